From an optimization exercise on the open Yosys and OpenROAD flow, aimed at small area, a short achievable clock period and few clock cycles per item; shortcuts taken in it are not production practice. RTL that was checked went through simulation tests only; none was proved equivalent to the original. Order is by start time. A run may have started before the one above it ended, and the first run may already hold edits. Some runs may be left out. An edit can pass the tests and still lose a function that they never use. For runs 2 to 4, 9 to 13, 17 to 19 and 28, only the layout was checked, not whether the RTL still works. The flow treats the clock pin as an ideal source, which a real chip does not have.

===== flow/run.sh =====
#!/bin/bash
# synth_recipe.tcl (not shown) runs the flow's synth.tcl, then flattens the netlist and writes it again
# the make line also repeats each setting of config.mk as NAME=value (left out here)
make -C /OpenROAD-flow-scripts/flow DESIGN_CONFIG=/design/flow/config.mk WORK_HOME=/design/flow/orfs CLKGATE_MAP_FILE= SYNTH_SCRIPT=/design/flow/synth_recipe.tcl finish

===== flow/config.mk =====
export PLATFORM = sky130hd
export DESIGN_NAME = rle_plane_enc
export DESIGN_NICKNAME = rle_plane_enc
export VERILOG_FILES = /design/flow/design.v
export SDC_FILE = /design/flow/constraint.sdc
export NUM_CORES = 4
export LEC_CHECK = 0
export CAP_MARGIN = 20
export CORE_MARGIN = 2
export CORE_UTILIZATION = 40
export SLEW_MARGIN = 20

===== flow/constraint.sdc =====
create_clock -name core_clock -period 10.0 [get_ports {clk}]
set_input_delay 2.0000 -clock core_clock [delete_from_list [all_inputs] [get_ports {clk}]]
set_output_delay 2.0000 -clock core_clock [all_outputs]
set_load 0.01 [all_outputs]

===== flow/design.v =====
module rle_plane_enc (
    input  wire       clk,
    input  wire       rst,
    input  wire       in_valid,
    output wire       in_ready,
    input  wire [7:0] in_data,
    input  wire       in_last,
    output reg        out_valid,
    input  wire       out_ready,
    output reg  [7:0] out_data,
    output reg        out_last
);
    localparam [3:0] S_IN       = 4'd0,
                     S_CLOSE    = 4'd1,
                     S_APPEND   = 4'd2,
                     S_GDONE    = 4'd3,
                     S_LIT_HDR  = 4'd4,
                     S_LIT_DATA = 4'd5,
                     S_RUN_HDR  = 4'd6,
                     S_RUN_VAL  = 4'd7;
    localparam [1:0] RET_RUN    = 2'd0,    
                     RET_APPEND = 2'd1,    
                     RET_GDONE  = 2'd2,    
                     RET_END    = 2'd3;    
    reg [3:0] state;
    reg [1:0] ret;
    reg [7:0] gval;
    reg [6:0] glen;          
    reg       last_grp;         
    reg [7:0] nb;
    reg       nb_last;
    reg       have_nb;
    reg [7:0] lit [0:127];
    reg [7:0] lcnt;          
    reg [7:0] idx;
    reg [1:0] acnt;          
    reg       fresh;         
    reg       one;           
    reg       short_tok;     
    assign in_ready = (state == S_IN);
    always @(*) begin
        out_valid = 1'b0;
        out_data  = 8'd0;
        out_last  = 1'b0;
        case (state)
            S_LIT_HDR: begin
                out_valid = 1'b1;
                out_data  = (one && lcnt >= 8'd2) ? 8'd128 + lcnt : lcnt;
            end
            S_LIT_DATA: begin
                out_valid = 1'b1;
                out_data  = lit[idx[6:0]];
                out_last  = (ret == RET_END) && (short_tok || idx + 8'd1 == lcnt);
            end
            S_RUN_HDR: begin
                out_valid = 1'b1;
                out_data  = 8'd128 + {1'b0, glen};
            end
            S_RUN_VAL: begin
                out_valid = 1'b1;
                out_data  = gval;
                out_last  = last_grp;
            end
            default: ;
        endcase
    end
    wire out_fire = out_valid && out_ready;
    always @(posedge clk) begin
        if (rst) begin
            state   <= S_IN;
            ret     <= RET_RUN;
            glen    <= 7'd0;
            last_grp   <= 1'b0;
            have_nb <= 1'b0;
            lcnt    <= 8'd0;
            idx     <= 8'd0;
            acnt    <= 2'd0;
            fresh   <= 1'b1;
            one     <= 1'b0;
            short_tok <= 1'b0;
        end else begin
            case (state)
                S_IN: if (in_valid) begin
                    if (glen != 7'd0 && in_data == gval && glen != 7'd127) begin
                        glen <= glen + 7'd1;
                        if (in_last) begin
                            last_grp <= 1'b1;
                            state <= S_CLOSE;
                        end
                    end else if (glen == 7'd0) begin
                        gval <= in_data;
                        glen <= 7'd1;
                        if (in_last) begin
                            last_grp <= 1'b1;
                            state <= S_CLOSE;
                        end
                    end else begin
                        nb      <= in_data;
                        nb_last <= in_last;
                        have_nb <= 1'b1;
                        state   <= S_CLOSE;
                    end
                end
                S_CLOSE: begin
                    if (glen >= 7'd4) begin
                        if (lcnt != 8'd0) begin
                            ret   <= RET_RUN;
                            state <= S_LIT_HDR;
                        end else begin
                            state <= S_RUN_HDR;
                        end
                    end else begin
                        one   <= fresh;
                        fresh <= 1'b0;
                        acnt  <= glen[1:0];
                        state <= S_APPEND;
                    end
                end
                S_APPEND: begin
                    lit[lcnt[6:0]] <= gval;
                    lcnt <= lcnt + 8'd1;
                    acnt <= acnt - 2'd1;
                    if (lcnt == 8'd127) begin
                        if (acnt != 2'd1)
                            ret <= RET_APPEND;
                        else if (last_grp)
                            ret <= RET_END;
                        else
                            ret <= RET_GDONE;
                        state <= S_LIT_HDR;
                    end else if (acnt == 2'd1) begin
                        state <= S_GDONE;
                    end
                end
                S_GDONE: begin
                    glen <= 7'd0;
                    if (have_nb) begin
                        gval    <= nb;
                        glen    <= 7'd1;
                        have_nb <= 1'b0;
                        if (nb_last) begin
                            last_grp <= 1'b1;
                            state <= S_CLOSE;
                        end else begin
                            state <= S_IN;
                        end
                    end else if (last_grp) begin
                        if (lcnt != 8'd0) begin
                            ret   <= RET_END;
                            state <= S_LIT_HDR;
                        end else begin
                            last_grp <= 1'b0;
                            fresh <= 1'b1;
                            state <= S_IN;
                        end
                    end else begin
                        state <= S_IN;
                    end
                end
                S_LIT_HDR: if (out_fire) begin
                    short_tok <= one && lcnt >= 8'd2;
                    idx       <= 8'd0;
                    if (ret == RET_RUN || ret == RET_END)
                        fresh <= 1'b1;
                    state <= S_LIT_DATA;
                end
                S_LIT_DATA: if (out_fire) begin
                    idx <= idx + 8'd1;
                    if (short_tok || idx + 8'd1 == lcnt) begin
                        lcnt <= 8'd0;
                        case (ret)
                            RET_RUN:    state <= S_RUN_HDR;
                            RET_APPEND: state <= S_APPEND;
                            RET_GDONE:  state <= S_GDONE;
                            default: begin
                                glen  <= 7'd0;
                                last_grp <= 1'b0;
                                fresh <= 1'b1;
                                one   <= 1'b0;
                                state <= S_IN;
                            end
                        endcase
                    end
                end
                S_RUN_HDR: if (out_fire) state <= S_RUN_VAL;
                S_RUN_VAL: if (out_fire) begin
                    fresh <= 1'b1;
                    glen  <= 7'd0;
                    if (last_grp) begin
                        last_grp <= 1'b0;
                        state <= S_IN;
                    end else begin
                        state <= S_GDONE;
                    end
                end
                default: state <= S_IN;
            endcase
        end
    end
endmodule

==> results of run 1 <==
-- state kept, by name (all words and copies together) (netlist names), named ones only --
register	cells
lit	1024
gval	8
idx	8
lcnt	8
nb	8
glen	7
state	4
acnt	2
ret	2
fresh	1
have_nb	1
last_grp	1
nb_last	1
one	1
short_tok	1
-- layer usage --
| layer | wire, um | GRT usage | part of all wire | up-vias |
|---|---|---|---|---|
| li1 | - | - | - | 9029 |
| met5 | 14 | 0 | 0.00014 | - |
| met1 | 43600 | 0.263 | 0.43 | 11426 |
| met2 | 49000 | 0.294 | 0.48 | 855 |
| met3 | 6870 | 0.0277 | 0.067 | 139 |
| met4 | 2300 | 0.0541 | 0.023 | 2 |
-- layout by cell type (no fill, tap or decap), types with 12 or more instances in the layout --
cell / instances
buf_4: 39
edfxtp_1: 1041
clkinv_2: 21
xnor2_1: 15
dfxtp_1: 38
clkinv_1: 16
a21oi_1: 25
inv_1: 16
nand2_1: 89
clkbuf_1: 19
o21ai_0: 30
mux4_2: 295
mux2i_1: 48
nor3_1: 17
nor2_1: 178
clkdlybuf4s50_1: 23
nor2b_1: 18
or3_1: 12
clkbuf_16: 109
nand3_1: 36
-- through the flow --
step / setup slack, ps / area [um^2] / utilization / std cells / hold WS (ps)
after detailed placement: 3650 / 45000 / 0.420 / 3514 / 470
after floorplan: 5530 / 43200 / - / 2165 / 448
after global routing: 2730 / 48600 / 0.454 / 3714 / 502
final: 2930 / 48600 / 0.454 / 3715 / 489
after global placement: 3570 / 45000 / 0.420 / 3512 / 468
after CTS: 2920 / 48500 / 0.453 / 3711 / 490
-- cells by family after synthesis --
| kind of cell | Yosys count | synth area share |
|---|---|---|
| xor gates and xnor gates | 22 | 0.00446 |
| muxes | 350 | 0.167 |
| buffers and inverters | 136 | 0.0146 |
| other | 1 | 0.0000869 |
| and+or+nand+nor | 408 | 0.0427 |
| AOI/OAI and AO/OA | 153 | 0.0242 |
| adders and majority gates | 11 | 0.00319 |
| DFF | 1084 | 0.744 |
-- final cells by class --
class	instances	share of cell area
flip-flops and latches	1084	0.661
inverters	17	0.00131
diodes	1	0.0000515
clock inverters	68	0.0150
clock buffers	129	0.0579
well taps	1403	0.0361
repair buffers	68	0.0134
multi-input cells	945	0.215
-- critical path: stages, from the launching register on --
cell	delay, ps
dfxtp_4	730
buf_12	420
buf_16	410
mux4_2	620
mux4_2	470
a22oi_1	380
nand2_1	190
or3_1	430
clkdlybuf4s50_1	500
-- Yosys cell counts, types with 11 or more instances --
library cell | number | share of area
edfxtp_1 | 1041 | 0.72
mux4_2 | 295 | 0.15
nor2_1 | 184 | 0.016
nand2_1 | 89 | 0.0077
clkbuf_1 | 65 | 0.0057
mux2i_1 | 48 | 0.011
dfxtp_1 | 43 | 0.020
nand3_1 | 36 | 0.0042
o21ai_0 | 30 | 0.0035
a21oi_1 | 25 | 0.0029
buf_2 | 23 | 0.0027
nor2b_1 | 18 | 0.0026
nor3_1 | 18 | 0.0021
inv_1 | 16 | 0.0014
xnor2_1 | 15 | 0.0030
buf_1 | 13 | 0.0011
buf_4 | 12 | 0.0021
or3_1 | 12 | 0.0017
a22oi_1 | 11 | 0.0019
ha_1 | 11 | 0.0032
o22ai_1 | 11 | 0.0016
-- final timing paths --
check             slack [ps]              endpoint
hold / removal           490    fresh$_SDFFE_PP1P_
hold reg to reg          490    fresh$_SDFFE_PP1P_
setup reg to reg        6210  lit[26][7]$_DFFE_PP_
setup / recovery        2930           out_data[2]
==> results_dict.tcl, run 1 <==
set metrics [dict create \
    status "timing/DRC/antenna clean" \
    setup_tns_ps 0 \
    io_pins 24 \
    grt_antenna_before_repair 2 \
    clk_pin_slew_ps 70 \
    required_ps 8000 \
    detail-route-antenna-nets 0 \
    die_y_um 333 \
    vias 21451 \
    cts.sinks 1084 \
    cp-end-kind "primary output" \
    period_minus_slack_ps 7070 \
    hp-class "flop to flop" \
    htreeDepth 3 \
    wire_per_inst_um 27.4 \
    clock.fmax_mhz 142 \
    critPathLaunchType "flop" \
    postSynthNetCount 2189 \
    fill_cells 8873 \
    async_flop_share 0 \
    ctsResizeCount 0 \
    cts_tree "done" \
    nets 2247 \
    grt_usage 0.184 \
    multiInputGateArea_mm2 0.0105 \
    min_from "fresh$_SDFFE_PP1P_" \
    crit_path_max_fanout 65 \
    cts_setup_buffers 0 \
    viasPerCell 5.77 \
    core.rowCount 120 \
    fin_skew_ps 28.5 \
    hold_depth 1 \
    synth_area_mm2 0.0432 \
    dpl.hpwl_mm 60.3 \
    fin_crit_sh 0.707 \
    yosys_warnings 1 \
    holdBufCountCts 0 \
    ys_ff_latch 1084 \
    clk_latency_ps 690 \
    dr.pass1.iters 5 \
    ff2ff_path_depth 6 \
    numCtsBuffers 107 \
    drive_gt1_frac 0.228 \
    core_area_mm2 0.107 \
    drt_iter0_markers 2457 \
    avgSynthCellArea_um2 19.9 \
    synth_edf_count 1041 \
    clk_path_buf_depth 3 \
    seq_area_frac_synth 0.744 \
    worstReg2RegStart "state[2]$_SDFFE_PP0P_" \
    die_w_um 333 \
    grt_max_degree 138 \
    finalSetupViolCount 0 \
    wl_mm 102 \
    initial_utilization 0.403 \
    drv_slew 0 \
    io_buffers 23 \
    grt.overflow.total 0 \
    hold_viol 0 \
    synth_cell_type_count 68 \
    worstSetupPathType "flop to primary output" \
    grt_pass1_wl_mm 150 \
    root_buffer "clkbuf_16" \
    grt_pass1_vias 21851 \
    area_growth_pct 12.6 \
    max_slew.worst_pin.slew_ps 1100 \
    cap_violations 0 \
    syn_inst 2165 \
    ys.flop_type "edfxtp_1" \
    place_congestion 0.885 \
    worst_ep_arrival_time_ps 5070 \
    seqCellArea_mm2 0.0321 \
    rsz0062_at_grt "false" \
    drc 0 \
    dieArea_mm2 0.111 \
    slew_headroom 0.263 \
]
Testbench counts, summed over its fixed seeds: cycles 161,252, bytes 55,362.
Power of run 1 is not shown: the default activity estimate is doubtful for this run.
==> run 2: changes to the inputs <==
==> flow/design.v (replaced) <==
module rle_plane_enc (
    input  wire       clk,
    input  wire       rst,
    input  wire       in_valid,
    output reg        in_ready,
    input  wire [7:0] in_data,
    input  wire       in_last,
    output reg        out_valid,
    input  wire       out_ready,
    output reg  [7:0] out_data,
    output reg        out_last
);
    localparam integer N  = 132;    
    localparam integer PW = 8;      
    localparam integer M  = 8;      
    localparam [1:0] T_DEAD = 2'd0, T_LIT = 2'd1, T_RUN = 2'd2, T_RUNL = 2'd3;
    reg [7:0] wd0, wd1, wd2, wd3, wd4;
    reg       wl0, wl1, wl2, wl3, wl4;
    reg [2:0] wc;
    wire acc = in_valid && in_ready;
    reg [7:0] sval;       
    reg [6:0] scnt;       
    reg       srun;       
    reg [6:0] lcnt;       
    reg       lone;       
    reg       cont;       
    localparam integer FD = 4;
    reg [8:0] hq [0:FD-1];
    reg [1:0] hq_wp, hq_rp;
    reg [2:0] hq_n;
    wire hq_full  = (hq_n == FD);
    wire hq_empty = (hq_n == 0);
    reg [10*N-1:0] ring;
    reg [PW-1:0]   ptr;         
    reg [PW-1:0]   dy;          
    reg            fa;          
    reg            clr;         
    wire [1:0] tap_tag = ring[10*N-1 -: 2];
    wire [7:0] tap_dat = ring[10*N-3 -: 8];
    wire [1:0] n2_tag  = ring[10*(N-1)-1 -: 2];
    wire       pey     = (dy == N-1);           
    reg [7:0] lrem;       
    reg       shortf;     
    reg       vdone;      
    reg       eopc;       
    localparam integer OQ = 3;
    reg [8:0] oq [0:OQ-1];
    reg [1:0] oq_wp, oq_rp;
    reg [1:0] oq_n;
    reg       can_out;    
    wire la_ok = (wc >= 3'd4) || (wc >= 3'd1 && wl0) || (wc >= 3'd2 && wl1) ||
                 (wc >= 3'd3 && wl2);
    wire e_ok  = (wc != 3'd0) && la_ok;
    wire eq01 = (wd1 == wd0);
    wire eq02 = (wd2 == wd0);
    wire eq03 = (wd3 == wd0);
    wire new_str = (scnt == 7'd0) || (wd0 != sval) || (scnt == 7'd127);
    wire run_start = new_str && !wl0 && !wl1 && !wl2 && eq01 && eq02 && eq03;
    wire is_run = new_str ? run_start : srun;
    wire is_lit = !is_run;
    wire [6:0] c1 = scnt + 7'd1;                  
    wire b1 = !wl0 && eq01 && (c1 != 7'd127);     
    wire b2 = b1 && !wl1 && eq02 && (c1 != 7'd126);
    wire end1 = b1 && (wl1 || c1 == 7'd126 || !eq02);
    wire end2 = b2 && (wl2 || c1 == 7'd125 || !eq03);
    wire run_cont = !new_str && srun;
    wire rq_val = run_cont && end1;
    wire rq_hdr = run_cont && end2;
    wire rq_lit = is_lit;
    wire rq_any = rq_lit || rq_val || rq_hdr;
    wire [7:0] lcnt1 = {1'b0, lcnt} + 8'd1;
    wire lone1  = (lcnt == 7'd0) ? !cont : (lone && !new_str);
    wire lclose = rq_lit && (wl0 || lcnt1 == 8'd128);
    wire rclose = run_start && (lcnt != 7'd0);
    wire push   = lclose || rclose;
    wire [7:0] hdr_l = (lone1 && lcnt1 >= 8'd2) ? (8'd128 + lcnt1) : lcnt1;
    wire [7:0] hdr_r = (lone && lcnt >= 7'd2) ? (8'd128 + {1'b0, lcnt}) : {1'b0, lcnt};
    wire [8:0] push_ent = rclose ? {hdr_r, 1'b0} : {hdr_l, wl0};
    wire sos = (lcnt == 7'd0);
    wire [7:0] w_dat = rq_hdr ? (8'd128 + {1'b0, c1} + 8'd2) : wd0;
    wire [1:0] w_tag = rq_lit ? T_LIT : (rq_val && wl1) ? T_RUNL : T_RUN;
    wire tap_live = (tap_tag != T_DEAD) && !clr;
    wire is_head  = tap_live && fa;
    wire head_lit = (tap_tag == T_LIT);
    wire lit_ok   = (lrem != 8'd0);
    wire take_drop = is_head && head_lit && lit_ok && vdone;
    wire take_out  = is_head && can_out && (head_lit ? (lit_ok && !vdone) : 1'b1);
    wire consume   = take_drop || take_out;
    wire skip      = is_head && !consume;
    wire fa_next = fa ? (skip ? pey : 1'b1) : pey;
    wire slot0_free = fa && (!tap_live || consume);
    reg  near_free;                  
    integer j;
    always @(*) begin
        near_free = 1'b0;
        for (j = 1; j < M; j = j + 1)
            if (dy == j && ring[10*(j-1)+9 -: 2] == T_DEAD && !clr)
                near_free = 1'b1;
    end
    wire lit_next = rq_lit && !sos;
    wire wr_ok = lit_next ? ((dy == 0) ? slot0_free : near_free)
                          : (slot0_free && (!rq_lit || dy != 0));
    wire adv   = e_ok && (!rq_any || wr_ok) && (!push || !hq_full);
    wire write = adv && rq_any;
    wire [PW-1:0] wslot = lit_next ? dy : {PW{1'b0}};
    wire [8:0] hq_head = hq[hq_rp];
    wire hdr_go = !clr && (lrem == 8'd0) && !consume && can_out && !hq_empty &&
                  (n2_tag == T_LIT) && fa_next;
    wire [7:0] hh = hq_head[8:1];
    wire h_short = hh[7] && (hh[6:0] != 7'd0);
    wire       opush = take_out || hdr_go;
    wire [7:0] odat  = hdr_go ? hh : tap_dat;
    wire       olast = hdr_go ? 1'b0 :
                       head_lit ? (eopc && (shortf || lrem == 8'd1)) :
                       (tap_tag == T_RUNL);
    reg [10*N-1:0] ring_n;
    integer i;
    always @(*) begin
        ring_n = {ring[10*(N-1)-1:0],
                  {((clr || consume) ? T_DEAD : tap_tag), tap_dat}};
        for (i = 0; i < M; i = i + 1)
            if (write && wslot == i)
                ring_n[10*i+9 -: 10] = {w_tag, w_dat};
    end
    wire [2:0] wc_a = wc - {2'b0, adv};      
    wire [2:0] wc_n = wc_a + {2'b0, acc};
    wire out_pop  = out_valid && out_ready;
    wire out_room = !out_valid || out_ready;      
    wire oq_empty = (oq_n == 2'd0);
    wire o_load_q = out_room && !oq_empty;
    wire o_load_d = out_room && oq_empty && opush;
    wire oq_push  = opush && !o_load_d;
    wire [1:0] oq_n_n = oq_n + {1'b0, oq_push} - {1'b0, o_load_q};
    always @(posedge clk) begin
        if (adv) begin
            wd0 <= wd1; wl0 <= wl1;
            wd1 <= wd2; wl1 <= wl2;
            wd2 <= wd3; wl2 <= wl3;
            wd3 <= wd4; wl3 <= wl4;
        end
        if (acc) begin
            case (wc_a)
                3'd0: begin wd0 <= in_data; wl0 <= in_last; end
                3'd1: begin wd1 <= in_data; wl1 <= in_last; end
                3'd2: begin wd2 <= in_data; wl2 <= in_last; end
                3'd3: begin wd3 <= in_data; wl3 <= in_last; end
                default: begin wd4 <= in_data; wl4 <= in_last; end
            endcase
        end
        ring <= ring_n;
        if (adv && push) hq[hq_wp] <= push_ent;
        if (oq_push) oq[oq_wp] <= {olast, odat};
        if (o_load_q) begin
            out_data <= oq[oq_rp][7:0];
            out_last <= oq[oq_rp][8];
        end else if (o_load_d) begin
            out_data <= odat;
            out_last <= olast;
        end
        if (rst) begin
            wc       <= 3'd0;
            in_ready <= 1'b0;
            scnt     <= 7'd0;
            srun     <= 1'b0;
            lcnt     <= 7'd0;
            lone     <= 1'b0;
            cont     <= 1'b0;
            hq_wp    <= 2'd0;
            hq_rp    <= 2'd0;
            hq_n     <= 3'd0;
            ptr      <= {PW{1'b0}};
            dy       <= {PW{1'b0}};
            fa       <= 1'b1;
            clr      <= 1'b1;
            lrem     <= 8'd0;
            shortf   <= 1'b0;
            vdone    <= 1'b0;
            eopc     <= 1'b0;
            out_valid <= 1'b0;
            oq_wp    <= 2'd0;
            oq_rp    <= 2'd0;
            oq_n     <= 2'd0;
            can_out  <= 1'b0;
        end else begin
            wc       <= wc_n;
            in_ready <= (wc_n != 3'd5);
            if (adv) begin
                sval <= wd0;
                scnt <= wl0 ? 7'd0 : (new_str ? 7'd1 : c1);
                srun <= is_run;
                if (rq_lit) begin
                    if (lclose) begin
                        lcnt <= 7'd0;
                        cont <= !wl0;
                    end else begin
                        lcnt <= lcnt1[6:0];
                        lone <= lone1;
                    end
                end else if (run_start) begin
                    lcnt <= 7'd0;
                    cont <= 1'b0;
                end else if (wl0) begin
                    cont <= 1'b0;
                end
            end
            if (adv && push) hq_wp <= hq_wp + 2'd1;
            if (hdr_go) hq_rp <= hq_rp + 2'd1;
            hq_n <= hq_n + {2'b0, adv && push} - {2'b0, hdr_go};
            ptr <= (ptr == N-1) ? {PW{1'b0}} : ptr + 1'b1;
            if (ptr == N-1) clr <= 1'b0;
            if (write && wslot == 0)
                dy <= {PW{1'b0}};
            else if (!write)
                dy <= (dy == N-1) ? {PW{1'b0}} : dy + 1'b1;
            fa  <= fa_next;
            if (hdr_go) begin
                lrem   <= h_short ? {6'd0, hh[1:0]} : hh;
                shortf <= h_short;
                vdone  <= 1'b0;
                eopc   <= hq_head[0];
            end else if (consume && head_lit) begin
                lrem  <= lrem - 8'd1;
                vdone <= shortf && (lrem != 8'd1);
            end
            if (out_room) out_valid <= o_load_q || o_load_d;
            if (oq_push) oq_wp <= (oq_wp == OQ-1) ? 2'd0 : oq_wp + 2'd1;
            if (o_load_q) oq_rp <= (oq_rp == OQ-1) ? 2'd0 : oq_rp + 2'd1;
            oq_n    <= oq_n_n;
            can_out <= (oq_n_n != OQ);
        end
    end
endmodule
==> results_dict.tcl, run 2 <==
set metrics [dict create \
    status "timing/DRC/antenna clean" \
    clk_path_buf_depth 3 \
    synth_cell_type_count 68 \
    clk_latency_ps 730 \
    synth_commonest_cells "dfxtp_1 (1,425), nor2_1 (101), nand2_1 (99), edfxtp_1 (89), a21oi_1 (78)" \
    synth_top_area_frac 0.776 \
    detail-route-antenna-nets 0 \
    worst_ep_arrival_time_ps 6420 \
    clock.fmax_mhz 171 \
    numCtsBuffers 142 \
    seq_area_frac_synth 0.848 \
    grt_max_degree 53 \
    ff2ff_path_depth 16 \
    setup.worst_path.start "wd0[4]$_DFF_P_" \
    min_from "ring[1087]$_DFF_P_" \
    io_buffers 23 \
    ctsResizeCount 0 \
    cp-end-kind "flop" \
    ys.flop_type "dfxtp_1" \
    period_minus_slack_ps 5850 \
    die_y_um 307 \
    syn_inst 2359 \
    top_regs "ring: 1320 flops, hq: 36 flops, oq: 27 flops" \
    area_growth_pct 17.2 \
    crit_path_max_fanout 52 \
    grt_pass1_wl_mm 87.4 \
    synth.most_common_cell "dfxtp_1" \
    cts_setup_buffers 0 \
    rsz0062_at_grt "false" \
    reg2reg_to "wd1[2]$_DFF_P_" \
    grt_pass1_vias 16736 \
    drt_iter0_markers 804 \
    hp-class "flop to flop" \
    dpl.hpwl_mm 30.1 \
    synth_edf_count 89 \
    worstSetupPathType "flop to flop" \
    grt_usage 0.115 \
    critPathBufInv 3 \
    max_stage_delay_ps 820 \
    worstReg2RegStart "wd0[4]$_DFF_P_" \
    dieArea_mm2 0.0944 \
    holdBufCountCts 0 \
    grt_antenna_before_repair 0 \
    core_area_mm2 0.0914 \
    grt.overflow.total 0 \
    clk_pin_slew_ps 60 \
    n_antenna_cell 0 \
    cts_tree "done" \
    max_slew.worst_pin.slew_ps 1090 \
    r2r_slack_ps 4150 \
    path_depth 16 \
    postSynthNetCount 2400 \
    hold_viol 0 \
    viasPerCell 4.28 \
    fin_skew_ps 23.9 \
    crit_chain "xor2_1, nor4_1, and3_1, or4_1, mux2i_2, o21a_1, o21ai_1, buf_4, inv_2, buf_4, ha_1, ha_1, xnor2_1, nand3_1, nor2_1, a21oi_1" \
    setup_tns_ps 0 \
    synth_area_mm2 0.0368 \
    dr.pass1.iters 5 \
    io_pins 24 \
    wire_per_inst_um 13.9 \
    place_congestion 0.786 \
    final_cell_mix "dfxtp_1 (1,425), clkbuf_16 (146), nor2_1 (101)" \
    crit_path_top_delay_cell "nor4_1" \
    required_ps 10570 \
    cap_violations 0 \
    yosys_warnings 1 \
    largest_reg_flops 1320 \
    drc 0 \
    root_buffer "clkbuf_16" \
    core.rowCount 111 \
    synth_largest_area_cell "dfxtp_1" \
    critPathLaunchType "flop" \
    netlist_top_cells_area "dfxtp_1 (78%), edfxtp_1 (7.3%), mux2_2 (2.1%)" \
    cts.sinks 1514 \
    drive_gt1_frac 0.124 \
    final_common_cell "dfxtp_1" \
    avgSynthCellArea_um2 15.6 \
    fin_crit_sh 0.585 \
    critPathCapture "wd1[2]$_DFF_P_" \
    slew_headroom 0.274 \
    finalSetupViolCount 0 \
    wl_mm 52.5 \
    nets 2519 \
    ys_ff_latch 1514 \
    vias 16136 \
    drv_slew 0 \
    async_flop_share 0 \
    initial_utilization 0.403 \
    critical_path.top_delay_family "simple AND/OR/NAND/NOR gates" \
    htreeDepth 4 \
    die_w_um 307 \
]
-- run 2: cell types whose count changed after synthesis, sizes merged, moves of 27 or more --
cell,change
a21oi,+53
edfxtp,-952
xnor2,+27
mux4,-286
buf,-38
mux2,+61
nor2,-83
dfxtp,+1382
-- run 2: logic make-up after synthesis --
family                     synth area share
AOI/OAI and AO/OA                    0.0301
xor gates and xnor gates             0.0167
adders and majority gates           0.00973
buffers and inverters               0.00939
DFF                                   0.848
muxes                                0.0395
and+or+nand+nor                      0.0464
-- run 2: layout make-up --
class,instances,area [um^2]
Clock inverter,54,693
Inverter,30,113
Timing Repair Buffer,33,300
Tap cell,1186,1480
Multi-Input combinational cell,757,5250
Fill cell,7825,48300
Clock buffer,199,4070
Sequential cell,1514,31200
-- run 2: worst min-delay path by stage --
stage / end / slack [ps] / depth (start not counted)
final: ring[1097]$_DFF_P_ / 300 / 0
after global routing: ring[1097]$_DFF_P_ / 300 / 0
after CTS: ring[1097]$_DFF_P_ / 300 / 0
after detailed placement: ring[103]$_DFF_P_ / 310 / 0
after global placement: ring[1088]$_DFF_P_ / 310 / 0
after floorplan: ring[1000]$_DFF_P_ / 310 / 0
-- run 2: metal layers --
layer,vias up,global-route usage,share of wire
met5,-,0,0
met4,0,0.0550,0.027
met3,119,0.0294,0.038
met2,262,0.172,0.43
met1,7678,0.157,0.50
li1,8077,-,-
-- run 2: metrics by stage --
| stage | instance area (um^2) | hold WS (ps) | worst slack, ps | util | std cells |
|---|---|---|---|---|---|
| 5_1_grt | 43100 | 304 | 3640 | 0.472 | 3773 |
| 6_report | 43100 | 301 | 4150 | 0.472 | 3773 |
| 2_1_floorplan | 36800 | 310 | 5270 | - | 2359 |
| 3_5_place_dp | 38300 | 312 | 4200 | 0.420 | 3520 |
| 3_3_place_gp | 38300 | 310 | 4330 | 0.420 | 3520 |
| 4_1_cts | 43100 | 304 | 4210 | 0.472 | 3773 |
Power of run 2 is not shown: the default activity estimate is doubtful for this run.
==> run 3: changes to the inputs <==
--- a/flow/config.mk
+++ b/flow/config.mk
@@ -10,2 +10,4 @@
 export CORE_UTILIZATION = 40
+export CTS_BUF_LIST = sky130_fd_sc_hd__clkbuf_4
+export CTS_CLUSTER_SIZE = 30
 export SLEW_MARGIN = 20
==> results_dict.tcl, run 3 <==
set metrics [dict create \
    status "timing/DRC/antenna clean" \
    root_buffer "clkbuf_4" \
    async_flop_share 0 \
    synth_top_area_frac 0.776 \
    io_buffers 23 \
    critPathLaunchType "flop" \
    viasPerCell 4.21 \
    hold_viol 0 \
    ys.flop_type "dfxtp_1" \
    synth_area_mm2 0.0368 \
    grt_max_degree 53 \
    netlist_top_cells_area "dfxtp_1 (78%), edfxtp_1 (7.3%), mux2_2 (2.1%)" \
    multiInputGateArea_mm2 0.00525 \
    core_area_mm2 0.0914 \
    grt.overflow.total 0 \
    rsz0062_at_grt "false" \
    numCtsBuffers 367 \
    top_regs "ring: 1320 flops, hq: 36 flops, oq: 27 flops" \
    grt_antenna_before_repair 2 \
    clk_path_buf_depth 4 \
    place_congestion 0.786 \
    initial_utilization 0.403 \
    grt_pass1_wl_mm 92.1 \
    cap_violations 0 \
    postSynthNetCount 2400 \
    seq_area_frac_synth 0.848 \
    synth_edf_count 89 \
    synth.most_common_cell "dfxtp_1" \
    nets 2744 \
    min_from "ring[837]$_DFF_P_" \
    drc 0 \
    grt_pass1_vias 18754 \
    wire_per_inst_um 13.1 \
    detail-route-antenna-nets 0 \
    largest_reg_flops 1320 \
    htreeDepth 5 \
    setup_tns_ps 0 \
    grt_usage 0.120 \
    slew_headroom 0.271 \
    vias 17473 \
    die_w_um 307 \
    synth_cell_type_count 68 \
    die_y_um 307 \
    fin_crit_sh 0.578 \
    required_ps 10930 \
    drv_slew 0 \
    synth_commonest_cells "dfxtp_1 (1,425), nor2_1 (101), nand2_1 (99), edfxtp_1 (89), a21oi_1 (78)" \
    dr.pass1.iters 5 \
    hp-class "flop to flop" \
    finalSetupViolCount 0 \
    cts.sinks 1514 \
    cp-end-kind "flop" \
    holdBufCountCts 0 \
    synth_largest_area_cell "dfxtp_1" \
    max_slew.worst_pin.slew_ps 1090 \
    ys_ff_latch 1514 \
    fin_skew_ps 78.5 \
    drive_gt1_frac 0.225 \
    yosys_warnings 1 \
    fill_cells 8060 \
    worst_ep_arrival_time_ps 6710 \
    core.rowCount 111 \
    crit_path_max_fanout 52 \
    dpl.hpwl_mm 30.1 \
    worstSetupPathType "flop to flop" \
    syn_inst 2359 \
    clk_pin_slew_ps 60 \
    ctsResizeCount 0 \
    avgSynthCellArea_um2 15.6 \
    area_growth_pct 16.7 \
    cts_setup_buffers 0 \
    dieArea_mm2 0.0944 \
    final_common_cell "dfxtp_1" \
    period_minus_slack_ps 5780 \
    clock.fmax_mhz 173 \
    io_pins 24 \
    cts_tree "done" \
    final_cell_mix "dfxtp_1 (1,425), clkbuf_4 (544), nor2_1 (101)" \
    drt_iter0_markers 758 \
    setup.worst_path.start "scnt[0]$_SDFFE_PP0N_" \
    clk_latency_ps 1070 \
    worstReg2RegStart "scnt[0]$_SDFFE_PP0N_" \
    seqCellArea_mm2 0.0312 \
    wl_mm 54.3 \
]
==> run 3: logic make-up after synthesis <==
family          Yosys count  synth area share
mux                     125            0.0395
buf+inv                  88           0.00939
simple gates            351            0.0464
flops                  1514             0.848
xor+xnor                 70            0.0167
fa+ha+maj                28           0.00973
compound gates          183            0.0301
==> run 3: metrics by stage <==
stage / hold slack [ps] / setup slack (ps) / utilization / instance area [um^2] / cells
detailed placement: 312 / 4200 / 0.420 / 38300 / 3520
floorplan: 310 / 5270 / - / 36800 / 2359
global placement: 310 / 4330 / 0.420 / 38300 / 3520
CTS: 247 / 4210 / 0.470 / 42900 / 4148
global route: 243 / 3630 / 0.470 / 42900 / 4153
finish: 265 / 4220 / 0.470 / 42900 / 4153
==> run 3: path summary, 6_finish.rpt <==
check	cells past startpoint	slack, ps	to
max reg2reg	17	4220	wd1[1]$_DFF_P_
max	17	4220	wd1[1]$_DFF_P_
min	0	270	ring[847]$_DFF_P_
min reg2reg	0	270	ring[847]$_DFF_P_
==> run 3: cell type report <==
class                      count  share of cell area
antenna                        5            0.000291
clock buffer                 544              0.0951
clock inverter                84              0.0114
inverter                      30             0.00262
multi-input combinational    757               0.122
sequential                  1514               0.727
tap                         1186              0.0346
timing repair buffer          33             0.00699
==> run 3: worst max-delay path, stage by stage, from the launching register on <==
cell and delay, ps:
dfxtp_1 520, ha_1 370, nand4_1 120, o2bb2a_1 340, and3_1 270, or4_1 660, mux2i_2 360, o21a_1 230
o21ai_1 80, buf_4 230, inv_2 70, buf_4 620, ha_1 300, ha_1 220, xnor2_1 210, nand3_1 670
nor2_1 260, a21oi_1 60
==> run 3: layer usage <==
metal	vias up	routed length, um	global-route usage
li1	8755	-	-
met1	8236	26800	0.155
met2	357	23900	0.175
met3	125	2200	0.0371
met4	0	1470	0.0771
met5	-	0	0
Power of run 3 is not shown: the default activity estimate is doubtful for this run.
==> run 4: changes to the inputs <==
--- a/flow/config.mk
+++ b/flow/config.mk
@@ -7,2 +7,3 @@
 export LEC_CHECK = 0
+export ABC_CLOCK_PERIOD_IN_PS = 3000
 export CAP_MARGIN = 20
@@ -10,4 +11,4 @@
 export CORE_UTILIZATION = 40
-export CTS_BUF_LIST = sky130_fd_sc_hd__clkbuf_4
-export CTS_CLUSTER_SIZE = 30
+export CTS_BUF_LIST = sky130_fd_sc_hd__clkbuf_2 sky130_fd_sc_hd__clkbuf_4
+export CTS_CLUSTER_SIZE = 40
 export SLEW_MARGIN = 20
==> results_dict.tcl, run 4 <==
set metrics [dict create \
    placed_cells 3520 \
    wire_per_inst_um 13.1 \
    seq_area_frac_synth 0.848 \
    nets 2744 \
    synth_cell_type_count 68 \
    drv_slew 0 \
    max_stage_delay_ps 670 \
    rsz0062_at_grt "false" \
    crit_path_top_delay_cell "nand3_1" \
    worstSetupPathType "flop to flop" \
    numCtsBuffers 367 \
    hold_ws_ps 227 \
    ys_ff_latch 1514 \
    postSynthNetCount 2400 \
    grt_pass1_vias 18789 \
    drt_iter0_markers 828 \
    core.rowCount 111 \
    synth_edf_count 89 \
    synth_largest_area_cell "dfxtp_1" \
    dieArea_mm2 0.0944 \
    slew_headroom 0.259 \
    synth_comb_area_leader "simple AND/OR/NAND/NOR gates" \
    synth-xor-area-share 0.0167 \
    area_growth_pct 16.8 \
    fin_skew_ps 110 \
    detail-route-antenna-nets 0 \
    syn_inst 2359 \
    holdBufCountCts 0 \
    crit_path_max_fanout 52 \
    period_minus_slack_ps 5770 \
    vias 17536 \
    cap_violations 0 \
    clk_path_buf_depth 4 \
    clock.fmax_mhz 173 \
    max_slew.worst_pin.slew_ps 1110 \
    synth_commonest_cells "dfxtp_1 (1,425), nor2_1 (101), nand2_1 (99), edfxtp_1 (89), a21oi_1 (78)" \
    grt_pass1_wl_mm 92.1 \
    die_w_um 307 \
    cts.sinks 1514 \
    clk_latency_ps 1140 \
    grt_antenna_before_repair 2 \
    critPathLaunchType "flop" \
    fin_crit_sh 0.577 \
    synth_fa_ha_area_frac 0.00973 \
    hp-class "flop to flop" \
    final_cell_mix "dfxtp_1 (1,425), clkbuf_4 (552), nor2_1 (101)" \
    crit_chain "ha_1, nand4_1, o2bb2a_1, and3_1, or4_1, mux2i_2, o21a_1, o21ai_1, buf_4, inv_2, buf_4, ha_1, ha_1, xnor2_1, nand3_1, nor2_1, a21oi_1" \
    dr.pass1.iters 5 \
    fin_ws_ps 4230 \
    initial_utilization 0.403 \
    io_buffers 23 \
    synth-compound-area-share 0.0301 \
    synthMuxAreaShare 0.0395 \
    synth_top_area_frac 0.776 \
    final_common_cell "dfxtp_1" \
    top_regs "ring: 1320 flops, hq: 36 flops, oq: 27 flops" \
    dpl.hpwl_mm 30.1 \
    die_y_um 307 \
    core_area_mm2 0.0914 \
    htreeDepth 5 \
    cpMostUsedCell "ha_1" \
    grt_max_degree 53 \
    grt.overflow.total 0 \
    root_buffer "clkbuf_4" \
    ys.flop_type "dfxtp_1" \
    place_congestion 0.786 \
    clk_pin_slew_ps 60 \
    fill_cells 8052 \
    setup_tns_ps 0 \
    final_cell_count_no_fill 4163 \
    r2r_slack_ps 4230 \
    viasPerCell 4.21 \
    grt_usage 0.120 \
    ctsResizeCount 0 \
    netlist_top_cells_area "dfxtp_1 (78%), edfxtp_1 (7.3%), mux2_2 (2.1%)" \
    place_ws_ps 4200 \
    drive_gt1_frac 0.227 \
    synth.most_common_cell "dfxtp_1" \
    async_flop_share 0 \
    hold_viol 0 \
    avgSynthCellArea_um2 15.6 \
    largest_reg_flops 1320 \
    wl_mm 54.5 \
    finalSetupViolCount 0 \
    io_pins 24 \
    worst_ep_arrival_time_ps 6690 \
    yosys_warnings 1 \
    synth-simple-area-share 0.0464 \
    required_ps 10920 \
    cts_setup_buffers 0 \
    cp-end-kind "flop" \
    synth_area_mm2 0.0368 \
    status "timing/DRC/antenna clean" \
    cts_tree "done" \
    drc 0 \
]
[run 4: cell counts after synthesis]
Identical to the previous run, type by type.
[run 4: cells by family after synthesis]
logic type,Yosys count
AOI/OAI and AO/OA,183
xor gates and xnor gates,70
adders and majority gates,28
buffers and inverters,88
DFF,1514
muxes,125
and+or+nand+nor,351
[run 4: cell type report]
| type | count | area, um^2 | area share |
|---|---|---|---|
| Sequential cell | 1514 | 31200 | 0.726 |
| Timing Repair Buffer | 33 | 300 | 0.00699 |
| Multi-Input combinational cell | 757 | 5250 | 0.122 |
| Clock buffer | 552 | 4140 | 0.0964 |
| Antenna cell | 5 | 12.5 | 0.000291 |
| Clock inverter | 86 | 473 | 0.0110 |
| Inverter | 30 | 113 | 0.00262 |
| Tap cell | 1186 | 1480 | 0.0345 |
[run 4: final timing paths]
kind	start	to	depth (start not counted)
max	scnt[0]$_SDFFE_PP0N_	wd1[1]$_DFF_P_	17
min	ring[945]$_DFF_P_	ring[955]$_DFF_P_	0
max reg2reg	scnt[0]$_SDFFE_PP0N_	wd1[1]$_DFF_P_	17
min reg2reg	ring[945]$_DFF_P_	ring[955]$_DFF_P_	0
[run 4: per-stage QoR]
| step | utilization | instance area [um^2] |
|---|---|---|
| 3_3_place_gp | 0.420 | 38300 |
| 2_1_floorplan | - | 36800 |
| 4_1_cts | 0.470 | 43000 |
| 5_1_grt | 0.470 | 43000 |
| 3_5_place_dp | 0.420 | 38300 |
| 6_report | 0.470 | 43000 |
[run 4: layer usage]
layer  global-route usage  up-vias  wire length, um
met5                    0        -                0
met4               0.0727        0             1550
met3               0.0390      144             2080
met2                0.176      339            24000
met1                0.155     8285            26900
li1                     -     8768                -
[run 4: worst max-delay path, delay by kind of cell, from the launching register on]
family,cells,cell delay (ps)
compound gates,4,710
xor+xnor,1,210
fa+ha+maj,3,890
buf+inv,3,920
flops,1,520
mux,1,360
simple gates,5,1990
Power of run 4 is not shown: the default activity estimate is doubtful for this run.
==> run 5: changes to the inputs <==
--- a/flow/design.v
+++ b/flow/design.v
@@ -18,6 +18,10 @@
     reg       wl0, wl1, wl2, wl3, wl4;
-    reg [2:0] wc;
+    reg       we0, we1, we2, we3, we4;
+    reg [4:0] wv;                
+    reg [7:0] lastb;             
     wire acc = in_valid && in_ready;
+    wire in_eq = (in_data == lastb);
     reg [7:0] sval;       
     reg [6:0] scnt;       
+    reg       sc0, sc124, sc125, sc126, sc127;    
     reg       srun;       
@@ -35,2 +39,4 @@
     reg [PW-1:0]   dy;          
+    reg [M-1:0]    dyo;         
+    reg            pey;         
     reg            fa;          
@@ -40,4 +46,4 @@
     wire [1:0] n2_tag  = ring[10*(N-1)-1 -: 2];
-    wire       pey     = (dy == N-1);           
     reg [7:0] lrem;       
+    reg       lz, l1;     
     reg       shortf;     
@@ -50,9 +56,8 @@
     reg       can_out;    
-    wire la_ok = (wc >= 3'd4) || (wc >= 3'd1 && wl0) || (wc >= 3'd2 && wl1) ||
-                 (wc >= 3'd3 && wl2);
-    wire e_ok  = (wc != 3'd0) && la_ok;
-    wire eq01 = (wd1 == wd0);
-    wire eq02 = (wd2 == wd0);
-    wire eq03 = (wd3 == wd0);
-    wire new_str = (scnt == 7'd0) || (wd0 != sval) || (scnt == 7'd127);
+    wire la_ok = wv[3] || (wv[0] && wl0) || (wv[1] && wl1) || (wv[2] && wl2);
+    wire e_ok  = wv[0] && la_ok;
+    wire eq01 = we1;
+    wire eq02 = we1 && we2;
+    wire eq03 = we1 && we2 && we3;
+    wire new_str = sc0 || !we0 || sc127;
     wire run_start = new_str && !wl0 && !wl1 && !wl2 && eq01 && eq02 && eq03;
@@ -61,6 +66,6 @@
     wire [6:0] c1 = scnt + 7'd1;                  
-    wire b1 = !wl0 && eq01 && (c1 != 7'd127);     
-    wire b2 = b1 && !wl1 && eq02 && (c1 != 7'd126);
-    wire end1 = b1 && (wl1 || c1 == 7'd126 || !eq02);
-    wire end2 = b2 && (wl2 || c1 == 7'd125 || !eq03);
+    wire b1 = !wl0 && eq01 && !sc126;             
+    wire b2 = b1 && !wl1 && eq02 && !sc125;
+    wire end1 = b1 && (wl1 || sc125 || !eq02);
+    wire end2 = b2 && (wl2 || sc124 || !eq03);
     wire run_cont = !new_str && srun;
@@ -84,3 +89,3 @@
     wire head_lit = (tap_tag == T_LIT);
-    wire lit_ok   = (lrem != 8'd0);
+    wire lit_ok   = !lz;
     wire take_drop = is_head && head_lit && lit_ok && vdone;
@@ -96,13 +101,14 @@
         for (j = 1; j < M; j = j + 1)
-            if (dy == j && ring[10*(j-1)+9 -: 2] == T_DEAD && !clr)
+            if (dyo[j] && ring[10*(j-1)+9 -: 2] == T_DEAD)
                 near_free = 1'b1;
+        near_free = near_free && !clr;
     end
     wire lit_next = rq_lit && !sos;
-    wire wr_ok = lit_next ? ((dy == 0) ? slot0_free : near_free)
-                          : (slot0_free && (!rq_lit || dy != 0));
+    wire wr_ok = lit_next ? (dyo[0] ? slot0_free : near_free)
+                          : (slot0_free && (!rq_lit || !dyo[0]));
     wire adv   = e_ok && (!rq_any || wr_ok) && (!push || !hq_full);
     wire write = adv && rq_any;
-    wire [PW-1:0] wslot = lit_next ? dy : {PW{1'b0}};
+    wire [M-1:0] wsel = lit_next ? dyo : {{(M-1){1'b0}}, 1'b1};
     wire [8:0] hq_head = hq[hq_rp];
-    wire hdr_go = !clr && (lrem == 8'd0) && !consume && can_out && !hq_empty &&
+    wire hdr_go = !clr && lz && !consume && can_out && !hq_empty &&
                   (n2_tag == T_LIT) && fa_next;
@@ -113,3 +119,3 @@
     wire       olast = hdr_go ? 1'b0 :
-                       head_lit ? (eopc && (shortf || lrem == 8'd1)) :
+                       head_lit ? (eopc && (shortf || l1)) :
                        (tap_tag == T_RUNL);
@@ -121,7 +127,15 @@
         for (i = 0; i < M; i = i + 1)
-            if (write && wslot == i)
+            if (write && wsel[i])
                 ring_n[10*i+9 -: 10] = {w_tag, w_dat};
     end
-    wire [2:0] wc_a = wc - {2'b0, adv};      
-    wire [2:0] wc_n = wc_a + {2'b0, acc};
+    wire [5:0] wvx = {1'b0, wv};
+    wire [4:0] ld;
+    genvar g;
+    generate for (g = 0; g < 5; g = g + 1) begin : gld
+        if (g == 0)
+            assign ld[g] = acc && (adv ? (wvx[0] && !wvx[1]) : !wvx[0]);
+        else
+            assign ld[g] = acc && (adv ? (wvx[g] && !wvx[g+1]) : (wvx[g-1] && !wvx[g]));
+    end endgenerate
+    wire [4:0] wv_n = (adv ? {1'b0, wv[4:1]} : wv) | ld;
     wire out_pop  = out_valid && out_ready;
@@ -134,17 +148,12 @@
     always @(posedge clk) begin
-        if (adv) begin
-            wd0 <= wd1; wl0 <= wl1;
-            wd1 <= wd2; wl1 <= wl2;
-            wd2 <= wd3; wl2 <= wl3;
-            wd3 <= wd4; wl3 <= wl4;
-        end
-        if (acc) begin
-            case (wc_a)
-                3'd0: begin wd0 <= in_data; wl0 <= in_last; end
-                3'd1: begin wd1 <= in_data; wl1 <= in_last; end
-                3'd2: begin wd2 <= in_data; wl2 <= in_last; end
-                3'd3: begin wd3 <= in_data; wl3 <= in_last; end
-                default: begin wd4 <= in_data; wl4 <= in_last; end
-            endcase
-        end
+        if (ld[0]) begin wd0 <= in_data; wl0 <= in_last; we0 <= in_eq; end
+        else if (adv) begin wd0 <= wd1; wl0 <= wl1; we0 <= we1; end
+        if (ld[1]) begin wd1 <= in_data; wl1 <= in_last; we1 <= in_eq; end
+        else if (adv) begin wd1 <= wd2; wl1 <= wl2; we1 <= we2; end
+        if (ld[2]) begin wd2 <= in_data; wl2 <= in_last; we2 <= in_eq; end
+        else if (adv) begin wd2 <= wd3; wl2 <= wl3; we2 <= we3; end
+        if (ld[3]) begin wd3 <= in_data; wl3 <= in_last; we3 <= in_eq; end
+        else if (adv) begin wd3 <= wd4; wl3 <= wl4; we3 <= we4; end
+        if (ld[4]) begin wd4 <= in_data; wl4 <= in_last; we4 <= in_eq; end
+        if (acc) lastb <= in_data;
         ring <= ring_n;
@@ -160,3 +169,12 @@
         if (rst) begin
-            wc       <= 3'd0;
+            wv       <= 5'd0;
+            sc0      <= 1'b1;
+            sc124    <= 1'b0;
+            sc125    <= 1'b0;
+            sc126    <= 1'b0;
+            sc127    <= 1'b0;
+            dyo      <= {{(M-1){1'b0}}, 1'b1};
+            pey      <= 1'b0;
+            lz       <= 1'b1;
+            l1       <= 1'b0;
             in_ready <= 1'b0;
@@ -184,4 +202,4 @@
         end else begin
-            wc       <= wc_n;
-            in_ready <= (wc_n != 3'd5);
+            wv       <= wv_n;
+            in_ready <= !wv_n[4];
             if (adv) begin
@@ -189,2 +207,7 @@
                 scnt <= wl0 ? 7'd0 : (new_str ? 7'd1 : c1);
+                sc0   <= wl0;
+                sc124 <= !wl0 && !new_str && (c1 == 7'd124);
+                sc125 <= !wl0 && !new_str && (c1 == 7'd125);
+                sc126 <= !wl0 && !new_str && (c1 == 7'd126);
+                sc127 <= !wl0 && !new_str && (c1 == 7'd127);
                 srun <= is_run;
@@ -210,6 +233,11 @@
             if (ptr == N-1) clr <= 1'b0;
-            if (write && wslot == 0)
-                dy <= {PW{1'b0}};
-            else if (!write)
-                dy <= (dy == N-1) ? {PW{1'b0}} : dy + 1'b1;
+            if (write && wsel[0]) begin
+                dy  <= {PW{1'b0}};
+                dyo <= {{(M-1){1'b0}}, 1'b1};
+                pey <= 1'b0;
+            end else if (!write) begin
+                dy  <= pey ? {PW{1'b0}} : dy + 1'b1;
+                dyo <= {dyo[M-2:0], pey};
+                pey <= (dy == N-2);
+            end
             fa  <= fa_next;
@@ -217,2 +245,4 @@
                 lrem   <= h_short ? {6'd0, hh[1:0]} : hh;
+                lz     <= 1'b0;
+                l1     <= !h_short && (hh == 8'd1);
                 shortf <= h_short;
@@ -222,2 +252,4 @@
                 lrem  <= lrem - 8'd1;
+                lz    <= l1;
+                l1    <= (lrem == 8'd2);
                 vdone <= shortf && (lrem != 8'd1);
--- a/flow/config.mk
+++ b/flow/config.mk
@@ -7,3 +7,3 @@
 export LEC_CHECK = 0
-export ABC_CLOCK_PERIOD_IN_PS = 3000
+export ABC_CLOCK_PERIOD_IN_PS = 2500
 export CAP_MARGIN = 20
@@ -11,4 +11,2 @@
 export CORE_UTILIZATION = 40
-export CTS_BUF_LIST = sky130_fd_sc_hd__clkbuf_2 sky130_fd_sc_hd__clkbuf_4
-export CTS_CLUSTER_SIZE = 40
 export SLEW_MARGIN = 20
==> results_dict.tcl, run 5 <==
set metrics [dict create \
    fin_skew_ps 19.0 \
    synth.most_common_cell "dfxtp_1" \
    drive_gt1_frac 0.145 \
    worstSetupPathType "flop to flop" \
    max_stage_delay_ps 1010 \
    hold_viol 0 \
    drc 0 \
    initial_utilization 0.402 \
    syn_inst 2284 \
    setup.worst_path.start "lcnt[1]$_SDFFE_PP0P_" \
    async_flop_share 0 \
    clk_latency_ps 720 \
    r2r_slack_ps 4960 \
    worstReg2RegStart "lcnt[1]$_SDFFE_PP0P_" \
    drt_iter0_markers 1008 \
    required_ps 10460 \
    finalSetupViolCount 0 \
    rsz0062_at_grt "false" \
    clk_path_buf_depth 3 \
    period_minus_slack_ps 5040 \
    core.rowCount 112 \
    ys.flop_type "dfxtp_1" \
    cts_tree "done" \
    dpl.hpwl_mm 27.1 \
    crit_path_top_delay_cell "o41ai_4" \
    netlist_top_cells_area "dfxtp_1 (75%), edfxtp_1 (10%), mux2_2 (3.1%)" \
    critPathCapture "wd3[3]$_DFFE_PP_" \
    top_regs "ring: 1320 flops, hq: 36 flops, oq: 27 flops" \
    synth_cell_type_count 74 \
    wire_per_inst_um 13.0 \
    setup_tns_ps 0 \
    seq_area_frac_synth 0.860 \
    numCtsBuffers 140 \
    hold_ws_ps 314 \
    slew_headroom 0.251 \
    cts_setup_buffers 0 \
    reg2reg_to "wd3[3]$_DFFE_PP_" \
    hp-class "flop to flop" \
    dpl_cell_area_mm2 0.0390 \
    drv_slew 0 \
    ff2ff_path_depth 9 \
    detail-route-antenna-nets 0 \
    wl_mm 49.0 \
    clock.fmax_mhz 198 \
    viasPerCell 4.22 \
    clk_pin_slew_ps 60 \
    root_buffer "clkbuf_16" \
    grt.overflow.total 0 \
    die_w_um 309 \
    synth_area_mm2 0.0373 \
    n_antenna_cell 0 \
    dr.pass1.iters 5 \
    dieArea_mm2 0.0957 \
    cap_violations 0 \
    ys_ff_latch 1537 \
    vias 15916 \
    synth_top_area_frac 0.755 \
    htreeDepth 4 \
    synth_edf_count 130 \
    grt_antenna_before_repair 0 \
    worst_ep_arrival_time_ps 5500 \
    cp-end-kind "flop" \
    status "timing/DRC/antenna clean" \
    fin_crit_sh 0.504 \
    area_growth_pct 17.2 \
    ctsResizeCount 0 \
    postSynthNetCount 2322 \
    grt_pass1_wl_mm 83.0 \
    die_y_um 309 \
    grt_usage 0.106 \
    critPathLaunchType "flop" \
    final_cell_mix "dfxtp_1 (1,407), clkbuf_16 (142), edfxtp_1 (130)" \
    final_common_cell "dfxtp_1" \
    largest_reg_flops 1320 \
    cts.sinks 1537 \
    synth_largest_area_cell "dfxtp_1" \
    nets 2445 \
    stdcell_area_mm2 0.0437 \
    io_pins 24 \
    grt_max_degree 57 \
    yosys_warnings 1 \
    io_buffers 23 \
    place_congestion 0.793 \
    max_slew.worst_pin.slew_ps 1120 \
    holdBufCountCts 0 \
    grt_pass1_vias 16370 \
    crit_path_max_fanout 30 \
    synth_commonest_cells "dfxtp_1 (1,407), edfxtp_1 (130), mux2_2 (103), nand2_1 (81), nor2_1 (77)" \
    avgSynthCellArea_um2 16.3 \
    core_area_mm2 0.0929 \
    crit_chain "inv_1, ha_1, or3b_1, or2_1, nor3b_2, a2111o_1, nand2_1, o41ai_4, mux2_2" \
]
[run 5: cell families (layout without fill, tap and decap cells)]
logic type / after synthesis / in the layout / share of synthesized area
DFF: 1537 / 1537 / 0.860
adders and majority gates: 25 / 25 / 0.00858
muxes: 134 / 134 / 0.0429
buffers and inverters: 71 / 306 / 0.00835
and+or+nand+nor: 322 / 322 / 0.0444
xor gates and xnor gates: 46 / 46 / 0.0108
AOI/OAI and AO/OA: 149 / 149 / 0.0255
[run 5: final cells by class]
cell class / instances / area (um^2)
Tap cell: 1254 / 1570
Fill cell: 7807 / 49200
Sequential cell: 1537 / 32100
Multi-Input combinational cell: 676 / 4980
Timing Repair Buffer: 27 / 255
Clock buffer: 193 / 3940
Inverter: 25 / 93.8
Clock inverter: 61 / 827
[run 5: critical path: cells and delay by family (launching register included)]
kind,cells,cell delay [ps]
flops,1,470
mux,1,420
buf+inv,1,120
simple gates,4,1820
compound gates,2,1750
fa+ha+maj,1,210
[run 5: through the flow]
stage           util  std cells  worst slack [ps]
2_1_floorplan      -       2284              5620
3_3_place_gp   0.419       3519              4550
3_5_place_dp   0.419       3519              4470
4_1_cts        0.471       3773              4450
5_1_grt        0.471       3773              4470
6_report       0.471       3773              4960
[run 5: worst min-delay path by stage]
stage                        from                 end  slack, ps  cells after the start
3_5_place_dp     ring[93]$_DFF_P_   ring[103]$_DFF_P_        310                      0
3_3_place_gp    ring[790]$_DFF_P_   ring[800]$_DFF_P_        310                      0
2_1_floorplan   ring[990]$_DFF_P_  ring[1000]$_DFF_P_        310                      0
5_1_grt         ring[543]$_DFF_P_   ring[553]$_DFF_P_        320                      0
6_report       ring[1202]$_DFF_P_  ring[1212]$_DFF_P_        310                      0
4_1_cts         ring[790]$_DFF_P_   ring[800]$_DFF_P_        310                      0
[run 5: layer usage]
layer | vias up | global-route usage | wire [um]
li1 | 7881 | - | -
met1 | 7602 | 0.146 | 24400
met3 | 136 | 0.0310 | 2370
met2 | 297 | 0.152 | 20600
met5 | - | 0 | 0
met4 | 0 | 0.0531 | 1540
Testbench counts for the RTL of run 5, summed over its fixed seeds: cycles 56,567, bytes 55,362.
Power of run 5 is not shown: the default activity estimate is doubtful for this run.
==> run 6: changes to the inputs <==
--- a/flow/config.mk
+++ b/flow/config.mk
@@ -7,3 +7,2 @@
 export LEC_CHECK = 0
-export ABC_CLOCK_PERIOD_IN_PS = 2500
 export CAP_MARGIN = 20
==> results_dict.tcl, run 6 <==
set metrics [dict create \
    clk_pin_slew_ps 60 \
    wl_met3_mm 2.37 \
    hold_viol 0 \
    fin_ws_ps 4960 \
    max_slew.worst_pin.slew_ps 1120 \
    detail-route-antenna-nets 0 \
    stdcell_area_mm2 0.0437 \
    dieArea_mm2 0.0957 \
    required_ps 10460 \
    drc 0 \
    drt_iter0_markers 1008 \
    dpl_cell_area_mm2 0.0390 \
    synth_cell_type_count 74 \
    period_minus_slack_ps 5040 \
    synth_edf_count 130 \
    postSynthNetCount 2322 \
    final_common_cell "dfxtp_1" \
    clk_latency_ps 720 \
    met2_length_mm 20.6 \
    final_cell_mix "dfxtp_1 (1,407), clkbuf_16 (142), edfxtp_1 (130)" \
    nets 2445 \
    avgSynthCellArea_um2 16.3 \
    io_buffers 23 \
    viasPerCell 4.22 \
    cts_tree "done" \
    synth_commonest_cells "dfxtp_1 (1,407), edfxtp_1 (130), mux2_2 (103), nand2_1 (81), nor2_1 (77)" \
    hp-class "flop to flop" \
    ys_ff_latch 1537 \
    core_area_mm2 0.0929 \
    numCtsBuffers 140 \
    grt_antenna_before_repair 0 \
    slew_headroom 0.251 \
    async_flop_share 0 \
    syn_inst 2284 \
    drive_gt1_frac 0.145 \
    setup_tns_ps 0 \
    initial_utilization 0.402 \
    htreeDepth 4 \
    worst_ep_arrival_time_ps 5500 \
    cp-end-kind "flop" \
    cts_setup_buffers 0 \
    seq_area_frac_synth 0.860 \
    fill_cells 7807 \
    top_layer "met4" \
    ff2ff_path_depth 9 \
    worstSetupPathType "flop to flop" \
    yosys_warnings 1 \
    area_growth_pct 17.2 \
    synth.most_common_cell "dfxtp_1" \
    grt.overflow.total 0 \
    ctsResizeCount 0 \
    grt_pass1_vias 16370 \
    place_congestion 0.793 \
    multiInputGateArea_mm2 0.00498 \
    grt_max_degree 57 \
    cts.sinks 1537 \
    largest_reg_flops 1320 \
    critPathLaunchType "flop" \
    hold_ws_ps 314 \
    wl_mm 49.0 \
    cap_violations 0 \
    holdBufCountCts 0 \
    rsz0062_at_grt "false" \
    top_regs "ring: 1320 flops, hq: 36 flops, oq: 27 flops" \
    synth_area_mm2 0.0373 \
    synth_largest_area_cell "dfxtp_1" \
    clock.fmax_mhz 198 \
    root_buffer "clkbuf_16" \
    clk_path_buf_depth 3 \
    crit_path_max_fanout 30 \
    n_antenna_cell 0 \
    dpl.hpwl_mm 27.1 \
    core.rowCount 112 \
    drv_slew 0 \
    die_y_um 309 \
    status "timing/DRC/antenna clean" \
    synth_top_area_frac 0.755 \
    fin_crit_sh 0.504 \
    netlist_top_cells_area "dfxtp_1 (75%), edfxtp_1 (10%), mux2_2 (3.1%)" \
    place_ws_ps 4470 \
    ys.flop_type "dfxtp_1" \
    io_pins 24 \
    wire_per_inst_um 13.0 \
    hold_depth 0 \
    finalSetupViolCount 0 \
    die_w_um 309 \
    grt_pass1_wl_mm 83.0 \
    vias 15916 \
    seqCellArea_mm2 0.0321 \
    fin_skew_ps 19.0 \
    dr.pass1.iters 5 \
    wl_met1_mm 24.4 \
    grt_usage 0.106 \
]
==> run 6: worst paths after layout <==
check                       startpoint                  to  slack, ps
hold reg to reg     ring[1202]$_DFF_P_  ring[1212]$_DFF_P_        310
setup reg to reg  lcnt[1]$_SDFFE_PP0P_    wd3[3]$_DFFE_PP_       4960
hold / removal      ring[1202]$_DFF_P_  ring[1212]$_DFF_P_        310
setup / recovery  lcnt[1]$_SDFFE_PP0P_    wd3[3]$_DFFE_PP_       4960
==> run 6: cell type report <==
type / instances / area share
Timing Repair Buffer: 27 / 0.00584
Clock buffer: 193 / 0.0900
Sequential cell: 1537 / 0.733
Clock inverter: 61 / 0.0189
Inverter: 25 / 0.00215
Multi-Input combinational cell: 676 / 0.114
Tap cell: 1254 / 0.0359
==> run 6: critical path: stages, from the launching register on <==
cell	delay, ps
dfxtp_1	470
inv_1	120
ha_1	210
or3b_1	170
or2_1	220
nor3b_2	600
a2111o_1	740
nand2_1	830
o41ai_4	1010
mux2_2	420
==> run 6: routing by layer <==
metal  up-vias  global-route usage
met2       297               0.152
met5         -                   0
met4         0              0.0531
met3       136              0.0310
li1       7881                   -
met1      7602               0.146
==> run 6: metrics by stage <==
| stage | instances | utilization |
|---|---|---|
| floorplan | 2284 | - |
| global placement | 3519 | 0.419 |
| detailed placement | 3519 | 0.419 |
| CTS | 3773 | 0.471 |
| global route | 3773 | 0.471 |
| finish | 3773 | 0.471 |
==> run 6: cell families after synthesis <==
kind of cell / Yosys count / share of synthesized area
flops: 1537 / 0.860
mux: 134 / 0.0429
xor+xnor: 46 / 0.0108
buf+inv: 71 / 0.00835
simple gates: 322 / 0.0444
compound gates: 149 / 0.0255
fa+ha+maj: 25 / 0.00858
Power of run 6 is not shown: the default activity estimate is doubtful for this run.
==> run 7: changes to the inputs <==
--- a/flow/config.mk
+++ b/flow/config.mk
@@ -10,2 +10,3 @@
 export CORE_UTILIZATION = 40
+export SETUP_SLACK_MARGIN = 5
 export SLEW_MARGIN = 20
==> results_dict.tcl, run 7 <==
set metrics [dict create \
    synth.most_common_cell "dfxtp_1" \
    final_cell_count_no_fill 3774 \
    place_ws_ps 4470 \
    n_antenna_cell 0 \
    crit_chain "and3b_1, o22ai_1, a21oi_1, o211ai_1, clkinvlp_4, ha_1, inv_1, ha_1, inv_1, fa_1, xor2_1, xnor2_1, nor2_1" \
    cts.sinks 1537 \
    detail-route-antenna-nets 0 \
    hp-class "flop to flop" \
    placed_cells 3519 \
    critPathLaunchType "flop" \
    clk_pin_slew_ps 60 \
    yosys_warnings 1 \
    final_common_cell "dfxtp_1" \
    cts_tree "done" \
    wire_per_inst_um 12.9 \
    dpl.hpwl_mm 27.1 \
    vias 15938 \
    cp-end-kind "flop" \
    hold_viol 0 \
    viasPerCell 4.22 \
    dieArea_mm2 0.0957 \
    critPathBufInv 3 \
    holdBufCountCts 0 \
    drc 0 \
    syn_inst 2284 \
    synth_commonest_cells "dfxtp_1 (1,407), edfxtp_1 (130), mux2_2 (103), nand2_1 (81), nor2_1 (77)" \
    fin_crit_sh 0.469 \
    avgSynthCellArea_um2 16.3 \
    max_stage_delay_ps 970 \
    cap_violations 0 \
    grt_pass1_wl_mm 82.9 \
    seq_area_frac_synth 0.860 \
    period_minus_slack_ps 4690 \
    crit_path_top_delay_cell "o211ai_1" \
    rsz0062_at_grt "true" \
    synth_top_area_frac 0.755 \
    top_regs "ring: 1320 flops, hq: 36 flops, oq: 27 flops" \
    die_y_um 309 \
    io_buffers 23 \
    die_w_um 309 \
    ys.flop_type "dfxtp_1" \
    netlist_top_cells_area "dfxtp_1 (75%), edfxtp_1 (10%), mux2_2 (3.1%)" \
    synth_edf_count 130 \
    drt_iter0_markers 1034 \
    root_buffer "clkbuf_16" \
    synth_area_mm2 0.0373 \
    required_ps 10580 \
    grt.overflow.total 0 \
    drv_slew 0 \
    fin_ws_ps 5310 \
    nets 2446 \
    io_pins 24 \
    critical_path.top_delay_family "compound AO/OA/AOI/OAI gates" \
    postSynthNetCount 2322 \
    grt_usage 0.106 \
    status "timing/DRC/antenna clean" \
    final_cell_mix "dfxtp_1 (1,407), clkbuf_16 (142), edfxtp_1 (130)" \
    final_util 0.471 \
    numCtsBuffers 140 \
    max_slew.worst_pin.slew_ps 1210 \
    fin_skew_ps 20.5 \
    grt_pass1_vias 16392 \
    ys_ff_latch 1537 \
    clock.fmax_mhz 213 \
    slew_headroom 0.187 \
    grt_max_degree 57 \
    fill_cells 7803 \
    htreeDepth 4 \
    largest_reg_flops 1320 \
    worst_ep_arrival_time_ps 5280 \
    dr.pass1.iters 5 \
    setup_tns_ps 0 \
    synth_largest_area_cell "dfxtp_1" \
    area_growth_pct 17.3 \
    crit_path_max_fanout 25 \
    initial_utilization 0.402 \
    wl_mm 48.8 \
    worstSetupPathType "flop to flop" \
    core.rowCount 112 \
    clk_latency_ps 720 \
    synth_cell_type_count 74 \
    clk_path_buf_depth 3 \
    drive_gt1_frac 0.146 \
    core_area_mm2 0.0929 \
    place_congestion 0.793 \
    async_flop_share 0 \
    finalSetupViolCount 0 \
    grt_antenna_before_repair 0 \
]
-- run 7: layout make-up --
| cell class | instances | area (um^2) | area share |
|---|---|---|---|
| Clock inverter | 61 | 827 | 0.0189 |
| Clock buffer | 193 | 3940 | 0.0900 |
| Inverter | 25 | 97.6 | 0.00223 |
| Timing Repair Buffer | 28 | 275 | 0.00629 |
| Sequential cell | 1537 | 32100 | 0.733 |
| Multi-Input combinational cell | 676 | 4980 | 0.114 |
| Tap cell | 1254 | 1570 | 0.0359 |
-- run 7: metrics by stage --
stage | cell area, um^2 | hold slack (ps)
2_1_floorplan | 37300 | 310
3_3_place_gp | 38900 | 311
3_5_place_dp | 39000 | 312
4_1_cts | 43700 | 314
5_1_grt | 43800 | 317
6_report | 43800 | 314
-- run 7: layer usage --
metal,track usage,part of all wire
met3,0.0310,0.047
met1,0.146,0.50
met4,0.0535,0.032
met5,0,0
met2,0.152,0.42
-- run 7: logic make-up (layout without fill, tap and decap cells) --
kind of cell | after synthesis | after routing | share of synthesized area
AOI/OAI and AO/OA | 149 | 149 | 0.0255
xor gates and xnor gates | 46 | 46 | 0.0108
adders and majority gates | 25 | 25 | 0.00858
buffers and inverters | 71 | 307 | 0.00835
DFF | 1537 | 1537 | 0.860
muxes | 134 | 134 | 0.0429
and+or+nand+nor | 322 | 322 | 0.0444
-- run 7: what timing repair did --
item                       in CTS  in global routing
gates cloned                    0                  0
setup buffers                   0                  1
pin swaps                       0                  1
setup endpoints to repair      22                 11
resized for setup               3                  1
-- run 7: path summary, 6_finish.rpt --
path / startpoint / to / slack (ps) / cells past startpoint
worst max-delay path: ring[1319]$_DFF_P_ / hq_n[2]$_SDFF_PP0_ / 5310 / 13
worst max register to register: ring[1319]$_DFF_P_ / hq_n[2]$_SDFF_PP0_ / 5310 / 13
worst min register to register: ring[1202]$_DFF_P_ / ring[1212]$_DFF_P_ / 310 / 0
worst min-delay path: ring[1202]$_DFF_P_ / ring[1212]$_DFF_P_ / 310 / 0
Power of run 7 is not shown: the default activity estimate is doubtful for this run.
==> run 8: changes to the inputs <==
==> flow/flow/run.sh (new file) <==
#!/bin/bash
# Standard ORFS layout (standard.sh, standard synthesis unchanged),
# with timing repair aiming for 7 ns of setup slack at the 10 ns clock.
set -euo pipefail
bash standard.sh SETUP_SLACK_MARGIN=7 finish > flow.log 2>&1
==> flow/standard.sh (new file) <==
#!/bin/bash
# synth_recipe.tcl (not shown) runs the flow's synth.tcl, then flattens the netlist and writes it again
# the make line also repeats each setting of config.mk as NAME=value (left out here)
make -C /OpenROAD-flow-scripts/flow DESIGN_CONFIG=/design/flow/config.mk WORK_HOME=/design/flow/orfs CLKGATE_MAP_FILE= SYNTH_SCRIPT=/design/flow/synth_recipe.tcl "${@:-finish}"
--- a/flow/config.mk
+++ b/flow/config.mk
@@ -10,3 +10,2 @@
 export CORE_UTILIZATION = 40
-export SETUP_SLACK_MARGIN = 5
 export SLEW_MARGIN = 20
removed: flow/run.sh
==> results_dict.tcl, run 8 <==
set metrics [dict create \
    status "timing/DRC/antenna clean" \
    area_growth_pct 22.4 \
    dr.pass1.iters 6 \
    setup_tns_ps 0 \
    clk_pin_slew_ps 60 \
    cp-end-kind "primary output" \
    multiInputGateArea_mm2 0.00597 \
    drt_iter0_markers 985 \
    critPathLaunchType "flop" \
    crit_path_top_delay_cell "edfxtp_1" \
    synth_top_area_frac 0.755 \
    die_w_um 309 \
    syn_inst 2284 \
    grt_antenna_before_repair 0 \
    hp-class "flop to flop" \
    dpl.hpwl_mm 29.2 \
    final_util 0.491 \
    top_regs "ring: 1320 flops, hq: 36 flops, oq: 27 flops" \
    drc 0 \
    worstSetupPathType "flop to primary output" \
    cts_tree "done" \
    initial_utilization 0.402 \
    avgSynthCellArea_um2 16.3 \
    seq_area_frac_synth 0.860 \
    final_cell_mix "dfxtp_1 (1,403), clkbuf_16 (146), edfxtp_1 (130)" \
    fin_skew_ps 28.1 \
    seqCellArea_mm2 0.0321 \
    dieArea_mm2 0.0957 \
    postSynthNetCount 2322 \
    htreeDepth 4 \
    period_minus_slack_ps 3310 \
    netlist_top_cells_area "dfxtp_1 (75%), edfxtp_1 (10%), mux2_2 (3.1%)" \
    root_buffer "clkbuf_16" \
    max_stage_delay_ps 440 \
    grt_max_degree 57 \
    max_slew.worst_pin.slew_ps 871 \
    r2r_slack_ps 6710 \
    wl_mm 55.8 \
    n_antenna_cell 0 \
    fin_crit_sh 0.331 \
    slew_headroom 0.415 \
    place_congestion 0.815 \
    place_ws_ps 5370 \
    grt.overflow.total 0 \
    hold_ws_ps 313 \
    synth_edf_count 130 \
    finalSetupViolCount 0 \
    io_buffers 23 \
    critPathBufInv 1 \
    synth_commonest_cells "dfxtp_1 (1,407), edfxtp_1 (130), mux2_2 (103), nand2_1 (81), nor2_1 (77)" \
    required_ps 8000 \
    numCtsBuffers 139 \
    rsz0062_at_grt "true" \
    clk_latency_ps 730 \
    grt_usage 0.118 \
    ys_ff_latch 1537 \
    detail-route-antenna-nets 0 \
    synth_area_mm2 0.0373 \
    vias 16508 \
    crit_path_max_fanout 1 \
    final_common_cell "dfxtp_1" \
    nets 2546 \
    ys.flop_type "dfxtp_1" \
    wire_per_inst_um 14.4 \
    grt_pass1_vias 16932 \
    fill_cells 7651 \
    largest_reg_flops 1320 \
    viasPerCell 4.26 \
    core_area_mm2 0.0929 \
    async_flop_share 0 \
    cts.sinks 1537 \
    clk_path_buf_depth 3 \
    io_pins 24 \
    fin_ws_ps 6690 \
    worst_ep_arrival_time_ps 1310 \
    synth_largest_area_cell "dfxtp_1" \
    drive_gt1_frac 0.209 \
    clock.fmax_mhz 302 \
    drv_slew 0 \
    crit_chain "buf_6" \
    core.rowCount 112 \
    synth_cell_type_count 74 \
    die_y_um 309 \
    hold_viol 0 \
    yosys_warnings 1 \
    grt_pass1_wl_mm 89.4 \
    cap_violations 0 \
    critical_path.top_delay_family "flip-flops" \
    synth.most_common_cell "dfxtp_1" \
]
-- run 8: cell counts after synthesis --
Identical to the previous run, type by type.
-- run 8: logic make-up (layout without fill, tap and decap cells) --
logic type | after synthesis | in the layout | share of synthesized area
DFF | 1537 | 1537 | 0.860
and+or+nand+nor | 322 | 334 | 0.0444
AOI/OAI and AO/OA | 149 | 150 | 0.0255
muxes | 134 | 134 | 0.0429
buffers and inverters | 71 | 395 | 0.00835
xor gates and xnor gates | 46 | 46 | 0.0108
adders and majority gates | 25 | 25 | 0.00858
-- run 8: final timing paths --
check | start | end | cells past startpoint
worst max-delay path | out_last$_DFFE_PP_ | out_last | 1
worst min-delay path | ring[1174]$_DFF_P_ | ring[1184]$_DFF_P_ | 0
worst max register to register | lcnt[1]$_SDFFE_PP0P_ | hq_n[2]$_SDFF_PP0_ | 16
worst min register to register | ring[1174]$_DFF_P_ | ring[1184]$_DFF_P_ | 0
-- run 8: routing by layer --
layer / GRT usage / wire length (um) / vias to the layer above
met5: 0 / 0 / -
met4: 0.0611 / 1930 / 0
met3: 0.0291 / 2340 / 148
met2: 0.175 / 24400 / 325
met1: 0.159 / 27200 / 7936
li1: - / - / 8099
-- run 8: through the flow --
stage                     area, um^2  instances
after detailed placement       39300       3523
after global placement         39300       3523
final                          45700       3875
after floorplan                37700       2284
after CTS                      45200       3849
after global routing           45700       3875
-- run 8: layout make-up --
type,instances,area share
Clock buffer,201,0.0913
Clock inverter,53,0.0126
Inverter,25,0.00269
Multi-Input combinational cell,689,0.131
Sequential cell,1537,0.703
Tap cell,1254,0.0344
Timing Repair Buffer,116,0.0256
-- run 8: timing repair --
item	CTS	global route
pin swaps	17	14
endpoints found under the setup margin	288	216
hold buffers	0	0
gates resized for setup	154	70
setup buffers	59	21
gates cloned	13	5
Power of run 8 is not shown: the default activity estimate is doubtful for this run.
==> run 9: changes to the inputs <==
--- a/flow/design.v
+++ b/flow/design.v
@@ -12,6 +12,7 @@
 );
-    localparam integer N  = 132;    
-    localparam integer PW = 8;      
+    localparam integer N  = 128;    
+    localparam integer PW = 7;      
     localparam integer M  = 8;      
     localparam [1:0] T_DEAD = 2'd0, T_LIT = 2'd1, T_RUN = 2'd2, T_RUNL = 2'd3;
+    localparam [1:0] K_RUN = 2'd0, K_SOS = 2'd1, K_NEXT = 2'd2;
     reg [7:0] wd0, wd1, wd2, wd3, wd4;
@@ -23,3 +24,2 @@
     wire in_eq = (in_data == lastb);
-    reg [7:0] sval;       
     reg [6:0] scnt;       
@@ -28,2 +28,3 @@
     reg [6:0] lcnt;       
+    reg       lc0, lc127, lge2;                   
     reg       lone;       
@@ -34,4 +35,7 @@
     reg [2:0] hq_n;
-    wire hq_full  = (hq_n == FD);
-    wire hq_empty = (hq_n == 0);
+    reg       hq_full;
+    wire hq_empty = (hq_n == 3'd0);
+    reg [11:0] rq0, rq1;         
+    reg [1:0]  rq_n;
+    reg        rq_room;
     reg [10*N-1:0] ring;
@@ -76,18 +80,21 @@
     wire [7:0] lcnt1 = {1'b0, lcnt} + 8'd1;
-    wire lone1  = (lcnt == 7'd0) ? !cont : (lone && !new_str);
-    wire lclose = rq_lit && (wl0 || lcnt1 == 8'd128);
-    wire rclose = run_start && (lcnt != 7'd0);
+    wire lone1  = lc0 ? !cont : (lone && !new_str);
+    wire lclose = rq_lit && (wl0 || lc127);
+    wire rclose = run_start && !lc0;
     wire push   = lclose || rclose;
-    wire [7:0] hdr_l = (lone1 && lcnt1 >= 8'd2) ? (8'd128 + lcnt1) : lcnt1;
-    wire [7:0] hdr_r = (lone && lcnt >= 7'd2) ? (8'd128 + {1'b0, lcnt}) : {1'b0, lcnt};
+    wire [7:0] hdr_l = (lone1 && !lc0) ? (8'd128 + lcnt1) : lcnt1;
+    wire [7:0] hdr_r = (lone && lge2) ? (8'd128 + {1'b0, lcnt}) : {1'b0, lcnt};
     wire [8:0] push_ent = rclose ? {hdr_r, 1'b0} : {hdr_l, wl0};
-    wire sos = (lcnt == 7'd0);
-    wire [7:0] w_dat = rq_hdr ? (8'd128 + {1'b0, c1} + 8'd2) : wd0;
-    wire [1:0] w_tag = rq_lit ? T_LIT : (rq_val && wl1) ? T_RUNL : T_RUN;
-    wire tap_live = (tap_tag != T_DEAD) && !clr;
+    wire [7:0]  w_dat = rq_hdr ? (8'd131 + {1'b0, scnt}) : wd0;
+    wire [1:0]  w_tag = rq_lit ? T_LIT : (rq_val && wl1) ? T_RUNL : T_RUN;
+    wire [1:0]  w_kind = !rq_lit ? K_RUN : lc0 ? K_SOS : K_NEXT;
+    wire [11:0] rq_new = {w_kind, w_tag, w_dat};
+    wire adv = e_ok && (!rq_any || rq_room) && (!push || !hq_full);
+    wire rq_push = adv && rq_any;
+    wire tap_any  = (tap_tag != T_DEAD);
+    wire tap_live = tap_any && !clr;
     wire is_head  = tap_live && fa;
     wire head_lit = (tap_tag == T_LIT);
-    wire lit_ok   = !lz;
-    wire take_drop = is_head && head_lit && lit_ok && vdone;
-    wire take_out  = is_head && can_out && (head_lit ? (lit_ok && !vdone) : 1'b1);
+    wire take_drop = is_head && head_lit && !lz && vdone;
+    wire take_out  = is_head && can_out && (head_lit ? (!lz && !vdone) : 1'b1);
     wire consume   = take_drop || take_out;
@@ -95,18 +102,19 @@
     wire fa_next = fa ? (skip ? pey : 1'b1) : pey;
+    wire [1:0] rk = rq0[11:10];
+    wire       rqv = (rq_n != 2'd0);
+    wire slot0_dead = !tap_any || consume || clr;    
     wire slot0_free = fa && (!tap_live || consume);
-    reg  near_free;                  
-    integer j;
-    always @(*) begin
-        near_free = 1'b0;
-        for (j = 1; j < M; j = j + 1)
-            if (dyo[j] && ring[10*(j-1)+9 -: 2] == T_DEAD)
-                near_free = 1'b1;
-        near_free = near_free && !clr;
-    end
-    wire lit_next = rq_lit && !sos;
-    wire wr_ok = lit_next ? (dyo[0] ? slot0_free : near_free)
-                          : (slot0_free && (!rq_lit || !dyo[0]));
-    wire adv   = e_ok && (!rq_any || wr_ok) && (!push || !hq_full);
-    wire write = adv && rq_any;
-    wire [M-1:0] wsel = lit_next ? dyo : {{(M-1){1'b0}}, 1'b1};
+    wire [M-1:0] near_dead;                           
+    genvar g;
+    generate for (g = 0; g < M; g = g + 1) begin : gnd
+        if (g == 0)
+            assign near_dead[g] = 1'b0;
+        else
+            assign near_dead[g] = dyo[g] && (ring[10*(g-1)+9 -: 2] == T_DEAD) && !clr;
+    end endgenerate
+    wire near_free = |near_dead;
+    wire wr_ok = (rk == K_NEXT) ? (dyo[0] ? slot0_free : near_free)
+                                : (slot0_free && (rk == K_RUN || !dyo[0]));
+    wire write  = rqv && wr_ok;
+    wire wnear  = write && (rk == K_NEXT) && !dyo[0];    
     wire [8:0] hq_head = hq[hq_rp];
@@ -125,6 +133,11 @@
         ring_n = {ring[10*(N-1)-1:0],
-                  {((clr || consume) ? T_DEAD : tap_tag), tap_dat}};
-        for (i = 0; i < M; i = i + 1)
-            if (write && wsel[i])
-                ring_n[10*i+9 -: 10] = {w_tag, w_dat};
+                  ((write && !wnear) ? rq0[9:8]
+                                     : ((clr || consume) ? T_DEAD : tap_tag)),
+                  (slot0_dead ? rq0[7:0] : tap_dat)};
+        for (i = 1; i < M; i = i + 1) begin
+            if (near_dead[i])
+                ring_n[10*i+7 -: 8] = rq0[7:0];
+            if (wnear && dyo[i])
+                ring_n[10*i+9 -: 2] = rq0[9:8];
+        end
     end
@@ -132,3 +145,2 @@
     wire [4:0] ld;
-    genvar g;
     generate for (g = 0; g < 5; g = g + 1) begin : gld
@@ -140,3 +152,4 @@
     wire [4:0] wv_n = (adv ? {1'b0, wv[4:1]} : wv) | ld;
-    wire out_pop  = out_valid && out_ready;
+    wire [1:0] rq_n_n = rq_n + {1'b0, rq_push} - {1'b0, write};
+    wire [2:0] hq_n_n = hq_n + {2'b0, adv && push} - {2'b0, hdr_go};
     wire out_room = !out_valid || out_ready;      
@@ -159,2 +172,6 @@
         ring <= ring_n;
+        if (write || rq_n == 2'd0)
+            rq0 <= (rq_n == 2'd2) ? rq1 : rq_new;
+        if (rq_push && (rq_n - {1'b0, write}) == 2'd1)
+            rq1 <= rq_new;
         if (adv && push) hq[hq_wp] <= push_ent;
@@ -170,2 +187,4 @@
             wv       <= 5'd0;
+            in_ready <= 1'b0;
+            scnt     <= 7'd0;
             sc0      <= 1'b1;
@@ -175,10 +194,7 @@
             sc127    <= 1'b0;
-            dyo      <= {{(M-1){1'b0}}, 1'b1};
-            pey      <= 1'b0;
-            lz       <= 1'b1;
-            l1       <= 1'b0;
-            in_ready <= 1'b0;
-            scnt     <= 7'd0;
             srun     <= 1'b0;
             lcnt     <= 7'd0;
+            lc0      <= 1'b1;
+            lc127    <= 1'b0;
+            lge2     <= 1'b0;
             lone     <= 1'b0;
@@ -188,4 +204,9 @@
             hq_n     <= 3'd0;
+            hq_full  <= 1'b0;
+            rq_n     <= 2'd0;
+            rq_room  <= 1'b1;
             ptr      <= {PW{1'b0}};
             dy       <= {PW{1'b0}};
+            dyo      <= {{(M-1){1'b0}}, 1'b1};
+            pey      <= 1'b0;
             fa       <= 1'b1;
@@ -193,2 +214,4 @@
             lrem     <= 8'd0;
+            lz       <= 1'b1;
+            l1       <= 1'b0;
             shortf   <= 1'b0;
@@ -205,4 +228,3 @@
             if (adv) begin
-                sval <= wd0;
-                scnt <= wl0 ? 7'd0 : (new_str ? 7'd1 : c1);
+                scnt  <= wl0 ? 7'd0 : (new_str ? 7'd1 : c1);
                 sc0   <= wl0;
@@ -212,14 +234,23 @@
                 sc127 <= !wl0 && !new_str && (c1 == 7'd127);
-                srun <= is_run;
+                srun  <= is_run;
                 if (rq_lit) begin
                     if (lclose) begin
-                        lcnt <= 7'd0;
-                        cont <= !wl0;
+                        lcnt  <= 7'd0;
+                        lc0   <= 1'b1;
+                        lc127 <= 1'b0;
+                        lge2  <= 1'b0;
+                        cont  <= !wl0;
                     end else begin
-                        lcnt <= lcnt1[6:0];
-                        lone <= lone1;
+                        lcnt  <= lcnt1[6:0];
+                        lc0   <= 1'b0;
+                        lc127 <= (lcnt == 7'd126);
+                        lge2  <= !lc0;
+                        lone  <= lone1;
                     end
                 end else if (run_start) begin
-                    lcnt <= 7'd0;
-                    cont <= 1'b0;
+                    lcnt  <= 7'd0;
+                    lc0   <= 1'b1;
+                    lc127 <= 1'b0;
+                    lge2  <= 1'b0;
+                    cont  <= 1'b0;
                 end else if (wl0) begin
@@ -230,6 +261,9 @@
             if (hdr_go) hq_rp <= hq_rp + 2'd1;
-            hq_n <= hq_n + {2'b0, adv && push} - {2'b0, hdr_go};
+            hq_n    <= hq_n_n;
+            hq_full <= (hq_n_n == FD);
+            rq_n    <= rq_n_n;
+            rq_room <= (rq_n_n != 2'd2);
             ptr <= (ptr == N-1) ? {PW{1'b0}} : ptr + 1'b1;
             if (ptr == N-1) clr <= 1'b0;
-            if (write && wsel[0]) begin
+            if (write && !wnear) begin
                 dy  <= {PW{1'b0}};
@@ -254,3 +288,3 @@
                 l1    <= (lrem == 8'd2);
-                vdone <= shortf && (lrem != 8'd1);
+                vdone <= shortf && !l1;
             end
==> results_dict.tcl, run 9 <==
set metrics [dict create \
    initial_utilization 0.404 \
    grt_pass1_vias 17075 \
    wire_per_inst_um 13.4 \
    clk_pin_slew_ps 60 \
    hold_depth 0 \
    r2r_slack_ps 6850 \
    finalSetupViolCount 0 \
    synth_fa_ha_area_frac 0.00849 \
    core_area_mm2 0.0935 \
    min_from "ring[298]$_DFF_P_" \
    grt_max_degree 71 \
    grt_pass1_wl_mm 86.5 \
    htreeDepth 4 \
    async_flop_share 0 \
    hold_viol 0 \
    reg2reg_to "rq_room$_SDFF_PP1_" \
    hp-class "flop to flop" \
    seq_area_frac_synth 0.850 \
    setup.worst_path.start "out_data[2]$_DFFE_PP_" \
    critPathBufInv 1 \
    seqCellArea_mm2 0.0321 \
    drt_iter0_markers 890 \
    dieArea_mm2 0.0968 \
    vias 16456 \
    crit_chain "buf_2" \
    cap_violations 0 \
    postSynthNetCount 2332 \
    synth.most_common_cell "dfxtp_1" \
    netlist_top_cells_area "dfxtp_1 (73%), edfxtp_1 (12%), mux2_2 (2.3%)" \
    detail-route-antenna-nets 0 \
    status "timing/DRC/antenna clean" \
    rsz0062_at_grt "true" \
    area_growth_pct 18.7 \
    dpl.hpwl_mm 28.5 \
    holdBufCountCts 0 \
    final_cell_mix "dfxtp_1 (1,369), edfxtp_1 (154), clkbuf_16 (149)" \
    synth-compound-area-share 0.0278 \
    top_regs "ring: 1280 flops, hq: 36 flops, oq: 27 flops" \
    viasPerCell 4.31 \
    cp-end-kind "primary output" \
    io_pins 24 \
    synth_edf_count 154 \
    fin_crit_sh 0.324 \
    drv_slew 0 \
    place_congestion 0.760 \
    core.rowCount 112 \
    grt.overflow.total 0 \
    multiInputGateArea_mm2 0.00572 \
    wl_mm 51.1 \
    crit_path_max_fanout 1 \
    numCtsBuffers 143 \
    yosys_warnings 1 \
    max_stage_delay_ps 360 \
    dr.pass1.iters 5 \
    placed_cells 3535 \
    critPathCapture "out_data[2]" \
    drc 0 \
    crit_path_top_delay_cell "edfxtp_1" \
    synth_area_mm2 0.0377 \
    critical_path.top_delay_family "flip-flops" \
    grt_antenna_before_repair 0 \
    die_w_um 311 \
    period_minus_slack_ps 3240 \
    path_depth 1 \
    required_ps 8000 \
    slew_headroom 0.407 \
    place_ws_ps 5820 \
    synth_cell_type_count 81 \
    clk_latency_ps 730 \
    io_buffers 23 \
    synth_top_area_frac 0.728 \
    largest_reg_flops 1280 \
    cts.sinks 1526 \
    avgSynthCellArea_um2 16.5 \
    cts_tree "done" \
    drive_gt1_frac 0.177 \
    worstReg2RegStart "wl2$_DFFE_PP_" \
    max_slew.worst_pin.slew_ps 882 \
    worst_ep_arrival_time_ps 1240 \
    final_cell_count_no_fill 3820 \
    fin_skew_ps 49.9 \
    synth-simple-area-share 0.0454 \
    worstSetupPathType "flop to primary output" \
    syn_inst 2294 \
    grt_usage 0.109 \
    synthMuxAreaShare 0.0516 \
    die_y_um 311 \
    ys_ff_latch 1526 \
    synth_commonest_cells "dfxtp_1 (1,372), edfxtp_1 (154), nand2_1 (89), nor2_1 (89), mux2_2 (76)" \
    fin_ws_ps 6760 \
    ys.flop_type "dfxtp_1" \
    critPathLaunchType "flop" \
    root_buffer "clkbuf_16" \
    setup_tns_ps 0 \
    synth_comb_area_leader "multiplexers" \
    synth-xor-area-share 0.00905 \
    clock.fmax_mhz 309 \
    fill_cells 7799 \
    final_common_cell "dfxtp_1" \
    synth_largest_area_cell "dfxtp_1" \
    nets 2498 \
    clk_path_buf_depth 3 \
    ff2ff_path_depth 12 \
]
-- run 9: changes by cell type in the layout (fill, tap and decap cells not counted), moves of 13 or more --
cell / delta
buf_4: -27
buf_6: -20
dfxtp_1: -34
edfxtp_1: +24
mux2_1: +23
mux2_2: +52
mux2_4: -58
nand2_1: +13
-- run 9: worst min path at each step --
| stage | end | slack (ps) |
|---|---|---|
| 2_1_floorplan | ring[1000]$_DFF_P_ | 310 |
| 3_3_place_gp | ring[594]$_DFF_P_ | 310 |
| 3_5_place_dp | ring[1115]$_DFF_P_ | 310 |
| 4_1_cts | ring[338]$_DFF_P_ | 290 |
| 5_1_grt | ring[419]$_DFF_P_ | 290 |
| 6_report | ring[308]$_DFF_P_ | 290 |
-- run 9: layout make-up --
cell class / instances / share of cell area
sequential: 1526 / 0.716
clock inverter: 47 / 0.0135
tap: 1254 / 0.0350
clock buffer: 203 / 0.0929
multi-input combinational: 700 / 0.128
timing repair buffer: 59 / 0.0115
inverter: 29 / 0.00318
timing repair inverter: 1 / 0.000140
antenna: 1 / 0.0000558
-- run 9: cell families after synthesis --
logic type	count (synthesis)
flip-flops	1526
AND/OR/NAND/NOR	326
AO/OA/AOI/OAI	158
multiplexers	152
XOR/XNOR	39
adder cells (fa/ha/maj)	25
buffers and inverters	68
-- run 9: repair_timing --
| item | CTS | global route |
|---|---|---|
| pin swaps | 13 | 13 |
| setup endpoints to repair | 225 | 121 |
| gates cloned | 1 | 0 |
| resized for setup | 72 | 17 |
| setup buffers | 26 | 7 |
| hold endpoints to repair | 0 | 0 |
-- run 9: metrics by stage --
step	hold slack (ps)	instance area, um^2	util
after floorplan	310	38000	-
after global placement	310	39600	0.424
after detailed placement	312	39600	0.424
after CTS	291	44700	0.478
after global routing	291	44800	0.480
final	291	44800	0.480
-- run 9: metal layers --
metal,vias to the layer above,GRT usage,share of wire
met5,-,0,0
met4,0,0.0578,0.032
met3,132,0.0263,0.043
met2,322,0.163,0.44
met1,7936,0.145,0.48
li1,8066,-,-
Power of run 9 is not shown: the default activity estimate is doubtful for this run.
==> run 10: changes to the inputs <==
==> flow/flow/run.sh (replaced) <==
#!/bin/bash
# Standard ORFS layout (standard.sh, standard synthesis unchanged),
# with timing repair aiming for 7 ns of setup slack at the 10 ns clock and
# clock tree synthesis without dummy loads.
set -euo pipefail
bash standard.sh SETUP_SLACK_MARGIN=7 \
  "CTS_ARGS=-sink_clustering_enable -repair_clock_nets -dont_use_dummy_load" \
  finish > flow.log 2>&1
==> results_dict.tcl, run 10 <==
set metrics [dict create \
    status "timing/DRC/antenna clean" \
    wire_per_inst_um 13.6 \
    detail-route-antenna-nets 0 \
    fill_cells 7881 \
    critPathLaunchType "flop" \
    clk_latency_ps 710 \
    fin_skew_ps 75.9 \
    grt_pass1_vias 16865 \
    async_flop_share 0 \
    crit_chain "buf_2" \
    dpl.hpwl_mm 28.5 \
    holdBufCountCts 0 \
    synth.most_common_cell "dfxtp_1" \
    n_antenna_cell 0 \
    rsz0062_at_grt "true" \
    viasPerCell 4.37 \
    grt_max_degree 71 \
    core_area_mm2 0.0935 \
    cap_violations 0 \
    cts.sinks 1526 \
    synth_top_area_frac 0.728 \
    max_slew.worst_pin.slew_ps 917 \
    yosys_warnings 1 \
    clk_path_buf_depth 3 \
    worst_ep_arrival_time_ps 1210 \
    hp-class "flop to flop" \
    htreeDepth 4 \
    crit_path_top_delay_cell "edfxtp_1" \
    cts_tree "done" \
    drt_iter0_markers 745 \
    io_buffers 23 \
    stdcell_area_mm2 0.0438 \
    top_regs "ring: 1280 flops, hq: 36 flops, oq: 27 flops" \
    critical_path.top_delay_family "flip-flops" \
    clk_pin_slew_ps 60 \
    wl_mm 50.8 \
    grt_usage 0.107 \
    synth_edf_count 154 \
    worstSetupPathType "flop to primary output" \
    drive_gt1_frac 0.159 \
    area_growth_pct 15.9 \
    avgSynthCellArea_um2 16.5 \
    clock.fmax_mhz 311 \
    numCtsBuffers 143 \
    place_congestion 0.760 \
    dieArea_mm2 0.0968 \
    dr.pass1.iters 5 \
    fin_crit_sh 0.321 \
    finalSetupViolCount 0 \
    root_buffer "clkbuf_16" \
    synth_area_mm2 0.0377 \
    dpl_cell_area_mm2 0.0396 \
    ys.flop_type "dfxtp_1" \
    synth_cell_type_count 81 \
    die_w_um 311 \
    required_ps 8000 \
    critPathBufInv 1 \
    final_cell_mix "dfxtp_1 (1,368), edfxtp_1 (154), clkbuf_16 (143)" \
    period_minus_slack_ps 3210 \
    final_common_cell "dfxtp_1" \
    seq_area_frac_synth 0.850 \
    core.rowCount 112 \
    largest_reg_flops 1280 \
    ys_ff_latch 1526 \
    grt_pass1_wl_mm 85.3 \
    hold_viol 0 \
    postSynthNetCount 2332 \
    setup_tns_ps 0 \
    syn_inst 2294 \
    synth_commonest_cells "dfxtp_1 (1,372), edfxtp_1 (154), nand2_1 (89), nor2_1 (89), mux2_2 (76)" \
    max_stage_delay_ps 360 \
    nets 2506 \
    io_pins 24 \
    drv_slew 0 \
    netlist_top_cells_area "dfxtp_1 (73%), edfxtp_1 (12%), mux2_2 (2.3%)" \
    drc 0 \
    die_y_um 311 \
    crit_path_max_fanout 1 \
    initial_utilization 0.404 \
    cp-end-kind "primary output" \
    slew_headroom 0.383 \
    synth_largest_area_cell "dfxtp_1" \
    grt_antenna_before_repair 0 \
    grt.overflow.total 0 \
    vias 16274 \
]
-- run 10: cell counts after synthesis --
Identical to the previous run, type by type.
-- run 10: layer usage --
layer / GRT usage / share of wire / vias to the layer above / routed length [um]
met4: 0.0538 / 0.037 / 0 / 1900
met1: 0.142 / 0.48 / 7855 / 24400
li1: - / - / 7981 / -
met3: 0.0278 / 0.043 / 151 / 2160
met2: 0.162 / 0.44 / 287 / 22300
met5: 0 / 0 / - / 0
-- run 10: kinds of logic (layout without fill, tap and decap cells) --
group	Yosys count	in the layout	synth area share
and+or+nand+nor	326	326	0.0454
muxes	152	152	0.0516
xor gates and xnor gates	39	39	0.00905
DFF	1526	1526	0.850
AOI/OAI and AO/OA	158	158	0.0278
adders and majority gates	25	25	0.00849
buffers and inverters	68	240	0.00746
-- run 10: area by class of cell --
class,count,area (um^2),share of cell area
Sequential cell,1526,32100,0.734
Tap cell,1254,1570,0.0359
Timing Repair inverter,1,6.26,0.000143
Timing Repair Buffer,67,581,0.0133
Clock buffer,143,3580,0.0818
Multi-Input combinational cell,700,5780,0.132
Inverter,29,143,0.00326
-- run 10: stage by stage --
| step | hold WS (ps) | setup WS, ps | cells | utilization |
|---|---|---|---|---|
| detailed placement | 312 | 5820 | 3535 | 0.424 |
| CTS | 254 | 6700 | 3706 | 0.466 |
| finish | 258 | 6790 | 3720 | 0.468 |
| global placement | 310 | 5920 | 3535 | 0.424 |
| floorplan | 310 | 6510 | 2294 | - |
| global route | 255 | 6720 | 3720 | 0.468 |
-- run 10: final timing paths --
check / from / to / slack, ps / depth (start not counted)
worst min-delay path: ring[368]$_DFF_P_ / ring[378]$_DFF_P_ / 260 / 0
worst min register to register: ring[368]$_DFF_P_ / ring[378]$_DFF_P_ / 260 / 0
worst max-delay path: out_data[2]$_DFFE_PP_ / out_data[2] / 6790 / 1
worst max register to register: wl1$_DFFE_PP_ / hq_full$_SDFF_PP0_ / 6910 / 12
-- run 10: timing repair --
action / CTS / global route
setup buffers: 27 / 14
setup endpoints to repair: 225 / 134
pin swaps: 13 / 19
resized for setup: 75 / 26
cloned: 1 / 0
endpoints found under the hold margin: 0 / 0
Power of run 10 is not shown: the default activity estimate is doubtful for this run.
==> run 11: changes to the inputs <==
==> flow/flow/run.sh (replaced) <==
#!/bin/bash
# Standard ORFS layout (standard.sh, standard synthesis unchanged),
# with timing repair aiming for 7 ns of setup slack at the 10 ns clock and
# clock tree synthesis with larger sink clusters and no dummy loads.
set -euo pipefail
bash standard.sh SETUP_SLACK_MARGIN=7 \
  "CTS_ARGS=-sink_clustering_enable -repair_clock_nets -dont_use_dummy_load -sink_clustering_size 30 -sink_clustering_max_diameter 120 -buf_list sky130_fd_sc_hd__clkbuf_16" \
  finish > flow.log 2>&1
==> results_dict.tcl, run 11 <==
set metrics [dict create \
    fin_skew_ps 105 \
    synthMuxAreaShare 0.0516 \
    clk_path_buf_depth 3 \
    synth.most_common_cell "dfxtp_1" \
    postSynthNetCount 2332 \
    synth_edf_count 154 \
    synth_fa_ha_area_frac 0.00849 \
    final_cell_mix "dfxtp_1 (1,367), edfxtp_1 (154), nand2_1 (87)" \
    r2r_slack_ps 6970 \
    crit_chain "buf_2" \
    viasPerCell 4.32 \
    worst_ep_arrival_time_ps 1200 \
    finalSetupViolCount 0 \
    grt.overflow.total 0 \
    netlist_top_cells_area "dfxtp_1 (73%), edfxtp_1 (12%), mux2_2 (2.3%)" \
    final_common_cell "dfxtp_1" \
    dr.pass1.iters 5 \
    core.rowCount 112 \
    ys_ff_latch 1526 \
    core_area_mm2 0.0935 \
    root_buffer "clkbuf_16" \
    io_pins 24 \
    htreeDepth 2 \
    synth-xor-area-share 0.00905 \
    place_congestion 0.760 \
    initial_utilization 0.404 \
    synth-simple-area-share 0.0454 \
    grt_pass1_vias 15865 \
    hold_depth 0 \
    rsz0062_at_grt "true" \
    min_from "ring[219]$_DFF_P_" \
    critPathLaunchType "flop" \
    worstReg2RegStart "wl1$_DFFE_PP_" \
    cap_violations 0 \
    vias 15731 \
    area_growth_pct 10.3 \
    grt_max_degree 71 \
    die_w_um 311 \
    critPathBufInv 1 \
    syn_inst 2294 \
    synth_cell_type_count 81 \
    synth-compound-area-share 0.0278 \
    synth_top_area_frac 0.728 \
    yosys_warnings 1 \
    ff2ff_path_depth 13 \
    cts.sinks 1526 \
    grt_pass1_wl_mm 81.2 \
    setup_tns_ps 0 \
    hold_end "ring[229]$_DFF_P_" \
    synth_largest_area_cell "dfxtp_1" \
    slew_headroom 0.386 \
    synth_commonest_cells "dfxtp_1 (1,372), edfxtp_1 (154), nand2_1 (89), nor2_1 (89), mux2_2 (76)" \
    die_y_um 311 \
    reg2reg_to "rq_room$_SDFF_PP1_" \
    wire_per_inst_um 13.3 \
    seq_area_frac_synth 0.850 \
    avgSynthCellArea_um2 16.5 \
    grt_antenna_before_repair 0 \
    drt_iter0_markers 898 \
    hp-class "flop to flop" \
    fin_crit_sh 0.320 \
    worstSetupPathType "flop to primary output" \
    clk_latency_ps 680 \
    async_flop_share 0 \
    io_buffers 23 \
    cp-end-kind "primary output" \
    holdBufCountCts 0 \
    wl_mm 48.5 \
    drc 0 \
    dieArea_mm2 0.0968 \
    dpl.hpwl_mm 28.5 \
    critical_path.top_delay_family "flip-flops" \
    fin_ws_ps 6800 \
    detail-route-antenna-nets 0 \
    drive_gt1_frac 0.130 \
    clock.fmax_mhz 312 \
    drv_slew 0 \
    synth_area_mm2 0.0377 \
    cts_tree "done" \
    synth_comb_area_leader "multiplexers" \
    largest_reg_flops 1280 \
    hold_viol 0 \
    crit_path_max_fanout 1 \
    crit_path_top_delay_cell "edfxtp_1" \
    period_minus_slack_ps 3200 \
    max_stage_delay_ps 380 \
    max_slew.worst_pin.slew_ps 913 \
    required_ps 8000 \
    n_antenna_cell 0 \
    grt_usage 0.0995 \
    status "timing/DRC/antenna clean" \
    clk_pin_slew_ps 100 \
    nets 2428 \
    ys.flop_type "dfxtp_1" \
    top_regs "ring: 1280 flops, hq: 36 flops, oq: 27 flops" \
    numCtsBuffers 57 \
    place_ws_ps 5820 \
]
[run 11: cell counts after synthesis]
Identical to the previous run, type by type.
[run 11: worst max-delay path by stage]
stage / start / end / cells past startpoint
4_1_cts: out_data[6]$_DFFE_PP_ / out_data[6] / 1
6_report: out_data[2]$_DFFE_PP_ / out_data[2] / 1
3_5_place_dp: in_valid / wd3[6]$_DFFE_PP_ / 6
2_1_floorplan: out_ready / can_out$_SDFF_PP0_ / 11
5_1_grt: out_data[0]$_DFFE_PP_ / out_data[0] / 1
3_3_place_gp: in_valid / wd3[3]$_DFFE_PP_ / 6
[run 11: layout make-up]
class,count,area [um^2]
fillers,8086,51800
flip-flops and latches,1526,32100
multi-input cells,700,5710
well taps,1254,1570
clock buffers,57,1430
repair buffers,75,659
inverters,29,150
repair inverters,1,6.26
[run 11: per-stage QoR]
stage	utilization	hold WS [ps]	std cells	instance area, um^2
floorplan	-	310	2294	38000
global placement	0.424	310	3535	39600
detailed placement	0.424	312	3535	39600
CTS	0.442	269	3622	41300
global route	0.445	261	3642	41600
finish	0.445	270	3642	41600
[run 11: kinds of logic after synthesis]
group	after synthesis
buffers and inverters	68
adders and majority gates	25
muxes	152
DFF	1526
xor gates and xnor gates	39
and+or+nand+nor	326
AOI/OAI and AO/OA	158
[run 11: metal layers]
metal	global-route usage	part of all wire
met5	0	0
met4	0.0300	0.022
met3	0.0159	0.031
met2	0.156	0.44
met1	0.142	0.50
[run 11: timing repair]
item / CTS / global route
gates resized for setup: 74 / 22
cloned: 1 / 1
pin swaps: 17 / 16
setup endpoints to repair: 232 / 107
setup buffers: 29 / 19
Power of run 11 is not shown: the default activity estimate is doubtful for this run.
==> run 12: changes to the inputs <==
--- a/flow/design.v
+++ b/flow/design.v
@@ -55,5 +55,5 @@
     reg       eopc;       
-    localparam integer OQ = 3;
+    localparam integer OQ = 1;
     reg [8:0] oq [0:OQ-1];
-    reg [1:0] oq_wp, oq_rp;
+    reg [0:0] oq_wp, oq_rp;
     reg [1:0] oq_n;
@@ -160,2 +160,5 @@
     wire [1:0] oq_n_n = oq_n + {1'b0, oq_push} - {1'b0, o_load_q};
+    reg  [8:0] o_hold;           
+    wire [8:0] o_next = o_load_q ? oq[oq_rp] :
+                        o_load_d ? {olast, odat} : o_hold;
     always @(posedge clk) begin
@@ -178,9 +181,4 @@
         if (oq_push) oq[oq_wp] <= {olast, odat};
-        if (o_load_q) begin
-            out_data <= oq[oq_rp][7:0];
-            out_last <= oq[oq_rp][8];
-        end else if (o_load_d) begin
-            out_data <= odat;
-            out_last <= olast;
-        end
+        {out_last, out_data} <= o_next;
+        o_hold <= o_next;
         if (rst) begin
@@ -220,4 +218,4 @@
             out_valid <= 1'b0;
-            oq_wp    <= 2'd0;
-            oq_rp    <= 2'd0;
+            oq_wp <= 1'b0;
+            oq_rp <= 1'b0;
             oq_n     <= 2'd0;
@@ -290,5 +288,5 @@
             end
-            if (out_room) out_valid <= o_load_q || o_load_d;
-            if (oq_push) oq_wp <= (oq_wp == OQ-1) ? 2'd0 : oq_wp + 2'd1;
-            if (o_load_q) oq_rp <= (oq_rp == OQ-1) ? 2'd0 : oq_rp + 2'd1;
+            out_valid <= !out_room || o_load_q || o_load_d;
+            if (oq_push) oq_wp <= 1'b0;
+            if (o_load_q) oq_rp <= 1'b0;
             oq_n    <= oq_n_n;
--- a/flow/flow/run.sh
+++ b/flow/flow/run.sh
@@ -6,3 +6,3 @@
 bash standard.sh SETUP_SLACK_MARGIN=7 \
-  "CTS_ARGS=-sink_clustering_enable -repair_clock_nets -dont_use_dummy_load -sink_clustering_size 30 -sink_clustering_max_diameter 120 -buf_list sky130_fd_sc_hd__clkbuf_16" \
+  "CTS_ARGS=-sink_clustering_enable -repair_clock_nets -dont_use_dummy_load -sink_clustering_size 25 -sink_clustering_max_diameter 100 -buf_list sky130_fd_sc_hd__clkbuf_16" \
   finish > flow.log 2>&1
==> results_dict.tcl, run 12 <==
set metrics [dict create \
    crit_path_max_fanout 10 \
    place_congestion 0.750 \
    clock.fmax_mhz 311 \
    yosys_warnings 1 \
    grt_antenna_before_repair 1 \
    drive_gt1_frac 0.158 \
    clk_pin_slew_ps 100 \
    synth_cell_type_count 74 \
    numCtsBuffers 70 \
    dpl.hpwl_mm 27.9 \
    period_minus_slack_ps 3220 \
    htreeDepth 3 \
    grt_pass1_wl_mm 80.3 \
    grt_max_degree 74 \
    grt_pass1_vias 15499 \
    rsz0062_at_grt "true" \
    postSynthNetCount 2254 \
    synth_largest_area_cell "dfxtp_1" \
    clk_path_buf_depth 3 \
    setup_tns_ps 0 \
    largest_reg_flops 1280 \
    initial_utilization 0.403 \
    synth_top_area_frac 0.743 \
    die_y_um 307 \
    final_cell_mix "dfxtp_1 (1,359), edfxtp_1 (136), mux2_2 (101)" \
    slew_headroom 0.429 \
    netlist_top_cells_area "dfxtp_1 (74%), edfxtp_1 (11%), mux2_2 (4.0%)" \
    cp-end-kind "flop" \
    ys_ff_latch 1502 \
    nets 2382 \
    hold_viol 0 \
    core_area_mm2 0.0914 \
    drc 0 \
    io_pins 24 \
    status "timing/DRC/antenna clean" \
    n_antenna_cell 0 \
    wire_per_inst_um 13.8 \
    detail-route-antenna-nets 0 \
    avgSynthCellArea_um2 16.6 \
    seq_area_frac_synth 0.854 \
    viasPerCell 4.34 \
    drt_iter0_markers 781 \
    core.rowCount 111 \
    ys.flop_type "dfxtp_1" \
    synth_commonest_cells "dfxtp_1 (1,366), edfxtp_1 (136), mux2_2 (131), nor2_1 (60), nand2_1 (53)" \
    async_flop_share 0 \
    cap_violations 0 \
    syn_inst 2216 \
    vias 15295 \
    cts_tree "done" \
    drv_slew 0 \
    io_buffers 23 \
    hp-class "flop to flop" \
    wl_mm 48.8 \
    worst_ep_arrival_time_ps 3630 \
    fill_cells 7870 \
    die_w_um 307 \
    synth_area_mm2 0.0368 \
    grt.overflow.total 0 \
    required_ps 10410 \
    top_regs "ring: 1280 flops, hq: 36 flops" \
    final_common_cell "dfxtp_1" \
    grt_usage 0.103 \
    fin_skew_ps 73.1 \
    clk_latency_ps 650 \
    finalSetupViolCount 0 \
    dieArea_mm2 0.0944 \
    root_buffer "clkbuf_16" \
    r2r_slack_ps 6780 \
    cts.sinks 1502 \
    max_slew.worst_pin.slew_ps 850 \
    holdBufCountCts 0 \
    synth_edf_count 136 \
    area_growth_pct 12.0 \
    synth.most_common_cell "dfxtp_1" \
    dr.pass1.iters 5 \
    fin_crit_sh 0.322 \
    worstSetupPathType "flop to flop" \
    critPathLaunchType "flop" \
]
run 12: worst paths after layout:
path | cells past startpoint | from | to
hold / removal | 0 | ring[91]$_DFF_P_ | ring[101]$_DFF_P_
setup / recovery | 12 | wl2$_DFFE_PP_ | wd0[0]$_DFFE_PP_
hold reg to reg | 0 | ring[91]$_DFF_P_ | ring[101]$_DFF_P_
setup reg to reg | 12 | wl2$_DFFE_PP_ | wd0[0]$_DFFE_PP_
run 12: metal layers:
| layer | global-route usage | routed length [um] |
|---|---|---|
| met1 | 0.150 | 25200 |
| met2 | 0.151 | 20500 |
| met3 | 0.0220 | 1660 |
| met4 | 0.0378 | 1430 |
| met5 | 0 | 0 |
run 12: cells by family after synthesis:
group / Yosys count / share of synthesized area
flops: 1502 / 0.854
simple gates: 265 / 0.0406
compound gates: 157 / 0.0282
mux: 149 / 0.0488
buf+inv: 71 / 0.00826
xor+xnor: 47 / 0.0112
fa+ha+maj: 25 / 0.00871
run 12: area by class of cell:
cell class	count	area, um^2	share of cell area
repair buffers	91	805	0.0195
flip-flops and latches	1502	31400	0.763
clock buffers	70	1750	0.0425
inverters	33	136	0.00331
multi-input cells	646	5570	0.135
well taps	1186	1480	0.0360
run 12: worst max-delay path, stage by stage (launching register included):
cell       delay [ps]
edfxtp_1          460
or3b_4            440
o31a_1            300
inv_2              90
buf_4             110
buf_6             110
o2bb2ai_4         110
buf_4             170
buf_4             140
buf_4             130
o31ai_2           480
nand2_8           130
mux2_2            310
run 12: repair_timing:
action / CTS / global route
endpoints found under the setup margin: 209 / 101
pin swaps: 16 / 18
resized for setup: 75 / 27
gates cloned: 2 / 2
setup buffers: 30 / 35
run 12: per-stage QoR:
step	utilization	instances	setup slack (ps)	hold WS, ps	instance area, um^2
final	0.451	3528	6780	276	41200
after global routing	0.451	3528	6680	273	41200
after CTS	0.446	3491	6770	259	40800
after detailed placement	0.423	3389	5780	312	38700
after global placement	0.423	3389	5860	312	38700
after floorplan	-	2216	6590	310	37200
Power of run 12 is not shown: the default activity estimate is doubtful for this run.
==> run 13: changes to the inputs <==
--- a/flow/flow/run.sh
+++ b/flow/flow/run.sh
@@ -6,3 +6,3 @@
 bash standard.sh SETUP_SLACK_MARGIN=7 \
-  "CTS_ARGS=-sink_clustering_enable -repair_clock_nets -dont_use_dummy_load -sink_clustering_size 25 -sink_clustering_max_diameter 100 -buf_list sky130_fd_sc_hd__clkbuf_16" \
+  "CTS_ARGS=-sink_clustering_enable -repair_clock_nets -dont_use_dummy_load -sink_clustering_size 30 -sink_clustering_max_diameter 120 -buf_list sky130_fd_sc_hd__clkbuf_16" \
   finish > flow.log 2>&1
==> results_dict.tcl, run 13 <==
set metrics [dict create \
    status "timing/DRC/antenna clean" \
    fin_crit_sh 0.317 \
    place_congestion 0.750 \
    grt_pass1_vias 15289 \
    drc 0 \
    async_flop_share 0 \
    root_buffer "clkbuf_16" \
    worstSetupPathType "flop to primary output" \
    required_ps 8000 \
    use_met2 0.150 \
    ys_ff_latch 1502 \
    synth-simple-area-share 0.0406 \
    die_w_um 307 \
    period_minus_slack_ps 3170 \
    largest_reg_flops 1280 \
    synth_edf_count 136 \
    postSynthNetCount 2254 \
    synth_commonest_cells "dfxtp_1 (1,366), edfxtp_1 (136), mux2_2 (131), nor2_1 (60), nand2_1 (53)" \
    cts.sinks 1502 \
    path_depth 1 \
    dpl.hpwl_mm 27.9 \
    critPathLaunchType "flop" \
    io_buffers 23 \
    synth_area_mm2 0.0368 \
    clk_path_buf_depth 3 \
    dieArea_mm2 0.0944 \
    max_stage_delay_ps 410 \
    htreeDepth 2 \
    dr.pass1.iters 6 \
    ff2ff_path_depth 10 \
    synth_cell_type_count 74 \
    grt_pass1_wl_mm 79.5 \
    drt_iter0_markers 795 \
    cap_violations 0 \
    core_area_mm2 0.0914 \
    synth_largest_area_cell "dfxtp_1" \
    yosys_warnings 1 \
    hold_depth 0 \
    reg2reg_to "hq_full$_SDFF_PP0_" \
    grt_antenna_before_repair 1 \
    vias 15158 \
    fin_ws_ps 6830 \
    clk_latency_ps 630 \
    hold_viol 0 \
    max_slew.worst_pin.slew_ps 754 \
    crit_path_top_delay_cell "edfxtp_1" \
    top_regs "ring: 1280 flops, hq: 36 flops" \
    grt_max_degree 74 \
    core.rowCount 111 \
    critPathBufInv 1 \
    initial_utilization 0.403 \
    clock.fmax_mhz 315 \
    place_ws_ps 5780 \
    avgSynthCellArea_um2 16.6 \
    synth.most_common_cell "dfxtp_1" \
    hp-class "flop to flop" \
    met3_usage 0.0176 \
    area_growth_pct 11.0 \
    drive_gt1_frac 0.149 \
    fin_skew_ps 58.5 \
    io_pins 24 \
    synth-xor-area-share 0.0112 \
    worst_ep_arrival_time_ps 1170 \
    final_cell_mix "dfxtp_1 (1,359), edfxtp_1 (136), mux2_2 (101)" \
    synth_top_area_frac 0.743 \
    min_from "ring[1146]$_DFF_P_" \
    setup_tns_ps 0 \
    rsz0062_at_grt "true" \
    drv_slew 0 \
    final_common_cell "dfxtp_1" \
    slew_headroom 0.497 \
    synth-compound-area-share 0.0282 \
    critical_path.top_delay_family "flip-flops" \
    die_y_um 307 \
    n_antenna_cell 0 \
    detail-route-antenna-nets 0 \
    crit_chain "buf_2" \
    grt-busiest-layer "met2" \
    nets 2358 \
    numCtsBuffers 56 \
    fill_cells 7913 \
    worstReg2RegStart "wl1$_DFFE_PP_" \
    ys.flop_type "dfxtp_1" \
    dpl_cell_area_mm2 0.0387 \
    syn_inst 2216 \
    seq_area_frac_synth 0.854 \
    synth_fa_ha_area_frac 0.00871 \
    stdcell_area_mm2 0.0409 \
    synthMuxAreaShare 0.0488 \
    grt_usage 0.101 \
    cp-end-kind "primary output" \
    viasPerCell 4.33 \
    netlist_top_cells_area "dfxtp_1 (74%), edfxtp_1 (11%), mux2_2 (4.0%)" \
    wl_mm 48.0 \
    grt.overflow.total 0 \
    finalSetupViolCount 0 \
    synth_comb_area_leader "multiplexers" \
    cts_tree "done" \
    grt_util_met1 0.150 \
    wire_per_inst_um 13.7 \
    clk_pin_slew_ps 100 \
    r2r_slack_ps 6900 \
    hold_end "ring[1156]$_DFF_P_" \
    crit_path_max_fanout 1 \
]
==> run 13: kinds of logic (layout without fill, tap and decap cells) <==
family	count (synthesis)	after routing
buf+inv	71	171
mux	149	149
flops	1502	1502
xor+xnor	47	47
compound gates	157	157
simple gates	265	267
fa+ha+maj	25	25
==> run 13: metal layers <==
| metal | routed length (um) | share of wire |
|---|---|---|
| met2 | 20200 | 0.42 |
| met4 | 1210 | 0.025 |
| met5 | 0 | 0 |
| met1 | 25100 | 0.52 |
| met3 | 1510 | 0.032 |
==> run 13: final cells by class <==
cell class,count,area [um^2],area share
sequential,1502,31400,0.770
multi-input combinational,645,5560,0.136
tap,1186,1480,0.0363
clock buffer,56,1400,0.0343
timing repair buffer,82,808,0.0198
inverter,33,150,0.00368
==> run 13: what timing repair did <==
action                                  4_1_cts  5_1_grt
cloned                                        2        3
endpoints found under the setup margin      207      116
hold buffers                                  0        0
setup buffers                                30       24
resized for setup                            74       36
hold endpoints to repair                      0        0
pin swaps                                    17       13
==> run 13: worst max path at each step <==
stage                   startpoint            endpoint  slack [ps]
2_1_floorplan            out_ready  can_out$_SDFF_PP0_        6590
3_3_place_gp              in_valid    wd1[7]$_DFFE_PP_        5860
3_5_place_dp              in_valid    wd2[5]$_DFFE_PP_        5780
4_1_cts        o_hold[1]$_DFFE_PP_         out_data[1]        6770
5_1_grt              wl2$_DFFE_PP_  hq_full$_SDFF_PP0_        6740
6_report       o_hold[5]$_DFFE_PP_         out_data[5]        6830
==> run 13: through the flow <==
| step | instances | utilization | hold WS, ps |
|---|---|---|---|
| after CTS | 3477 | 0.442 | 296 |
| after global routing | 3504 | 0.447 | 306 |
| after floorplan | 2216 | - | 310 |
| after detailed placement | 3389 | 0.423 | 312 |
| after global placement | 3389 | 0.423 | 312 |
| final | 3504 | 0.447 | 308 |
Power of run 13 is not shown: the default activity estimate is doubtful for this run.
==> run 14: changes to the inputs <==
--- a/flow/design.v
+++ b/flow/design.v
@@ -15,3 +15,2 @@
     localparam integer M  = 8;      
-    localparam [1:0] T_DEAD = 2'd0, T_LIT = 2'd1, T_RUN = 2'd2, T_RUNL = 2'd3;
     localparam [1:0] K_RUN = 2'd0, K_SOS = 2'd1, K_NEXT = 2'd2;
@@ -37,6 +36,12 @@
     wire hq_empty = (hq_n == 3'd0);
-    reg [11:0] rq0, rq1;         
+    localparam integer CD = 8;
+    reg [1:0] cq [0:CD-1];       
+    reg [2:0] cq_wp, cq_rp;
+    reg [3:0] cq_n;
+    reg       cq_full;
+    wire cq_empty = (cq_n == 4'd0);
+    reg [9:0] rq0, rq1;          
     reg [1:0]  rq_n;
     reg        rq_room;
-    reg [10*N-1:0] ring;
+    reg [9*N-1:0]  ring;        
     reg [PW-1:0]   ptr;         
@@ -47,5 +52,5 @@
     reg            clr;         
-    wire [1:0] tap_tag = ring[10*N-1 -: 2];
-    wire [7:0] tap_dat = ring[10*N-3 -: 8];
-    wire [1:0] n2_tag  = ring[10*(N-1)-1 -: 2];
+    wire       tap_tag = ring[9*N-1];
+    wire [7:0] tap_dat = ring[9*N-2 -: 8];
+    wire       n2_live = ring[9*(N-1)-1];
     reg [7:0] lrem;       
@@ -54,2 +59,3 @@
     reg       vdone;      
+    reg       rb;         
     reg       eopc;       
@@ -88,13 +94,18 @@
     wire [7:0]  w_dat = rq_hdr ? (8'd131 + {1'b0, scnt}) : wd0;
-    wire [1:0]  w_tag = rq_lit ? T_LIT : (rq_val && wl1) ? T_RUNL : T_RUN;
     wire [1:0]  w_kind = !rq_lit ? K_RUN : lc0 ? K_SOS : K_NEXT;
-    wire [11:0] rq_new = {w_kind, w_tag, w_dat};
-    wire adv = e_ok && (!rq_any || rq_room) && (!push || !hq_full);
+    wire [9:0]  rq_new = {w_kind, w_dat};
+    wire        cpush  = rq_hdr || (rq_lit && lc0);
+    wire [1:0]  c_new  = {rq_hdr, rq_hdr && wl2};
+    wire adv = e_ok && (!rq_any || rq_room) && (!push || !hq_full) &&
+               (!cpush || !cq_full);
     wire rq_push = adv && rq_any;
-    wire tap_any  = (tap_tag != T_DEAD);
+    wire [1:0] ch = cq[cq_rp];
+    wire ch_run  = !cq_empty && ch[1];           
+    wire ch_sos  = !cq_empty && !ch[1];          
+    wire tap_any  = tap_tag;
     wire tap_live = tap_any && !clr;
     wire is_head  = tap_live && fa;
-    wire head_lit = (tap_tag == T_LIT);
-    wire take_drop = is_head && head_lit && !lz && vdone;
-    wire take_out  = is_head && can_out && (head_lit ? (!lz && !vdone) : 1'b1);
+    wire head_lit = !lz;                          
+    wire take_drop = is_head && head_lit && vdone;
+    wire take_out  = is_head && can_out && (head_lit ? !vdone : ch_run);
     wire consume   = take_drop || take_out;
@@ -102,3 +113,3 @@
     wire fa_next = fa ? (skip ? pey : 1'b1) : pey;
-    wire [1:0] rk = rq0[11:10];
+    wire [1:0] rk = rq0[9:8];
     wire       rqv = (rq_n != 2'd0);
@@ -112,3 +123,3 @@
         else
-            assign near_dead[g] = dyo[g] && (ring[10*(g-1)+9 -: 2] == T_DEAD) && !clr;
+            assign near_dead[g] = dyo[g] && !ring[9*(g-1)+8] && !clr;
     end endgenerate
@@ -120,4 +131,4 @@
     wire [8:0] hq_head = hq[hq_rp];
-    wire hdr_go = !clr && lz && !consume && can_out && !hq_empty &&
-                  (n2_tag == T_LIT) && fa_next;
+    wire hdr_go = !clr && lz && !consume && can_out && !hq_empty && ch_sos &&
+                  n2_live && fa_next;
     wire [7:0] hh = hq_head[8:1];
@@ -128,9 +139,8 @@
                        head_lit ? (eopc && (shortf || l1)) :
-                       (tap_tag == T_RUNL);
-    reg [10*N-1:0] ring_n;
+                       (rb && ch[0]);
+    reg [9*N-1:0] ring_n;
     integer i;
     always @(*) begin
-        ring_n = {ring[10*(N-1)-1:0],
-                  ((write && !wnear) ? rq0[9:8]
-                                     : ((clr || consume) ? T_DEAD : tap_tag)),
+        ring_n = {ring[9*(N-1)-1:0],
+                  ((write && !wnear) || (!clr && !consume && tap_tag)),
                   (slot0_dead ? rq0[7:0] : tap_dat)};
@@ -138,5 +148,5 @@
             if (near_dead[i])
-                ring_n[10*i+7 -: 8] = rq0[7:0];
+                ring_n[9*i+7 -: 8] = rq0[7:0];
             if (wnear && dyo[i])
-                ring_n[10*i+9 -: 2] = rq0[9:8];
+                ring_n[9*i+8] = 1'b1;
         end
@@ -154,2 +164,4 @@
     wire [2:0] hq_n_n = hq_n + {2'b0, adv && push} - {2'b0, hdr_go};
+    wire       cpop   = hdr_go || (take_out && !head_lit && rb);
+    wire [3:0] cq_n_n = cq_n + {3'b0, adv && cpush} - {3'b0, cpop};
     wire out_room = !out_valid || out_ready;      
@@ -180,2 +192,3 @@
         if (adv && push) hq[hq_wp] <= push_ent;
+        if (adv && cpush) cq[cq_wp] <= c_new;
         if (oq_push) oq[oq_wp] <= {olast, odat};
@@ -204,2 +217,7 @@
             rq_n     <= 2'd0;
+            cq_wp    <= 3'd0;
+            cq_rp    <= 3'd0;
+            cq_n     <= 4'd0;
+            cq_full  <= 1'b0;
+            rb       <= 1'b0;
             rq_room  <= 1'b1;
@@ -262,2 +280,7 @@
             rq_n    <= rq_n_n;
+            if (adv && cpush) cq_wp <= cq_wp + 3'd1;
+            if (cpop) cq_rp <= cq_rp + 3'd1;
+            cq_n    <= cq_n_n;
+            cq_full <= (cq_n_n == CD);
+            if (take_out && !head_lit) rb <= !rb;
             rq_room <= (rq_n_n != 2'd2);
==> results_dict.tcl, run 14 <==
set metrics [dict create \
    status "timing/DRC/antenna clean" \
    required_ps 8000 \
    holdBufCountCts 0 \
    largest_reg_flops 1152 \
    root_buffer "clkbuf_16" \
    synthMuxAreaShare 0.0447 \
    worst_ep_arrival_time_ps 1150 \
    drv_slew 0 \
    grt_max_degree 78 \
    synth_comb_area_leader "simple AND/OR/NAND/NOR gates" \
    clock.fmax_mhz 318 \
    ys_ff_latch 1401 \
    synth_top_area_frac 0.713 \
    synth_fa_ha_area_frac 0.0122 \
    grt_pass1_wl_mm 79.4 \
    dr.pass1.iters 5 \
    crit_path_max_fanout 1 \
    grt_usage 0.107 \
    critPathBufInv 1 \
    fin_crit_sh 0.315 \
    final_common_cell "dfxtp_1" \
    cts.sinks 1401 \
    netlist_top_cells_area "dfxtp_1 (71%), edfxtp_1 (13%), mux2_2 (3.5%)" \
    wire_per_inst_um 14.0 \
    clk_latency_ps 640 \
    n_antenna_cell 0 \
    yosys_warnings 1 \
    ys.flop_type "dfxtp_1" \
    multiInputGateArea_mm2 0.00604 \
    async_flop_share 0 \
    drc 0 \
    synth.most_common_cell "dfxtp_1" \
    die_y_um 301 \
    synth_area_mm2 0.0352 \
    clk_pin_slew_ps 100 \
    min_from "ring[936]$_DFF_P_" \
    grt_pass1_vias 15280 \
    hp-class "flop to flop" \
    fill_cells 7508 \
    cap_violations 0 \
    max_slew.worst_pin.slew_ps 1010 \
    critPathLaunchType "flop" \
    synth_largest_area_cell "dfxtp_1" \
    slew_headroom 0.323 \
    io_buffers 23 \
    synth-compound-area-share 0.0314 \
    syn_inst 2226 \
    setup_tns_ps 0 \
    core.rowCount 108 \
    dieArea_mm2 0.0904 \
    wl_mm 48.6 \
    period_minus_slack_ps 3150 \
    hold_viol 0 \
    grt_antenna_before_repair 1 \
    core_area_mm2 0.0870 \
    fin_skew_ps 61.5 \
    hold_depth 0 \
    crit_chain "buf_2" \
    synth_commonest_cells "dfxtp_1 (1,253), edfxtp_1 (148), mux2_2 (109), nand2_1 (109), nor2_1 (85)" \
    dpl.hpwl_mm 28.9 \
    final_cell_mix "dfxtp_1 (1,248), edfxtp_1 (148), nand2_1 (107)" \
    worstReg2RegStart "we1$_DFFE_PP_" \
    rsz0062_at_grt "true" \
    viasPerCell 4.40 \
    synth_cell_type_count 75 \
    setup.worst_path.start "o_hold[2]$_DFFE_PP_" \
    seqCellArea_mm2 0.0295 \
    avgSynthCellArea_um2 15.8 \
    postSynthNetCount 2272 \
    synth_edf_count 148 \
    finalSetupViolCount 0 \
    vias 15281 \
    place_congestion 0.767 \
    crit_path_top_delay_cell "edfxtp_1" \
    seq_area_frac_synth 0.839 \
    cp-end-kind "primary output" \
    io_pins 24 \
    path_depth 1 \
    die_w_um 301 \
    critical_path.top_delay_family "flip-flops" \
    top_regs "ring: 1152 flops, hq: 36 flops, cq: 16 flops" \
    drive_gt1_frac 0.143 \
    ff2ff_path_depth 13 \
    clk_path_buf_depth 3 \
    synth-xor-area-share 0.0117 \
    initial_utilization 0.405 \
    area_growth_pct 11.5 \
    htreeDepth 2 \
    numCtsBuffers 52 \
    grt.overflow.total 0 \
    drt_iter0_markers 1114 \
    synth-simple-area-share 0.0515 \
    worstSetupPathType "flop to primary output" \
    max_stage_delay_ps 400 \
    nets 2364 \
    cts_tree "done" \
    detail-route-antenna-nets 0 \
]
[run 14: cell count changes in the layout (fill, tap and decap cells not counted), sizes merged, moves of 10 or more]
cell    before   now
nor2        63    85
edfxtp     136   148
a21oi       39    55
a22o        14     0
nand2       57   109
or3          5    15
mux2       132   109
dfxtp     1366  1253
[run 14: metrics by stage]
stage | instances | setup slack [ps] | hold WS [ps] | area (um^2) | utilization
floorplan | 2226 | 6500 | 310 | 35600 | -
global placement | 3365 | 5780 | 311 | 37000 | 0.426
detailed placement | 3365 | 5800 | 312 | 37000 | 0.426
CTS | 3454 | 6790 | 287 | 38900 | 0.447
global route | 3471 | 6780 | 289 | 39200 | 0.451
finish | 3471 | 6850 | 289 | 39200 | 0.451
[run 14: worst paths after layout]
check | endpoint | slack [ps]
hold / removal | ring[945]$_DFF_P_ | 290
hold reg to reg | ring[945]$_DFF_P_ | 290
setup reg to reg | cq_full$_SDFF_PP0_ | 6880
setup / recovery | out_data[2] | 6850
[run 14: cell families after synthesis]
family	Yosys count
compound gates	172
xor+xnor	47
fa+ha+maj	33
buf+inv	86
flops	1401
mux	127
simple gates	360
[run 14: cell type report]
cell class | instances | area share
clock buffer | 52 | 0.0332
inverter | 43 | 0.00501
multi-input combinational | 740 | 0.154
sequential | 1401 | 0.753
tap | 1155 | 0.0368
timing repair buffer | 80 | 0.0185
[run 14: layer usage]
metal | up-vias | share of wire | global-route usage
li1 | 7574 | - | -
met1 | 7345 | 0.50 | 0.157
met2 | 280 | 0.43 | 0.159
met3 | 82 | 0.047 | 0.0223
met4 | 0 | 0.022 | 0.0297
met5 | - | 0 | 0
[run 14: what timing repair did]
| item | CTS | global route |
|---|---|---|
| resized for setup | 112 | 49 |
| cloned | 2 | 1 |
| endpoints found under the setup margin | 227 | 92 |
| pin swaps | 23 | 29 |
| setup buffers | 35 | 16 |
Testbench counts for the RTL of run 14, summed over its fixed seeds: cycles 56,544, bytes 55,362.
Power of run 14 is not shown: the default activity estimate is doubtful for this run.
==> run 15: changes to the inputs <==
--- a/flow/config.mk
+++ b/flow/config.mk
@@ -9,3 +9,3 @@
 export CORE_MARGIN = 2
-export CORE_UTILIZATION = 40
+export CORE_UTILIZATION = 60
 export SLEW_MARGIN = 20
==> results_dict.tcl, run 15 <==
set metrics [dict create \
    status "timing/DRC/antenna clean" \
    worstSetupPathType "flop to primary output" \
    wl_mm 46.9 \
    htreeDepth 2 \
    crit_path_top_delay_cell "edfxtp_1" \
    synth-xor-area-share 0.0117 \
    initial_utilization 0.609 \
    wire_per_inst_um 15.2 \
    synth_area_mm2 0.0352 \
    largest_reg_flops 1152 \
    netlist_top_cells_area "dfxtp_1 (71%), edfxtp_1 (13%), mux2_2 (3.5%)" \
    clk_pin_slew_ps 100 \
    synthMuxAreaShare 0.0447 \
    critPathBufInv 1 \
    hp-class "flop to flop" \
    final_cell_count_no_fill 3085 \
    synth_top_area_frac 0.713 \
    synth-simple-area-share 0.0515 \
    fin_skew_ps 40.7 \
    synth.most_common_cell "dfxtp_1" \
    grt_pass1_wl_mm 77.6 \
    die_w_um 246 \
    yosys_warnings 1 \
    rsz0062_at_grt "true" \
    die_y_um 246 \
    viasPerCell 4.90 \
    vias 15119 \
    required_ps 8000 \
    max_slew.worst_pin.slew_ps 1140 \
    period_minus_slack_ps 3120 \
    io_buffers 23 \
    synth-compound-area-share 0.0314 \
    drc 0 \
    clk_path_buf_depth 3 \
    grt_antenna_before_repair 0 \
    avgSynthCellArea_um2 15.8 \
    synth_fa_ha_area_frac 0.0122 \
    cp-end-kind "primary output" \
    drv_slew 0 \
    grt_max_degree 78 \
    final_common_cell "dfxtp_1" \
    seq_area_frac_synth 0.839 \
    dieArea_mm2 0.0606 \
    synth_edf_count 148 \
    stdcell_area_mm2 0.0387 \
    slew_headroom 0.235 \
    synth_cell_type_count 75 \
    wl_met3_mm 1.72 \
    top_regs "ring: 1152 flops, hq: 36 flops, cq: 16 flops" \
    root_buffer "clkbuf_16" \
    setup_tns_ps 0 \
    syn_inst 2226 \
    crit_chain "buf_2" \
    grt_usage 0.158 \
    n_antenna_cell 0 \
    met2_length_mm 19.7 \
    dpl_cell_area_mm2 0.0366 \
    worst_ep_arrival_time_ps 1120 \
    finalSetupViolCount 0 \
    async_flop_share 0 \
    core_area_mm2 0.0578 \
    synth_comb_area_leader "simple AND/OR/NAND/NOR gates" \
    dr.pass1.iters 5 \
    drive_gt1_frac 0.138 \
    critPathLaunchType "flop" \
    fill_cells 3994 \
    crit_path_max_fanout 1 \
    top_layer "met4" \
    clock.fmax_mhz 320 \
    postSynthNetCount 2272 \
    critical_path.top_delay_family "flip-flops" \
    wl_met1_mm 24.3 \
    nets 2368 \
    place_congestion 0.743 \
    cts_tree "done" \
    cts.sinks 1401 \
    area_growth_pct 10.0 \
    synth_commonest_cells "dfxtp_1 (1,253), edfxtp_1 (148), mux2_2 (109), nand2_1 (109), nor2_1 (85)" \
    max_stage_delay_ps 380 \
    grt_pass1_vias 14997 \
    ys_ff_latch 1401 \
    detail-route-antenna-nets 0 \
    final_cell_mix "dfxtp_1 (1,248), edfxtp_1 (148), nand2_1 (106)" \
    numCtsBuffers 52 \
    placed_cells 2976 \
    grt.overflow.total 0 \
    cap_violations 0 \
    ys.flop_type "dfxtp_1" \
    core.rowCount 88 \
    fin_crit_sh 0.312 \
    hold_viol 0 \
    synth_largest_area_cell "dfxtp_1" \
    drt_iter0_markers 858 \
    dpl.hpwl_mm 27.4 \
    clk_latency_ps 620 \
    io_pins 24 \
]
[run 15: cell type report]
cell class	count	area (um^2)	area share
Tap cell	765	957	0.0247
Inverter	43	186	0.00481
Clock buffer	52	1300	0.0336
Multi-Input combinational cell	740	5940	0.153
Sequential cell	1401	29500	0.763
Timing Repair Buffer	84	806	0.0208
[run 15: repair_timing]
action,CTS,global route
pin swaps,18,24
setup buffers,32,20
resized for setup,106,35
gates cloned,1,2
setup endpoints to repair,228,97
hold buffers,0,0
[run 15: worst paths after layout]
check                                        start                 end  slack [ps]  cells past startpoint
worst max-delay path            out_last$_DFFE_PP_            out_last        6880                      1
worst min-delay path             ring[782]$_DFF_P_   ring[791]$_DFF_P_         320                      0
worst min register to register   ring[782]$_DFF_P_   ring[791]$_DFF_P_         320                      0
worst max register to register       wl0$_DFFE_PP_  rq_room$_SDFF_PP1_        6910                     14
[run 15: logic make-up (layout without fill, tap and decap cells)]
family / count (synthesis) / in the layout
flops: 1401 / 1401
simple gates: 360 / 361
compound gates: 172 / 172
mux: 127 / 127
buf+inv: 86 / 179
xor+xnor: 47 / 47
fa+ha+maj: 33 / 33
[run 15: metal layers]
| layer | vias to the layer above | global-route usage |
|---|---|---|
| met5 | - | 0 |
| met4 | 0 | 0.0510 |
| met1 | 7229 | 0.240 |
| met3 | 82 | 0.0215 |
| li1 | 7590 | - |
| met2 | 218 | 0.234 |
[run 15: stage by stage]
step,hold slack [ps],setup slack (ps),util
6_report,316,6880,0.670
5_1_grt,325,6760,0.670
4_1_cts,306,6820,0.663
3_5_place_dp,312,5820,0.632
3_3_place_gp,310,5840,0.632
2_1_floorplan,310,6500,-
Power of run 15 is not shown: the default activity estimate is doubtful for this run.
==> run 16: changes to the inputs <==
--- a/flow/config.mk
+++ b/flow/config.mk
@@ -9,3 +9,3 @@
 export CORE_MARGIN = 2
-export CORE_UTILIZATION = 60
+export CORE_UTILIZATION = 70
 export SLEW_MARGIN = 20
==> results_dict.tcl, run 16 <==
set metrics [dict create \
    status "timing/DRC/antenna clean" \
    holdBufCountCts 0 \
    setup_tns_ps 0 \
    nets 2366 \
    clk_path_buf_depth 3 \
    place_ws_ps 5770 \
    die_w_um 228 \
    avgSynthCellArea_um2 15.8 \
    dieArea_mm2 0.0521 \
    synth-compound-area-share 0.0314 \
    synth_edf_count 148 \
    synth_comb_area_leader "simple AND/OR/NAND/NOR gates" \
    grt_pass1_wl_mm 87.6 \
    synth_area_mm2 0.0352 \
    period_minus_slack_ps 3240 \
    grt_usage 0.212 \
    largest_reg_flops 1152 \
    viasPerCell 5.16 \
    crit_path_max_fanout 4 \
    seq_area_frac_synth 0.839 \
    htreeDepth 2 \
    final_common_cell "dfxtp_1" \
    clk_latency_ps 640 \
    slew_headroom 0.260 \
    numCtsBuffers 52 \
    fin_skew_ps 47.7 \
    wl_mm 54.1 \
    vias 15415 \
    ys.flop_type "dfxtp_1" \
    n_antenna_cell 0 \
    critPathLaunchType "flop" \
    ys_ff_latch 1401 \
    netlist_top_cells_area "dfxtp_1 (71%), edfxtp_1 (13%), mux2_2 (3.5%)" \
    hp-class "flop to flop" \
    drc 0 \
    grt.overflow.total 0 \
    io_pins 24 \
    synth_cell_type_count 75 \
    io_buffers 23 \
    synth_top_area_frac 0.713 \
    detail-route-antenna-nets 0 \
    initial_utilization 0.706 \
    postSynthNetCount 2272 \
    die_y_um 228 \
    required_ps 10500 \
    rsz0062_at_grt "true" \
    clk_pin_slew_ps 120 \
    finalSetupViolCount 0 \
    fin_ws_ps 6760 \
    fin_crit_sh 0.324 \
    syn_inst 2226 \
    place_congestion 0.758 \
    async_flop_share 0 \
    max_slew.worst_pin.slew_ps 1110 \
    drt_iter0_markers 1048 \
    synth_commonest_cells "dfxtp_1 (1,253), edfxtp_1 (148), mux2_2 (109), nand2_1 (109), nor2_1 (85)" \
    drive_gt1_frac 0.138 \
    final_cell_mix "dfxtp_1 (1,248), edfxtp_1 (148), nand2_1 (107)" \
    r2r_slack_ps 6760 \
    hold_viol 0 \
    core_area_mm2 0.0499 \
    drv_slew 0 \
    core.rowCount 82 \
    area_growth_pct 9.61 \
    grt_antenna_before_repair 0 \
    grt_pass1_vias 15849 \
    worstSetupPathType "flop to flop" \
    wire_per_inst_um 18.1 \
    worst_ep_arrival_time_ps 3740 \
    yosys_warnings 1 \
    root_buffer "clkbuf_16" \
    fill_cells 2800 \
    synthMuxAreaShare 0.0447 \
    synth_fa_ha_area_frac 0.0122 \
    dpl.hpwl_mm 28.9 \
    cts_tree "done" \
    cp-end-kind "flop" \
    dr.pass1.iters 5 \
    grt_max_degree 78 \
    synth.most_common_cell "dfxtp_1" \
    synth-xor-area-share 0.0117 \
    synth_largest_area_cell "dfxtp_1" \
    synth-simple-area-share 0.0515 \
    top_regs "ring: 1152 flops, hq: 36 flops, cq: 16 flops" \
    cts.sinks 1401 \
    cap_violations 0 \
    clock.fmax_mhz 309 \
]
run 16: path summary, 6_finish.rpt:
path / start / end / cells after the start
max: wl0$_DFFE_PP_ / cq_full$_SDFF_PP0_ / 12
min: ring[1053]$_DFF_P_ / ring[1062]$_DFF_P_ / 0
max reg2reg: wl0$_DFFE_PP_ / cq_full$_SDFF_PP0_ / 12
min reg2reg: ring[1053]$_DFF_P_ / ring[1062]$_DFF_P_ / 0
run 16: routing by layer:
layer  wire [um]  GRT usage
met4         874     0.0417
met1       24700      0.300
met3        2090     0.0350
met2       26500      0.354
met5           0          0
run 16: final cells by class:
| type | count | area [um^2] | share of cell area |
|---|---|---|---|
| Clock buffer | 52 | 1300 | 0.0337 |
| Inverter | 43 | 176 | 0.00457 |
| Multi-Input combinational cell | 740 | 5940 | 0.154 |
| Sequential cell | 1401 | 29500 | 0.765 |
| Tap cell | 672 | 841 | 0.0218 |
| Timing Repair Buffer | 82 | 786 | 0.0204 |
run 16: timing repair:
item,CTS,global route
pin swaps,21,18
endpoints found under the setup margin,224,91
gates cloned,3,0
setup buffers,36,16
gates resized for setup,114,24
run 16: kinds of logic (layout without fill, tap and decap cells):
| group | count (synthesis) | after routing |
|---|---|---|
| simple gates | 360 | 361 |
| fa+ha+maj | 33 | 33 |
| mux | 127 | 127 |
| compound gates | 172 | 172 |
| buf+inv | 86 | 177 |
| xor+xnor | 47 | 47 |
| flops | 1401 | 1401 |
run 16: through the flow:
| step | cells | cell area, um^2 | hold slack, ps | utilization |
|---|---|---|---|---|
| final | 2990 | 38600 | 309 | 0.774 |
| after floorplan | 2226 | 35600 | 310 | - |
| after global placement | 2883 | 36400 | 311 | 0.731 |
| after detailed placement | 2883 | 36400 | 312 | 0.731 |
| after CTS | 2974 | 38300 | 306 | 0.769 |
| after global routing | 2990 | 38600 | 317 | 0.774 |
run 16: worst max-delay path, cell delays in order (launching register included):
cell and delay [ps]:
edfxtp_1 460, buf_6 160, nor4bb_4 330, nand3_2 150
a31oi_4 270, buf_6 140, nand4_1 250, ha_4 390
inv_2 40, ha_4 160, fa_2 540, nor2_1 40
and3_1 160
Power of run 16 is not shown: the default activity estimate is doubtful for this run.
==> run 17: changes to the inputs <==
--- a/flow/design.v
+++ b/flow/design.v
@@ -14,3 +14,3 @@
     localparam integer PW = 7;      
-    localparam integer M  = 8;      
+    localparam integer M  = 4;      
     localparam [1:0] K_RUN = 2'd0, K_SOS = 2'd1, K_NEXT = 2'd2;
--- a/flow/config.mk
+++ b/flow/config.mk
@@ -9,3 +9,3 @@
 export CORE_MARGIN = 2
-export CORE_UTILIZATION = 70
+export CORE_UTILIZATION = 60
 export SLEW_MARGIN = 20
==> results_dict.tcl, run 17 <==
set metrics [dict create \
    clock.fmax_mhz 305 \
    period_minus_slack_ps 3280 \
    root_buffer "clkbuf_16" \
    setup_tns_ps 0 \
    ys_ff_latch 1397 \
    synth_commonest_cells "dfxtp_1 (1,249), edfxtp_1 (148), nand2_1 (104), mux2_2 (83), nor2_1 (72)" \
    io_pins 24 \
    fill_cells 4000 \
    drc 0 \
    clk_latency_ps 630 \
    clk_pin_slew_ps 110 \
    worstSetupPathType "flop to flop" \
    grt.overflow.total 0 \
    finalSetupViolCount 0 \
    top_regs "ring: 1152 flops, hq: 36 flops, cq: 16 flops" \
    synth.most_common_cell "dfxtp_1" \
    synth_edf_count 148 \
    grt_usage 0.156 \
    cp-end-kind "flop" \
    drv_slew 0 \
    vias 14658 \
    synth_largest_area_cell "dfxtp_1" \
    fin_skew_ps 45.5 \
    wire_per_inst_um 15.3 \
    status "timing/DRC/antenna clean" \
    n_antenna_cell 0 \
    ff2ff_path_depth 11 \
    largest_reg_flops 1152 \
    wl_mm 45.7 \
    cts_tree "done" \
    synth_area_mm2 0.0346 \
    max_slew.worst_pin.slew_ps 920 \
    io_buffers 23 \
    grt_pass1_wl_mm 75.4 \
    clk_path_buf_depth 3 \
    holdBufCountCts 0 \
    syn_inst 2129 \
    drive_gt1_frac 0.136 \
    cap_violations 0 \
    setup.worst_path.start "wl0$_DFFE_PP_" \
    dr.pass1.iters 5 \
    critical_path.top_delay_family "adder cells" \
    htreeDepth 2 \
    crit_chain "or2_4, a22o_1, a221o_2, nor4_4, inv_1, ha_1, inv_1, ha_4, fa_2, xnor2_2, nor2_1" \
    area_growth_pct 10.4 \
    seqCellArea_mm2 0.0295 \
    viasPerCell 4.90 \
    critPathCapture "hq_n[2]$_SDFF_PP0_" \
    synth_top_area_frac 0.723 \
    slew_headroom 0.383 \
    hp-class "flop to flop" \
    worstReg2RegStart "wl0$_DFFE_PP_" \
    seq_area_frac_synth 0.852 \
    grt_pass1_vias 14489 \
    grt_max_degree 83 \
    dieArea_mm2 0.0596 \
    rsz0062_at_grt "true" \
    place_congestion 0.820 \
    final_util 0.673 \
    die_y_um 244 \
    cts.sinks 1397 \
    final_cell_mix "dfxtp_1 (1,245), edfxtp_1 (148), nand2_1 (101)" \
    die_w_um 244 \
    critPathBufInv 2 \
    hold_viol 0 \
    reg2reg_to "hq_n[2]$_SDFF_PP0_" \
    worst_ep_arrival_time_ps 3740 \
    async_flop_share 0 \
    multiInputGateArea_mm2 0.00550 \
    ys.flop_type "dfxtp_1" \
    critPathLaunchType "flop" \
    crit_path_top_delay_cell "edfxtp_1" \
    drt_iter0_markers 851 \
    fin_crit_sh 0.328 \
    cpMostUsedCell "inv_1" \
    nets 2286 \
    min_from "ring[33]$_DFF_P_" \
    yosys_warnings 1 \
    netlist_top_cells_area "dfxtp_1 (72%), edfxtp_1 (13%), mux2_2 (2.7%)" \
    r2r_slack_ps 6720 \
    postSynthNetCount 2175 \
    required_ps 10460 \
    dpl.hpwl_mm 26.1 \
    path_depth 11 \
    core.rowCount 87 \
    avgSynthCellArea_um2 16.2 \
    numCtsBuffers 52 \
    core_area_mm2 0.0567 \
    crit_path_max_fanout 6 \
    max_stage_delay_ps 530 \
    detail-route-antenna-nets 0 \
    final_common_cell "dfxtp_1" \
    synth_cell_type_count 74 \
    initial_utilization 0.610 \
    grt_antenna_before_repair 1 \
]
[run 17: area by class of cell]
| class | count | share of cell area |
|---|---|---|
| inverter | 37 | 0.00403 |
| clock buffer | 52 | 0.0341 |
| timing repair buffer | 85 | 0.0209 |
| multi-input combinational | 666 | 0.144 |
| tap | 756 | 0.0248 |
| timing repair inverter | 1 | 0.000131 |
| sequential | 1397 | 0.772 |
[run 17: per-stage QoR]
step | cell area (um^2) | hold WS (ps) | worst slack, ps | cells
after floorplan | 34900 | 310 | 6480 | 2129
after global placement | 35900 | 310 | 5830 | 2880
after detailed placement | 35900 | 312 | 5790 | 2880
after CTS | 37900 | 293 | 6710 | 2979
after global routing | 38200 | 302 | 6610 | 2994
final | 38200 | 296 | 6720 | 2994
[run 17: kinds of logic (layout without fill, tap and decap cells)]
family	Yosys count	after routing	synth area share
buffers and inverters	68	175	0.00753
flip-flops	1397	1397	0.852
adder cells (fa/ha/maj)	33	33	0.0124
AND/OR/NAND/NOR	333	334	0.0493
multiplexers	104	104	0.0383
AO/OA/AOI/OAI	146	147	0.0287
XOR/XNOR	48	48	0.0122
[run 17: repair_timing]
| item | CTS | global route |
|---|---|---|
| hold endpoints to repair | 0 | 0 |
| setup endpoints to repair | 188 | 139 |
| setup buffers | 43 | 13 |
| pin swaps | 28 | 16 |
| gates cloned | 4 | 2 |
| gates resized for setup | 102 | 39 |
[run 17: how the worst min path moves through the flow]
stage / cells past startpoint / to / slack, ps
floorplan: 0 / ring[1000]$_DFF_P_ / 310
global placement: 0 / ring[935]$_DFF_P_ / 310
detailed placement: 0 / ring[173]$_DFF_P_ / 310
CTS: 0 / ring[42]$_DFF_P_ / 290
global route: 0 / ring[782]$_DFF_P_ / 300
finish: 0 / ring[42]$_DFF_P_ / 300
[run 17: metal layers]
| metal | track usage | vias to the layer above | part of all wire |
|---|---|---|---|
| met1 | 0.241 | 7065 | 0.52 |
| li1 | - | 7287 | - |
| met5 | 0 | - | 0 |
| met2 | 0.228 | 224 | 0.42 |
| met3 | 0.0254 | 82 | 0.042 |
| met4 | 0.0470 | 0 | 0.023 |
Power of run 17 is not shown: the default activity estimate is doubtful for this run.
==> run 18: changes to the inputs <==
--- a/flow/design.v
+++ b/flow/design.v
@@ -162,6 +162,12 @@
     wire [4:0] wv_n = (adv ? {1'b0, wv[4:1]} : wv) | ld;
-    wire [1:0] rq_n_n = rq_n + {1'b0, rq_push} - {1'b0, write};
-    wire [2:0] hq_n_n = hq_n + {2'b0, adv && push} - {2'b0, hdr_go};
+    wire       rq_inc = rq_push && !write;
+    wire       rq_dec = write && !rq_push;
+    wire [1:0] rq_n_n = rq_inc ? rq_n + 2'd1 : rq_dec ? rq_n - 2'd1 : rq_n;
+    wire       hq_inc = adv && push && !hdr_go;
+    wire       hq_dec = hdr_go && !(adv && push);
+    wire [2:0] hq_n_n = hq_inc ? hq_n + 3'd1 : hq_dec ? hq_n - 3'd1 : hq_n;
     wire       cpop   = hdr_go || (take_out && !head_lit && rb);
-    wire [3:0] cq_n_n = cq_n + {3'b0, adv && cpush} - {3'b0, cpop};
+    wire       cq_inc = adv && cpush && !cpop;
+    wire       cq_dec = cpop && !(adv && cpush);
+    wire [3:0] cq_n_n = cq_inc ? cq_n + 4'd1 : cq_dec ? cq_n - 4'd1 : cq_n;
     wire out_room = !out_valid || out_ready;      
@@ -173,4 +179,4 @@
     reg  [8:0] o_hold;           
-    wire [8:0] o_next = o_load_q ? oq[oq_rp] :
-                        o_load_d ? {olast, odat} : o_hold;
+    wire [8:0] o_new  = o_load_q ? oq[oq_rp] : {olast, odat};
+    wire [8:0] o_next = (o_load_q || o_load_d) ? o_new : o_hold;
     always @(posedge clk) begin
@@ -195,3 +201,3 @@
         {out_last, out_data} <= o_next;
-        o_hold <= o_next;
+        if (o_load_q || o_load_d) o_hold <= o_new;
         if (rst) begin
@@ -278,3 +284,3 @@
             hq_n    <= hq_n_n;
-            hq_full <= (hq_n_n == FD);
+            hq_full <= hq_inc ? (hq_n == FD-1) : (hq_full && !hq_dec);
             rq_n    <= rq_n_n;
@@ -283,5 +289,5 @@
             cq_n    <= cq_n_n;
-            cq_full <= (cq_n_n == CD);
+            cq_full <= cq_inc ? (cq_n == CD-1) : (cq_full && !cq_dec);
             if (take_out && !head_lit) rb <= !rb;
-            rq_room <= (rq_n_n != 2'd2);
+            rq_room <= rq_inc ? (rq_n == 2'd0) : (rq_room || rq_dec);
             ptr <= (ptr == N-1) ? {PW{1'b0}} : ptr + 1'b1;
==> results_dict.tcl, run 18 <==
set metrics [dict create \
    status "timing/DRC/antenna clean" \
    grt_pass1_wl_mm 75.2 \
    hp-class "flop to flop" \
    final_cell_count_no_fill 3031 \
    grt_pass1_vias 14441 \
    drive_gt1_frac 0.148 \
    dpl_cell_area_mm2 0.0361 \
    htreeDepth 2 \
    clk_pin_slew_ps 120 \
    max_slew.worst_pin.slew_ps 809 \
    syn_inst 2153 \
    synth_largest_area_cell "dfxtp_1" \
    drv_slew 0 \
    vias 14784 \
    period_minus_slack_ps 3300 \
    ys.flop_type "dfxtp_1" \
    crit_path_max_fanout 5 \
    area_growth_pct 10.6 \
    drc 0 \
    hold_viol 0 \
    wire_per_inst_um 15.1 \
    io_buffers 23 \
    fill_cells 4136 \
    dpl.hpwl_mm 26.1 \
    drt_iter0_markers 855 \
    finalSetupViolCount 0 \
    stdcell_area_mm2 0.0384 \
    synth_area_mm2 0.0347 \
    grt.overflow.total 0 \
    slew_headroom 0.459 \
    top_regs "ring: 1152 flops, hq: 36 flops, cq: 16 flops" \
    max_stage_delay_ps 590 \
    cts_tree "done" \
    largest_reg_flops 1152 \
    synth_edf_count 148 \
    required_ps 10370 \
    initial_utilization 0.604 \
    final_common_cell "dfxtp_1" \
    crit_chain "or4b_4, or4_4, o2111a_2, buf_4, buf_6, o21ai_4, mux2i_4, buf_6, buf_16, mux2_4" \
    seqCellArea_mm2 0.0295 \
    avgSynthCellArea_um2 16.1 \
    yosys_warnings 1 \
    rsz0062_at_grt "true" \
    worstSetupPathType "flop to flop" \
    viasPerCell 4.88 \
    cap_violations 0 \
    wl_mm 45.7 \
    critPathLaunchType "flop" \
    fin_crit_sh 0.330 \
    synth_cell_type_count 68 \
    worst_ep_arrival_time_ps 3670 \
    seq_area_frac_synth 0.849 \
    netlist_top_cells_area "dfxtp_1 (72%), edfxtp_1 (13%), mux2_2 (2.9%)" \
    final_cell_mix "dfxtp_1 (1,245), edfxtp_1 (148), nor2_1 (95)" \
    synth.most_common_cell "dfxtp_1" \
    clk_latency_ps 610 \
    grt_antenna_before_repair 2 \
    io_pins 24 \
    cp-end-kind "flop" \
    nets 2312 \
    root_buffer "clkbuf_16" \
    grt_max_degree 79 \
    core_area_mm2 0.0575 \
    cts.sinks 1397 \
    clk_path_buf_depth 3 \
    async_flop_share 0 \
    synth_commonest_cells "dfxtp_1 (1,249), edfxtp_1 (148), nor2_1 (98), mux2_2 (90), nand2_1 (75)" \
    synth_top_area_frac 0.721 \
    detail-route-antenna-nets 0 \
    fin_ws_ps 6700 \
    placed_cells 2905 \
    fin_skew_ps 38.6 \
    die_y_um 244 \
    clock.fmax_mhz 303 \
    setup_tns_ps 0 \
    crit_path_top_delay_cell "or4_4" \
    die_w_um 244 \
    dr.pass1.iters 5 \
    core.rowCount 88 \
    cpMostUsedCell "buf_6" \
    multiInputGateArea_mm2 0.00559 \
    postSynthNetCount 2198 \
    place_congestion 0.792 \
    grt_usage 0.156 \
    holdBufCountCts 0 \
    place_ws_ps 5740 \
    numCtsBuffers 52 \
    ys_ff_latch 1397 \
    dieArea_mm2 0.0598 \
]
run 18: cell types whose count changed after synthesis, sizes merged, moves of 6 or more:
cell,change
o21ai,+18
mux2,+8
nand3b,+9
nor2,+26
nand2,-29
a21oi,+12
a221o,-9
nor3,-6
run 18: layer usage:
layer	track usage	part of all wire
met1	0.245	0.53
met2	0.222	0.41
met3	0.0230	0.037
met4	0.0513	0.025
met5	0	0
run 18: cell families (layout without fill, tap and decap cells):
family	after synthesis	count (layout)	share of synthesized area
DFF	1397	1397	0.849
and+or+nand+nor	313	313	0.0447
AOI/OAI and AO/OA	170	173	0.0316
muxes	113	113	0.0410
buffers and inverters	73	182	0.00811
xor gates and xnor gates	55	55	0.0139
adders and majority gates	32	32	0.0118
other	0	1	0
run 18: stage by stage:
step	util	hold WS, ps
after floorplan	-	310
after global placement	0.628	311
after detailed placement	0.628	312
after CTS	0.661	293
after global routing	0.667	290
final	0.667	290
run 18: final cells by class:
class,count,area share
Sequential cell,1397,0.768
Inverter,33,0.00382
Timing Repair Buffer,97,0.0237
Clock buffer,52,0.0339
Multi-Input combinational cell,686,0.146
Tap cell,765,0.0250
Antenna cell,1,0.0000652
run 18: what timing repair did:
item	in CTS	in global routing
endpoints found under the setup margin	273	119
setup buffers	43	25
cloned	4	1
gates resized for setup	97	39
pin swaps	23	17
run 18: path summary, 6_finish.rpt:
kind / cells past startpoint / slack, ps / start / end
min reg2reg: 0 / 290 / ring[332]$_DFF_P_ / ring[341]$_DFF_P_
max: 10 / 6700 / wl0$_DFFE_PP_ / we2$_DFFE_PP_
min: 0 / 290 / ring[332]$_DFF_P_ / ring[341]$_DFF_P_
max reg2reg: 10 / 6700 / wl0$_DFFE_PP_ / we2$_DFFE_PP_
run 18: critical path: cells and delay by family (launching register included):
kind | cells | cell delay [ps]
AO/OA/AOI/OAI | 2 | 420
AND/OR/NAND/NOR | 2 | 1090
multiplexers | 2 | 620
flip-flops | 1 | 420
buffers and inverters | 4 | 500
Power of run 18 is not shown: the default activity estimate is doubtful for this run.
==> run 19: changes to the inputs <==
--- a/flow/design.v
+++ b/flow/design.v
@@ -14,3 +14,3 @@
     localparam integer PW = 7;      
-    localparam integer M  = 4;      
+    localparam integer M  = 8;      
     localparam [1:0] K_RUN = 2'd0, K_SOS = 2'd1, K_NEXT = 2'd2;
==> results_dict.tcl, run 19 <==
set metrics [dict create \
    dpl.hpwl_mm 28.0 \
    core_area_mm2 0.0579 \
    synth_top_area_frac 0.712 \
    setup.worst_path.start "wl2$_DFFE_PP_" \
    ys_ff_latch 1401 \
    top_regs "ring: 1152 flops, hq: 36 flops, cq: 16 flops" \
    grt_usage 0.161 \
    synth_commonest_cells "dfxtp_1 (1,253), edfxtp_1 (148), mux2_2 (116), nor2_1 (106), nand2_1 (84)" \
    core.rowCount 88 \
    root_buffer "clkbuf_16" \
    stdcell_area_mm2 0.0387 \
    grt_antenna_before_repair 0 \
    grt_pass1_vias 14940 \
    synth_comb_area_leader "simple AND/OR/NAND/NOR gates" \
    synth_edf_count 148 \
    yosys_warnings 1 \
    wire_per_inst_um 15.7 \
    io_pins 24 \
    htreeDepth 2 \
    fill_cells 4071 \
    final_common_cell "dfxtp_1" \
    synth.most_common_cell "dfxtp_1" \
    setup_tns_ps 0 \
    worst_ep_arrival_time_ps 3720 \
    fin_ws_ps 6800 \
    cp-end-kind "flop" \
    seqCellArea_mm2 0.0295 \
    critPathLaunchType "flop" \
    async_flop_share 0 \
    vias 15188 \
    fin_skew_ps 34.5 \
    required_ps 10510 \
    crit_path_max_fanout 4 \
    drive_gt1_frac 0.145 \
    place_ws_ps 5490 \
    seq_area_frac_synth 0.838 \
    final_cell_mix "dfxtp_1 (1,249), edfxtp_1 (148), nor2_1 (99)" \
    initial_utilization 0.609 \
    worstSetupPathType "flop to flop" \
    synthMuxAreaShare 0.0481 \
    clk_pin_slew_ps 110 \
    fin_crit_sh 0.320 \
    synth_cell_type_count 68 \
    hold_viol 0 \
    synth_fa_ha_area_frac 0.0116 \
    synth-compound-area-share 0.0315 \
    numCtsBuffers 52 \
    dpl_cell_area_mm2 0.0366 \
    die_y_um 246 \
    min_from "ring[975]$_DFF_P_" \
    clk_path_buf_depth 3 \
    clk_latency_ps 630 \
    detail-route-antenna-nets 0 \
    n_antenna_cell 0 \
    hp-class "flop to flop" \
    synth-simple-area-share 0.0500 \
    holdBufCountCts 0 \
    rsz0062_at_grt "true" \
    max_slew.worst_pin.slew_ps 847 \
    viasPerCell 4.91 \
    nets 2378 \
    netlist_top_cells_area "dfxtp_1 (71%), edfxtp_1 (13%), mux2_2 (3.7%)" \
    syn_inst 2231 \
    area_growth_pct 9.83 \
    wl_mm 48.7 \
    status "timing/DRC/antenna clean" \
    avgSynthCellArea_um2 15.8 \
    worstReg2RegStart "wl2$_DFFE_PP_" \
    dieArea_mm2 0.0607 \
    grt.overflow.total 0 \
    postSynthNetCount 2276 \
    synth_largest_area_cell "dfxtp_1" \
    synth_area_mm2 0.0352 \
    cap_violations 0 \
    synth-xor-area-share 0.0124 \
    largest_reg_flops 1152 \
    multiInputGateArea_mm2 0.00599 \
    finalSetupViolCount 0 \
    drt_iter0_markers 743 \
    place_congestion 0.747 \
    drv_slew 0 \
    die_w_um 246 \
    slew_headroom 0.434 \
    placed_cells 2986 \
    drc 0 \
    ys.flop_type "dfxtp_1" \
    final_cell_count_no_fill 3096 \
    cts_tree "done" \
    dr.pass1.iters 5 \
    io_buffers 23 \
    clock.fmax_mhz 312 \
    grt_pass1_wl_mm 78.3 \
    cts.sinks 1401 \
    period_minus_slack_ps 3200 \
    grt_max_degree 53 \
]
[run 19: stage by stage]
stage / hold slack (ps) / util
4_1_cts: 300 / 0.662
5_1_grt: 306 / 0.668
2_1_floorplan: 310 / -
6_report: 312 / 0.668
3_5_place_dp: 312 / 0.632
3_3_place_gp: 309 / 0.632
[run 19: final cells by class]
class	count	area share
Sequential cell	1401	0.763
Multi-Input combinational cell	755	0.155
Inverter	37	0.00398
Clock buffer	52	0.0336
Timing Repair Buffer	86	0.0197
Tap cell	765	0.0247
[run 19: worst paths after layout]
path | endpoint | slack, ps | cells after the start
hold / removal | ring[984]$_DFF_P_ | 310 | 0
setup reg to reg | cq_n[3]$_SDFFE_PP0P_ | 6800 | 15
hold reg to reg | ring[984]$_DFF_P_ | 310 | 0
setup / recovery | cq_n[3]$_SDFFE_PP0P_ | 6800 | 15
[run 19: worst max-delay path, cell delays in order (launching register included)]
cell       delay (ps)
edfxtp_1          450
nand2b_4          180
o41a_1            460
a21o_4            260
a2111oi_4         430
nand2_2           160
inv_2             110
ha_4              140
inv_2              50
ha_4              270
nand3b_1          100
a21oi_2           130
nor3_1             50
o21ai_1           100
xor2_1            150
nor2_1             50
[run 19: repair_timing]
action,in CTS,in global routing
setup buffers,30,20
resized for setup,87,36
cloned,4,4
setup endpoints to repair,265,113
pin swaps,13,20
[run 19: metal layers]
metal / vias to the layer above / routed length (um) / GRT usage
li1: 7619 / - / -
met1: 7329 / 24700 / 0.236
met2: 168 / 21500 / 0.250
met3: 72 / 1360 / 0.0239
met4: 0 / 1110 / 0.0473
met5: - / 0 / 0
[run 19: logic make-up (layout without fill, tap and decap cells)]
group           after synthesis  in the layout
simple gates                355            356
fa+ha+maj                    32             32
xor+xnor                     50             50
flops                      1401           1401
mux                         137            137
buf+inv                      79            175
compound gates              177            180
Power of run 19 is not shown: the default activity estimate is doubtful for this run.
==> run 20: changes to the inputs <==
--- a/flow/design.v
+++ b/flow/design.v
@@ -14,3 +14,3 @@
     localparam integer PW = 7;      
-    localparam integer M  = 8;      
+    localparam integer M  = 4;      
     localparam [1:0] K_RUN = 2'd0, K_SOS = 2'd1, K_NEXT = 2'd2;
@@ -33,5 +33,5 @@
     reg [1:0] hq_wp, hq_rp;
-    reg [2:0] hq_n;
-    reg       hq_full;
-    wire hq_empty = (hq_n == 3'd0);
+    reg [FD-1:0] hq_t;           
+    wire hq_full  = hq_t[FD-1];
+    wire hq_empty = !hq_t[0];
     localparam integer CD = 8;
@@ -39,8 +39,8 @@
     reg [2:0] cq_wp, cq_rp;
-    reg [3:0] cq_n;
-    reg       cq_full;
-    wire cq_empty = (cq_n == 4'd0);
+    reg [CD-1:0] cq_t;           
+    wire cq_full  = cq_t[CD-1];
+    wire cq_empty = !cq_t[0];
     reg [9:0] rq0, rq1;          
-    reg [1:0]  rq_n;
-    reg        rq_room;
+    reg [1:0]  rq_t;             
+    wire       rq_room = !rq_t[1];
     reg [9*N-1:0]  ring;        
@@ -66,4 +66,3 @@
     reg       can_out;    
-    wire la_ok = wv[3] || (wv[0] && wl0) || (wv[1] && wl1) || (wv[2] && wl2);
-    wire e_ok  = wv[0] && la_ok;
+    reg  e_ok;            
     wire eq01 = we1;
@@ -114,3 +113,3 @@
     wire [1:0] rk = rq0[9:8];
-    wire       rqv = (rq_n != 2'd0);
+    wire       rqv = rq_t[0];
     wire slot0_dead = !tap_any || consume || clr;    
@@ -162,12 +161,11 @@
     wire [4:0] wv_n = (adv ? {1'b0, wv[4:1]} : wv) | ld;
-    wire       rq_inc = rq_push && !write;
-    wire       rq_dec = write && !rq_push;
-    wire [1:0] rq_n_n = rq_inc ? rq_n + 2'd1 : rq_dec ? rq_n - 2'd1 : rq_n;
-    wire       hq_inc = adv && push && !hdr_go;
-    wire       hq_dec = hdr_go && !(adv && push);
-    wire [2:0] hq_n_n = hq_inc ? hq_n + 3'd1 : hq_dec ? hq_n - 3'd1 : hq_n;
     wire       cpop   = hdr_go || (take_out && !head_lit && rb);
-    wire       cq_inc = adv && cpush && !cpop;
-    wire       cq_dec = cpop && !(adv && cpush);
-    wire [3:0] cq_n_n = cq_inc ? cq_n + 4'd1 : cq_dec ? cq_n - 4'd1 : cq_n;
+    wire       rq_inc = rq_push && !write, rq_dec = write && !rq_push;
+    wire       hq_inc = adv && push && !hdr_go, hq_dec = hdr_go && !(adv && push);
+    wire       cq_inc = adv && cpush && !cpop, cq_dec = cpop && !(adv && cpush);
+    wire wl0_n = ld[0] ? in_last : adv ? wl1 : wl0;
+    wire wl1_n = ld[1] ? in_last : adv ? wl2 : wl1;
+    wire wl2_n = ld[2] ? in_last : adv ? wl3 : wl2;
+    wire e_ok_n = wv_n[0] && (wv_n[3] || wl0_n || (wv_n[1] && wl1_n) ||
+                              (wv_n[2] && wl2_n));
     wire out_room = !out_valid || out_ready;      
@@ -179,4 +177,4 @@
     reg  [8:0] o_hold;           
-    wire [8:0] o_new  = o_load_q ? oq[oq_rp] : {olast, odat};
-    wire [8:0] o_next = (o_load_q || o_load_d) ? o_new : o_hold;
+    wire [8:0] o_next = o_load_q ? oq[oq_rp] :
+                        o_load_d ? {olast, odat} : o_hold;
     always @(posedge clk) begin
@@ -193,5 +191,5 @@
         ring <= ring_n;
-        if (write || rq_n == 2'd0)
-            rq0 <= (rq_n == 2'd2) ? rq1 : rq_new;
-        if (rq_push && (rq_n - {1'b0, write}) == 2'd1)
+        if (write || !rq_t[0])
+            rq0 <= rq_t[1] ? rq1 : rq_new;
+        if (rq_push && (rq_t[1] ? write : (rq_t[0] && !write)))
             rq1 <= rq_new;
@@ -201,3 +199,3 @@
         {out_last, out_data} <= o_next;
-        if (o_load_q || o_load_d) o_hold <= o_new;
+        o_hold <= o_next;
         if (rst) begin
@@ -220,11 +218,9 @@
             hq_rp    <= 2'd0;
-            hq_n     <= 3'd0;
-            hq_full  <= 1'b0;
-            rq_n     <= 2'd0;
+            hq_t     <= {FD{1'b0}};
+            rq_t     <= 2'd0;
             cq_wp    <= 3'd0;
             cq_rp    <= 3'd0;
-            cq_n     <= 4'd0;
-            cq_full  <= 1'b0;
+            cq_t     <= {CD{1'b0}};
+            e_ok     <= 1'b0;
             rb       <= 1'b0;
-            rq_room  <= 1'b1;
             ptr      <= {PW{1'b0}};
@@ -248,2 +244,3 @@
             wv       <= wv_n;
+            e_ok     <= e_ok_n;
             in_ready <= !wv_n[4];
@@ -283,11 +280,11 @@
             if (hdr_go) hq_rp <= hq_rp + 2'd1;
-            hq_n    <= hq_n_n;
-            hq_full <= hq_inc ? (hq_n == FD-1) : (hq_full && !hq_dec);
-            rq_n    <= rq_n_n;
+            if (hq_inc) hq_t <= {hq_t[FD-2:0], 1'b1};
+            else if (hq_dec) hq_t <= {1'b0, hq_t[FD-1:1]};
+            if (rq_inc) rq_t <= {rq_t[0], 1'b1};
+            else if (rq_dec) rq_t <= {1'b0, rq_t[1]};
             if (adv && cpush) cq_wp <= cq_wp + 3'd1;
             if (cpop) cq_rp <= cq_rp + 3'd1;
-            cq_n    <= cq_n_n;
-            cq_full <= cq_inc ? (cq_n == CD-1) : (cq_full && !cq_dec);
+            if (cq_inc) cq_t <= {cq_t[CD-2:0], 1'b1};
+            else if (cq_dec) cq_t <= {1'b0, cq_t[CD-1:1]};
             if (take_out && !head_lit) rb <= !rb;
-            rq_room <= rq_inc ? (rq_n == 2'd0) : (rq_room || rq_dec);
             ptr <= (ptr == N-1) ? {PW{1'b0}} : ptr + 1'b1;
==> results_dict.tcl, run 20 <==
set metrics [dict create \
    root_buffer "clkbuf_16" \
    nets 2258 \
    max_stage_delay_ps 380 \
    synth_area_mm2 0.0346 \
    viasPerCell 4.84 \
    clk_path_buf_depth 3 \
    numCtsBuffers 52 \
    setup_tns_ps 0 \
    clk_latency_ps 620 \
    top_regs "ring: 1152 flops, hq: 36 flops, cq: 16 flops" \
    max_slew.worst_pin.slew_ps 993 \
    final_cell_mix "dfxtp_1 (1,250), edfxtp_1 (145), nor2_1 (127)" \
    drc 0 \
    synth_edf_count 145 \
    largest_reg_flops 1152 \
    critPathBufInv 1 \
    stdcell_area_mm2 0.0377 \
    core.rowCount 88 \
    required_ps 8000 \
    hp-class "flop to flop" \
    n_antenna_cell 0 \
    place_ws_ps 5810 \
    ys_ff_latch 1400 \
    period_minus_slack_ps 3120 \
    rsz0062_at_grt "true" \
    placed_cells 2904 \
    synth.most_common_cell "dfxtp_1" \
    avgSynthCellArea_um2 16.0 \
    hold_viol 0 \
    finalSetupViolCount 0 \
    crit_chain "buf_2" \
    crit_path_top_delay_cell "edfxtp_1" \
    synth_cell_type_count 74 \
    worst_ep_arrival_time_ps 1120 \
    detail-route-antenna-nets 0 \
    postSynthNetCount 2195 \
    syn_inst 2158 \
    netlist_top_cells_area "dfxtp_1 (73%), edfxtp_1 (13%), mux2_2 (2.5%)" \
    yosys_warnings 1 \
    synth_largest_area_cell "dfxtp_1" \
    dpl_cell_area_mm2 0.0358 \
    drive_gt1_frac 0.117 \
    fin_ws_ps 6880 \
    synth_top_area_frac 0.726 \
    die_w_um 244 \
    place_congestion 0.781 \
    core_area_mm2 0.0574 \
    htreeDepth 2 \
    grt_max_degree 90 \
    drv_slew 0 \
    grt_usage 0.149 \
    async_flop_share 0 \
    wire_per_inst_um 14.8 \
    clk_pin_slew_ps 110 \
    crit_path_max_fanout 1 \
    grt.overflow.total 0 \
    grt_antenna_before_repair 2 \
    initial_utilization 0.603 \
    die_y_um 244 \
    dpl.hpwl_mm 25.3 \
    grt_pass1_wl_mm 72.6 \
    worstSetupPathType "flop to primary output" \
    final_cell_count_no_fill 2984 \
    wl_mm 44.0 \
    status "timing/DRC/antenna clean" \
    clock.fmax_mhz 320 \
    final_common_cell "dfxtp_1" \
    ys.flop_type "dfxtp_1" \
    holdBufCountCts 0 \
    seq_area_frac_synth 0.852 \
    slew_headroom 0.338 \
    synth_commonest_cells "dfxtp_1 (1,255), edfxtp_1 (145), nor2_1 (134), nand2_1 (79), mux2_2 (78)" \
    critical_path.top_delay_family "flip-flops" \
    dieArea_mm2 0.0596 \
    drt_iter0_markers 829 \
    io_pins 24 \
    cts.sinks 1400 \
    cts_tree "done" \
    cap_violations 0 \
    grt_pass1_vias 14119 \
    area_growth_pct 8.86 \
    fin_skew_ps 33.2 \
    io_buffers 23 \
    vias 14451 \
    cp-end-kind "primary output" \
    dr.pass1.iters 6 \
    fin_crit_sh 0.312 \
    critPathLaunchType "flop" \
]
==> run 20: cell types whose count changed in the layout (fill, tap and decap cells not counted), sizes merged, moves of 10 or more <==
cell and change:
buf -28, inv -13, mux2 -37, mux2i +11
nand3 -20, nor2 +30, o21ai -10, or3 -11
==> run 20: cell families (layout without fill, tap and decap cells) <==
| kind of cell | after synthesis | after routing | synth area share |
|---|---|---|---|
| AO/OA/AOI/OAI | 165 | 166 | 0.0308 |
| XOR/XNOR | 45 | 45 | 0.0114 |
| adder cells (fa/ha/maj) | 24 | 24 | 0.00868 |
| buffers and inverters | 72 | 132 | 0.00878 |
| flip-flops | 1400 | 1400 | 0.852 |
| multiplexers | 112 | 112 | 0.0405 |
| AND/OR/NAND/NOR | 340 | 340 | 0.0481 |
==> run 20: metrics by stage <==
step / util / hold WS [ps]
after CTS: 0.653 / 294
after global placement: 0.625 / 310
after floorplan: - / 310
after global routing: 0.657 / 299
final: 0.657 / 307
after detailed placement: 0.625 / 312
==> run 20: cell type report <==
class	count	area, um^2
repair buffers	57	561
fillers	4053	19700
clock buffers	52	1300
multi-input cells	687	5270
well taps	765	957
flip-flops and latches	1400	29500
inverters	23	90.1
==> run 20: repair_timing <==
action / in CTS / in global routing
endpoints found under the setup margin: 190 / 114
setup buffers: 17 / 7
pin swaps: 11 / 9
cloned: 2 / 2
gates resized for setup: 91 / 35
==> run 20: worst paths after layout <==
| kind | startpoint | endpoint | slack [ps] | cells past startpoint |
|---|---|---|---|---|
| worst max register to register | we1$_DFFE_PP_ | wd3[0]$_DFFE_PP_ | 7080 | 9 |
| worst max-delay path | o_hold[4]$_DFFE_PP_ | out_data[4] | 6880 | 1 |
| worst min register to register | ring[56]$_DFF_P_ | ring[65]$_DFF_P_ | 310 | 0 |
| worst min-delay path | ring[56]$_DFF_P_ | ring[65]$_DFF_P_ | 310 | 0 |
==> run 20: per-layer routing <==
layer	up-vias	track usage	share of wire	wire length, um
met1	6959	0.231	0.52	22800
met5	-	0	0	0
met4	0	0.0470	0.023	999
li1	7232	-	-	-
met3	67	0.0238	0.039	1740
met2	193	0.217	0.42	18500
Testbench counts for the RTL of run 20, summed over its fixed seeds: cycles 56,544, bytes 55,362.
Power of run 20 is not shown: the default activity estimate is doubtful for this run.
==> run 21: changes to the inputs <==
--- a/flow/config.mk
+++ b/flow/config.mk
@@ -9,3 +9,3 @@
 export CORE_MARGIN = 2
-export CORE_UTILIZATION = 60
+export CORE_UTILIZATION = 70
 export SLEW_MARGIN = 20
==> results_dict.tcl, run 21 <==
set metrics [dict create \
    status "timing/DRC/antenna clean" \
    grt_pass1_vias 14722 \
    fin_crit_sh 0.317 \
    max_slew.worst_pin.slew_ps 959 \
    synth_cell_type_count 74 \
    worstSetupPathType "flop to primary output" \
    synth_comb_area_leader "simple AND/OR/NAND/NOR gates" \
    avgSynthCellArea_um2 16.0 \
    drv_slew 0 \
    critical_path.top_delay_family "flip-flops" \
    fill_cells 2785 \
    nets 2254 \
    max_stage_delay_ps 420 \
    synth_top_area_frac 0.726 \
    final_cell_count_no_fill 2879 \
    drt_iter0_markers 998 \
    clk_pin_slew_ps 100 \
    met2_length_mm 22.7 \
    place_congestion 0.780 \
    numCtsBuffers 52 \
    grt_antenna_before_repair 1 \
    ys_ff_latch 1400 \
    viasPerCell 5.04 \
    required_ps 8000 \
    detail-route-antenna-nets 0 \
    vias 14521 \
    async_flop_share 0 \
    fin_ws_ps 6830 \
    hold_ws_ps 301 \
    top_layer "met4" \
    grt_pass1_wl_mm 78.3 \
    cts.sinks 1400 \
    syn_inst 2158 \
    multiInputGateArea_mm2 0.00529 \
    final_cell_mix "dfxtp_1 (1,250), edfxtp_1 (145), nor2_1 (128)" \
    cp-end-kind "primary output" \
    n_antenna_cell 0 \
    rsz0062_at_grt "true" \
    clk_path_buf_depth 3 \
    area_growth_pct 8.24 \
    yosys_warnings 1 \
    setup_tns_ps 0 \
    period_minus_slack_ps 3170 \
    postSynthNetCount 2195 \
    critPathBufInv 1 \
    final_common_cell "dfxtp_1" \
    slew_headroom 0.361 \
    io_pins 24 \
    crit_chain "buf_2" \
    clock.fmax_mhz 316 \
    crit_path_max_fanout 1 \
    grt_usage 0.195 \
    io_buffers 23 \
    hp-class "flop to flop" \
    worst_ep_arrival_time_ps 1170 \
    root_buffer "clkbuf_16" \
    htreeDepth 2 \
    dpl.hpwl_mm 27.1 \
    core_area_mm2 0.0488 \
    fin_skew_ps 39.9 \
    synth-simple-area-share 0.0481 \
    synth-xor-area-share 0.0114 \
    wl_mm 48.8 \
    synth_fa_ha_area_frac 0.00868 \
    drc 0 \
    synthMuxAreaShare 0.0405 \
    hold_viol 0 \
    synth.most_common_cell "dfxtp_1" \
    seqCellArea_mm2 0.0295 \
    place_ws_ps 5820 \
    dieArea_mm2 0.0512 \
    top_regs "ring: 1152 flops, hq: 36 flops, cq: 16 flops" \
    synth-compound-area-share 0.0308 \
    die_y_um 226 \
    placed_cells 2802 \
    wl_met3_mm 1.94 \
    grt_max_degree 90 \
    clk_latency_ps 630 \
    finalSetupViolCount 0 \
    initial_utilization 0.708 \
    grt.overflow.total 0 \
    synth_commonest_cells "dfxtp_1 (1,255), edfxtp_1 (145), nor2_1 (134), nand2_1 (79), mux2_2 (78)" \
    largest_reg_flops 1152 \
    wire_per_inst_um 17.0 \
    wl_met1_mm 23.2 \
    critPathLaunchType "flop" \
    synth_area_mm2 0.0346 \
    cap_violations 0 \
    netlist_top_cells_area "dfxtp_1 (73%), edfxtp_1 (13%), mux2_2 (2.5%)" \
    die_w_um 226 \
    ys.flop_type "dfxtp_1" \
    cts_tree "done" \
    core.rowCount 81 \
    crit_path_top_delay_cell "edfxtp_1" \
    drive_gt1_frac 0.112 \
    synth_largest_area_cell "dfxtp_1" \
    synth_edf_count 145 \
    seq_area_frac_synth 0.852 \
    dr.pass1.iters 5 \
]
## run 21: cell count changes in the layout (fill, tap and decap cells not counted), moves of 2 or more
cell    delta
and2_1     +3
and2_2     -3
buf_12     -3
buf_6      -2
mux4_1     +2
mux4_2     -2
## run 21: per-stage QoR
| step | instance area [um^2] | util |
|---|---|---|
| detailed placement | 35700 | 0.731 |
| CTS | 37300 | 0.763 |
| global placement | 35700 | 0.731 |
| global route | 37500 | 0.767 |
| finish | 37500 | 0.767 |
| floorplan | 34900 | - |
## run 21: routing by layer
metal,GRT usage,vias up
li1,-,7236
met1,0.278,6963
met2,0.319,254
met3,0.0282,68
met4,0.0486,0
met5,0,-
## run 21: logic make-up (layout without fill, tap and decap cells)
kind of cell,after synthesis,after routing
AND/OR/NAND/NOR,340,340
adder cells (fa/ha/maj),24,24
flip-flops,1400,1400
XOR/XNOR,45,45
AO/OA/AOI/OAI,165,167
buffers and inverters,72,127
multiplexers,112,112
## run 21: repair_timing
action / CTS / global route
setup endpoints to repair: 195 / 101
hold buffers: 0 / 0
setup buffers: 16 / 5
pin swaps: 9 / 5
cloned: 3 / 1
hold endpoints to repair: 0 / 0
resized for setup: 87 / 29
## run 21: path summary, 6_finish.rpt
| path | from | endpoint | slack, ps | depth (start not counted) |
|---|---|---|---|---|
| max reg2reg | we0$_DFFE_PP_ | wd2[3]$_DFFE_PP_ | 7050 | 9 |
| min | ring[717]$_DFF_P_ | ring[726]$_DFF_P_ | 300 | 0 |
| min reg2reg | ring[717]$_DFF_P_ | ring[726]$_DFF_P_ | 300 | 0 |
| max | o_hold[5]$_DFFE_PP_ | out_data[5] | 6830 | 1 |
## run 21: layout make-up
class / count / area share
timing repair buffer: 52 / 0.0122
sequential: 1400 / 0.787
multi-input combinational: 688 / 0.141
clock buffer: 52 / 0.0347
tap: 664 / 0.0222
inverter: 23 / 0.00240
## run 21: worst reg2reg max path, delay by kind of cell (launching register included)
| kind | cells | cell delay, ps |
|---|---|---|
| buffers and inverters | 3 | 600 |
| AND/OR/NAND/NOR | 3 | 870 |
| AO/OA/AOI/OAI | 1 | 170 |
| flip-flops | 1 | 480 |
| multiplexers | 2 | 600 |
Power of run 21 is not shown: the default activity estimate is doubtful for this run.
==> run 22: changes to the inputs <==
--- a/flow/design.v
+++ b/flow/design.v
@@ -30,3 +30,3 @@
     reg       cont;       
-    localparam integer FD = 4;
+    localparam integer FD = 3;
     reg [8:0] hq [0:FD-1];
@@ -278,4 +278,4 @@
             end
-            if (adv && push) hq_wp <= hq_wp + 2'd1;
-            if (hdr_go) hq_rp <= hq_rp + 2'd1;
+            if (adv && push) hq_wp <= (hq_wp == FD-1) ? 2'd0 : hq_wp + 2'd1;
+            if (hdr_go) hq_rp <= (hq_rp == FD-1) ? 2'd0 : hq_rp + 2'd1;
             if (hq_inc) hq_t <= {hq_t[FD-2:0], 1'b1};
--- a/flow/config.mk
+++ b/flow/config.mk
@@ -9,3 +9,3 @@
 export CORE_MARGIN = 2
-export CORE_UTILIZATION = 70
+export CORE_UTILIZATION = 60
 export SLEW_MARGIN = 20
==> results_dict.tcl, run 22 <==
set metrics [dict create \
    drive_gt1_frac 0.120 \
    yosys_warnings 1 \
    status "timing/DRC/antenna clean" \
    finalSetupViolCount 0 \
    clk_pin_slew_ps 110 \
    drt_iter0_markers 772 \
    worstSetupPathType "flop to primary output" \
    cts.sinks 1390 \
    holdBufCountCts 0 \
    min_from "ring[1031]$_DFF_P_" \
    grt.overflow.total 0 \
    clk_path_buf_depth 3 \
    period_minus_slack_ps 3120 \
    worstReg2RegStart "we3$_DFFE_PP_" \
    final_common_cell "dfxtp_1" \
    place_ws_ps 5810 \
    worst_ep_arrival_time_ps 1120 \
    avgSynthCellArea_um2 15.8 \
    syn_inst 2171 \
    htreeDepth 2 \
    drc 0 \
    place_congestion 0.776 \
    grt_max_degree 76 \
    hold_depth 0 \
    max_slew.worst_pin.slew_ps 1010 \
    synth_cell_type_count 77 \
    io_buffers 23 \
    cp-end-kind "primary output" \
    wl_mm 44.0 \
    dieArea_mm2 0.0591 \
    crit_chain "buf_2" \
    required_ps 8000 \
    hold_end "ring[1040]$_DFF_P_" \
    slew_headroom 0.325 \
    viasPerCell 4.86 \
    cts_tree "done" \
    crit_path_top_delay_cell "edfxtp_1" \
    hold_viol 0 \
    top_regs "ring: 1152 flops, hq: 27 flops, cq: 16 flops" \
    netlist_top_cells_area "dfxtp_1 (73%), edfxtp_1 (12%), mux2_2 (2.6%)" \
    crit_path_max_fanout 1 \
    grt_antenna_before_repair 3 \
    grt_pass1_vias 14422 \
    max_stage_delay_ps 380 \
    hold_ws_ps 307 \
    r2r_slack_ps 7090 \
    ff2ff_path_depth 8 \
    numCtsBuffers 52 \
    grt_usage 0.152 \
    synth_top_area_frac 0.732 \
    setup_tns_ps 0 \
    hp-class "flop to flop" \
    io_pins 24 \
    final_cell_mix "dfxtp_1 (1,248), edfxtp_1 (136), nor2_1 (121)" \
    async_flop_share 0 \
    initial_utilization 0.607 \
    clock.fmax_mhz 321 \
    area_growth_pct 9.06 \
    dr.pass1.iters 4 \
    core.rowCount 87 \
    detail-route-antenna-nets 0 \
    core_area_mm2 0.0565 \
    vias 14581 \
    dpl.hpwl_mm 25.3 \
    ys_ff_latch 1390 \
    fin_ws_ps 6880 \
    critPathBufInv 1 \
    largest_reg_flops 1152 \
    clk_latency_ps 610 \
    wire_per_inst_um 14.7 \
    fin_crit_sh 0.312 \
    synth_largest_area_cell "dfxtp_1" \
    postSynthNetCount 2204 \
    ys.flop_type "dfxtp_1" \
    cap_violations 0 \
    reg2reg_to "wd2[4]$_DFFE_PP_" \
    drv_slew 0 \
    critical_path.top_delay_family "flip-flops" \
    root_buffer "clkbuf_16" \
    synth_commonest_cells "dfxtp_1 (1,254), edfxtp_1 (136), nor2_1 (128), nand2_1 (94), mux2_2 (79)" \
    synth_area_mm2 0.0343 \
    synth.most_common_cell "dfxtp_1" \
    synth_edf_count 136 \
    critPathLaunchType "flop" \
    rsz0062_at_grt "true" \
    nets 2280 \
    grt_pass1_wl_mm 73.8 \
    die_y_um 243 \
    seq_area_frac_synth 0.851 \
    die_w_um 243 \
    fin_skew_ps 36.2 \
]
## run 22: repair_timing
action,4_1_cts,5_1_grt
gates cloned,3,0
setup buffers,18,17
setup endpoints to repair,230,117
gates resized for setup,87,33
pin swaps,12,12
## run 22: final cells by class
class / count / area [um^2]
Clock buffer: 52 / 1300
Tap cell: 756 / 946
Multi-Input combinational cell: 701 / 5230
Sequential cell: 1390 / 29200
Inverter: 34 / 131
Fill cell: 4056 / 19100
Antenna cell: 1 / 2.50
Timing Repair Buffer: 68 / 582
## run 22: worst max-delay path by stage
stage / slack, ps / cells after the start / end / startpoint
global route: 6810 / 1 / out_data[0] / o_hold[0]$_DFFE_PP_
floorplan: 6560 / 10 / can_out$_SDFF_PP0_ / out_ready
finish: 6880 / 1 / out_last / out_last$_DFFE_PP_
detailed placement: 5810 / 9 / can_out$_SDFF_PP0_ / out_ready
global placement: 5850 / 9 / can_out$_SDFF_PP0_ / out_ready
CTS: 6820 / 1 / out_last / out_last$_DFFE_PP_
## run 22: kinds of logic (layout without fill, tap and decap cells)
family / Yosys count / in the layout / share of synthesized area
AO/OA/AOI/OAI: 189 / 190 / 0.0365
flip-flops: 1390 / 1390 / 0.851
AND/OR/NAND/NOR: 342 / 342 / 0.0487
buffers and inverters: 81 / 154 / 0.00985
adder cells (fa/ha/maj): 20 / 20 / 0.00730
XOR/XNOR: 41 / 41 / 0.0105
multiplexers: 108 / 108 / 0.0359
other: 0 / 1 / 0
## run 22: per-layer routing
metal | GRT usage | vias to the layer above | share of wire | wire (um)
met4 | 0.0449 | 2 | 0.021 | 931
met2 | 0.225 | 209 | 0.42 | 18600
met1 | 0.230 | 6987 | 0.52 | 22800
met3 | 0.0261 | 67 | 0.038 | 1660
met5 | 0 | - | 0.00027 | 12
li1 | - | 7316 | - | -
## run 22: per-stage QoR
step / cells / area [um^2] / util
floorplan: 2171 / 34500 / -
global placement: 2911 / 35500 / 0.628
detailed placement: 2911 / 35500 / 0.628
CTS: 2984 / 37100 / 0.657
global route: 3001 / 37400 / 0.662
finish: 3002 / 37400 / 0.662
Testbench counts for the RTL of run 22, summed over its fixed seeds: cycles 56,669, bytes 55,362.
Power of run 22 is not shown: the default activity estimate is doubtful for this run.
==> run 23: changes to the inputs <==
==> flow/flow/run.sh (replaced) <==
#!/bin/bash
# Standard ORFS layout (standard.sh, standard synthesis unchanged),
# with timing repair aiming for 6.9 ns of setup slack at the 10 ns clock and
# clock tree synthesis with larger sink clusters and no dummy loads.
set -euo pipefail
bash standard.sh SETUP_SLACK_MARGIN=6.9 \
  "CTS_ARGS=-sink_clustering_enable -repair_clock_nets -dont_use_dummy_load -sink_clustering_size 30 -sink_clustering_max_diameter 120 -buf_list sky130_fd_sc_hd__clkbuf_16" \
  finish > flow.log 2>&1
==> results_dict.tcl, run 23 <==
set metrics [dict create \
    wire_per_inst_um 14.5 \
    finalSetupViolCount 0 \
    hp-class "flop to flop" \
    cp-end-kind "primary output" \
    io_buffers 23 \
    crit_path_max_fanout 1 \
    cts.sinks 1390 \
    grt_antenna_before_repair 1 \
    grt_pass1_vias 14380 \
    root_buffer "clkbuf_16" \
    synth_cell_type_count 77 \
    grt.overflow.total 0 \
    async_flop_share 0 \
    final_cell_mix "dfxtp_1 (1,250), edfxtp_1 (136), nor2_1 (123)" \
    wl_mm 43.2 \
    synth_commonest_cells "dfxtp_1 (1,254), edfxtp_1 (136), nor2_1 (128), nand2_1 (94), mux2_2 (79)" \
    detail-route-antenna-nets 0 \
    synth_area_mm2 0.0343 \
    critPathBufInv 1 \
    grt_pass1_wl_mm 72.7 \
    synth_largest_area_cell "dfxtp_1" \
    core_area_mm2 0.0565 \
    max_slew.worst_pin.slew_ps 1040 \
    htreeDepth 2 \
    synth_edf_count 136 \
    seq_area_frac_synth 0.851 \
    seqCellArea_mm2 0.0292 \
    area_growth_pct 8.15 \
    numCtsBuffers 52 \
    r2r_slack_ps 6990 \
    clk_path_buf_depth 3 \
    drive_gt1_frac 0.105 \
    postSynthNetCount 2204 \
    ys.flop_type "dfxtp_1" \
    grt_usage 0.149 \
    cap_violations 0 \
    initial_utilization 0.607 \
    syn_inst 2171 \
    top_regs "ring: 1152 flops, hq: 27 flops, cq: 16 flops" \
    crit_path_top_delay_cell "edfxtp_1" \
    critical_path.top_delay_family "flip-flops" \
    fin_ws_ps 6890 \
    fill_cells 4034 \
    critPathLaunchType "flop" \
    hold_viol 0 \
    final_common_cell "dfxtp_1" \
    worstSetupPathType "flop to primary output" \
    dieArea_mm2 0.0591 \
    fin_skew_ps 53.9 \
    rsz0062_at_grt "true" \
    vias 14463 \
    period_minus_slack_ps 3110 \
    avgSynthCellArea_um2 15.8 \
    dpl.hpwl_mm 25.4 \
    viasPerCell 4.85 \
    nets 2262 \
    place_ws_ps 5830 \
    slew_headroom 0.305 \
    crit_chain "buf_2" \
    netlist_top_cells_area "dfxtp_1 (73%), edfxtp_1 (12%), mux2_2 (2.6%)" \
    ys_ff_latch 1390 \
    yosys_warnings 1 \
    die_y_um 243 \
    synth_top_area_frac 0.732 \
    required_ps 8000 \
    synth.most_common_cell "dfxtp_1" \
    max_stage_delay_ps 370 \
    status "timing/DRC/antenna clean" \
    fin_crit_sh 0.311 \
    clk_pin_slew_ps 110 \
    multiInputGateArea_mm2 0.00505 \
    core.rowCount 87 \
    io_pins 24 \
    place_congestion 0.801 \
    die_w_um 243 \
    clock.fmax_mhz 321 \
    setup_tns_ps 0 \
    grt_max_degree 77 \
    drt_iter0_markers 823 \
    cts_tree "done" \
    clk_latency_ps 610 \
    worst_ep_arrival_time_ps 1110 \
    drv_slew 0 \
    dr.pass1.iters 5 \
    largest_reg_flops 1152 \
    drc 0 \
]
-- run 23: metal layers --
layer / wire length [um] / global-route usage / share of wire
met1: 22700 / 0.225 / 0.53
met3: 1550 / 0.0232 / 0.036
met5: 0 / 0 / 0
met4: 1100 / 0.0480 / 0.025
met2: 17800 / 0.222 / 0.41
-- run 23: metrics by stage --
step	hold WS, ps	util	instances	cell area [um^2]
2_1_floorplan	310	-	2171	34500
3_3_place_gp	311	0.627	2910	35400
3_5_place_dp	312	0.628	2910	35500
4_1_cts	321	0.654	2974	37000
5_1_grt	332	0.656	2983	37100
6_report	324	0.656	2984	37100
-- run 23: layout make-up --
class | count | area share
antenna | 1 | 0.0000675
clock buffer | 52 | 0.0351
sequential | 1390 | 0.787
inverter | 34 | 0.00354
tap | 756 | 0.0255
timing repair buffer | 51 | 0.0121
multi-input combinational | 700 | 0.136
-- run 23: path summary, 6_finish.rpt --
check | to | from | cells past startpoint
worst max-delay path | out_data[6] | o_hold[6]$_DFFE_PP_ | 1
worst min-delay path | ring[881]$_DFF_P_ | ring[872]$_DFF_P_ | 0
worst max register to register | wd2[7]$_DFFE_PP_ | we3$_DFFE_PP_ | 8
worst min register to register | ring[881]$_DFF_P_ | ring[872]$_DFF_P_ | 0
-- run 23: cells by family (layout without fill, tap and decap cells) --
group	Yosys count	count (layout)	share of synthesized area
AOI/OAI and AO/OA	189	189	0.0365
adders and majority gates	20	20	0.00730
buffers and inverters	81	137	0.00985
xor gates and xnor gates	41	41	0.0105
DFF	1390	1390	0.851
and+or+nand+nor	342	342	0.0487
other	0	1	0
muxes	108	108	0.0359
-- run 23: timing repair --
item / CTS / global route
setup endpoints to repair: 203 / 109
hold buffers: 0 / 0
resized for setup: 78 / 14
gates cloned: 2 / 0
pin swaps: 7 / 6
setup buffers: 10 / 9
Power of run 23 is not shown: the default activity estimate is doubtful for this run.
==> run 24: changes to the inputs <==
--- a/flow/flow/run.sh
+++ b/flow/flow/run.sh
@@ -6,3 +6,3 @@
 bash standard.sh SETUP_SLACK_MARGIN=6.9 \
-  "CTS_ARGS=-sink_clustering_enable -repair_clock_nets -dont_use_dummy_load -sink_clustering_size 30 -sink_clustering_max_diameter 120 -buf_list sky130_fd_sc_hd__clkbuf_16" \
+  "CTS_ARGS=-sink_clustering_enable -repair_clock_nets -dont_use_dummy_load -sink_clustering_size 30 -sink_clustering_max_diameter 120 -sink_clustering_levels 1 -buf_list sky130_fd_sc_hd__clkbuf_16" \
   finish > flow.log 2>&1
==> results_dict.tcl, run 24 <==
set metrics [dict create \
    status "timing/DRC/antenna clean" \
    core_area_mm2 0.0565 \
    top_regs "ring: 1152 flops, hq: 27 flops, cq: 16 flops" \
    critPathLaunchType "flop" \
    place_congestion 0.801 \
    max_slew.worst_pin.slew_ps 1040 \
    core.rowCount 87 \
    htreeDepth 2 \
    root_buffer "clkbuf_16" \
    finalSetupViolCount 0 \
    grt_antenna_before_repair 1 \
    synth_largest_area_cell "dfxtp_1" \
    die_w_um 243 \
    syn_inst 2171 \
    worst_ep_arrival_time_ps 1110 \
    synth_commonest_cells "dfxtp_1 (1,254), edfxtp_1 (136), nor2_1 (128), nand2_1 (94), mux2_2 (79)" \
    period_minus_slack_ps 3110 \
    synth_top_area_frac 0.732 \
    synth_cell_type_count 77 \
    clk_pin_slew_ps 110 \
    vias 14463 \
    drt_iter0_markers 823 \
    critPathBufInv 1 \
    fin_skew_ps 53.9 \
    multiInputGateArea_mm2 0.00505 \
    largest_reg_flops 1152 \
    max_stage_delay_ps 370 \
    cts_tree "done" \
    wire_per_inst_um 14.5 \
    dieArea_mm2 0.0591 \
    clk_latency_ps 610 \
    ys_ff_latch 1390 \
    yosys_warnings 1 \
    viasPerCell 4.85 \
    io_pins 24 \
    crit_path_max_fanout 1 \
    crit_chain "buf_2" \
    hold_viol 0 \
    die_y_um 243 \
    io_buffers 23 \
    drv_slew 0 \
    grt.overflow.total 0 \
    fill_cells 4034 \
    drive_gt1_frac 0.105 \
    clk_path_buf_depth 3 \
    async_flop_share 0 \
    seqCellArea_mm2 0.0292 \
    required_ps 8000 \
    final_cell_mix "dfxtp_1 (1,250), edfxtp_1 (136), nor2_1 (123)" \
    avgSynthCellArea_um2 15.8 \
    critical_path.top_delay_family "flip-flops" \
    nets 2262 \
    cts.sinks 1390 \
    initial_utilization 0.607 \
    wl_mm 43.2 \
    netlist_top_cells_area "dfxtp_1 (73%), edfxtp_1 (12%), mux2_2 (2.6%)" \
    seq_area_frac_synth 0.851 \
    worstSetupPathType "flop to primary output" \
    detail-route-antenna-nets 0 \
    fin_crit_sh 0.311 \
    area_growth_pct 8.15 \
    grt_pass1_wl_mm 72.7 \
    dr.pass1.iters 5 \
    hp-class "flop to flop" \
    final_common_cell "dfxtp_1" \
    numCtsBuffers 52 \
    ys.flop_type "dfxtp_1" \
    slew_headroom 0.305 \
    drc 0 \
    synth_edf_count 136 \
    rsz0062_at_grt "true" \
    dpl.hpwl_mm 25.4 \
    postSynthNetCount 2204 \
    synth.most_common_cell "dfxtp_1" \
    clock.fmax_mhz 321 \
    grt_pass1_vias 14380 \
    setup_tns_ps 0 \
    grt_max_degree 77 \
    cp-end-kind "primary output" \
    grt_usage 0.149 \
    synth_area_mm2 0.0343 \
    crit_path_top_delay_cell "edfxtp_1" \
    cap_violations 0 \
]
==> run 24: cell counts after synthesis <==
Identical to the previous run, type by type.
==> run 24: cell type report <==
type | instances | area share
Clock buffer | 52 | 0.0351
Inverter | 34 | 0.00354
Timing Repair Buffer | 51 | 0.0121
Multi-Input combinational cell | 700 | 0.136
Antenna cell | 1 | 0.0000675
Sequential cell | 1390 | 0.787
Tap cell | 756 | 0.0255
==> run 24: cell families (layout without fill, tap and decap cells) <==
kind of cell / count (synthesis) / in the layout / synth area share
xor gates and xnor gates: 41 / 41 / 0.0105
and+or+nand+nor: 342 / 342 / 0.0487
buffers and inverters: 81 / 137 / 0.00985
muxes: 108 / 108 / 0.0359
adders and majority gates: 20 / 20 / 0.00730
AOI/OAI and AO/OA: 189 / 189 / 0.0365
DFF: 1390 / 1390 / 0.851
other: 0 / 1 / 0
==> run 24: worst paths after layout <==
path                                     startpoint           endpoint  slack [ps]  cells after the start
worst max-delay path            o_hold[6]$_DFFE_PP_        out_data[6]        6890                      1
worst min-delay path              ring[872]$_DFF_P_  ring[881]$_DFF_P_         320                      0
worst max register to register        we3$_DFFE_PP_   wd2[7]$_DFFE_PP_        6990                      8
worst min register to register    ring[872]$_DFF_P_  ring[881]$_DFF_P_         320                      0
==> run 24: through the flow <==
step | utilization | cells | hold slack (ps) | worst slack (ps) | cell area, um^2
final | 0.656 | 2984 | 324 | 6890 | 37100
after global routing | 0.656 | 2983 | 332 | 6820 | 37100
after CTS | 0.654 | 2974 | 321 | 6830 | 37000
after detailed placement | 0.628 | 2910 | 312 | 5830 | 35500
after global placement | 0.627 | 2910 | 311 | 5850 | 35400
after floorplan | - | 2171 | 310 | 6560 | 34500
==> run 24: layer usage <==
metal | up-vias | track usage | routed length, um
li1 | 7275 | - | -
met1 | 6929 | 0.225 | 22700
met2 | 189 | 0.222 | 17800
met3 | 70 | 0.0232 | 1550
met4 | 0 | 0.0480 | 1100
met5 | - | 0 | 0
==> run 24: repair_timing <==
action / CTS / global route
hold buffers: 0 / 0
cloned: 2 / 0
pin swaps: 7 / 6
gates resized for setup: 78 / 14
setup buffers: 10 / 9
endpoints found under the setup margin: 203 / 109
Power of run 24 is not shown: the default activity estimate is doubtful for this run.
==> run 25: changes to the inputs <==
==> flow/flow/run.sh (replaced) <==
#!/bin/bash
# Standard ORFS layout (standard.sh, standard synthesis unchanged),
# with timing repair aiming for 6.9 ns of setup slack at the 10 ns clock and
# clock tree synthesis with larger sink clusters and no dummy loads.
set -euo pipefail
bash standard.sh SETUP_SLACK_MARGIN=6.9 \
  "CTS_ARGS=-sink_clustering_enable -repair_clock_nets -dont_use_dummy_load -sink_clustering_size 30 -sink_clustering_max_diameter 80 -buf_list sky130_fd_sc_hd__clkbuf_16" \
  finish > flow.log 2>&1
==> results_dict.tcl, run 25 <==
set metrics [dict create \
    htreeDepth 2 \
    clk_pin_slew_ps 100 \
    clock.fmax_mhz 325 \
    nets 2263 \
    drive_gt1_frac 0.106 \
    fill_cells 4014 \
    cts_tree "done" \
    grt_pass1_vias 14427 \
    critical_path.top_delay_family "flip-flops" \
    grt_max_degree 77 \
    ys_ff_latch 1390 \
    r2r_slack_ps 6990 \
    vias 14596 \
    drt_iter0_markers 812 \
    status "timing/DRC/antenna clean" \
    final_cell_mix "dfxtp_1 (1,251), edfxtp_1 (136), nor2_1 (121)" \
    grt.overflow.total 0 \
    numCtsBuffers 55 \
    crit_path_top_delay_cell "edfxtp_1" \
    synth_area_mm2 0.0343 \
    synth_top_area_frac 0.732 \
    max_slew.worst_pin.slew_ps 1030 \
    core.rowCount 87 \
    viasPerCell 4.89 \
    grt_pass1_wl_mm 73.2 \
    die_w_um 243 \
    hold_viol 0 \
    wire_per_inst_um 14.6 \
    syn_inst 2171 \
    yosys_warnings 1 \
    dieArea_mm2 0.0591 \
    synth_largest_area_cell "dfxtp_1" \
    slew_headroom 0.313 \
    core_area_mm2 0.0565 \
    critPathLaunchType "flop" \
    fin_skew_ps 76.3 \
    drv_slew 0 \
    grt_usage 0.151 \
    cp-end-kind "primary output" \
    top_regs "ring: 1152 flops, hq: 27 flops, cq: 16 flops" \
    required_ps 8000 \
    max_stage_delay_ps 370 \
    die_y_um 243 \
    clk_latency_ps 640 \
    initial_utilization 0.607 \
    hp-class "flop to flop" \
    ys.flop_type "dfxtp_1" \
    critPathBufInv 1 \
    avgSynthCellArea_um2 15.8 \
    path_depth 1 \
    detail-route-antenna-nets 0 \
    crit_chain "buf_2" \
    cts.sinks 1390 \
    worst_ep_arrival_time_ps 1080 \
    crit_path_max_fanout 1 \
    ff2ff_path_depth 8 \
    grt_antenna_before_repair 1 \
    area_growth_pct 8.37 \
    seq_area_frac_synth 0.851 \
    finalSetupViolCount 0 \
    postSynthNetCount 2204 \
    clk_path_buf_depth 3 \
    cap_violations 0 \
    synth.most_common_cell "dfxtp_1" \
    netlist_top_cells_area "dfxtp_1 (73%), edfxtp_1 (12%), mux2_2 (2.6%)" \
    io_pins 24 \
    synth_cell_type_count 77 \
    root_buffer "clkbuf_16" \
    largest_reg_flops 1152 \
    rsz0062_at_grt "true" \
    period_minus_slack_ps 3080 \
    drc 0 \
    final_common_cell "dfxtp_1" \
    async_flop_share 0 \
    io_buffers 23 \
    holdBufCountCts 0 \
    setup_tns_ps 0 \
    place_congestion 0.801 \
    synth_commonest_cells "dfxtp_1 (1,254), edfxtp_1 (136), nor2_1 (128), nand2_1 (94), mux2_2 (79)" \
    worstSetupPathType "flop to primary output" \
    hold_depth 0 \
    dpl.hpwl_mm 25.4 \
    wl_mm 43.5 \
    fin_crit_sh 0.308 \
    dr.pass1.iters 5 \
    synth_edf_count 136 \
    final_util 0.658 \
]
[run 25: cell counts after synthesis]
No cell type changed its count.
[run 25: kinds of logic (layout without fill, tap and decap cells)]
logic type | count (synthesis) | after routing | synth area share
other | 0 | 1 | 0
adders and majority gates | 20 | 20 | 0.00730
DFF | 1390 | 1390 | 0.851
AOI/OAI and AO/OA | 189 | 190 | 0.0365
muxes | 108 | 108 | 0.0359
xor gates and xnor gates | 41 | 41 | 0.0105
buffers and inverters | 81 | 137 | 0.00985
and+or+nand+nor | 342 | 342 | 0.0487
[run 25: final timing paths]
check | startpoint | endpoint
hold reg to reg | ring[990]$_DFF_P_ | ring[999]$_DFF_P_
setup reg to reg | we3$_DFFE_PP_ | wd2[7]$_DFFE_PP_
hold / removal | ring[990]$_DFF_P_ | ring[999]$_DFF_P_
setup / recovery | o_hold[6]$_DFFE_PP_ | out_data[6]
[run 25: final cells by class]
| class | instances | area, um^2 | share of cell area |
|---|---|---|---|
| antenna | 1 | 2.50 | 0.0000673 |
| clock buffer | 55 | 1380 | 0.0370 |
| inverter | 34 | 131 | 0.00354 |
| sequential | 1390 | 29200 | 0.786 |
| multi-input combinational | 701 | 5090 | 0.137 |
| tap | 756 | 946 | 0.0255 |
| timing repair buffer | 48 | 415 | 0.0112 |
[run 25: what timing repair did]
item,4_1_cts,5_1_grt
setup endpoints to repair,198,87
gates resized for setup,80,17
setup buffers,9,7
cloned,3,0
pin swaps,6,8
[run 25: per-stage QoR]
| stage | std cells | setup slack (ps) | cell area [um^2] | hold WS (ps) |
|---|---|---|---|---|
| floorplan | 2171 | 6560 | 34500 | 310 |
| global placement | 2910 | 5850 | 35400 | 311 |
| detailed placement | 2910 | 5830 | 35500 | 312 |
| CTS | 2977 | 6860 | 37000 | 282 |
| global route | 2984 | 6840 | 37200 | 279 |
| finish | 2985 | 6920 | 37200 | 273 |
[run 25: routing by layer]
| metal | global-route usage | up-vias | wire length, um |
|---|---|---|---|
| met4 | 0.0449 | 0 | 1080 |
| met2 | 0.222 | 205 | 18100 |
| li1 | - | 7295 | - |
| met5 | 0 | - | 0 |
| met3 | 0.0292 | 76 | 1800 |
| met1 | 0.227 | 7020 | 22500 |
Power of run 25 is not shown: the default activity estimate is doubtful for this run.
==> run 26: changes to the inputs <==
--- a/flow/config.mk
+++ b/flow/config.mk
@@ -7,2 +7,3 @@
 export LEC_CHECK = 0
+export ABC_AREA = 1
 export CAP_MARGIN = 20
==> results_dict.tcl, run 26 <==
set metrics [dict create \
    min_from "ring[989]$_DFF_P_" \
    ys.flop_type "dfxtp_1" \
    grt_pass1_vias 14773 \
    place_ws_ps 5670 \
    hp-class "flop to flop" \
    period_minus_slack_ps 3160 \
    hold_viol 0 \
    numCtsBuffers 54 \
    n_antenna_cell 0 \
    root_buffer "clkbuf_16" \
    clk_latency_ps 630 \
    worst_ep_arrival_time_ps 1160 \
    grt.overflow.total 0 \
    cts_tree "done" \
    max_slew.worst_pin.slew_ps 789 \
    r2r_slack_ps 7120 \
    clock.fmax_mhz 316 \
    grt_antenna_before_repair 0 \
    status "timing/DRC/antenna clean" \
    worstSetupPathType "flop to primary output" \
    met2_length_mm 18.4 \
    grt_max_degree 46 \
    wl_met3_mm 1.69 \
    synth_area_mm2 0.0342 \
    netlist_top_cells_area "dfxtp_1 (73%), edfxtp_1 (12%), nand2_1 (3.2%)" \
    drt_iter0_markers 945 \
    wl_mm 43.9 \
    dieArea_mm2 0.0590 \
    cts.sinks 1390 \
    synth_edf_count 136 \
    cp-end-kind "primary output" \
    synth_top_area_frac 0.733 \
    finalSetupViolCount 0 \
    setup_tns_ps 0 \
    cap_violations 0 \
    hold_depth 0 \
    dr.pass1.iters 5 \
    htreeDepth 2 \
    crit_chain "buf_2" \
    max_stage_delay_ps 400 \
    io_pins 24 \
    rsz0062_at_grt "true" \
    initial_utilization 0.607 \
    dpl.hpwl_mm 25.9 \
    slew_headroom 0.472 \
    wire_per_inst_um 13.6 \
    die_w_um 243 \
    avgSynthCellArea_um2 14.1 \
    async_flop_share 0 \
    synth_commonest_cells "dfxtp_1 (1,254), nand2_1 (292), inv_1 (139), o21ai_0 (139), edfxtp_1 (136)" \
    top_layer "met4" \
    detail-route-antenna-nets 0 \
    fin_crit_sh 0.316 \
    critPathBufInv 1 \
    hold_end "ring[998]$_DFF_P_" \
    synth.most_common_cell "dfxtp_1" \
    required_ps 8000 \
    drv_slew 0 \
    grt_usage 0.150 \
    core.rowCount 87 \
    clk_path_buf_depth 3 \
    final_common_cell "dfxtp_1" \
    grt_pass1_wl_mm 73.3 \
    critical_path.top_delay_family "flip-flops" \
    io_buffers 23 \
    viasPerCell 4.72 \
    seq_area_frac_synth 0.853 \
    fin_skew_ps 72.1 \
    ys_ff_latch 1390 \
    vias 15246 \
    drc 0 \
    yosys_warnings 1 \
    wl_met1_mm 22.7 \
    crit_path_max_fanout 1 \
    crit_path_top_delay_cell "edfxtp_1" \
    fin_ws_ps 6840 \
    worstReg2RegStart "we0$_DFFE_PP_" \
    nets 2510 \
    drive_gt1_frac 0.0614 \
    clk_pin_slew_ps 100 \
    path_depth 1 \
    largest_reg_flops 1152 \
    ff2ff_path_depth 11 \
    area_growth_pct 7.58 \
    synth_cell_type_count 49 \
    place_congestion 0.787 \
    syn_inst 2424 \
    synth_largest_area_cell "dfxtp_1" \
    reg2reg_to "cq[6][1]$_DFFE_PP_" \
    critPathLaunchType "flop" \
    top_regs "ring: 1152 flops, hq: 27 flops, cq: 16 flops" \
    core_area_mm2 0.0564 \
    final_cell_mix "dfxtp_1 (1,250), nand2_1 (284), o21ai_0 (139)" \
    die_y_um 243 \
    postSynthNetCount 2457 \
]
==> run 26: worst max path at each step <==
stage / startpoint / endpoint / slack [ps]
2_1_floorplan: out_ready / can_out$_SDFF_PP0_ / 6910
3_3_place_gp: rst / dyo[0]$_SDFFE_PP1N_ / 5740
3_5_place_dp: rst / dyo[0]$_SDFFE_PP1N_ / 5670
4_1_cts: o_hold[7]$_DFFE_PP_ / out_data[7] / 6760
5_1_grt: o_hold[7]$_DFFE_PP_ / out_data[7] / 6770
6_report: o_hold[7]$_DFFE_PP_ / out_data[7] / 6840
==> run 26: final cells by class <==
cell class	count	area [um^2]
Fill cell	4227	19600
Timing Repair inverter	1	7.51
Multi-Input combinational cell	846	4460
Clock buffer	54	1350
Tap cell	756	946
Inverter	147	569
Timing Repair Buffer	37	307
Sequential cell	1390	29200
==> run 26: kinds of logic after synthesis <==
group,share of synthesized area
compound gates,0.0413
xor+xnor,0.00972
fa+ha+maj,0.00731
buf+inv,0.0225
flops,0.853
simple gates,0.0666
==> run 26: metrics by stage <==
step                      utilization  hold WS (ps)  cells  area, um^2
final                           0.653           310   3231       36800
after global routing            0.653           304   3231       36800
after CTS                       0.651           298   3226       36700
after detailed placement        0.625           312   3163       35200
after global placement          0.625           310   3163       35200
after floorplan                     -           310   2424       34300
==> run 26: timing repair <==
item | in CTS | in global routing
hold buffers | 0 | 0
gates resized for setup | 70 | 13
pin swaps | 2 | 4
gates cloned | 2 | 1
setup buffers | 7 | 4
setup endpoints to repair | 216 | 123
==> run 26: layer usage <==
metal | global-route usage | up-vias
met5 | 0 | -
met2 | 0.229 | 224
li1 | - | 7817
met4 | 0.0449 | 0
met1 | 0.222 | 7130
met3 | 0.0250 | 75
Power of run 26 is not shown: the default activity estimate is doubtful for this run.
==> run 27: changes to the inputs <==
--- a/flow/flow/run.sh
+++ b/flow/flow/run.sh
@@ -6,3 +6,3 @@
 bash standard.sh SETUP_SLACK_MARGIN=6.9 \
-  "CTS_ARGS=-sink_clustering_enable -repair_clock_nets -dont_use_dummy_load -sink_clustering_size 30 -sink_clustering_max_diameter 80 -buf_list sky130_fd_sc_hd__clkbuf_16" \
+  "CTS_ARGS=-sink_clustering_enable -repair_clock_nets -dont_use_dummy_load -sink_clustering_size 35 -sink_clustering_max_diameter 80 -buf_list sky130_fd_sc_hd__clkbuf_16" \
   finish > flow.log 2>&1
--- a/flow/config.mk
+++ b/flow/config.mk
@@ -7,3 +7,2 @@
 export LEC_CHECK = 0
-export ABC_AREA = 1
 export CAP_MARGIN = 20
==> results_dict.tcl, run 27 <==
set metrics [dict create \
    max_slew.worst_pin.slew_ps 1010 \
    place_congestion 0.801 \
    grt_usage 0.149 \
    clk_latency_ps 610 \
    vias 14458 \
    synth.most_common_cell "dfxtp_1" \
    wl_mm 43.2 \
    nets 2254 \
    async_flop_share 0 \
    status "timing/DRC/antenna clean" \
    use_met2 0.221 \
    postSynthNetCount 2204 \
    grt_max_degree 77 \
    critPathLaunchType "flop" \
    critical_path.top_delay_family "flip-flops" \
    initial_utilization 0.607 \
    grt_pass1_wl_mm 72.7 \
    drc 0 \
    grt_pass1_vias 14323 \
    hp-class "flop to flop" \
    die_y_um 243 \
    clk_pin_slew_ps 120 \
    holdBufCountCts 0 \
    synth_commonest_cells "dfxtp_1 (1,254), edfxtp_1 (136), nor2_1 (128), nand2_1 (94), mux2_2 (79)" \
    stdcell_area_mm2 0.0370 \
    synth_cell_type_count 77 \
    htreeDepth 2 \
    max_stage_delay_ps 360 \
    grt-busiest-layer "met1" \
    fin_crit_sh 0.307 \
    rsz0062_at_grt "true" \
    hold_depth 0 \
    dpl.hpwl_mm 25.4 \
    core_area_mm2 0.0565 \
    crit_path_max_fanout 1 \
    cts.sinks 1390 \
    root_buffer "clkbuf_16" \
    required_ps 8000 \
    path_depth 1 \
    drt_iter0_markers 810 \
    io_buffers 23 \
    slew_headroom 0.327 \
    wire_per_inst_um 14.5 \
    met3_usage 0.0248 \
    cap_violations 0 \
    hold_viol 0 \
    finalSetupViolCount 0 \
    dr.pass1.iters 5 \
    fin_skew_ps 50.3 \
    avgSynthCellArea_um2 15.8 \
    clk_path_buf_depth 3 \
    final_common_cell "dfxtp_1" \
    synth_top_area_frac 0.732 \
    worst_ep_arrival_time_ps 1070 \
    crit_chain "buf_2" \
    numCtsBuffers 49 \
    period_minus_slack_ps 3070 \
    cp-end-kind "primary output" \
    setup_tns_ps 0 \
    final_cell_count_no_fill 2976 \
    core.rowCount 87 \
    top_regs "ring: 1152 flops, hq: 27 flops, cq: 16 flops" \
    synth_largest_area_cell "dfxtp_1" \
    die_w_um 243 \
    drv_slew 0 \
    cts_tree "done" \
    area_growth_pct 7.89 \
    detail-route-antenna-nets 0 \
    seq_area_frac_synth 0.851 \
    final_cell_mix "dfxtp_1 (1,251), edfxtp_1 (136), nor2_1 (121)" \
    grt_util_met1 0.224 \
    dieArea_mm2 0.0591 \
    worstSetupPathType "flop to primary output" \
    drive_gt1_frac 0.104 \
    largest_reg_flops 1152 \
    synth_edf_count 136 \
    clock.fmax_mhz 326 \
    viasPerCell 4.86 \
    crit_path_top_delay_cell "edfxtp_1" \
    syn_inst 2171 \
    netlist_top_cells_area "dfxtp_1 (73%), edfxtp_1 (12%), mux2_2 (2.6%)" \
    dpl_cell_area_mm2 0.0355 \
    ys_ff_latch 1390 \
    synth_area_mm2 0.0343 \
    io_pins 24 \
    grt_antenna_before_repair 1 \
    ys.flop_type "dfxtp_1" \
    yosys_warnings 1 \
    ff2ff_path_depth 8 \
    placed_cells 2910 \
    critPathBufInv 1 \
    grt.overflow.total 0 \
]
==> run 27: worst paths after layout <==
path | slack [ps] | end | from
setup reg to reg | 6990 | wd2[7]$_DFFE_PP_ | we3$_DFFE_PP_
hold / removal | 300 | ring[1137]$_DFF_P_ | ring[1128]$_DFF_P_
setup / recovery | 6930 | out_data[6] | o_hold[6]$_DFFE_PP_
hold reg to reg | 300 | ring[1137]$_DFF_P_ | ring[1128]$_DFF_P_
==> run 27: layer usage <==
metal / part of all wire / routed length (um)
met1: 0.52 / 22400
met2: 0.42 / 17900
met3: 0.039 / 1700
met4: 0.025 / 1100
met5: 0 / 0
==> run 27: logic make-up (layout without fill, tap and decap cells) <==
group | Yosys count | after routing | synth area share
AND/OR/NAND/NOR | 342 | 342 | 0.0487
buffers and inverters | 81 | 128 | 0.00985
other | 0 | 1 | 0
adder cells (fa/ha/maj) | 20 | 20 | 0.00730
flip-flops | 1390 | 1390 | 0.851
multiplexers | 108 | 108 | 0.0359
XOR/XNOR | 41 | 41 | 0.0105
AO/OA/AOI/OAI | 189 | 190 | 0.0365
==> run 27: repair_timing <==
action	4_1_cts	5_1_grt
gates cloned	3	0
resized for setup	80	18
pin swaps	5	6
setup buffers	7	6
endpoints found under the setup margin	202	71
==> run 27: final cells by class <==
type	instances	area, um^2
flip-flops and latches	1390	29200
well taps	756	946
diodes	1	2.50
multi-input cells	701	5100
fillers	4032	19500
clock buffers	49	1230
inverters	34	131
repair buffers	45	384
==> run 27: metrics by stage <==
step | setup WS [ps] | hold slack, ps | util
after floorplan | 6560 | 310 | -
after global placement | 5850 | 311 | 0.627
after detailed placement | 5830 | 312 | 0.628
after CTS | 6870 | 306 | 0.653
after global routing | 6850 | 314 | 0.655
final | 6930 | 304 | 0.655
Power of run 27 is not shown: the default activity estimate is doubtful for this run.
==> run 28: changes to the inputs <==
--- a/flow/design.v
+++ b/flow/design.v
@@ -61,7 +61,3 @@
     reg       eopc;       
-    localparam integer OQ = 1;
-    reg [8:0] oq [0:OQ-1];
-    reg [0:0] oq_wp, oq_rp;
-    reg [1:0] oq_n;
-    reg       can_out;    
+    wire can_out = !out_valid || out_ready;
     reg  e_ok;            
@@ -170,11 +166,2 @@
                               (wv_n[2] && wl2_n));
-    wire out_room = !out_valid || out_ready;      
-    wire oq_empty = (oq_n == 2'd0);
-    wire o_load_q = out_room && !oq_empty;
-    wire o_load_d = out_room && oq_empty && opush;
-    wire oq_push  = opush && !o_load_d;
-    wire [1:0] oq_n_n = oq_n + {1'b0, oq_push} - {1'b0, o_load_q};
-    reg  [8:0] o_hold;           
-    wire [8:0] o_next = o_load_q ? oq[oq_rp] :
-                        o_load_d ? {olast, odat} : o_hold;
     always @(posedge clk) begin
@@ -197,5 +184,3 @@
         if (adv && cpush) cq[cq_wp] <= c_new;
-        if (oq_push) oq[oq_wp] <= {olast, odat};
-        {out_last, out_data} <= o_next;
-        o_hold <= o_next;
+        if (opush) {out_last, out_data} <= {olast, odat};
         if (rst) begin
@@ -238,6 +223,2 @@
             out_valid <= 1'b0;
-            oq_wp <= 1'b0;
-            oq_rp <= 1'b0;
-            oq_n     <= 2'd0;
-            can_out  <= 1'b0;
         end else begin
@@ -314,7 +295,3 @@
             end
-            out_valid <= !out_room || o_load_q || o_load_d;
-            if (oq_push) oq_wp <= 1'b0;
-            if (o_load_q) oq_rp <= 1'b0;
-            oq_n    <= oq_n_n;
-            can_out <= (oq_n_n != OQ);
+            out_valid <= !can_out || opush;
         end
--- a/flow/flow/run.sh
+++ b/flow/flow/run.sh
@@ -6,3 +6,3 @@
 bash standard.sh SETUP_SLACK_MARGIN=6.9 \
-  "CTS_ARGS=-sink_clustering_enable -repair_clock_nets -dont_use_dummy_load -sink_clustering_size 35 -sink_clustering_max_diameter 80 -buf_list sky130_fd_sc_hd__clkbuf_16" \
+  "CTS_ARGS=-sink_clustering_enable -repair_clock_nets -dont_use_dummy_load -sink_clustering_size 30 -sink_clustering_max_diameter 80 -buf_list sky130_fd_sc_hd__clkbuf_16" \
   finish > flow.log 2>&1
==> results_dict.tcl, run 28 <==
set metrics [dict create \
    place_congestion 0.803 \
    synth_largest_area_cell "dfxtp_1" \
    fin_skew_ps 85.7 \
    worst_ep_arrival_time_ps 3700 \
    viasPerCell 4.90 \
    critical_path.top_delay_family "compound AO/OA/AOI/OAI gates" \
    seqCellArea_mm2 0.0289 \
    io_buffers 23 \
    period_minus_slack_ps 3290 \
    worstSetupPathType "input port to flop" \
    grt_pass1_wl_mm 74.6 \
    critPathBufInv 1 \
    numCtsBuffers 55 \
    finalSetupViolCount 0 \
    initial_utilization 0.606 \
    stdcell_area_mm2 0.0374 \
    max_stage_delay_ps 230 \
    rsz0062_at_grt "true" \
    dpl_cell_area_mm2 0.0352 \
    io_pins 24 \
    drt_iter0_markers 781 \
    area_growth_pct 10.0 \
    fill_cells 3981 \
    dieArea_mm2 0.0586 \
    top_regs "ring: 1152 flops, hq: 27 flops, cq: 16 flops" \
    grt_max_degree 73 \
    clk_pin_slew_ps 100 \
    die_y_um 242 \
    final_common_cell "dfxtp_1" \
    crit_path_max_fanout 8 \
    vias 14718 \
    largest_reg_flops 1152 \
    synth_top_area_frac 0.736 \
    dpl.hpwl_mm 26.2 \
    cts_tree "done" \
    critPathLaunchType "input port" \
    clk_latency_ps 630 \
    nets 2283 \
    cpMostUsedCell "nor2_1" \
    htreeDepth 2 \
    postSynthNetCount 2181 \
    netlist_top_cells_area "dfxtp_1 (74%), edfxtp_1 (11%), mux2_2 (2.1%)" \
    drc 0 \
    ys_ff_latch 1378 \
    drv_slew 0 \
    synth_cell_type_count 77 \
    die_w_um 242 \
    grt_antenna_before_repair 1 \
    wire_per_inst_um 15.3 \
    grt.overflow.total 0 \
    synth.most_common_cell "dfxtp_1" \
    async_flop_share 0 \
    grt_usage 0.156 \
    fin_crit_sh 0.329 \
    root_buffer "clkbuf_16" \
    final_cell_mix "dfxtp_1 (1,248), edfxtp_1 (127), nor2_1 (90)" \
    n_antenna_cell 0 \
    cap_violations 0 \
    synth_edf_count 127 \
    cts.sinks 1378 \
    syn_inst 2150 \
    seq_area_frac_synth 0.848 \
    detail-route-antenna-nets 0 \
    ys.flop_type "dfxtp_1" \
    yosys_warnings 1 \
    status "timing/DRC/antenna clean" \
    clock.fmax_mhz 304 \
    final_cell_count_no_fill 3006 \
    synth_commonest_cells "dfxtp_1 (1,251), edfxtp_1 (127), nor2_1 (96), nand2_1 (74), a21oi_1 (68)" \
    multiInputGateArea_mm2 0.00539 \
    core_area_mm2 0.0562 \
    avgSynthCellArea_um2 15.8 \
    core.rowCount 87 \
    slew_headroom 0.311 \
    hp-class "flop to flop" \
    placed_cells 2886 \
    crit_path_top_delay_cell "ha_4" \
    required_ps 10420 \
    setup_tns_ps 0 \
    max_slew.worst_pin.slew_ps 1030 \
    grt_pass1_vias 14453 \
    clk_path_buf_depth 3 \
    dr.pass1.iters 5 \
    drive_gt1_frac 0.135 \
    wl_mm 45.9 \
    cp-end-kind "flop" \
    hold_viol 0 \
    synth_area_mm2 0.0340 \
    crit_chain "buf_6, nand2b_4, and3_4, a21bo_4, a21o_4, a21oi_4, ha_4, mux2i_1, nor2_1, a21oi_1, nor2_1" \
]
[run 28: cell types whose count changed in the layout (fill, tap and decap cells not counted), sizes merged, moves of 10 or more]
| cell | delta |
|---|---|
| buf | +48 |
| nor2 | -32 |
| inv | -14 |
| nand2 | -20 |
| xor2 | -10 |
| nand3 | +24 |
[run 28: per-layer routing]
layer,up-vias,global-route usage,part of all wire
li1,7328,-,-
met1,7082,0.238,0.52
met2,230,0.229,0.42
met3,78,0.0243,0.035
met4,0,0.0507,0.025
met5,-,0,0
[run 28: cell families (layout without fill, tap and decap cells)]
logic type,Yosys count,in the layout,synth area share
AOI/OAI and AO/OA,195,196,0.0364
xor gates and xnor gates,36,36,0.00927
adders and majority gates,18,18,0.00662
buffers and inverters,72,168,0.00905
DFF,1378,1378,0.848
muxes,114,114,0.0391
and+or+nand+nor,337,340,0.0511
[run 28: repair_timing]
item,CTS,global route
setup buffers,28,30
endpoints found under the setup margin,256,113
hold endpoints to repair,0,0
resized for setup,98,30
pin swaps,17,17
hold buffers,0,0
gates cloned,4,3
[run 28: worst reg2reg max path, delay by kind of cell (launching register included)]
family	cells	cell delay (ps)
compound gates	5	970
fa+ha+maj	1	230
flops	1	460
mux	3	1180
simple gates	2	120
[run 28: final timing paths]
kind | startpoint | end | slack [ps] | cells after the start
worst max-delay path | out_ready | cq_t[2]$_SDFFE_PP0P_ | 6710 | 11
worst min-delay path | ring[377]$_DFF_P_ | ring[386]$_DFF_P_ | 300 | 0
worst max register to register | flop | cq_t[2]$_SDFFE_PP0P_ | 6870 | 11
worst min register to register | ring[377]$_DFF_P_ | ring[386]$_DFF_P_ | 300 | 0
[run 28: through the flow]
stage                util  hold WS [ps]  setup WS [ps]
finish              0.666           304           6710
global route        0.666           296           6660
CTS                 0.660           295           6730
detailed placement  0.628           312           5270
global placement    0.628           310           5300
floorplan               -           310           6180
[run 28: area by class of cell]
cell class	count	area share
timing repair buffer	90	0.0199
timing repair inverter	1	0.000201
tap	756	0.0253
clock buffer	55	0.0368
sequential	1378	0.771
multi-input combinational	704	0.144
inverter	22	0.00274
Power of run 28 is not shown: the default activity estimate is doubtful for this run.
==> run 29: changes to the inputs <==
--- a/flow/design.v
+++ b/flow/design.v
@@ -61,3 +61,7 @@
     reg       eopc;       
-    wire can_out = !out_valid || out_ready;
+    localparam integer OQ = 1;
+    reg [8:0] oq [0:OQ-1];
+    reg [0:0] oq_wp, oq_rp;
+    reg [1:0] oq_n;
+    reg       can_out;    
     reg  e_ok;            
@@ -166,2 +170,11 @@
                               (wv_n[2] && wl2_n));
+    wire out_room = !out_valid || out_ready;      
+    wire oq_empty = (oq_n == 2'd0);
+    wire o_load_q = out_room && !oq_empty;
+    wire o_load_d = out_room && oq_empty && opush;
+    wire oq_push  = opush && !o_load_d;
+    wire [1:0] oq_n_n = oq_n + {1'b0, oq_push} - {1'b0, o_load_q};
+    reg  [8:0] o_hold;           
+    wire [8:0] o_next = o_load_q ? oq[oq_rp] :
+                        o_load_d ? {olast, odat} : o_hold;
     always @(posedge clk) begin
@@ -184,3 +197,5 @@
         if (adv && cpush) cq[cq_wp] <= c_new;
-        if (opush) {out_last, out_data} <= {olast, odat};
+        if (oq_push) oq[oq_wp] <= {olast, odat};
+        {out_last, out_data} <= o_next;
+        o_hold <= o_next;
         if (rst) begin
@@ -223,2 +238,6 @@
             out_valid <= 1'b0;
+            oq_wp <= 1'b0;
+            oq_rp <= 1'b0;
+            oq_n     <= 2'd0;
+            can_out  <= 1'b0;
         end else begin
@@ -295,3 +314,7 @@
             end
-            out_valid <= !can_out || opush;
+            out_valid <= !out_room || o_load_q || o_load_d;
+            if (oq_push) oq_wp <= 1'b0;
+            if (o_load_q) oq_rp <= 1'b0;
+            oq_n    <= oq_n_n;
+            can_out <= (oq_n_n != OQ);
         end
==> flow/flow/run.sh (replaced) <==
#!/bin/bash
# Standard ORFS layout (standard.sh, standard synthesis unchanged),
# with timing repair aiming for 7.1 ns of setup slack at the 10 ns clock and
# clock tree synthesis with larger sink clusters and no dummy loads.
set -euo pipefail
bash standard.sh SETUP_SLACK_MARGIN=7.1 \
  "CTS_ARGS=-sink_clustering_enable -repair_clock_nets -dont_use_dummy_load -sink_clustering_size 30 -sink_clustering_max_diameter 80 -buf_list sky130_fd_sc_hd__clkbuf_16" \
  finish > flow.log 2>&1
==> results_dict.tcl, run 29 <==
set metrics [dict create \
    worstReg2RegStart "we2$_DFFE_PP_" \
    avgSynthCellArea_um2 15.8 \
    r2r_slack_ps 7150 \
    numCtsBuffers 54 \
    drc 0 \
    crit_path_max_fanout 1 \
    max_stage_delay_ps 380 \
    cts.sinks 1390 \
    synth_top_area_frac 0.732 \
    fin_crit_sh 0.311 \
    dpl.hpwl_mm 25.4 \
    nets 2289 \
    wire_per_inst_um 14.5 \
    n_antenna_cell 0 \
    cp-end-kind "primary output" \
    top_regs "ring: 1152 flops, hq: 27 flops, cq: 16 flops" \
    async_flop_share 0 \
    grt.overflow.total 0 \
    viasPerCell 4.83 \
    stdcell_area_mm2 0.0376 \
    yosys_warnings 1 \
    final_common_cell "dfxtp_1" \
    synth_largest_area_cell "dfxtp_1" \
    grt_usage 0.149 \
    detail-route-antenna-nets 0 \
    place_congestion 0.773 \
    worst_ep_arrival_time_ps 1110 \
    clk_latency_ps 620 \
    cap_violations 0 \
    syn_inst 2171 \
    vias 14545 \
    final_util 0.665 \
    cts_tree "done" \
    finalSetupViolCount 0 \
    grt_pass1_wl_mm 72.6 \
    critPathLaunchType "flop" \
    worstSetupPathType "flop to primary output" \
    synth_edf_count 136 \
    crit_chain "buf_2" \
    required_ps 8000 \
    wl_mm 43.7 \
    area_growth_pct 9.62 \
    slew_headroom 0.340 \
    drv_slew 0 \
    critical_path.top_delay_family "flip-flops" \
    drive_gt1_frac 0.126 \
    grt_max_degree 76 \
    rsz0062_at_grt "true" \
    period_minus_slack_ps 3110 \
    hp-class "flop to flop" \
    dr.pass1.iters 6 \
    clock.fmax_mhz 321 \
    ys.flop_type "dfxtp_1" \
    hold_viol 0 \
    critPathBufInv 1 \
    reg2reg_to "wd2[6]$_DFFE_PP_" \
    synth.most_common_cell "dfxtp_1" \
    max_slew.worst_pin.slew_ps 989 \
    io_pins 24 \
    ff2ff_path_depth 10 \
    die_w_um 243 \
    clk_pin_slew_ps 100 \
    hold_depth 0 \
    largest_reg_flops 1152 \
    dpl_cell_area_mm2 0.0355 \
    synth_area_mm2 0.0343 \
    synth_commonest_cells "dfxtp_1 (1,254), edfxtp_1 (136), nor2_1 (128), nand2_1 (94), mux2_2 (79)" \
    status "timing/DRC/antenna clean" \
    htreeDepth 2 \
    fill_cells 3956 \
    dieArea_mm2 0.0591 \
    core_area_mm2 0.0565 \
    netlist_top_cells_area "dfxtp_1 (73%), edfxtp_1 (12%), mux2_2 (2.6%)" \
    hold_end "ring[1081]$_DFF_P_" \
    final_cell_mix "dfxtp_1 (1,249), edfxtp_1 (136), nor2_1 (122)" \
    initial_utilization 0.607 \
    root_buffer "clkbuf_16" \
    min_from "ring[1072]$_DFF_P_" \
    fin_skew_ps 47.1 \
    crit_path_top_delay_cell "edfxtp_1" \
    fin_ws_ps 6890 \
    seq_area_frac_synth 0.851 \
    io_buffers 23 \
    die_y_um 243 \
    place_ws_ps 5820 \
    grt_pass1_vias 14332 \
    clk_path_buf_depth 3 \
    path_depth 1 \
    setup_tns_ps 0 \
    drt_iter0_markers 621 \
    grt_antenna_before_repair 0 \
    synth_cell_type_count 77 \
    core.rowCount 87 \
    ys_ff_latch 1390 \
    postSynthNetCount 2204 \
]
==> run 29: cell count changes after synthesis, moves of 17 or more <==
cell and change:
mux2_1 -18, mux2_2 +17, nand3_1 -22, nor2_1 +32, nand2_1 +20
==> run 29: through the flow <==
| stage | instances | hold slack, ps |
|---|---|---|
| 6_report | 3010 | 311 |
| 5_1_grt | 3010 | 323 |
| 4_1_cts | 2994 | 307 |
| 3_5_place_dp | 2911 | 312 |
| 3_3_place_gp | 2911 | 310 |
| 2_1_floorplan | 2171 | 310 |
==> run 29: how the worst max path moves through the flow <==
| stage | start | to | slack (ps) |
|---|---|---|---|
| after floorplan | out_ready | can_out$_SDFF_PP0_ | 6560 |
| after global placement | out_ready | can_out$_SDFF_PP0_ | 5840 |
| after detailed placement | out_ready | can_out$_SDFF_PP0_ | 5820 |
| after CTS | o_hold[2]$_DFFE_PP_ | out_data[2] | 6830 |
| after global routing | o_hold[2]$_DFFE_PP_ | out_data[2] | 6820 |
| final | o_hold[2]$_DFFE_PP_ | out_data[2] | 6890 |
==> run 29: kinds of logic (layout without fill, tap and decap cells) <==
family | after synthesis | after routing | synth area share
compound gates | 189 | 189 | 0.0365
xor+xnor | 41 | 41 | 0.0105
fa+ha+maj | 20 | 20 | 0.00730
buf+inv | 81 | 164 | 0.00985
flops | 1390 | 1390 | 0.851
mux | 108 | 108 | 0.0359
simple gates | 342 | 342 | 0.0487
==> run 29: repair_timing <==
item / CTS / global route
resized for setup: 97 / 43
gates cloned: 2 / 0
hold buffers: 0 / 0
setup buffers: 27 / 16
endpoints found under the setup margin: 239 / 133
pin swaps: 18 / 17
==> run 29: layout make-up <==
| type | count | area [um^2] | share of cell area |
|---|---|---|---|
| flip-flops and latches | 1390 | 29200 | 0.777 |
| multi-input cells | 700 | 5290 | 0.141 |
| clock buffers | 54 | 1350 | 0.0360 |
| well taps | 756 | 946 | 0.0252 |
| repair buffers | 76 | 666 | 0.0177 |
| inverters | 34 | 138 | 0.00366 |
==> run 29: routing by layer <==
layer,GRT usage,share of wire,up-vias
li1,-,-,7335
met1,0.229,0.52,6970
met2,0.220,0.42,168
met3,0.0231,0.035,72
met4,0.0467,0.024,0
met5,0,0,-
Testbench counts for the RTL of run 29, summed over its fixed seeds: cycles 56,669, bytes 55,362.
Power of run 29 is not shown: the default activity estimate is doubtful for this run.

static timing again, ports no longer ideal:
In the flow no input, the clock included, has a driving cell. The finished layouts below were timed again as built, in two steps. Step 1 sets driving cells, clkbuf_16 on the clock port and buf_2 on the other inputs (assumed; they add their load-dependent delay and slew). Step 2 times the ports against the registers' clock, not the clock port: input delays grow and output delays shrink by t, the midpoint of the rising clock arrivals with the driver on. Slacks: no drivers / after step 1 / after step 2; pairs: no drivers / after step 1.
| run | shift t [ns] | setup slack, ns | hold WS [ns] |
|---|---|---|---|
| run 1 | 0.742 | 2.933 / 2.866 / 3.608 | 0.489 / 0.489 / 0.489 |
| run 2 | 0.780 | 4.150 / 4.150 / 4.150 | 0.301 / 0.301 / 0.301 |
| run 3 | 1.115 | 4.223 / 4.223 / 4.223 | 0.265 / 0.265 / 0.265 |
| run 4 | 1.133 | 4.231 / 4.231 / 4.231 | 0.227 / 0.227 / 0.227 |
| run 5 | 0.772 | 4.957 / 4.957 / 4.957 | 0.314 / 0.314 / 0.314 |
| run 6 | 0.772 | 4.957 / 4.957 / 4.957 | 0.314 / 0.314 / 0.314 |
| run 7 | 0.772 | 5.307 / 5.307 / 5.307 | 0.314 / 0.314 / 0.314 |
| run 8 | 0.780 | 6.687 / 6.621 / 6.117 | 0.313 / 0.313 / 0.313 |
| run 9 | 0.761 | 6.764 / 6.705 / 6.304 | 0.291 / 0.291 / 0.291 |
| run 10 | 0.735 | 6.785 / 6.726 / 6.360 | 0.258 / 0.258 / 0.258 |
| run 11 | 0.676 | 6.799 / 6.740 / 6.403 | 0.270 / 0.270 / 0.270 |
| run 12 | 0.673 | 6.782 / 6.762 / 6.399 | 0.276 / 0.276 / 0.276 |
| run 13 | 0.669 | 6.826 / 6.763 / 6.315 | 0.308 / 0.308 / 0.308 |
| run 14 | 0.670 | 6.852 / 6.796 / 6.400 | 0.289 / 0.289 / 0.289 |
| run 15 | 0.658 | 6.879 / 6.820 / 6.345 | 0.316 / 0.316 / 0.316 |
| run 16 | 0.671 | 6.764 / 6.764 / 6.329 | 0.309 / 0.309 / 0.309 |
| run 17 | 0.665 | 6.725 / 6.725 / 6.293 | 0.296 / 0.296 / 0.296 |
| run 18 | 0.658 | 6.696 / 6.696 / 6.295 | 0.290 / 0.290 / 0.290 |
| run 19 | 0.676 | 6.795 / 6.745 / 6.233 | 0.312 / 0.312 / 0.312 |
| run 20 | 0.659 | 6.879 / 6.822 / 6.346 | 0.307 / 0.307 / 0.307 |
| run 21 | 0.661 | 6.831 / 6.774 / 6.330 | 0.301 / 0.301 / 0.301 |
| run 22 | 0.653 | 6.882 / 6.825 / 6.423 | 0.307 / 0.307 / 0.307 |
| run 23 | 0.647 | 6.889 / 6.830 / 6.417 | 0.324 / 0.324 / 0.324 |
| run 24 | 0.647 | 6.889 / 6.830 / 6.417 | 0.324 / 0.324 / 0.324 |
| run 25 | 0.661 | 6.919 / 6.860 / 6.395 | 0.273 / 0.273 / 0.273 |
| run 26 | 0.651 | 6.840 / 6.784 / 6.335 | 0.310 / 0.310 / 0.310 |
| run 27 | 0.649 | 6.931 / 6.873 / 6.332 | 0.304 / 0.304 / 0.304 |
| run 28 | 0.652 | 6.715 / 6.741 / 6.089 | 0.304 / 0.304 / 0.304 |
| run 29 | 0.656 | 6.885 / 6.825 / 6.471 | 0.311 / 0.311 / 0.311 |
After both steps every run listed still meets setup and hold. The setup slack of run 28, which loses most, moves by +0.026 ns with the drivers and by -0.626 ns with both steps.
